What follows belongs to an exercise in optimizing a design on an open flow for small area and a short achievable clock period; a production flow would make more cautious choices.
At most, simulation tests tie the RTL to the original design; equivalence was not proved.
The runs stand in the order in which they began. Some may have run side by side, so a run need not build on the results above it, and the first need not be the original design.
Some runs may be left out. An edit can pass the tests and still lose a function that they never use.
No functional check of the RTL was part of runs 3 to 6.
Power and IR drop assume default switching activity.

### constraint.sdc
create_clock -name core_clock -period 10.0 [get_ports {clk}]
set_input_delay 2.0000 -clock core_clock [delete_from_list [all_inputs] [get_ports {clk}]]
set_output_delay 2.0000 -clock core_clock [all_outputs]
set_load 0.01 [all_outputs]
### config.mk
export PLATFORM = sky130hd
export DESIGN_NAME = srve_fc420
export DESIGN_NICKNAME = srve_fc420
export VERILOG_FILES = /design/flow/design.v
export SDC_FILE = /design/flow/constraint.sdc
export NUM_CORES = 4
export LEC_CHECK = 0
export CAP_MARGIN = 20
export CORE_MARGIN = 2
export CORE_UTILIZATION = 40
export SLEW_MARGIN = 20
### run.sh
#!/bin/bash
# synth_recipe.tcl (not shown) runs the flow's synth.tcl, then flattens the netlist and writes it again
# the make line also repeats each setting of config.mk as NAME=value (left out here)
make -C /OpenROAD-flow-scripts/flow DESIGN_CONFIG=/design/flow/config.mk WORK_HOME=/design/flow/orfs CLKGATE_MAP_FILE= SYNTH_SCRIPT=/design/flow/synth_recipe.tcl finish
### design.v
module srve_fc420 (
    input  wire       clk,
    input  wire       rst,
    input  wire [6:0] cfg_w,
    input  wire       in_valid,
    input  wire [7:0] in_r,
    input  wire [7:0] in_g,
    input  wire [7:0] in_b,
    output reg        y_valid,
    output reg  [7:0] y_data,
    output reg        c_valid,
    output reg  [7:0] u_data,
    output reg  [7:0] v_data
);
    localparam HALF_W = 32;      
    reg [5:0] col;
    reg       odd_row;
    always @(posedge clk) begin
        if (rst) begin
            col     <= 6'd0;
            odd_row <= 1'b0;
        end else if (in_valid) begin
            if ({1'b0, col} + 7'd1 == cfg_w) begin
                col     <= 6'd0;
                odd_row <= ~odd_row;
            end else begin
                col <= col + 6'd1;
            end
        end
    end
    reg       s0_valid;
    reg [7:0] s0_r, s0_g, s0_b;
    reg [5:0] s0_col;
    reg       s0_odd;
    always @(posedge clk) begin
        if (rst) s0_valid <= 1'b0;
        else     s0_valid <= in_valid;
        s0_r   <= in_r;
        s0_g   <= in_g;
        s0_b   <= in_b;
        s0_col <= col;
        s0_odd <= odd_row;
    end
    wire [17:0] y1000 = 18'd299 * s0_r + 18'd587 * s0_g + 18'd114 * s0_b;
    wire [22:0] u_pos = 23'd1280000 + 23'd4490 * s0_b;
    wire [22:0] u_neg = 23'd1690 * s0_r + 23'd3310 * s0_g;
    wire [22:0] v_pos = 23'd1280000 + 23'd4990 * s0_r;
    wire [22:0] v_neg = 23'd4180 * s0_g + 23'd813 * s0_b;
    reg        s1_valid;
    reg [17:0] s1_y1000;
    reg [21:0] s1_u, s1_v;       
    reg [5:0]  s1_col;
    reg        s1_odd;
    always @(posedge clk) begin
        if (rst) s1_valid <= 1'b0;
        else     s1_valid <= s0_valid;
        s1_y1000 <= y1000;
        s1_u     <= u_pos - u_neg;
        s1_v     <= v_pos - v_neg;
        s1_col   <= s0_col;
        s1_odd   <= s0_odd;
    end
    reg [21:0] pair_u, pair_v;               
    reg [22:0] line_u [0:HALF_W-1];          
    reg [22:0] line_v [0:HALF_W-1];
    wire [22:0] psum_u = pair_u + s1_u;
    wire [22:0] psum_v = pair_v + s1_v;
    wire [4:0]  blk    = s1_col[5:1];
    reg        s2_valid;
    reg [23:0] s2_su, s2_sv;
    always @(posedge clk) begin
        if (rst) begin
            y_valid  <= 1'b0;
            s2_valid <= 1'b0;
        end else begin
            y_valid  <= s1_valid;
            s2_valid <= s1_valid & s1_col[0] & s1_odd;
        end
        y_data <= s1_y1000 / 18'd1000;
        if (s1_valid && !s1_col[0]) begin
            pair_u <= s1_u;
            pair_v <= s1_v;
        end
        if (s1_valid && s1_col[0] && !s1_odd) begin
            line_u[blk] <= psum_u;
            line_v[blk] <= psum_v;
        end
        s2_su <= line_u[blk] + psum_u;
        s2_sv <= line_v[blk] + psum_v;
    end
    always @(posedge clk) begin
        if (rst) c_valid <= 1'b0;
        else     c_valid <= s2_valid;
        u_data <= s2_su / 24'd40000;
        v_data <= s2_sv / 24'd40000;
    end
endmodule
==> impl_metrics.py, run 1 <==
metrics = {
    "setup_path": {
        "cp_common_cell": "a21oi_1",
        "critPathKind": "reg2reg",
        "critPathMaxStageDelay_ps": 950,
        "cp-startpoint": "s1_y1000[14]",
        "r2r-start": "s1_y1000[14]",
        "worstPathMaxFanout": 11,
        "crit_required_ps": 10740,
        "slowest_stage": "o41ai_2",
        "crit_arrival_ps": 9270,
        "crit_path_end_kind": "register",
        "worstSetupStartpointType": "register",
    },
    "timing": {
        "rsz0062_at_grt": "no",
        "setup_tns_ps": 0,
        "slew_headroom": 0.293,
        "hold_violations": 0,
        "post-route-period-util": 0.853,
        "timing.final.max_slew_violations": 0,
        "clock_skew_ps": 50.4,
        "tightestPinTransition_ps": 1060,
        "max_freq_ghz": 0.117,
        "min_period_ps": 8530,
        "setup_viol": 0,
    },
    "grt": {
        "grt_use_total": 0.201,
        "grt.overflow.total": 0,
        "grt_pass1_vias": 48700,
        "grt_pass1_wl_microns": 317000,
        "grt_max_degree": 106,
        "antenna_found_initial": 3,
    },
    "synth": {
        "synth_xor_area_frac": 0.0305,
        "synth_top_area_share": 0.534,
        "yosys.area_share.simple": 0.0429,
        "synth_comb_area_leader": "adder cells",
        "synth-warning-count": 1,
        "synth_top_area_cell": "edfxtp_1",
        "syn_area_sq_um": 83400,
        "synth.area.mux_share": 0.101,
        "synthAdderAreaFrac": 0.130,
        "synth.area.top_cells": "edfxtp_1 (53%), mux4_2 (9.7%), ha_1 (7.4%), fa_1 (5.5%), dfxtp_1 (4.3%)",
        "synth_cells": 5542,
        "syn_nets": 6297,
        "syn_area_per_cell_sq_um": 15.1,
        "synthArstFlopShare": 0,
        "synth_compound_area_frac": 0.0832,
        "ys_seq_area_frac": 0.577,
        "yosysUniqueCellTypes": 132,
        "synth_edf_count": 1483,
        "synth_ff_type": "edfxtp_1",
        "synth_seq_cells": 1662,
    },
    "floorplanning": {
        "io_pins": 60,
        "die_height_microns": 461,
        "initial_core_util": 0.403,
        "dieArea_sq_um": 212000,
        "die_x_microns": 461,
        "core-area_sq_um": 207000,
        "num_rows": 167,
    },
    "route": {
        "drt_iter0_drc": 4039,
        "wl_microns": 213000,
        "wl_met3_microns": 12600,
        "wl_per_cell_microns": 24.6,
        "met2_length_microns": 108000,
        "wl_met1_microns": 88600,
        "drc": 0,
        "dr.pass1.iters": 5,
        "antenna_left": 0,
        "vias": 48500,
        "topRoutingLayerUsed": "met4",
        "via_per_inst": 5.60,
    },
    "cts": {
        "cts_resized": 0,
        "numCtsBuffers": 174,
        "cts_max_level": 4,
        "cts_tree": "done",
        "post_cts_buffers": 0,
        "cts-root-buf": "clkbuf_16",
        "cts.clk_slew.worst_paths_ps": 60,
        "cts_buffer_depth": 3,
        "clock-sinks": 1662,
        "insertion_delay_ps": 820,
        "postCtsHoldBufs": 0,
    },
    "final_layout": {
        "final_util": 0.454,
        "area_growth_syn_to_layout_pct": 12.8,
        "final_nets": 6476,
        "drive_gt1_frac": 0.158,
    },
    "placement": {
        "place_congestion": 0.840,
        "hpwlAfterDp_microns": 134000,
        "port_buffers": 59,
    },
    "hold_path": {
        "hold_path.class": "reg2reg",
        "holdCritStartpoint": "s0_col[3]",
    },
    "flow_run": {
        "maxCapViolCount": 0,
    },
    "status": {
        "status": "finished clean",
    },
}
[cell type report]
cell class                 count  area, sq um
multi-input combinational   3093        32900
clock buffer                 222         4590
sequential                  1662        48100
tap                         2788         3490
fill                       18200       113000
clock inverter               101         1110
antenna                        3         7.51
inverter                     604         2270
timing repair buffer         186         1640
[cells in the mapped netlist (12+ instances only)]
cell type	n
edfxtp_1	1483
inv_1	595
ha_1	493
mux4_2	360
a21oi_1	228
fa_1	228
xnor2_1	219
nor2_1	186
dfxtp_1	179
o22ai_1	160
o21ai_0	142
clkbuf_1	112
nand2_1	109
o21bai_1	88
xor2_1	59
nor4_1	55
nor3_1	50
buf_1	49
a21o_1	43
nand3_1	40
and2_1	37
a22oi_1	33
nor2b_1	31
nand2b_1	28
a31oi_1	26
o21a_1	24
or3_1	24
nand4_1	21
o211ai_1	20
o31ai_1	18
buf_2	17
or2_2	17
a211oi_1	16
and3_1	16
mux2i_1	16
o21ai_1	16
a22o_1	12
[worst max-delay path, delay by kind of cell (launching register included)]
kind	cells	cell delay, ps
flops	1	460
fa+ha+maj	2	710
compound gates	13	4230
simple gates	8	2020
xor+xnor	2	510
buf+inv	2	260
mux	1	280
[flip-flops by register name, indices dropped and copies added (netlist names), 6 cells and up]
name / cells
s2_su: 23
v_data: 8
s1_col: 6
s0_b: 8
s2_sv: 24
s1_y1000: 15
line_u: 704
s1_v: 22
col: 6
s0_g: 8
s1_u: 21
line_v: 736
y_data: 8
s0_col: 6
u_data: 8
s0_r: 8
pair_u: 21
pair_v: 22
[cells by family after synthesis]
kind of cell | after synthesis
DFF | 1662
AOI/OAI and AO/OA | 1008
buffers and inverters | 787
adders and majority gates | 731
and+or+nand+nor | 682
muxes | 388
xor gates and xnor gates | 284
[cell usage in the layout, fill, tap and decap left out, types with 24 or more instances in the layout]
cell,n
nand2_1,108
a31oi_1,26
o21ai_0,142
clkinv_1,30
edfxtp_1,1483
mux4_2,360
o21bai_1,88
clkbuf_16,174
inv_1,595
nand3_1,39
a21o_1,43
nor3_1,50
nor2_4,33
nor4_1,55
and2_1,37
o22ai_1,160
xnor2_1,196
fa_1,228
nor2_1,149
a21oi_1,228
clkdlybuf4s50_1,59
dfxtp_1,177
a22oi_1,33
clkbuf_1,42
nor2b_1,30
xnor2_2,27
clkinv_2,29
buf_4,120
xor2_1,49
o21a_1,24
ha_1,493
nand2b_1,28
[metal layers]
| layer | track usage | up-vias |
|---|---|---|
| met5 | 0 | - |
| met4 | 0.0464 | 0 |
| met3 | 0.0239 | 261 |
| met2 | 0.353 | 1487 |
| met1 | 0.267 | 25200 |
| li1 | - | 21600 |
[worst paths after layout]
kind                to  slack, ps  cells after the start
max reg2reg  y_data[0]       1470                     28
min reg2reg  s1_col[3]        320                      0
min          s1_col[3]        320                      0
max          y_data[0]       1470                     28
[metrics by stage]
stage	hold WS, ps	std cells	worst slack, ps	instance area, sq um
final	325	8659	1470	94100
after global routing	328	8657	556	94100
after CTS	327	8656	1430	94100
after detailed placement	314	8333	1470	88400
after global placement	313	8332	1510	88400
after floorplan	310	5542	2750	83400
Power of run 1 is not shown: default switching activity piles up to over one toggle a cycle in this logic, so the estimate is an artifact.
==> run 2: changes to the inputs <==
==> design.v (replaced) <==
module srve_fc420 (
    input  wire       clk,
    input  wire       rst,
    input  wire [6:0] cfg_w,
    input  wire       in_valid,
    input  wire [7:0] in_r,
    input  wire [7:0] in_g,
    input  wire [7:0] in_b,
    output reg        y_valid,
    output reg  [7:0] y_data,
    output reg        c_valid,
    output reg  [7:0] u_data,
    output reg  [7:0] v_data
);
    reg       v0, rq;
    reg [7:0] r0, g0, b0;
    reg [4:0] wlast;             
    always @(posedge clk) begin
        v0 <= in_valid & ~rst;
        rq <= rst;
        r0 <= in_r;
        g0 <= in_g;
        b0 <= in_b;
        if (rst) wlast <= cfg_w[5:1] - 5'd1;
    end
    reg [4:0] blk;
    reg       ph, odd;
    always @(posedge clk) begin
        if (rq) begin
            blk <= 5'd0;
            ph  <= 1'b0;
            odd <= 1'b0;
        end else if (v0) begin
            ph <= ~ph;
            if (ph) begin
                if (blk == wlast) begin
                    blk <= 5'd0;
                    odd <= ~odd;
                end else begin
                    blk <= blk + 5'd1;
                end
            end
        end
    end
    wire [17:0] ys = ({10'd0, r0} << 8) + ({10'd0, r0} << 6) - ({10'd0, r0} << 4)
                   - ({10'd0, r0} << 2) - {10'd0, r0}
                   + ({10'd0, g0} << 9) + ({10'd0, g0} << 6) + ({10'd0, g0} << 4)
                   - ({10'd0, g0} << 2) - {10'd0, g0}
                   + ({10'd0, b0} << 7) - ({10'd0, b0} << 4) + ({10'd0, b0} << 1);
    reg        yv1;
    reg [14:0] yt1;              
    always @(posedge clk) begin
        yv1 <= v0 & ~rq;
        yt1 <= ys[17:3];
    end
    wire [35:0] yp = ({21'd0, yt1} << 14) + ({21'd0, yt1} << 9) - ({21'd0, yt1} << 7)
                   + ({21'd0, yt1} << 3) + {21'd0, yt1} + 36'd8192;
    always @(posedge clk) begin
        y_valid <= yv1 & ~rq & ~rst;
        y_data  <= yp[28:21];
    end
    reg [7:0] pr, pg, pb;        
    always @(posedge clk)
        if (v0 && !ph) begin
            pr <= r0;
            pg <= g0;
            pb <= b0;
        end
    reg        cv1, codd1;
    reg [4:0]  cblk1;
    reg [8:0]  sr1, sg1, sb1;    
    always @(posedge clk) begin
        cv1   <= v0 & ph & ~rq;
        codd1 <= odd;
        cblk1 <= blk;
        sr1   <= {1'b0, pr} + {1'b0, r0};
        sg1   <= {1'b0, pg} + {1'b0, g0};
        sb1   <= {1'b0, pb} + {1'b0, b0};
    end
    reg  [26:0] line [0:31];
    wire [26:0] top = line[cblk1];
    always @(posedge clk)
        if (cv1 && !codd1) line[cblk1] <= {sr1, sg1, sb1};
    reg        cv2;
    reg [9:0]  R2, G2, B2;       
    always @(posedge clk) begin
        cv2 <= cv1 & codd1 & ~rq;
        R2  <= {1'b0, top[26:18]} + {1'b0, sr1};
        G2  <= {1'b0, top[17:9]}  + {1'b0, sg1};
        B2  <= {1'b0, top[8:0]}   + {1'b0, sb1};
    end
    wire [9:0]  nR = ~R2, nG = ~G2, nB = ~B2;
    wire [19:0] nu = ({10'd0, nR} << 7) + ({10'd0, nR} << 5) + ({10'd0, nR} << 3) + {10'd0, nR}
                   + ({10'd0, nG} << 8) + ({10'd0, nG} << 6) + ({10'd0, nG} << 4)
                   - ({10'd0, nG} << 2) - {10'd0, nG}
                   + ({10'd0, B2} << 9) - ({10'd0, B2} << 6) + {10'd0, B2} + 20'd500;
    wire [23:0] nv = ({14'd0, R2} << 12) + ({14'd0, R2} << 10) - ({14'd0, R2} << 7)
                   - ({14'd0, R2} << 1)
                   + ({14'd0, nG} << 12) + ({14'd0, nG} << 6) + ({14'd0, nG} << 4)
                   + ({14'd0, nG} << 2)
                   + ({14'd0, nB} << 10) - ({14'd0, nB} << 8) + ({14'd0, nB} << 6)
                   - ({14'd0, nB} << 4) - ({14'd0, nB} << 2) + {14'd0, nB} + 24'd12161;
    reg        cv3;
    reg [14:0] tu3;              
    reg [17:0] tv3;              
    always @(posedge clk) begin
        cv3 <= cv2 & ~rq;
        tu3 <= nu[19:5];
        tv3 <= nv[23:6];
    end
    wire [35:0] up = ({21'd0, tu3} << 14) + ({21'd0, tu3} << 9) - ({21'd0, tu3} << 7)
                   + ({21'd0, tu3} << 3) + {21'd0, tu3} + 36'd8192;
    wire [41:0] vp = ({24'd0, tv3} << 16) - ({24'd0, tv3} << 14) + ({24'd0, tv3} << 12)
                   + ({24'd0, tv3} << 9) - ({24'd0, tv3} << 6) - ({24'd0, tv3} << 3)
                   - {24'd0, tv3} + 42'd32768;
    always @(posedge clk) begin
        c_valid <= cv3 & ~rq & ~rst;
        u_data  <= up[28:21];
        v_data  <= vp[32:25];
    end
endmodule
==> run 2 against run 1 <==
  * Via count fell by 38%
  * Synthesized cell count fell by 33%
  * Hold slack improved by 38 ps
  * Cell count fell by 32%
  * Non-clock buffer count fell by 64
  * Clock skew rose by 31 ps
  * Die area fell by 32%
  * Critical endpoint is now tv3[12]
==> impl_metrics.py, run 2 <==
metrics = {
    "cts": {
        "cts_tree": "done",
        "cts_resized": 0,
        "cts_max_level": 3,
        "post_cts_buffers": 0,
        "numCtsBuffers": 113,
        "insertion_delay_ps": 750,
        "cts.clk_slew.worst_paths_ps": 60,
        "clock-sinks": 1067,
        "cts-root-buf": "clkbuf_16",
        "postCtsHoldBufs": 0,
        "cts_buffer_depth": 3,
    },
    "final_layout": {
        "drive_gt1_frac": 0.130,
        "largest_register_ffs": 864,
        "area_growth_syn_to_layout_pct": 12.7,
        "regMostFlops": "line",
        "n_fill_cell": 12400,
        "final_nets": 4752,
        "final_common_cell": "edfxtp_1",
        "largest_registers": "line: 864 flops, tv3: 18 flops",
        "mostFrequentLayoutCells": "edfxtp_1 (893), inv_1 (722), ha_1 (469)",
    },
    "timing": {
        "rsz0062_at_grt": "no",
        "hold_violations": 0,
        "timing.final.max_slew_violations": 0,
        "setup_tns_ps": 0,
        "clock_skew_ps": 81.8,
        "slew_headroom": 0.251,
        "tightestPinTransition_ps": 1120,
        "min_period_ps": 5450,
        "post-route-period-util": 0.545,
        "max_freq_ghz": 0.184,
        "setup_viol": 0,
    },
    "synth": {
        "ys_seq_area_frac": 0.535,
        "synth_top_area_cell": "edfxtp_1",
        "synth_ff_type": "edfxtp_1",
        "synth_common_cells": "edfxtp_1 (893), inv_1 (722), ha_1 (469)",
        "synthArstFlopShare": 0,
        "synth.most_common_cell": "edfxtp_1",
        "syn_area_per_cell_sq_um": 15.2,
        "synth_top_area_share": 0.474,
        "synth_seq_cells": 1067,
        "synth_edf_count": 893,
        "syn_nets": 4594,
        "synth-warning-count": 1,
        "synth.area.top_cells": "edfxtp_1 (47%), fa_1 (13%), ha_1 (10%), mux4_2 (8.6%), dfxtp_1 (6.2%)",
        "syn_area_sq_um": 56600,
        "yosysUniqueCellTypes": 67,
        "synth_cells": 3717,
    },
    "route": {
        "wl_per_cell_microns": 21.5,
        "via_per_inst": 5.12,
        "wl_met3_microns": 6600,
        "wl_microns": 126000,
        "wl_met1_microns": 53000,
        "drt_iter0_drc": 2221,
        "vias": 30000,
        "met2_length_microns": 63700,
        "antenna_left": 0,
        "dr.pass1.iters": 5,
        "drc": 0,
        "topRoutingLayerUsed": "met4",
    },
    "placement": {
        "port_buffers": 57,
        "place_congestion": 0.834,
        "hpwlAfterDp_microns": 80400,
    },
    "setup_path": {
        "critPathKind": "reg2reg",
        "crit_arrival_ps": 6060,
        "crit_required_ps": 10610,
        "worstPathMaxFanout": 6,
        "crit_chain": "inv_1, fa_1, inv_1, fa_1, inv_1, fa_1, fa_1, inv_1, fa_1, inv_1, ha_1, or2_1, a21oi_1, a31oi_1, a221o_1, or4_1, nand4_1",
        "critPathMaxStageDelay_ps": 560,
        "slowest_stage": "fa_1",
        "crit_path_end_kind": "register",
        "worstSetupStartpointType": "register",
    },
    "grt": {
        "grt_pass1_wl_microns": 193000,
        "grt.overflow.total": 0,
        "antenna_found_initial": 1,
        "grt_use_total": 0.177,
        "grt_max_degree": 142,
        "grt_pass1_vias": 31500,
    },
    "hold_path": {
        "hold_path.class": "reg2reg",
    },
    "status": {
        "status": "finished clean",
    },
    "floorplanning": {
        "num_rows": 138,
        "initial_core_util": 0.401,
        "core-area_sq_um": 141000,
        "io_pins": 60,
        "die_x_microns": 380,
        "dieArea_sq_um": 145000,
        "die_height_microns": 380,
    },
    "flow_run": {
        "maxCapViolCount": 0,
    },
}
[run 2: critical path: cells and delay by family (launching register included)]
family / cells / cell delay, ps
adders and majority gates: 6 / 2820
and+or+nand+nor: 3 / 770
AOI/OAI and AO/OA: 3 / 740
DFF: 1 / 550
buffers and inverters: 5 / 500
[run 2: layout make-up]
| class | instances | area, sq um | area share |
|---|---|---|---|
| clock buffer | 149 | 3010 | 0.0471 |
| multi-input combinational | 1846 | 23500 | 0.369 |
| sequential | 1067 | 30300 | 0.475 |
| tap | 1890 | 2360 | 0.0371 |
| clock inverter | 62 | 777 | 0.0122 |
| timing repair buffer | 122 | 1090 | 0.0170 |
| antenna | 1 | 2.50 | 0.0000392 |
| inverter | 725 | 2720 | 0.0426 |
[run 2: cells by family after synthesis]
logic type               count (synthesis)  share of synthesized area
flip-flops                            1067                      0.535
adder cells (fa/ha/maj)                843                      0.236
buffers and inverters                  804                     0.0538
AO/OA/AOI/OAI                          363                     0.0433
AND/OR/NAND/NOR                        302                     0.0272
multiplexers                           216                     0.0859
XOR/XNOR                               122                     0.0189
[run 2: final timing paths]
check | startpoint | to | slack (ps) | cells past startpoint
setup / recovery | G2[4] | tv3[12] | 4550 | 17
hold / removal | odd | codd1 | 360 | 0
setup reg to reg | G2[4] | tv3[12] | 4550 | 17
hold reg to reg | odd | codd1 | 360 | 0
[run 2: per-stage QoR]
stage,worst slack [ps],utilization,instances,instance area [sq um],hold slack (ps)
after floorplan,5040,-,3717,56600,350
after global placement,4550,0.425,5649,60000,354
after detailed placement,4580,0.425,5649,60000,358
after CTS,4540,0.452,5860,63800,364
after global routing,4030,0.452,5861,63800,375
final,4550,0.452,5862,63800,363
[run 2: metal layers]
layer	track usage	up-vias
li1	-	13600
met3	0.0263	177
met1	0.234	15500
met5	0	-
met2	0.307	730
met4	0.0428	0
Power of run 2 is left out for the same reason.
## Run 3: large edit since run 2, in outline
design.v: 121 -> 2167 lines; modules unchanged: 0
  srve_fc420: edited, 121 -> 2167 lines, shown in part
==> module srve_fc420, changes in run 3, first 53 of 2209 lines <==
@@ -16,2 +16,3 @@
     reg [7:0] r0, g0, b0;
+    reg [10:0] p0;               
     reg [4:0] wlast;             
@@ -23,9 +24,11 @@
         b0 <= in_b;
+        p0 <= {1'b0, in_r, 2'b00} + {3'b000, in_g};
         if (rst) wlast <= cfg_w[5:1] - 5'd1;
     end
-    reg [4:0] blk;
-    reg       ph, odd;
+    reg [31:0] oh;
+    reg        ph, odd;
+    wire       last = oh[wlast];
     always @(posedge clk) begin
         if (rq) begin
-            blk <= 5'd0;
+            oh  <= 32'd1;
             ph  <= 1'b0;
@@ -35,7 +38,7 @@
             if (ph) begin
-                if (blk == wlast) begin
-                    blk <= 5'd0;
+                if (last) begin
+                    oh  <= 32'd1;
                     odd <= ~odd;
                 end else begin
-                    blk <= blk + 5'd1;
+                    oh  <= {oh[30:0], 1'b0};
                 end
@@ -44,19 +47,2 @@
     end
-    wire [17:0] ys = ({10'd0, r0} << 8) + ({10'd0, r0} << 6) - ({10'd0, r0} << 4)
-                   - ({10'd0, r0} << 2) - {10'd0, r0}
-                   + ({10'd0, g0} << 9) + ({10'd0, g0} << 6) + ({10'd0, g0} << 4)
-                   - ({10'd0, g0} << 2) - {10'd0, g0}
-                   + ({10'd0, b0} << 7) - ({10'd0, b0} << 4) + ({10'd0, b0} << 1);
-    reg        yv1;
-    reg [14:0] yt1;              
-    always @(posedge clk) begin
-        yv1 <= v0 & ~rq;
-        yt1 <= ys[17:3];
-    end
-    wire [35:0] yp = ({21'd0, yt1} << 14) + ({21'd0, yt1} << 9) - ({21'd0, yt1} << 7)
-                   + ({21'd0, yt1} << 3) + {21'd0, yt1} + 36'd8192;
-    always @(posedge clk) begin
-        y_valid <= yv1 & ~rq & ~rst;
-        y_data  <= yp[28:21];
-    end
     reg [7:0] pr, pg, pb;        
@@ -68,53 +54,2113 @@
         end
-    reg        cv1, codd1;
removed: run.sh
==> flow/run.sh (new file) <==
#!/bin/bash
set -euo pipefail
bash standard.sh synth > synth.log 2>&1
bash standard.sh SETUP_SLACK_MARGIN=6.6 finish > layout.log 2>&1
==> standard.sh (new file) <==
#!/bin/bash
# synth_recipe.tcl (not shown) runs the flow's synth.tcl, then flattens the netlist and writes it again
# the make line also repeats each setting of config.mk as NAME=value (left out here)
make -C /OpenROAD-flow-scripts/flow DESIGN_CONFIG=/design/flow/config.mk WORK_HOME=/design/flow/orfs CLKGATE_MAP_FILE= SYNTH_SCRIPT=/design/flow/synth_recipe.tcl "${@:-finish}"
==> run 3 against run 2 <==
  * Sequential share of layout area is 2.9 points higher
  * Design area rose by 1.2%
  * Global-route usage up 6.5 points
==> impl_metrics.py, run 3 <==
metrics = {
    "setup_path": {
        "rr_worst_depth": 16,
        "crit_buf_inv": 3,
        "worstPathMaxFanout": 4,
        "crit_family": "adder cells",
        "crit_required_ps": 10640,
        "reg2reg_to": "v_data[7]",
        "cp_common_cell": "fa_1",
        "critPathMaxStageDelay_ps": 530,
        "r2r-start": "va_q305",
        "crit_chain": "inv_4, fa_1, inv_1, fa_1, inv_1, fa_1, fa_1, ha_4, a21o_1, a21oi_2, o22ai_4, o211ai_1, nand3_2, o21a_1, nor2_2, xnor2_1",
        "reg2reg_slack_ps": 6040,
        "crit_arrival_ps": 4600,
        "worstSetupStartpointType": "register",
        "slowest_stage": "fa_1",
        "critPathKind": "reg2reg",
        "crit_path_end_kind": "register",
    },
    "route": {
        "drt_iter0_drc": 4636,
        "wl_microns": 172000,
        "dr.pass1.iters": 5,
        "via_per_inst": 5.71,
        "vias": 33700,
        "drc": 0,
        "antenna_left": 0,
        "wl_per_cell_microns": 29.1,
    },
    "placement": {
        "port_buffers": 57,
        "place_congestion": 0.850,
        "hpwlAfterDp_microns": 88500,
        "preCtsSetupSlack_ps": 5780,
    },
    "grt": {
        "grt_max_degree": 42,
        "grt_pass1_vias": 32700,
        "antenna_found_initial": 9,
        "grt_pass1_wl_microns": 235000,
        "grt_use_total": 0.242,
        "grt.overflow.total": 0,
    },
    "final_layout": {
        "regMostFlops": "line",
        "largest_register_ffs": 864,
        "final_common_cell": "edfxtp_1",
        "area_growth_syn_to_layout_pct": 20.3,
        "drive_gt1_frac": 0.196,
        "mostFrequentLayoutCells": "edfxtp_1 (893), inv_1 (595), fa_1 (333)",
        "largest_registers": "line: 864 flops, oh: 32 flops, p0: 11 flops",
        "final_nets": 4677,
    },
    "synth": {
        "synth.area.top_cells": "edfxtp_1 (50%), fa_1 (13%), dfxtp_1 (10%), ha_1 (6.1%), inv_1 (4.5%)",
        "syn_nets": 4324,
        "synth_top_area_cell": "edfxtp_1",
        "synth_cells": 3679,
        "synth_seq_cells": 1168,
        "synth_ff_type": "edfxtp_1",
        "syn_area_sq_um": 53600,
        "syn_area_per_cell_sq_um": 14.6,
        "synth-warning-count": 2,
        "yosysUniqueCellTypes": 52,
        "synth_common_cells": "edfxtp_1 (893), inv_1 (638), fa_1 (350)",
        "synth_top_area_share": 0.500,
        "ys_seq_area_frac": 0.602,
        "synthArstFlopShare": 0,
        "synth.most_common_cell": "edfxtp_1",
        "synth_edf_count": 893,
    },
    "timing": {
        "whs_ps": 423,
        "rsz0062_at_grt": "yes",
        "post-route-period-util": 0.396,
        "min_period_ps": 3960,
        "timing.final.max_slew_violations": 0,
        "fin_ws_ps": 6040,
        "clock_skew_ps": 120,
        "hold_violations": 0,
        "setup_viol": 0,
        "setup_tns_ps": 0,
        "max_freq_ghz": 0.253,
        "tightestPinTransition_ps": 1100,
        "slew_headroom": 0.267,
    },
    "cts": {
        "cts.clk_slew.worst_paths_ps": 60,
        "cts_max_level": 3,
        "cts-root-buf": "clkbuf_16",
        "numCtsBuffers": 118,
        "cts_buffer_depth": 3,
        "clock-sinks": 1168,
        "insertion_delay_ps": 790,
        "cts_tree": "done",
    },
    "hold_path": {
        "hold_depth": 1,
        "hold_path.class": "reg2reg",
        "hold_path_end": "ua_q259",
        "holdCritStartpoint": "ua_q240",
    },
    "floorplanning": {
        "die_height_microns": 370,
        "io_pins": 60,
        "num_rows": 134,
        "dieArea_sq_um": 137000,
        "die_x_microns": 370,
        "initial_core_util": 0.402,
        "core-area_sq_um": 133000,
    },
    "flow_run": {
        "maxCapViolCount": 0,
    },
    "status": {
        "status": "finished clean",
    },
}
[run 3: worst max-delay path by stage]
stage,start,end,depth (start not counted)
after CTS,va_q305,v_data[7],16
final,va_q305,v_data[7],16
after floorplan,va_q305,v_data[7],16
after detailed placement,oh[19],B1[9],15
after global routing,va_q305,v_data[7],16
after global placement,oh[2],R1[8],14
[run 3: per-layer routing]
metal | routed length, microns | vias to the layer above | GRT usage
met5 | 135 | - | 0
met4 | 9060 | 15 | 0.102
met3 | 22300 | 514 | 0.0663
met2 | 76400 | 2202 | 0.371
met1 | 63800 | 17100 | 0.323
li1 | - | 13900 | -
[run 3: final cells by class]
cell class              count  area, sq um
clock inverters            71          731
flip-flops and latches   1168        32500
well taps                1768         2210
diodes                      3         7.51
clock buffers             147         3150
repair buffers            344         3820
fillers                 11400        68700
multi-input cells        1759        19700
inverters                 641         2450
[run 3: cell families after synthesis]
| group | synth area share |
|---|---|
| AOI/OAI and AO/OA | 0.0981 |
| adders and majority gates | 0.191 |
| DFF | 0.602 |
| buffers and inverters | 0.0530 |
| xor gates and xnor gates | 0.0176 |
| muxes | 0.00438 |
| and+or+nand+nor | 0.0329 |
[run 3: what timing repair did]
| item | in CTS | in global routing |
|---|---|---|
| cloned | 14 | 9 |
| setup buffers | 110 | 68 |
| hold buffers | 0 | 0 |
| resized for setup | 280 | 141 |
| pin swaps | 86 | 100 |
| setup endpoints to repair | 149 | 49 |
[run 3: worst reg2reg max path, cell delays in order, from the launching register on]
cell	delay, ps
dfxtp_2	350
inv_4	60
fa_1	520
inv_1	50
fa_1	470
inv_1	50
fa_1	450
fa_1	530
ha_4	210
a21o_1	160
a21oi_2	170
o22ai_4	100
o211ai_1	210
nand3_2	130
o21a_1	200
nor2_2	100
xnor2_1	120
[run 3: metrics by stage]
stage | area [sq um] | instances | util
global route | 64600 | 5898 | 0.484
floorplan | 53700 | 3679 | -
global placement | 56900 | 5478 | 0.427
CTS | 63100 | 5821 | 0.474
finish | 64600 | 5901 | 0.484
detailed placement | 56900 | 5479 | 0.427
Power of run 3 is not shown: the default activity estimate is doubtful for this run.
--- run 4: outline of the changes from run 3 ---
design.v: 2167 -> 2317 lines; modules unchanged: 0
  srve_fc420: edited, 2167 -> 2317 lines, shown in part
==> module srve_fc420 as of run 4, first 98 of 2317 lines <==
module srve_fc420 (
    input  wire       clk,
    input  wire       rst,
    input  wire [6:0] cfg_w,
    input  wire       in_valid,
    input  wire [7:0] in_r,
    input  wire [7:0] in_g,
    input  wire [7:0] in_b,
    output reg        y_valid,
    output reg  [7:0] y_data,
    output reg        c_valid,
    output reg  [7:0] u_data,
    output reg  [7:0] v_data
);
    wire ya_s1;
    wire ya_c2;
    wire ya_s3;
    wire ya_c4;
    wire ya_s5;
    wire ya_c6;
    wire ya_s7;
    wire ya_c8;
    wire ya_s9;
    wire ya_c10;
    wire ya_s11;
    wire ya_c12;
    wire ya_s13;
    wire ya_c14;
    wire ya_s15;
    wire ya_c16;
    wire ya_s17;
    wire ya_c18;
    wire ya_s19;
    wire ya_c20;
    wire ya_s21;
    wire ya_c22;
    wire ya_s23;
    wire ya_c24;
    wire ya_s25;
    wire ya_c26;
    wire ya_s27;
    wire ya_c28;
    wire ya_s29;
    wire ya_c30;
    wire ya_s31;
    wire ya_c32;
    wire ya_s33;
    wire ya_c34;
    wire ya_s35;
    wire ya_c36;
    wire ya_s37;
    wire ya_c38;
    wire ya_s39;
    wire ya_c40;
    wire ya_s41;
    wire ya_c42;
    wire ya_s43;
    wire ya_c44;
    wire ya_s45;
    wire ya_c46;
    wire ya_s47;
    wire ya_c48;
    wire ya_s49;
    wire ya_c50;
    wire ya_s51;
    wire ya_c52;
    wire ya_s53;
    wire ya_c54;
    wire ya_s55;
    wire ya_c56;
    wire ya_s57;
    wire ya_c58;
    wire ya_s59;
    wire ya_c60;
    wire ya_s61;
    wire ya_c62;
    wire ya_s63;
    wire ya_c64;
    wire ya_s65;
    wire ya_c66;
    wire ya_s67;
    wire ya_c68;
    wire ya_s69;
    wire ya_c70;
    wire ya_s71;
    wire ya_c72;
    wire ya_s73;
    wire ya_c74;
    wire ya_s75;
    wire ya_c76;
    wire ya_s77;
    wire ya_c78;
    wire ya_s79;
    wire ya_c80;
    wire ya_s81;
    wire ya_c82;
    wire ya_s83;
    wire ya_c84;
removed: flow/run.sh
removed: standard.sh
==> run.sh (new file) <==
#!/bin/bash
# synth_recipe.tcl (not shown) runs the flow's synth.tcl, then flattens the netlist and writes it again
# the make line also repeats each setting of config.mk as NAME=value (left out here)
make -C /OpenROAD-flow-scripts/flow DESIGN_CONFIG=/design/flow/config.mk WORK_HOME=/design/flow/orfs CLKGATE_MAP_FILE= SYNTH_SCRIPT=/design/flow/synth_recipe.tcl finish
==> run 4 against run 3 <==
  * Cell count down 3.6%
  * Global-route usage fell by 1.8 points
  * Largest cell class unchanged
  * Critical endpoint is now ar[8]
  * Routed wire length down 8.3%
  * Die area up 2.8%
  * Design area decreased by 4.1%
  * Sequential cell count up 76
  * Hold slack better by 6.8 ps
==> impl_metrics.py, run 4 <==
metrics = {
    "final_layout": {
        "regMostFlops": "line",
        "multi_input_area_sq_um": 18300,
        "largest_registers": "line: 864 flops, oh: 32 flops, p0: 11 flops",
        "final_common_cell": "edfxtp_1",
        "mostFrequentLayoutCells": "edfxtp_1 (899), inv_1 (559), fa_1 (327)",
        "seq_area_sq_um": 33900,
        "drive_gt1_frac": 0.0976,
        "final_nets": 4410,
        "area_growth_syn_to_layout_pct": 12.3,
        "n_fill_cell": 12000,
        "largest_register_ffs": 864,
    },
    "setup_path": {
        "reg2reg_to": "ar[8]",
        "rr_worst_depth": 14,
        "crit_arrival_ps": 4450,
        "worstSetupStartpointType": "register",
        "worstPathMaxFanout": 19,
        "crit_required_ps": 10480,
        "r2r-start": "oh[7]",
        "critPathKind": "reg2reg",
        "reg2reg_slack_ps": 6030,
        "crit_path_end_kind": "register",
    },
    "synth": {
        "synth-warning-count": 2,
        "synth.area.top_cells": "edfxtp_1 (49%), dfxtp_1 (13%), fa_1 (12%), ha_1 (5.9%), inv_1 (3.8%)",
        "ys_seq_area_frac": 0.615,
        "synth_common_cells": "edfxtp_1 (899), inv_1 (560), dfxtp_1 (345)",
        "yosysUniqueCellTypes": 61,
        "syn_nets": 4250,
        "synth_edf_count": 899,
        "synth_cells": 3629,
        "synth.most_common_cell": "edfxtp_1",
        "synth_top_area_cell": "edfxtp_1",
        "synthArstFlopShare": 0,
        "synth_ff_type": "edfxtp_1",
        "synth_top_area_share": 0.489,
        "syn_area_sq_um": 55200,
        "synth_seq_cells": 1244,
        "syn_area_per_cell_sq_um": 15.2,
    },
    "floorplanning": {
        "die_x_microns": 375,
        "initial_core_util": 0.402,
        "num_rows": 136,
        "core-area_sq_um": 137000,
        "die_height_microns": 375,
        "dieArea_sq_um": 141000,
        "io_pins": 60,
    },
    "route": {
        "drt_iter0_drc": 3539,
        "antenna_left": 0,
        "via_per_inst": 5.65,
        "wl_per_cell_microns": 27.7,
        "drc": 0,
        "wl_microns": 157000,
        "dr.pass1.iters": 5,
        "vias": 32100,
    },
    "timing": {
        "setup_viol": 0,
        "whs_ps": 430,
        "setup_tns_ps": 0,
        "clock_skew_ps": 65.1,
        "min_period_ps": 3970,
        "tightestPinTransition_ps": 1180,
        "rsz0062_at_grt": "no",
        "timing.final.max_slew_violations": 0,
        "post-route-period-util": 0.397,
        "slew_headroom": 0.203,
        "max_freq_ghz": 0.252,
        "hold_violations": 0,
    },
    "grt": {
        "antenna_found_initial": 4,
        "grt_pass1_vias": 31700,
        "grt_use_total": 0.223,
        "grt.overflow.total": 0,
        "grt_pass1_wl_microns": 225000,
        "grt_max_degree": 34,
    },
    "hold_path": {
        "hold_depth": 0,
        "holdCritStartpoint": "ya_q185",
        "hold_path_end": "ya_q271",
        "hold_path.class": "reg2reg",
    },
    "cts": {
        "cts_buffer_depth": 3,
        "cts_resized": 0,
        "post_cts_buffers": 0,
        "postCtsHoldBufs": 0,
        "clock-sinks": 1244,
        "numCtsBuffers": 121,
        "insertion_delay_ps": 780,
        "cts.clk_slew.worst_paths_ps": 60,
        "cts_max_level": 3,
        "cts-root-buf": "clkbuf_16",
        "cts_tree": "done",
    },
    "flow_run": {
        "maxCapViolCount": 0,
    },
    "power": {
        "ir_drop_uv": 391,
        "p_per_area_nw_per_um2": 299,
        "p_leak_nw": 23.7,
    },
    "status": {
        "status": "finished clean",
    },
    "placement": {
        "hpwlAfterDp_microns": 95400,
        "port_buffers": 57,
        "place_congestion": 0.826,
    },
}
[run 4: changes by cell type after synthesis, sizes merged, moves of 11 or more]
cell / previous run / this run
a22o: 96 / 130
nand2b: 21 / 8
nor3: 31 / 11
dfxtp: 275 / 345
fa: 350 / 327
xnor2: 69 / 80
o31a: 4 / 23
a22oi: 271 / 232
nor2: 63 / 41
inv: 641 / 560
[run 4: kinds of logic after synthesis]
family | share of synthesized area
adder cells (fa/ha/maj) | 0.178
XOR/XNOR | 0.0187
multiplexers | 0.00474
buffers and inverters | 0.0577
flip-flops | 0.615
AND/OR/NAND/NOR | 0.0285
AO/OA/AOI/OAI | 0.0981
[run 4: cell type report]
class | count | share of cell area
sequential | 1244 | 0.548
multi-input combinational | 1714 | 0.296
clock buffer | 151 | 0.0519
tap | 1794 | 0.0362
inverter | 560 | 0.0339
timing repair buffer | 148 | 0.0202
clock inverter | 78 | 0.0138
antenna | 2 | 0.0000808
[run 4: critical path, stage by stage, from the launching register on]
cell,delay (ps)
dfxtp_2,520
buf_4,400
a22o_1,260
a221oi_1,210
nand4_1,210
o31a_1,370
ha_1,240
fa_1,430
a21oi_1,160
nor2_1,50
nor2_1,170
o21bai_1,100
a21oi_1,220
o21ai_0,160
xnor2_1,140
[run 4: worst max path at each step]
stage / startpoint / end / slack (ps)
after floorplan: in_r[1] / p0[9] / 6660
after global placement: in_r[0] / p0[10] / 6000
after detailed placement: in_r[0] / p0[10] / 6000
after CTS: oh[7] / ar[8] / 6100
after global routing: oh[7] / ar[8] / 5850
final: oh[7] / ar[8] / 6030
[run 4: power breakdown]
| group | internal, mW | switching (mW) | total (mW) |
|---|---|---|---|
| Clock | 2.65 | 2.02 | 4.67 |
| Combinational | 3.18 | 3.95 | 7.13 |
| Sequential | 6.37 | 0.353 | 6.72 |
| Total | 12.2 | 6.33 | 18.5 |
[run 4: per-stage QoR]
| step | cells | cell area [sq um] | setup slack [ps] | util | power, mW |
|---|---|---|---|---|---|
| after CTS | 5689 | 61900 | 6100 | 0.451 | 18.8 |
| after detailed placement | 5460 | 57900 | 6000 | 0.422 | 14.1 |
| after floorplan | 3629 | 55200 | 6660 | - | 12.1 |
| after global routing | 5689 | 61900 | 5850 | 0.451 | 20.2 |
| after global placement | 5459 | 57800 | 6000 | 0.422 | 14.0 |
| final | 5691 | 61900 | 6030 | 0.452 | 18.5 |
[run 4: layer usage]
metal | up-vias | GRT usage | share of wire
li1 | 13500 | - | -
met4 | 2 | 0.0774 | 0.038
met2 | 1807 | 0.354 | 0.46
met3 | 341 | 0.0515 | 0.11
met1 | 16500 | 0.302 | 0.39
met5 | - | 0 | 0.000076
==> run 5: changes to the inputs <==
==> flow/run.sh (new file) <==
#!/bin/bash
set -euo pipefail
bash standard.sh synth > synth.log 2>&1
bash standard.sh SETUP_SLACK_MARGIN=6.8 'BUFFER_PORTS_ARGS=-buffer_cell sky130_fd_sc_hd__buf_4' finish > layout.log 2>&1
==> standard.sh (new file) <==
#!/bin/bash
# synth_recipe.tcl (not shown) runs the flow's synth.tcl, then flattens the netlist and writes it again
# the make line also repeats each setting of config.mk as NAME=value (left out here)
make -C /OpenROAD-flow-scripts/flow DESIGN_CONFIG=/design/flow/config.mk WORK_HOME=/design/flow/orfs CLKGATE_MAP_FILE= SYNTH_SCRIPT=/design/flow/synth_recipe.tcl "${@:-finish}"
removed: run.sh
==> run 5 against run 4 <==
  * Hold slack worse by 5.7 ps
  * Count of clock-buffer cells in the layout is 24 higher
  * Via count rose by 3.5%
  * Cell count is 2.7% higher
  * Register-to-register slack gained 710 ps
  * Routed wire length increased by 4.8%
  * Clock skew down 29 ps
  * Core utilization is 1.9 points higher
  * Global-route usage increased by 0.81 points
  * Worst setup slack improved by 710 ps
  * First-iteration DRC count increased by 9.4%
  * Critical path type unchanged
  * Critical endpoint unchanged
==> impl_metrics.py, run 5 <==
metrics = {
    "cts": {
        "cts.clk_slew.worst_paths_ps": 60,
        "cts_buffer_depth": 3,
        "clock-sinks": 1244,
        "cts-root-buf": "clkbuf_16",
        "numCtsBuffers": 130,
        "cts_tree": "done",
        "insertion_delay_ps": 790,
        "cts_max_level": 4,
    },
    "power": {
        "p_leak_nw": 24.8,
        "p_int_mw": 12.3,
        "total_power_mw": 18.8,
        "clkPwrFrac": 0.251,
        "swShare": 0.345,
        "ir_drop_uv": 394,
        "p_seq_frac": 0.359,
        "p_switching_mw": 6.49,
        "p_per_area_nw_per_um2": 292,
        "power_frac_comb": 0.390,
    },
    "floorplanning": {
        "initial_core_util": 0.402,
        "die_x_microns": 375,
        "die_height_microns": 375,
        "num_rows": 136,
        "io_pins": 60,
        "dieArea_sq_um": 141000,
        "core-area_sq_um": 137000,
    },
    "final_layout": {
        "largest_register_ffs": 864,
        "largest_registers": "line: 864 flops, oh: 32 flops, p0: 11 flops",
        "final_cells": 5846,
        "drive_gt1_frac": 0.188,
        "antenna_cells": 0,
        "regMostFlops": "line",
        "final_common_cell": "edfxtp_1",
        "area_growth_syn_to_layout_pct": 16.9,
        "final_nets": 4568,
        "mostFrequentLayoutCells": "edfxtp_1 (899), inv_1 (521), fa_1 (307)",
    },
    "placement": {
        "port_buffers": 57,
        "hpwlAfterDp_microns": 95900,
        "place_inst": 5458,
        "place_congestion": 0.842,
    },
    "hold_path": {
        "hold_path_end": "va_q314",
        "hold_depth": 1,
        "holdCritStartpoint": "va_q293",
        "hold_path.class": "reg2reg",
    },
    "timing": {
        "setup_viol": 0,
        "max_freq_ghz": 0.307,
        "setup_tns_ps": 0,
        "post-route-period-util": 0.326,
        "hold_violations": 0,
        "rsz0062_at_grt": "yes",
        "tightestPinTransition_ps": 1140,
        "min_period_ps": 3260,
        "timing.final.max_slew_violations": 0,
        "clock_skew_ps": 35.8,
        "slew_headroom": 0.242,
    },
    "synth": {
        "synth_compound_area_frac": 0.0981,
        "syn_area_per_cell_sq_um": 15.2,
        "synthArstFlopShare": 0,
        "syn_nets": 4250,
        "synth_top_area_cell": "edfxtp_1",
        "synth.most_common_cell": "edfxtp_1",
        "ys_seq_area_frac": 0.615,
        "synth_comb_area_leader": "adder cells",
        "synthAdderAreaFrac": 0.178,
        "yosys.area_share.simple": 0.0285,
        "yosysUniqueCellTypes": 61,
        "synth_xor_area_frac": 0.0187,
        "synth.area.top_cells": "edfxtp_1 (49%), dfxtp_1 (13%), fa_1 (12%), ha_1 (5.9%), inv_1 (3.8%)",
        "synth_common_cells": "edfxtp_1 (899), inv_1 (560), dfxtp_1 (345)",
        "synth_cells": 3629,
        "synth_top_area_share": 0.489,
        "synth_edf_count": 899,
        "synth-warning-count": 2,
        "synth_seq_cells": 1244,
        "syn_area_sq_um": 55200,
        "synth_ff_type": "edfxtp_1",
        "synth.area.mux_share": 0.00474,
    },
    "setup_path": {
        "cp_common_cell": "a21oi_2",
        "worstSetupStartpointType": "register",
        "critPathMaxStageDelay_ps": 430,
        "crit_arrival_ps": 3770,
        "crit_chain": "buf_12, a22oi_1, nand4_1, o31a_1, ha_2, fa_2, a21oi_2, nor2_2, nor2_4, o21bai_1, a21oi_2, o21ai_2, xnor2_1",
        "critPathKind": "reg2reg",
        "rr_worst_depth": 13,
        "reg2reg_to": "ar[8]",
        "worstPathMaxFanout": 11,
        "crit_path_end_kind": "register",
        "crit_required_ps": 10510,
        "reg2reg_slack_ps": 6740,
        "r2r-start": "oh[17]",
        "slowest_stage": "dfxtp_4",
    },
    "route": {
        "via_per_inst": 5.69,
        "antenna_left": 0,
        "dr.pass1.iters": 6,
        "wl_microns": 165000,
        "drt_iter0_drc": 3870,
        "drc": 0,
        "vias": 33300,
        "wl_per_cell_microns": 28.2,
    },
    "grt": {
        "antenna_found_initial": 4,
        "grt_max_degree": 34,
        "grt_pass1_wl_microns": 232000,
        "grt_pass1_vias": 32700,
        "grt_use_total": 0.231,
        "grt.overflow.total": 0,
    },
    "flow_run": {
        "maxCapViolCount": 0,
    },
    "status": {
        "status": "finished clean",
    },
}
-- run 5: how the worst max path moves through the flow --
stage | startpoint | to | depth (start not counted)
floorplan | in_r[1] | p0[9] | 8
global placement | oh[5] | ar[8] | 13
detailed placement | oh[24] | ar[8] | 13
CTS | u_data[0] | u_data[0] | 1
global route | oh[4] | ag[8] | 15
finish | oh[17] | ar[8] | 13
-- run 5: power by group through the flow --
stage / sequential (mW) / combinational (mW) / clock, mW
floorplan: 6.73 / 5.39 / 0
global placement: 6.84 / 7.13 / 0
detailed placement: 6.85 / 7.27 / 0
CTS: 6.77 / 7.49 / 4.78
global route: 6.82 / 8.83 / 5.00
finish: 6.75 / 7.35 / 4.73
-- run 5: cell type report --
| type | instances | area, sq um |
|---|---|---|
| Fill cell | 11800 | 72700 |
| Sequential cell | 1244 | 34200 |
| Multi-Input combinational cell | 1715 | 18700 |
| Clock buffer | 175 | 3540 |
| Timing Repair Buffer | 296 | 3050 |
| Tap cell | 1794 | 2240 |
| Inverter | 560 | 2210 |
| Clock inverter | 62 | 611 |
-- run 5: cell families (layout without fill, tap and decap cells) --
logic type	count (synthesis)	after routing
and+or+nand+nor	282	282
adders and majority gates	587	587
AOI/OAI and AO/OA	716	716
DFF	1244	1244
xor gates and xnor gates	118	119
muxes	11	11
buffers and inverters	671	1093
-- run 5: repair_timing --
| action | 4_1_cts | 5_1_grt |
|---|---|---|
| gates resized for setup | 270 | 85 |
| pin swaps | 42 | 83 |
| setup endpoints to repair | 110 | 155 |
| hold buffers | 0 | 0 |
| gates cloned | 8 | 5 |
| setup buffers | 72 | 65 |
-- run 5: worst max-delay path: cells and delay by family (launching register included) --
| kind | cells | cell delay, ps |
|---|---|---|
| AOI/OAI and AO/OA | 6 | 1180 |
| xor gates and xnor gates | 1 | 120 |
| adders and majority gates | 2 | 580 |
| buffers and inverters | 1 | 210 |
| DFF | 1 | 430 |
| and+or+nand+nor | 3 | 460 |
-- run 5: routing by layer --
metal | vias up | wire, microns | track usage
li1 | 13800 | - | -
met1 | 17100 | 63400 | 0.308
met2 | 1920 | 75600 | 0.364
met3 | 455 | 17600 | 0.0501
met4 | 4 | 8390 | 0.102
met5 | - | 29 | 0
-- run 5: per-stage QoR --
step | worst slack [ps] | util | area [sq um] | hold WS (ps)
5_1_grt | 6650 | 0.470 | 64500 | 429
4_1_cts | 6700 | 0.463 | 63600 | 419
3_3_place_gp | 5980 | 0.421 | 57700 | 414
3_5_place_dp | 6020 | 0.421 | 57700 | 409
2_1_floorplan | 6760 | - | 55200 | 372
6_report | 6740 | 0.470 | 64500 | 424
==> run 6: changes to the inputs <==
--- a/config.mk
+++ b/config.mk
@@ -9,3 +9,5 @@
 export CORE_MARGIN = 2
-export CORE_UTILIZATION = 40
+export CORE_UTILIZATION = 55
+export CTS_CLUSTER_DIAMETER = 80
+export CTS_CLUSTER_SIZE = 30
 export SLEW_MARGIN = 20
==> run 6 against run 5 <==
  * Clock skew increased by 24 ps
  * Critical path type unchanged
  * Largest cell class unchanged
  * Critical endpoint is now ag[8]
  * Largest power group unchanged
  * Design area shrank 4.5%
  * Still clean
  * Routed wire length decreased by 2.4%
  * Highest routed layer unchanged
==> impl_metrics.py, run 6 <==
metrics = {
    "final_layout": {
        "multi_input_area_sq_um": 18800,
        "final_common_cell": "edfxtp_1",
        "final_util": 0.617,
        "mostFrequentLayoutCells": "edfxtp_1 (899), inv_1 (527), fa_1 (308)",
        "final_nets": 4508,
        "drive_gt1_frac": 0.166,
        "largest_register_ffs": 864,
        "area_growth_syn_to_layout_pct": 11.6,
        "final_cells": 5233,
        "regMostFlops": "line",
        "final_area_sq_um": 61600,
        "largest_registers": "line: 864 flops, oh: 32 flops, p0: 11 flops",
        "n_fill_cell": 7500,
        "seq_area_sq_um": 34100,
    },
    "timing": {
        "rsz0062_at_grt": "yes",
        "slew_headroom": 0.159,
        "hold_violations": 0,
        "clock_skew_ps": 60.1,
        "min_period_ps": 3270,
        "max_freq_ghz": 0.306,
        "tightestPinTransition_ps": 1250,
        "post-route-period-util": 0.327,
        "setup_tns_ps": 0,
        "setup_viol": 0,
        "timing.final.max_slew_violations": 0,
    },
    "route": {
        "wl_microns": 161000,
        "drc": 0,
        "drt_iter0_drc": 3708,
        "via_per_inst": 6.21,
        "antenna_left": 0,
        "dr.pass1.iters": 6,
        "wl_per_cell_microns": 30.8,
        "vias": 32500,
    },
    "hold_path": {
        "hold_path.class": "reg2reg",
    },
    "setup_path": {
        "crit_arrival_ps": 3730,
        "rr_worst_depth": 14,
        "reg2reg_to": "ag[8]",
        "worstSetupStartpointType": "register",
        "cp-startpoint": "oh[14]",
        "worstPathMaxFanout": 4,
        "critPathCapture": "ag[8]",
        "r2r-start": "oh[14]",
        "crit_required_ps": 10460,
        "critPathKind": "reg2reg",
        "crit_path_end_kind": "register",
        "reg2reg_slack_ps": 6730,
    },
    "flow_run": {
        "maxCapViolCount": 0,
    },
    "cts": {
        "cts_max_level": 2,
        "clock-sinks": 1244,
        "cts.clk_slew.worst_paths_ps": 120,
        "cts_tree": "done",
        "insertion_delay_ps": 750,
        "cts-root-buf": "clkbuf_16",
        "postCtsHoldBufs": 0,
        "cts_buffer_depth": 3,
        "numCtsBuffers": 54,
    },
    "synth": {
        "synth_top_area_cell": "edfxtp_1",
        "yosysUniqueCellTypes": 61,
        "synth.most_common_cell": "edfxtp_1",
        "synth_cells": 3629,
        "synth_ff_type": "edfxtp_1",
        "synth.area.top_cells": "edfxtp_1 (49%), dfxtp_1 (13%), fa_1 (12%), ha_1 (5.9%), inv_1 (3.8%)",
        "syn_area_sq_um": 55200,
        "synth-warning-count": 2,
        "synth_seq_cells": 1244,
        "synthArstFlopShare": 0,
        "synth_edf_count": 899,
        "syn_area_per_cell_sq_um": 15.2,
        "ys_seq_area_frac": 0.615,
        "synth_top_area_share": 0.489,
        "synth_common_cells": "edfxtp_1 (899), inv_1 (560), dfxtp_1 (345)",
        "syn_nets": 4250,
    },
    "placement": {
        "place_inst": 4961,
        "place_congestion": 0.858,
        "place_area_sq_um": 57100,
        "hpwlAfterDp_microns": 96100,
        "port_buffers": 57,
    },
    "floorplanning": {
        "die_height_microns": 321,
        "dieArea_sq_um": 103000,
        "core-area_sq_um": 99700,
        "io_pins": 60,
        "die_x_microns": 321,
        "num_rows": 116,
        "initial_core_util": 0.553,
    },
    "grt": {
        "grt-busiest-layer": "met2",
        "grt_pass1_wl_microns": 229000,
        "gr-usage-met3": 0.0491,
        "grt_pass1_vias": 32700,
        "grt_max_degree": 34,
        "grt_use_total": 0.315,
        "met1_usage": 0.401,
        "grt.overflow.total": 0,
        "antenna_found_initial": 7,
        "gr-usage-met2": 0.535,
    },
    "status": {
        "status": "finished clean",
    },
    "power": {
        "p_per_area_nw_per_um2": 279,
        "ir_drop_uv": 524,
        "p_leak_nw": 23.7,
    },
}
## run 6: cell types whose count changed in the layout (fill, tap and decap cells not counted), sizes merged
cell / change
clkbuf: -102
clkinv: -38
buf: +23
inv: +7
clkinvlp: -4
bufbuf: -3
bufinv: -2
diode: +2
## run 6: kinds of logic (layout without fill, tap and decap cells)
kind of cell	count (synthesis)	after routing	synth area share
compound gates	716	716	0.0981
xor+xnor	118	119	0.0187
fa+ha+maj	587	587	0.178
buf+inv	671	974	0.0577
flops	1244	1244	0.615
mux	11	11	0.00474
other cells	0	2	0
simple gates	282	282	0.0285
## run 6: final cells by class
cell class	count	share of cell area
Antenna cell	2	0.0000813
Tap cell	1298	0.0264
Multi-Input combinational cell	1715	0.305
Sequential cell	1244	0.554
Clock inverter	25	0.00620
Inverter	560	0.0356
Timing Repair Buffer	312	0.0493
Clock buffer	77	0.0235
## run 6: how the worst min path moves through the flow
stage / endpoint / start / cells after the start / slack, ps
global route: va_q314 / va_q293 / 1 / 430
floorplan: ua_q344 / ua_q258 / 0 / 370
global placement: cv3 / cv2 / 1 / 420
CTS: va_q314 / va_q293 / 1 / 420
detailed placement: va_q314 / va_q293 / 1 / 420
finish: cv3 / cv2 / 1 / 420
## run 6: report_power, final
group          total, mW  leakage [nW]  switching (mW)  internal (mW)
clock network       2.84         0.865            1.70           1.14
registers           6.70          11.0           0.335           6.37
logic               7.63          11.8            4.18           3.46
total               17.2          23.7            6.21           11.0
## run 6: repair_timing
action | in CTS | in global routing
setup buffers | 104 | 56
pin swaps | 49 | 80
gates cloned | 5 | 1
setup endpoints to repair | 129 | 109
gates resized for setup | 253 | 76
## run 6: stage by stage
step                worst slack (ps)  hold WS (ps)  total power [mW]
CTS                             6720           424              17.1
global placement                5990           418              14.0
global route                    6610           431              18.9
finish                          6730           423              17.2
detailed placement              5970           415              14.2
floorplan                       6760           372              12.1
## run 6: critical path: stages, from the launching register on
cell      delay, ps
dfxtp_4         370
buf_12          140
a22o_1          210
a221oi_2        230
nand4_1         180
o31a_1          380
ha_2            250
fa_2            380
a21oi_2         150
nor2_1           60
nor2_2          140
o21bai_2         90
a21oi_2         200
o21ai_2          80
xnor2_1         140
## run 6: metal layers
metal  vias to the layer above  share of wire
li1                      13600              -
met1                     16700           0.36
met2                      1744           0.49
met3                       403          0.093
met4                         2          0.057
met5                         -       0.000075
==> run 7: changes to the inputs <==
--- a/design.v
+++ b/design.v
@@ -1137,8 +1137,7 @@
     end
-    reg [31:0] oh;
-    reg        ph, odd;
-    wire       last = oh[wlast];
+    reg [4:0] blk;
+    reg       ph, odd;
     always @(posedge clk) begin
         if (rq) begin
-            oh  <= 32'd1;
+            blk <= 5'd0;
             ph  <= 1'b0;
@@ -1148,7 +1147,7 @@
             if (ph) begin
-                if (last) begin
-                    oh  <= 32'd1;
+                if (blk == wlast) begin
+                    blk <= 5'd0;
                     odd <= ~odd;
                 end else begin
-                    oh  <= {oh[30:0], 1'b0};
+                    blk <= blk + 5'd1;
                 end
@@ -1158,9 +1157,9 @@
     reg  [26:0] line [0:31];
-    reg  [26:0] top;
+    reg         shift;
+    always @(posedge clk)
+        shift <= in_valid & ~rst & ~rq & (ph ^ v0);
+    wire [1:0]  seg = wlast[4:3];
+    wire [2:0]  tap = wlast[2:0];
+    wire [26:0] top = odd ? line[{2'b11, tap}] : 27'd0;
     integer k;
-    always @(*) begin
-        top = 27'd0;
-        for (k = 0; k < 32; k = k + 1)
-            top = top | (line[k] & {27{oh[k] & odd}});
-    end
     reg [9:0] ar, ag, ab;        
@@ -1175,5 +1174,12 @@
     wire [9:0] sb = ab + {2'b0, b0};
+    wire [26:0] push = {sr[8:0], sg[8:0], sb[8:0]};
     always @(posedge clk)
-        for (k = 0; k < 32; k = k + 1)
-            if (v0 && ph && !odd && oh[k]) line[k] <= {sr[8:0], sg[8:0], sb[8:0]};
+        if (shift) begin
+            line[0]  <= push;
+            line[8]  <= (seg == 2'd2) ? push : line[7];
+            line[16] <= (seg == 2'd1) ? push : line[15];
+            line[24] <= (seg == 2'd0) ? push : line[23];
+            for (k = 1; k < 32; k = k + 1)
+                if (k % 8 != 0) line[k] <= line[k - 1];
+        end
     reg       cv1;
--- a/config.mk
+++ b/config.mk
@@ -9,5 +9,5 @@
 export CORE_MARGIN = 2
-export CORE_UTILIZATION = 55
-export CTS_CLUSTER_DIAMETER = 80
-export CTS_CLUSTER_SIZE = 30
+export CORE_UTILIZATION = 65
+export CTS_CLUSTER_DIAMETER = 60
+export CTS_CLUSTER_SIZE = 20
 export SLEW_MARGIN = 20
==> run 7 against run 6 <==
  * Sequential share of layout area increased by 2.8 points
  * Total power is 4.3% higher
  * Still clean on timing, DRC and antenna
  * Clock power increased by 17%
  * Worst setup slack worse by 1.5 ps
  * Count of clock-buffer cells in the layout increased by 28
  * Critical path depth fell by 3
  * Critical endpoint is now va_q261
  * Non-clock buffer count is 113 lower
  * Via count fell by 21%
==> impl_metrics.py, run 7 <==
metrics = {
    "synth": {
        "synthAdderAreaFrac": 0.191,
        "synth.area.mux_share": 0.00381,
        "synth_compound_area_frac": 0.0567,
        "syn_area_sq_um": 51300,
        "yosys.area_share.simple": 0.0266,
        "syn_area_per_cell_sq_um": 15.4,
        "synth-warning-count": 2,
        "yosysUniqueCellTypes": 62,
        "synth.most_common_cell": "edfxtp_1",
        "synth_xor_area_frac": 0.0215,
        "synth_cells": 3338,
        "synth_top_area_cell": "edfxtp_1",
        "synth_top_area_share": 0.527,
        "synth_ff_type": "edfxtp_1",
        "ys_seq_area_frac": 0.651,
        "synth_edf_count": 899,
        "synth_seq_cells": 1218,
        "synth_common_cells": "edfxtp_1 (899), inv_1 (613), fa_1 (326)",
        "synthArstFlopShare": 0,
        "synth_comb_area_leader": "adder cells",
        "syn_nets": 3961,
        "synth.area.top_cells": "edfxtp_1 (53%), fa_1 (13%), dfxtp_1 (12%), ha_1 (6.4%), inv_1 (4.5%)",
    },
    "setup_path": {
        "crit_required_ps": 10530,
        "reg2reg_to": "va_q261",
        "worstPathMaxFanout": 2,
        "rr_worst_depth": 11,
        "critPathMaxStageDelay_ps": 560,
        "worstSetupStartpointType": "register",
        "crit_chain": "inv_6, fa_1, inv_1, fa_1, inv_2, fa_1, inv_1, fa_1, inv_1, fa_1, inv_1",
        "crit_arrival_ps": 3800,
        "reg2reg_slack_ps": 6730,
        "r2r-start": "R1[1]",
        "slowest_stage": "fa_1",
        "cp_common_cell": "fa_1",
        "critPathKind": "reg2reg",
        "crit_path_end_kind": "register",
    },
    "timing": {
        "min_period_ps": 3270,
        "max_freq_ghz": 0.306,
        "rsz0062_at_grt": "yes",
        "setup_tns_ps": 0,
        "clock_skew_ps": 42.0,
        "fin_ws_ps": 6730,
        "tightestPinTransition_ps": 1140,
        "post-route-period-util": 0.327,
        "setup_viol": 0,
        "hold_violations": 0,
        "timing.final.max_slew_violations": 0,
        "slew_headroom": 0.243,
    },
    "grt": {
        "grt_pass1_vias": 26800,
        "grt_max_degree": 205,
        "grt_use_total": 0.245,
        "grt.overflow.total": 0,
        "grt_pass1_wl_microns": 151000,
        "antenna_found_initial": 8,
    },
    "cts": {
        "cts.clk_slew.worst_paths_ps": 80,
        "clock-sinks": 1218,
        "cts-root-buf": "clkbuf_16",
        "cts_max_level": 3,
        "insertion_delay_ps": 660,
        "cts_tree": "done",
        "numCtsBuffers": 79,
        "cts_buffer_depth": 3,
    },
    "route": {
        "antenna_left": 0,
        "wl_per_cell_microns": 21.0,
        "wl_microns": 97900,
        "vias": 25600,
        "drc": 0,
        "dr.pass1.iters": 5,
        "drt_iter0_drc": 1887,
        "via_per_inst": 5.48,
    },
    "hold_path": {
        "hold_depth": 0,
        "holdCritStartpoint": "line[19][16]",
        "hold_path_end": "line[20][16]",
        "hold_path.class": "reg2reg",
    },
    "floorplanning": {
        "initial_core_util": 0.660,
        "die_x_microns": 285,
        "dieArea_sq_um": 81100,
        "num_rows": 102,
        "io_pins": 60,
        "core-area_sq_um": 77700,
        "die_height_microns": 285,
    },
    "final_layout": {
        "largest_registers": "line: 864 flops, p0: 11 flops",
        "final_util": 0.740,
        "regMostFlops": "line",
        "drive_gt1_frac": 0.145,
        "final_common_cell": "edfxtp_1",
        "final_nets": 4192,
        "area_growth_syn_to_layout_pct": 12.2,
        "largest_register_ffs": 864,
        "mostFrequentLayoutCells": "edfxtp_1 (899), inv_1 (569), fa_1 (304)",
        "n_fill_cell": 4795,
    },
    "placement": {
        "place_congestion": 0.869,
        "port_buffers": 57,
        "hpwlAfterDp_microns": 64400,
        "preCtsSetupSlack_ps": 5730,
    },
    "power": {
        "ir_drop_uv": 310,
        "p_per_area_nw_per_um2": 311,
        "total_power_mw": 17.9,
        "p_leak_nw": 22.7,
    },
    "status": {
        "status": "finished clean",
    },
    "flow_run": {
        "maxCapViolCount": 0,
    },
}
## run 7: cell types whose count changed after synthesis, sizes merged, moves of 26 or more
cell    previous run  this run
dfxtp            345       319
and2              34         2
nand4             80         4
clkbuf            95        37
a221oi            99        13
nand2             33       112
inv              560       613
o21ai             42       129
a22o             130        10
a22oi            232        81
## run 7: final cells by class
type	instances	area, sq um	area share
timing repair inverter	1	7.51	0.000130
sequential	1218	33500	0.582
inverter	613	2420	0.0420
clock inverter	34	422	0.00733
multi-input combinational	1457	15900	0.276
timing repair buffer	199	1850	0.0322
antenna	3	7.51	0.000130
clock buffer	105	2150	0.0373
tap	1040	1300	0.0226
## run 7: what timing repair did
action,CTS,global route
setup buffers,95,20
hold endpoints to repair,0,0
cloned,7,2
resized for setup,175,90
endpoints found under the setup margin,70,37
pin swaps,63,86
hold buffers,0,0
## run 7: report_power, final
part | switching, mW | total (mW) | internal [mW]
combinational | 4.45 | 8.02 | 3.58
sequential | 0.385 | 6.58 | 6.19
clock | 1.71 | 3.31 | 1.60
total | 6.54 | 17.9 | 11.4
## run 7: routing by layer
metal  vias to the layer above  track usage  share of wire
li1                      11900            -              -
met1                     12800        0.339           0.42
met2                       746        0.408           0.49
met3                       201       0.0313          0.050
met4                         0       0.0846          0.040
met5                         -            0              0
## run 7: worst max path at each step
stage / slack, ps / end / from / cells after the start
after floorplan: 3370 / line[0][0] / shift / 0
after global placement: 5850 / ar[6] / wlast[2] / 15
after detailed placement: 5730 / ar[6] / wlast[2] / 15
after CTS: 6720 / va_q261 / R1[1] / 11
after global routing: 6630 / va_q261 / R1[1] / 11
final: 6730 / va_q261 / R1[1] / 11
## run 7: stage by stage
step / instance area [sq um] / cells / hold WS [ps]
6_report: 57500 / 4670 / 392
5_1_grt: 57500 / 4667 / 400
4_1_cts: 57000 / 4645 / 398
3_5_place_dp: 53000 / 4404 / 405
3_3_place_gp: 53000 / 4403 / 400
2_1_floorplan: 51300 / 3338 / 372
## run 7: cells by family (layout without fill, tap and decap cells)
group	count (synthesis)	in the layout
flip-flops	1218	1218
AND/OR/NAND/NOR	279	279
adder cells (fa/ha/maj)	589	589
XOR/XNOR	126	126
buffers and inverters	663	952
AO/OA/AOI/OAI	445	445
multiplexers	18	18
other	0	3
## run 7: worst max-delay path, delay by kind of cell (launching register included)
family	cells	cell delay (ps)
adder cells (fa/ha/maj)	5	2510
flip-flops	1	360
buffers and inverters	6	290
==> run 8: changes to the inputs <==
--- a/config.mk
+++ b/config.mk
@@ -9,5 +9,5 @@
 export CORE_MARGIN = 2
-export CORE_UTILIZATION = 65
-export CTS_CLUSTER_DIAMETER = 60
-export CTS_CLUSTER_SIZE = 20
+export CORE_UTILIZATION = 55
+export CTS_CLUSTER_DIAMETER = 80
+export CTS_CLUSTER_SIZE = 24
 export SLEW_MARGIN = 20
==> run 8 against run 7 <==
  * First-iteration DRC count increased by 1.4%
  * Sequential cell count unchanged
  * Clock skew increased by 1.4 ps
  * Sequential share of layout area increased by 0.15 points
  * Routed wire length decreased by 0.30%
  * Maximum frequency increased by 0.44%
  * Design area decreased by 0.21%
  * Largest cell class unchanged
==> impl_metrics.py, run 8 <==
metrics = {
    "status": {
        "status": "finished clean",
    },
    "synth": {
        "synth_common_cells": "edfxtp_1 (899), inv_1 (613), fa_1 (326)",
        "yosysUniqueCellTypes": 62,
        "syn_area_per_cell_sq_um": 15.4,
        "synth_compound_area_frac": 0.0567,
        "synth.area.top_cells": "edfxtp_1 (53%), fa_1 (13%), dfxtp_1 (12%), ha_1 (6.4%), inv_1 (4.5%)",
        "synth_top_area_share": 0.527,
        "syn_area_sq_um": 51300,
        "synth.most_common_cell": "edfxtp_1",
        "ys_seq_area_frac": 0.651,
        "synth_xor_area_frac": 0.0215,
        "synth_seq_cells": 1218,
        "synth-warning-count": 2,
        "synth_cells": 3338,
        "synthArstFlopShare": 0,
        "synth_top_area_cell": "edfxtp_1",
        "syn_nets": 3961,
        "synth_ff_type": "edfxtp_1",
        "synth_comb_area_leader": "adder cells",
        "synth_edf_count": 899,
        "yosys.area_share.simple": 0.0266,
        "synth.area.mux_share": 0.00381,
        "synthAdderAreaFrac": 0.191,
    },
    "grt": {
        "grt_max_degree": 212,
        "grt_pass1_vias": 26100,
        "antenna_found_initial": 5,
        "grt_pass1_wl_microns": 150000,
        "grt_use_total": 0.207,
        "grt.overflow.total": 0,
    },
    "timing": {
        "max_freq_ghz": 0.307,
        "min_period_ps": 3260,
        "tightestPinTransition_ps": 1130,
        "timing.final.max_slew_violations": 0,
        "setup_viol": 0,
        "rsz0062_at_grt": "yes",
        "post-route-period-util": 0.326,
        "fin_ws_ps": 6740,
        "hold_violations": 0,
        "clock_skew_ps": 43.5,
        "setup_tns_ps": 0,
        "slew_headroom": 0.249,
    },
    "power": {
        "p_per_area_nw_per_um2": 301,
        "ir_drop_uv": 333,
        "p_leak_nw": 22.5,
        "total_power_mw": 17.3,
    },
    "final_layout": {
        "mostFrequentLayoutCells": "edfxtp_1 (899), inv_1 (572), fa_1 (306)",
        "largest_register_ffs": 864,
        "area_growth_syn_to_layout_pct": 12.0,
        "final_nets": 4186,
        "drive_gt1_frac": 0.138,
        "largest_registers": "line: 864 flops, p0: 11 flops",
        "final_common_cell": "edfxtp_1",
        "regMostFlops": "line",
        "final_cells": 4859,
    },
    "hold_path": {
        "hold_path.class": "reg2reg",
    },
    "route": {
        "via_per_inst": 5.17,
        "vias": 25100,
        "wl_microns": 97600,
        "drc": 0,
        "wl_per_cell_microns": 20.1,
        "drt_iter0_drc": 1913,
        "dr.pass1.iters": 5,
        "antenna_left": 0,
    },
    "setup_path": {
        "crit_family": "adder cells",
        "worstPathMaxFanout": 2,
        "critPathMaxStageDelay_ps": 530,
        "crit_arrival_ps": 3860,
        "slowest_stage": "fa_1",
        "crit_required_ps": 10600,
        "crit_path_end_kind": "register",
        "worstSetupStartpointType": "register",
        "crit_buf_inv": 6,
        "critPathKind": "reg2reg",
        "crit_chain": "buf_6, fa_1, inv_1, fa_1, inv_1, fa_1, inv_1, fa_1, inv_1, fa_1, inv_1",
    },
    "floorplanning": {
        "initial_core_util": 0.557,
        "die_x_microns": 309,
        "die_height_microns": 309,
        "num_rows": 111,
        "io_pins": 60,
        "dieArea_sq_um": 95700,
        "core-area_sq_um": 92100,
    },
    "cts": {
        "cts-root-buf": "clkbuf_16",
        "cts_max_level": 2,
        "cts_tree": "done",
        "clock-sinks": 1218,
        "postCtsHoldBufs": 0,
        "cts_buffer_depth": 3,
        "numCtsBuffers": 60,
        "cts.clk_slew.worst_paths_ps": 90,
        "insertion_delay_ps": 720,
    },
    "placement": {
        "port_buffers": 57,
        "preCtsSetupSlack_ps": 6020,
        "place_congestion": 0.866,
        "place_inst": 4610,
        "hpwlAfterDp_microns": 65200,
    },
    "flow_run": {
        "maxCapViolCount": 0,
    },
}
-- run 8: cell count changes in the layout (fill, tap and decap cells not counted), moves of 7 or more --
cell | before | now
clkbuf_1 | 20 | 38
clkbuf_16 | 82 | 66
buf_6 | 16 | 30
dfxtp_2 | 13 | 27
dfxtp_1 | 277 | 264
buf_4 | 162 | 154
clkinv_2 | 7 | 0
-- run 8: worst reg2reg max path, cell delays in order, from the launching register on --
cell,delay (ps)
dfxtp_4,380
buf_6,130
fa_1,470
inv_1,50
fa_1,530
inv_1,50
fa_1,470
inv_1,50
fa_1,470
inv_1,50
fa_1,470
inv_1,40
-- run 8: what timing repair did --
| action | 4_1_cts | 5_1_grt |
|---|---|---|
| cloned | 8 | 6 |
| pin swaps | 74 | 59 |
| gates resized for setup | 204 | 74 |
| setup buffers | 87 | 33 |
| setup endpoints to repair | 470 | 57 |
-- run 8: stage by stage --
stage,area [sq um],utilization,hold slack (ps)
6_report,57400,0.624,399
5_1_grt,57400,0.624,420
4_1_cts,56700,0.616,408
3_5_place_dp,53300,0.579,405
3_3_place_gp,53300,0.579,400
2_1_floorplan,51300,-,372
-- run 8: kinds of logic after synthesis --
family / Yosys count
mux: 18
compound gates: 445
xor+xnor: 126
fa+ha+maj: 589
flops: 1218
buf+inv: 663
simple gates: 279
-- run 8: area by class of cell --
cell class,count,area [sq um]
well taps,1243,1560
diodes,2,5.00
flip-flops and latches,1218,33500
inverters,613,2410
clock inverters,13,226
repair buffers,213,2190
multi-input cells,1457,15800
clock buffers,100,1670
fillers,6897,34700
-- run 8: path summary, 6_finish.rpt --
check                   start          end  slack, ps  depth (start not counted)
hold reg to reg   line[5][13]  line[6][13]        400                          0
setup / recovery        R1[6]      va_q261       6740                         11
setup reg to reg        R1[6]      va_q261       6740                         11
hold / removal    line[5][13]  line[6][13]        400                          0
-- run 8: power by group --
group	switching (mW)	internal, mW
clock network	1.58	1.20
registers	0.390	6.20
logic	4.36	3.55
total	6.33	10.9
-- run 8: routing by layer --
| layer | vias up | GRT usage | part of all wire |
|---|---|---|---|
| met1 | 12700 | 0.288 | 0.45 |
| met5 | - | 0 | 0 |
| met2 | 444 | 0.341 | 0.48 |
| li1 | 11800 | - | - |
| met3 | 172 | 0.0215 | 0.033 |
| met4 | 0 | 0.0799 | 0.042 |
==> run 9: changes to the inputs <==
--- a/design.v
+++ b/design.v
@@ -459,46 +459,36 @@
     wire ua_c170;
-    wire ua_s171;
-    wire ua_c172;
-    wire ua_s173;
-    wire ua_c174;
-    wire ua_s175;
-    wire ua_c176;
-    wire ua_s177;
-    wire ua_c178;
-    wire ua_s179;
-    wire ua_c180;
-    wire ua_s181;
-    wire ua_c182;
-    wire ua_s183;
-    wire ua_c184;
-    wire ua_s185;
-    wire ua_c186;
-    wire ua_s187;
-    wire ua_c188;
-    wire ua_s189;
-    wire ua_c190;
-    wire ua_s191;
-    wire ua_c192;
-    wire ua_s193;
-    wire ua_c194;
-    wire ua_s195;
-    wire ua_c196;
-    wire ua_s197;
-    wire ua_c198;
-    wire ua_s199;
-    wire ua_c200;
-    wire ua_s201;
-    wire ua_c202;
-    wire ua_s203;
-    wire ua_c204;
-    wire ua_s205;
-    wire ua_c206;
-    wire ua_s207;
-    wire ua_c208;
-    wire [4:0] ua_la209;
-    wire [4:0] ua_lb210;
-    wire [5:0] ua_ls211;
-    wire [14:0] ua_A242;
-    wire [14:0] ua_B243;
-    wire [14:0] ua_S244;
+    wire ua_s226;
+    wire ua_c227;
+    wire ua_s228;
+    wire ua_c229;
+    wire ua_s230;
+    wire ua_c231;
+    wire ua_s232;
+    wire ua_c233;
+    wire ua_s234;
+    wire ua_c235;
+    wire ua_s236;
+    wire ua_c237;
+    wire ua_s238;
+    wire ua_c239;
+    wire ua_s240;
+    wire ua_c241;
+    wire ua_s242;
+    wire ua_c243;
+    wire ua_s244;
+    wire ua_c245;
+    wire ua_s246;
+    wire ua_c247;
+    wire ua_s248;
+    wire ua_c249;
+    wire ua_s250;
+    wire ua_c251;
+    wire ua_s252;
+    wire ua_c253;
+    wire ua_s254;
+    wire ua_c255;
+    wire ua_s256;
+    wire ua_c257;
+    wire ua_s258;
+    wire ua_c259;
     wire ua_s260;
@@ -507,20 +497,5 @@
     wire ua_c263;
-    wire ua_s264;
-    wire ua_c265;
-    wire ua_s266;
-    wire ua_c267;
-    wire ua_s268;
-    wire ua_c269;
-    wire ua_s270;
-    wire ua_c271;
-    wire ua_s272;
-    wire ua_c273;
-    wire ua_s274;
-    wire ua_c275;
-    wire ua_s276;
-    wire ua_c277;
-    wire ua_s278;
-    wire ua_c279;
-    wire ua_s280;
-    wire ua_c281;
+    wire [19:0] ua_A264;
+    wire [19:0] ua_B265;
+    wire [19:0] ua_S266;
     wire ua_s282;
@@ -569,8 +544,71 @@
     wire ua_c325;
-    wire [20:0] ua_la326;
-    wire [20:0] ua_lb327;
-    wire [21:0] ua_ls328;
-    wire [7:0] ua_A346;
-    wire [7:0] ua_B347;
-    wire [7:0] ua_S348;
+    wire ua_s326;
+    wire ua_c327;
+    wire ua_s328;
+    wire ua_c329;
+    wire ua_s330;
+    wire ua_c331;
+    wire ua_s332;
+    wire ua_c333;
+    wire ua_s334;
+    wire ua_c335;
+    wire ua_s336;
+    wire ua_c337;
+    wire ua_s338;
+    wire ua_c339;
+    wire ua_s340;
+    wire ua_c341;
+    wire ua_s342;
+    wire ua_c343;
+    wire ua_s344;
+    wire ua_c345;
+    wire ua_s346;
+    wire ua_c347;
+    wire [20:0] ua_la348;
+    wire [20:0] ua_lb349;
+    wire [21:0] ua_ls350;
+    wire [7:0] ua_A368;
+    wire [7:0] ua_B369;
+    wire [7:0] ua_S370;
+    reg ua_q171;
+    reg ua_q172;
+    reg ua_q173;
+    reg ua_q174;
+    reg ua_q175;
+    reg ua_q176;
+    reg ua_q177;
+    reg ua_q178;
+    reg ua_q179;
+    reg ua_q180;
+    reg ua_q181;
+    reg ua_q182;
+    reg ua_q183;
+    reg ua_q184;
+    reg ua_q185;
+    reg ua_q186;
+    reg ua_q187;
+    reg ua_q188;
+    reg ua_q189;
+    reg ua_q190;
+    reg ua_q191;
+    reg ua_q192;
+    reg ua_q193;
+    reg ua_q194;
+    reg ua_q195;
+    reg ua_q196;
+    reg ua_q197;
+    reg ua_q198;
+    reg ua_q199;
+    reg ua_q200;
+    reg ua_q201;
+    reg ua_q202;
+    reg ua_q203;
+    reg ua_q204;
+    reg ua_q205;
+    reg ua_q206;
+    reg ua_q207;
+    reg ua_q208;
+    reg ua_q209;
+    reg ua_q210;
+    reg ua_q211;
     reg ua_q212;
@@ -589,50 +627,34 @@
     reg ua_q225;
-    reg ua_q226;
-    reg ua_q227;
-    reg ua_q228;
-    reg ua_q229;
-    reg ua_q230;
-    reg ua_q231;
-    reg ua_q232;
-    reg ua_q233;
-    reg ua_q234;
-    reg ua_q235;
-    reg ua_q236;
-    reg ua_q237;
-    reg ua_q238;
-    reg ua_q239;
-    reg ua_q240;
-    reg ua_q241;
-    reg ua_q245;
-    reg ua_q246;
-    reg ua_q247;
-    reg ua_q248;
-    reg ua_q249;
-    reg ua_q250;
-    reg ua_q251;
-    reg ua_q252;
-    reg ua_q253;
-    reg ua_q254;
-    reg ua_q255;
-    reg ua_q256;
-    reg ua_q257;
-    reg ua_q258;
-    reg ua_q259;
-    reg ua_q329;
-    reg ua_q330;
-    reg ua_q331;
-    reg ua_q332;
-    reg ua_q333;
-    reg ua_q334;
-    reg ua_q335;
-    reg ua_q336;
-    reg ua_q337;
-    reg ua_q338;
-    reg ua_q339;
-    reg ua_q340;
-    reg ua_q341;
-    reg ua_q342;
-    reg ua_q343;
-    reg ua_q344;
-    reg ua_q345;
+    reg ua_q267;
+    reg ua_q268;
+    reg ua_q269;
+    reg ua_q270;
+    reg ua_q271;
+    reg ua_q272;
+    reg ua_q273;
+    reg ua_q274;
+    reg ua_q275;
+    reg ua_q276;
+    reg ua_q277;
+    reg ua_q278;
+    reg ua_q279;
+    reg ua_q280;
+    reg ua_q281;
+    reg ua_q351;
+    reg ua_q352;
+    reg ua_q353;
+    reg ua_q354;
+    reg ua_q355;
+    reg ua_q356;
+    reg ua_q357;
+    reg ua_q358;
+    reg ua_q359;
+    reg ua_q360;
+    reg ua_q361;
+    reg ua_q362;
+    reg ua_q363;
+    reg ua_q364;
+    reg ua_q365;
+    reg ua_q366;
+    reg ua_q367;
     wire va_s1;
@@ -841,67 +863,49 @@
     wire va_c204;
-    wire va_s205;
-    wire va_c206;
-    wire va_s207;
-    wire va_c208;
-    wire va_s209;
-    wire va_c210;
-    wire va_s211;
-    wire va_c212;
-    wire va_s213;
-    wire va_c214;
-    wire va_s215;
-    wire va_c216;
-    wire va_s217;
-    wire va_c218;
-    wire va_s219;
-    wire va_c220;
-    wire va_s221;
-    wire va_c222;
-    wire va_s223;
-    wire va_c224;
-    wire va_s225;
-    wire va_c226;
-    wire va_s227;
-    wire va_c228;
-    wire va_s229;
-    wire va_c230;
-    wire va_s231;
-    wire va_c232;
-    wire va_s233;
-    wire va_c234;
-    wire va_s235;
-    wire va_c236;
-    wire va_s237;
-    wire va_c238;
-    wire va_s239;
-    wire va_c240;
-    wire va_s241;
-    wire va_c242;
-    wire va_s243;
-    wire va_c244;
-    wire va_s245;
-    wire va_c246;
-    wire va_s247;
-    wire va_c248;
-    wire [23:0] va_A294;
-    wire [23:0] va_B295;
-    wire [23:0] va_S296;
-    wire va_s315;
-    wire va_c316;
-    wire va_s317;
-    wire va_c318;
-    wire va_s319;
-    wire va_c320;
-    wire va_s321;
-    wire va_c322;
-    wire va_s323;
-    wire va_c324;
-    wire va_s325;
-    wire va_c326;
-    wire va_s327;
-    wire va_c328;
-    wire va_s329;
-    wire va_c330;
-    wire va_s331;
-    wire va_c332;
+    wire va_s268;
+    wire va_c269;
+    wire va_s270;
+    wire va_c271;
+    wire va_s272;
+    wire va_c273;
+    wire va_s274;
+    wire va_c275;
+    wire va_s276;
+    wire va_c277;
+    wire va_s278;
+    wire va_c279;
+    wire va_s280;
+    wire va_c281;
+    wire va_s282;
+    wire va_c283;
+    wire va_s284;
+    wire va_c285;
+    wire va_s286;
+    wire va_c287;
+    wire va_s288;
+    wire va_c289;
+    wire va_s290;
+    wire va_c291;
+    wire va_s292;
+    wire va_c293;
+    wire va_s294;
+    wire va_c295;
+    wire va_s296;
+    wire va_c297;
+    wire va_s298;
+    wire va_c299;
+    wire va_s300;
+    wire va_c301;
+    wire va_s302;
+    wire va_c303;
+    wire va_s304;
+    wire va_c305;
+    wire va_s306;
+    wire va_c307;
+    wire va_s308;
+    wire va_c309;
+    wire va_s310;
+    wire va_c311;
+    wire [23:0] va_A312;
+    wire [23:0] va_B313;
+    wire [23:0] va_S314;
     wire va_s333;
@@ -1030,8 +1034,70 @@
     wire va_c456;
-    wire [20:0] va_la457;
-    wire [20:0] va_lb458;
-    wire [21:0] va_ls459;
-    wire [11:0] va_A485;
-    wire [11:0] va_B486;
-    wire [11:0] va_S487;
+    wire va_s457;
+    wire va_c458;
+    wire va_s459;
+    wire va_c460;
+    wire va_s461;
+    wire va_c462;
+    wire va_s463;
+    wire va_c464;
+    wire va_s465;
+    wire va_c466;
+    wire va_s467;
+    wire va_c468;
+    wire va_s469;
+    wire va_c470;
+    wire va_s471;
+    wire va_c472;
+    wire va_s473;
+    wire va_c474;
+    wire [16:0] va_la475;
+    wire [16:0] va_lb476;
+    wire [17:0] va_ls477;
+    wire [15:0] va_A511;
+    wire [15:0] va_B512;
+    wire [15:0] va_S513;
+    reg va_q205;
+    reg va_q206;
+    reg va_q207;
+    reg va_q208;
+    reg va_q209;
+    reg va_q210;
+    reg va_q211;
+    reg va_q212;
+    reg va_q213;
+    reg va_q214;
+    reg va_q215;
+    reg va_q216;
+    reg va_q217;
+    reg va_q218;
+    reg va_q219;
+    reg va_q220;
+    reg va_q221;
+    reg va_q222;
+    reg va_q223;
+    reg va_q224;
+    reg va_q225;
+    reg va_q226;
+    reg va_q227;
+    reg va_q228;
+    reg va_q229;
+    reg va_q230;
+    reg va_q231;
+    reg va_q232;
+    reg va_q233;
+    reg va_q234;
+    reg va_q235;
+    reg va_q236;
+    reg va_q237;
+    reg va_q238;
+    reg va_q239;
+    reg va_q240;
+    reg va_q241;
+    reg va_q242;
+    reg va_q243;
+    reg va_q244;
+    reg va_q245;
+    reg va_q246;
+    reg va_q247;
+    reg va_q248;
     reg va_q249;
@@ -1055,64 +1121,20 @@
     reg va_q267;
-    reg va_q268;
-    reg va_q269;
-    reg va_q270;
-    reg va_q271;
-    reg va_q272;
-    reg va_q273;
-    reg va_q274;
-    reg va_q275;
-    reg va_q276;
-    reg va_q277;
-    reg va_q278;
-    reg va_q279;
-    reg va_q280;
-    reg va_q281;
-    reg va_q282;
-    reg va_q283;
-    reg va_q284;
-    reg va_q285;
-    reg va_q286;
-    reg va_q287;
-    reg va_q288;
-    reg va_q289;
-    reg va_q290;
-    reg va_q291;
-    reg va_q292;
-    reg va_q293;
-    reg va_q297;
-    reg va_q298;
-    reg va_q299;
-    reg va_q300;
-    reg va_q301;
-    reg va_q302;
-    reg va_q303;
-    reg va_q304;
-    reg va_q305;
-    reg va_q306;
-    reg va_q307;
-    reg va_q308;
-    reg va_q309;
-    reg va_q310;
-    reg va_q311;
-    reg va_q312;
-    reg va_q313;
-    reg va_q314;
-    reg va_q460;
-    reg va_q461;
-    reg va_q462;
-    reg va_q463;
-    reg va_q464;
-    reg va_q465;
-    reg va_q466;
-    reg va_q467;
-    reg va_q468;
-    reg va_q469;
-    reg va_q470;
-    reg va_q471;
-    reg va_q472;
-    reg va_q473;
-    reg va_q474;
-    reg va_q475;
-    reg va_q476;
-    reg va_q477;
+    reg va_q315;
+    reg va_q316;
+    reg va_q317;
+    reg va_q318;
+    reg va_q319;
+    reg va_q320;
+    reg va_q321;
+    reg va_q322;
+    reg va_q323;
+    reg va_q324;
+    reg va_q325;
+    reg va_q326;
+    reg va_q327;
+    reg va_q328;
+    reg va_q329;
+    reg va_q330;
+    reg va_q331;
+    reg va_q332;
     reg va_q478;
@@ -1124,2 +1146,28 @@
     reg va_q484;
+    reg va_q485;
+    reg va_q486;
+    reg va_q487;
+    reg va_q488;
+    reg va_q489;
+    reg va_q490;
+    reg va_q491;
+    reg va_q492;
+    reg va_q493;
+    reg va_q494;
+    reg va_q495;
+    reg va_q496;
+    reg va_q497;
+    reg va_q498;
+    reg va_q499;
+    reg va_q500;
+    reg va_q501;
+    reg va_q502;
+    reg va_q503;
+    reg va_q504;
+    reg va_q505;
+    reg va_q506;
+    reg va_q507;
+    reg va_q508;
+    reg va_q509;
+    reg va_q510;
     reg       v0, rq;
@@ -1128,2 +1176,3 @@
     reg [4:0] wlast;             
+    reg [7:0] tapsel;            
     always @(posedge clk) begin
@@ -1136,2 +1185,3 @@
         if (rst) wlast <= cfg_w[5:1] - 5'd1;
+        if (rst) tapsel <= 8'd1 << (cfg_w[3:1] - 3'd1);
     end
@@ -1161,5 +1211,9 @@
     wire [1:0]  seg = wlast[4:3];
-    wire [2:0]  tap = wlast[2:0];
-    wire [26:0] top = odd ? line[{2'b11, tap}] : 27'd0;
+    reg  [26:0] top;
     integer k;
+    always @(*) begin
+        top = 27'd0;
+        for (k = 0; k < 8; k = k + 1)
+            top = top | (line[24 + k] & {27{tapsel[k] & odd}});
+    end
     reg [9:0] ar, ag, ab;        
@@ -1203,4 +1257,4 @@
         y_data  <= {ya_S275[7], ya_S275[6], ya_S275[5], ya_S275[4], ya_S275[3], ya_S275[2], ya_S275[1], ya_S275[0]};
-        u_data  <= {ua_S348[7], ua_S348[6], ua_S348[5], ua_S348[4], ua_S348[3], ua_S348[2], ua_S348[1], ua_S348[0]};
-        v_data  <= {va_S487[11], va_S487[10], va_S487[9], va_S487[8], va_S487[7], va_S487[6], va_S487[5], va_S487[4]};
+        u_data  <= {ua_S370[7], ua_S370[6], ua_S370[5], ua_S370[4], ua_S370[3], ua_S370[2], ua_S370[1], ua_S370[0]};
+        v_data  <= {va_S513[15], va_S513[14], va_S513[13], va_S513[12], va_S513[11], va_S513[10], va_S513[9], va_S513[8]};
     end
@@ -1653,181 +1707,203 @@
     assign ua_c170 = (~G1[9] & B1[8]) | (1'b1 & (~G1[9] ^ B1[8]));
-    assign ua_s171 = B1[0] ^ 1'b1;
-    assign ua_c172 = B1[0] & 1'b1;
-    assign ua_s173 = B1[1] ^ ua_s137 ^ ua_c136;
-    assign ua_c174 = (B1[1] & ua_s137) | (ua_c136 & (B1[1] ^ ua_s137));
-    assign ua_s175 = B1[2] ^ ua_s139 ^ ua_c138;
-    assign ua_c176 = (B1[2] & ua_s139) | (ua_c138 & (B1[2] ^ ua_s139));
-    assign ua_s177 = ua_s83 ^ ua_s141 ^ ua_c140;
-    assign ua_c178 = (ua_s83 & ua_s141) | (ua_c140 & (ua_s83 ^ ua_s141));
-    assign ua_s179 = ua_c84 ^ ua_s143 ^ ua_c142;
-    assign ua_c180 = (ua_c84 & ua_s143) | (ua_c142 & (ua_c84 ^ ua_s143));
-    assign ua_s181 = ua_c88 ^ ua_s145 ^ ua_c144;
-    assign ua_c182 = (ua_c88 & ua_s145) | (ua_c144 & (ua_c88 ^ ua_s145));
-    assign ua_s183 = ua_c92 ^ ua_s147 ^ ua_c146;
-    assign ua_c184 = (ua_c92 & ua_s147) | (ua_c146 & (ua_c92 ^ ua_s147));
-    assign ua_s185 = ua_c96 ^ ua_s149 ^ ua_c148;
-    assign ua_c186 = (ua_c96 & ua_s149) | (ua_c148 & (ua_c96 ^ ua_s149));
-    assign ua_s187 = ua_c100 ^ ua_s151 ^ ua_c150;
-    assign ua_c188 = (ua_c100 & ua_s151) | (ua_c150 & (ua_c100 ^ ua_s151));
-    assign ua_s189 = ua_c104 ^ ua_s153 ^ ua_c152;
-    assign ua_c190 = (ua_c104 & ua_s153) | (ua_c152 & (ua_c104 ^ ua_s153));
-    assign ua_s191 = ua_c108 ^ ua_s155 ^ ua_c154;
-    assign ua_c192 = (ua_c108 & ua_s155) | (ua_c154 & (ua_c108 ^ ua_s155));
-    assign ua_s193 = ua_c112 ^ ua_s157 ^ ua_c156;
-    assign ua_c194 = (ua_c112 & ua_s157) | (ua_c156 & (ua_c112 ^ ua_s157));
-    assign ua_s195 = ua_c116 ^ ua_s159 ^ ua_c158;
-    assign ua_c196 = (ua_c116 & ua_s159) | (ua_c158 & (ua_c116 ^ ua_s159));
-    assign ua_s197 = ua_c120 ^ ua_s161 ^ ua_c160;
-    assign ua_c198 = (ua_c120 & ua_s161) | (ua_c160 & (ua_c120 ^ ua_s161));
-    assign ua_s199 = ua_c124 ^ ua_s163 ^ ua_c162;
-    assign ua_c200 = (ua_c124 & ua_s163) | (ua_c162 & (ua_c124 ^ ua_s163));
-    assign ua_s201 = ua_c128 ^ ua_s165 ^ ua_c164;
-    assign ua_c202 = (ua_c128 & ua_s165) | (ua_c164 & (ua_c128 ^ ua_s165));
-    assign ua_s203 = ua_c132 ^ ua_s167 ^ ua_c166;
-    assign ua_c204 = (ua_c132 & ua_s167) | (ua_c166 & (ua_c132 ^ ua_s167));
-    assign ua_s205 = ua_c134 ^ ua_s169 ^ ua_c168;
-    assign ua_c206 = (ua_c134 & ua_s169) | (ua_c168 & (ua_c134 ^ ua_s169));
-    assign ua_s207 = B1[9] ^ 1'b1 ^ ua_c170;
-    assign ua_c208 = (B1[9] & 1'b1) | (ua_c170 & (B1[9] ^ 1'b1));
-    assign ua_la209 = {ua_s179, ua_s177, ua_s175, ua_s173, ua_s135};
-    assign ua_lb210 = {ua_c178, ua_c176, ua_c174, ua_c172, ua_s171};
-    assign ua_ls211 = {1'b0, ua_la209} + {1'b0, ua_lb210};
-    assign ua_A242 = {1'b1, ua_q225, ua_q224, ua_q223, ua_q222, ua_q221, ua_q220, ua_q219, ua_q218, ua_q217, ua_q216, ua_q215, ua_q214, ua_q213, ua_q212};
-    assign ua_B243 = {ua_q240, ua_q239, ua_q238, ua_q237, ua_q236, ua_q235, ua_q234, ua_q233, ua_q232, ua_q231, ua_q230, ua_q229, ua_q228, ua_q227, ua_q226};
-    assign ua_S244 = ua_A242 + ua_B243 + {14'd0, ua_q241};
-    assign ua_s260 = ua_q259 ^ ua_q256 ^ ~ua_q252;
-    assign ua_c261 = (ua_q259 & ua_q256) | (~ua_q252 & (ua_q259 ^ ua_q256));
-    assign ua_s262 = ua_q257 ^ ~ua_q253;
-    assign ua_c263 = ua_q257 & ~ua_q253;
-    assign ua_s264 = ua_q258 ^ ~ua_q254;
-    assign ua_c265 = ua_q258 & ~ua_q254;
-    assign ua_s266 = ua_q259 ^ ~ua_q255;
-    assign ua_c267 = ua_q259 & ~ua_q255;
-    assign ua_s268 = ua_q257 ^ ua_q254;
-    assign ua_c269 = ua_q257 & ua_q254;
-    assign ua_s270 = ua_q258 ^ ua_q255 ^ ~ua_q251;
-    assign ua_c271 = (ua_q258 & ua_q255) | (~ua_q251 & (ua_q258 ^ ua_q255));
-    assign ua_s272 = ua_q250 ^ ua_q245 ^ 1'b1;
-    assign ua_c273 = (ua_q250 & ua_q245) | (1'b1 & (ua_q250 ^ ua_q245));
-    assign ua_s274 = ua_q251 ^ ua_q246 ^ ua_s262;
-    assign ua_c275 = (ua_q251 & ua_q246) | (ua_s262 & (ua_q251 ^ ua_q246));
-    assign ua_s276 = ua_q252 ^ ua_q247 ^ ua_s264;
-    assign ua_c277 = (ua_q252 & ua_q247) | (ua_s264 & (ua_q252 ^ ua_q247));
-    assign ua_s278 = ua_q253 ^ ua_q248 ^ ua_s266;
-    assign ua_c279 = (ua_q253 & ua_q248) | (ua_s266 & (ua_q253 ^ ua_q248));
-    assign ua_s280 = ~ua_q256 ^ ua_q254 ^ ua_q249;
-    assign ua_c281 = (~ua_q256 & ua_q254) | (ua_q249 & (~ua_q256 ^ ua_q254));
-    assign ua_s282 = ~ua_q257 ^ ua_q255;
-    assign ua_c283 = ~ua_q257 & ua_q255;
-    assign ua_s284 = ~ua_q258 ^ ua_q256;
-    assign ua_c285 = ~ua_q258 & ua_q256;
-    assign ua_s286 = ~ua_q259 ^ ua_q257;
-    assign ua_c287 = ~ua_q259 & ua_q257;
-    assign ua_s288 = ua_q258 ^ ua_q253;
-    assign ua_c289 = ua_q258 & ua_q253;
-    assign ua_s290 = ua_q259 ^ ua_q254;
-    assign ua_c291 = ua_q259 & ua_q254;
-    assign ua_s292 = ~ua_q250 ^ ua_q248;
-    assign ua_c293 = ~ua_q250 & ua_q248;
-    assign ua_s294 = ua_q249 ^ ua_s270 ^ ua_c269;
-    assign ua_c295 = (ua_q249 & ua_s270) | (ua_c269 & (ua_q249 ^ ua_s270));
-    assign ua_s296 = ua_s260 ^ ua_s272 ^ ua_c271;
-    assign ua_c297 = (ua_s260 & ua_s272) | (ua_c271 & (ua_s260 ^ ua_s272));
-    assign ua_s298 = ua_c261 ^ ua_s274 ^ ua_c273;
-    assign ua_c299 = (ua_c261 & ua_s274) | (ua_c273 & (ua_c261 ^ ua_s274));
-    assign ua_s300 = ua_c263 ^ ua_s276 ^ ua_c275;
-    assign ua_c301 = (ua_c263 & ua_s276) | (ua_c275 & (ua_c263 ^ ua_s276));
-    assign ua_s302 = ua_c265 ^ ua_s278 ^ ua_c277;
-    assign ua_c303 = (ua_c265 & ua_s278) | (ua_c277 & (ua_c265 ^ ua_s278));
-    assign ua_s304 = ua_c267 ^ ua_s280 ^ ua_c279;
-    assign ua_c305 = (ua_c267 & ua_s280) | (ua_c279 & (ua_c267 ^ ua_s280));
-    assign ua_s306 = ua_q250 ^ ua_s282 ^ ua_c281;
-    assign ua_c307 = (ua_q250 & ua_s282) | (ua_c281 & (ua_q250 ^ ua_s282));
-    assign ua_s308 = ua_q251 ^ ua_s284 ^ ua_c283;
-    assign ua_c309 = (ua_q251 & ua_s284) | (ua_c283 & (ua_q251 ^ ua_s284));
-    assign ua_s310 = ua_q252 ^ ua_s286 ^ ua_c285;
-    assign ua_c311 = (ua_q252 & ua_s286) | (ua_c285 & (ua_q252 ^ ua_s286));
-    assign ua_s312 = 1'b1 ^ ua_s288 ^ ua_c287;
-    assign ua_c313 = (1'b1 & ua_s288) | (ua_c287 & (1'b1 ^ ua_s288));
-    assign ua_s314 = 1'b1 ^ ua_s290 ^ ua_c289;
-    assign ua_c315 = (1'b1 & ua_s290) | (ua_c289 & (1'b1 ^ ua_s290));
-    assign ua_s316 = ua_q255 ^ 1'b1 ^ ua_c291;
-    assign ua_c317 = (ua_q255 & 1'b1) | (ua_c291 & (ua_q255 ^ 1'b1));
-    assign ua_s318 = ua_q256 ^ 1'b1;
-    assign ua_c319 = ua_q256 & 1'b1;
-    assign ua_s320 = ua_q257 ^ 1'b1;
-    assign ua_c321 = ua_q257 & 1'b1;
-    assign ua_s322 = ua_q258 ^ 1'b1;
-    assign ua_c323 = ua_q258 & 1'b1;
-    assign ua_s324 = ua_q259 ^ 1'b1;
-    assign ua_c325 = ua_q259 & 1'b1;
-    assign ua_la326 = {ua_s308, ua_s306, ua_s304, ua_s302, ua_s300, ua_s298, ua_s296, ua_s294, ua_s268, 1'b0, 1'b0, 1'b0, 1'b0, 1'b0, 1'b0, 1'b0, 1'b0, 1'b0, 1'b0, 1'b0, 1'b0};
-    assign ua_lb327 = {ua_c307, ua_c305, ua_c303, ua_c301, ua_c299, ua_c297, ua_c295, ua_c293, ua_s292, 1'b0, 1'b0, 1'b0, 1'b0, 1'b0, 1'b0, 1'b0, 1'b0, 1'b0, 1'b0, 1'b0, 1'b0};
-    assign ua_ls328 = {1'b0, ua_la326} + {1'b0, ua_lb327};
-    assign ua_A346 = {ua_q336, ua_q335, ua_q334, ua_q333, ua_q332, ua_q331, ua_q330, ua_q329};
-    assign ua_B347 = {ua_q344, ua_q343, ua_q342, ua_q341, ua_q340, ua_q339, ua_q338, ua_q337};
-    assign ua_S348 = ua_A346 + ua_B347 + {7'd0, ua_q345};
+    assign ua_s226 = ua_q171 ^ 1'b1;
+    assign ua_c227 = ua_q171 & 1'b1;
+    assign ua_s228 = ua_q173 ^ ua_q174 ^ ua_q175;
+    assign ua_c229 = (ua_q173 & ua_q174) | (ua_q175 & (ua_q173 ^ ua_q174));
+    assign ua_s230 = ua_q176 ^ ua_q177 ^ ua_q178;
+    assign ua_c231 = (ua_q176 & ua_q177) | (ua_q178 & (ua_q176 ^ ua_q177));
+    assign ua_s232 = ua_q179 ^ ua_q180 ^ ua_q181;
+    assign ua_c233 = (ua_q179 & ua_q180) | (ua_q181 & (ua_q179 ^ ua_q180));
+    assign ua_s234 = ua_q182 ^ ua_q183 ^ ua_q184;
+    assign ua_c235 = (ua_q182 & ua_q183) | (ua_q184 & (ua_q182 ^ ua_q183));
+    assign ua_s236 = ua_q185 ^ ua_q186 ^ ua_q187;
+    assign ua_c237 = (ua_q185 & ua_q186) | (ua_q187 & (ua_q185 ^ ua_q186));
+    assign ua_s238 = ua_q188 ^ ua_q189 ^ ua_q190;
+    assign ua_c239 = (ua_q188 & ua_q189) | (ua_q190 & (ua_q188 ^ ua_q189));
+    assign ua_s240 = ua_q191 ^ ua_q192 ^ ua_q193;
+    assign ua_c241 = (ua_q191 & ua_q192) | (ua_q193 & (ua_q191 ^ ua_q192));
+    assign ua_s242 = ua_q194 ^ ua_q195 ^ ua_q196;
+    assign ua_c243 = (ua_q194 & ua_q195) | (ua_q196 & (ua_q194 ^ ua_q195));
+    assign ua_s244 = ua_q197 ^ ua_q198 ^ ua_q199;
+    assign ua_c245 = (ua_q197 & ua_q198) | (ua_q199 & (ua_q197 ^ ua_q198));
+    assign ua_s246 = ua_q200 ^ ua_q201 ^ ua_q202;
+    assign ua_c247 = (ua_q200 & ua_q201) | (ua_q202 & (ua_q200 ^ ua_q201));
+    assign ua_s248 = ua_q203 ^ ua_q204 ^ ua_q205;
+    assign ua_c249 = (ua_q203 & ua_q204) | (ua_q205 & (ua_q203 ^ ua_q204));
+    assign ua_s250 = ua_q206 ^ ua_q207 ^ ua_q208;
+    assign ua_c251 = (ua_q206 & ua_q207) | (ua_q208 & (ua_q206 ^ ua_q207));
+    assign ua_s252 = ua_q209 ^ ua_q210 ^ ua_q211;
+    assign ua_c253 = (ua_q209 & ua_q210) | (ua_q211 & (ua_q209 ^ ua_q210));
+    assign ua_s254 = ua_q212 ^ ua_q213 ^ ua_q214;
+    assign ua_c255 = (ua_q212 & ua_q213) | (ua_q214 & (ua_q212 ^ ua_q213));
+    assign ua_s256 = ua_q215 ^ ua_q216 ^ ua_q217;
+    assign ua_c257 = (ua_q215 & ua_q216) | (ua_q217 & (ua_q215 ^ ua_q216));
+    assign ua_s258 = ua_q218 ^ ua_q219 ^ ua_q220;
+    assign ua_c259 = (ua_q218 & ua_q219) | (ua_q220 & (ua_q218 ^ ua_q219));
+    assign ua_s260 = ua_q221 ^ ua_q222 ^ ua_q223;
+    assign ua_c261 = (ua_q221 & ua_q222) | (ua_q223 & (ua_q221 ^ ua_q222));
+    assign ua_s262 = ua_q224 ^ 1'b1 ^ ua_q225;
+    assign ua_c263 = (ua_q224 & 1'b1) | (ua_q225 & (ua_q224 ^ 1'b1));
+    assign ua_A264 = {1'b1, ua_s262, ua_s260, ua_s258, ua_s256, ua_s254, ua_s252, ua_s250, ua_s248, ua_s246, ua_s244, ua_s242, ua_s240, ua_s238, ua_s236, ua_s234, ua_s232, ua_s230, ua_s228, ua_q172};
+    assign ua_B265 = {ua_c263, ua_c261, ua_c259, ua_c257, ua_c255, ua_c253, ua_c251, ua_c249, ua_c247, ua_c245, ua_c243, ua_c241, ua_c239, ua_c237, ua_c235, ua_c233, ua_c231, ua_c229, ua_c227, ua_s226};
+    assign ua_S266 = ua_A264 + ua_B265 + {19'd0, 1'b0};
+    assign ua_s282 = ua_q281 ^ ua_q278 ^ ~ua_q274;
+    assign ua_c283 = (ua_q281 & ua_q278) | (~ua_q274 & (ua_q281 ^ ua_q278));
+    assign ua_s284 = ua_q279 ^ ~ua_q275;
+    assign ua_c285 = ua_q279 & ~ua_q275;
+    assign ua_s286 = ua_q280 ^ ~ua_q276;
+    assign ua_c287 = ua_q280 & ~ua_q276;
+    assign ua_s288 = ua_q281 ^ ~ua_q277;
+    assign ua_c289 = ua_q281 & ~ua_q277;
+    assign ua_s290 = ua_q279 ^ ua_q276;
+    assign ua_c291 = ua_q279 & ua_q276;
+    assign ua_s292 = ua_q280 ^ ua_q277 ^ ~ua_q273;
+    assign ua_c293 = (ua_q280 & ua_q277) | (~ua_q273 & (ua_q280 ^ ua_q277));
+    assign ua_s294 = ua_q272 ^ ua_q267 ^ 1'b1;
+    assign ua_c295 = (ua_q272 & ua_q267) | (1'b1 & (ua_q272 ^ ua_q267));
+    assign ua_s296 = ua_q273 ^ ua_q268 ^ ua_s284;
+    assign ua_c297 = (ua_q273 & ua_q268) | (ua_s284 & (ua_q273 ^ ua_q268));
+    assign ua_s298 = ua_q274 ^ ua_q269 ^ ua_s286;
+    assign ua_c299 = (ua_q274 & ua_q269) | (ua_s286 & (ua_q274 ^ ua_q269));
+    assign ua_s300 = ua_q275 ^ ua_q270 ^ ua_s288;
+    assign ua_c301 = (ua_q275 & ua_q270) | (ua_s288 & (ua_q275 ^ ua_q270));
+    assign ua_s302 = ~ua_q278 ^ ua_q276 ^ ua_q271;
+    assign ua_c303 = (~ua_q278 & ua_q276) | (ua_q271 & (~ua_q278 ^ ua_q276));
+    assign ua_s304 = ~ua_q279 ^ ua_q277;
+    assign ua_c305 = ~ua_q279 & ua_q277;
+    assign ua_s306 = ~ua_q280 ^ ua_q278;
+    assign ua_c307 = ~ua_q280 & ua_q278;
+    assign ua_s308 = ~ua_q281 ^ ua_q279;
+    assign ua_c309 = ~ua_q281 & ua_q279;
+    assign ua_s310 = ua_q280 ^ ua_q275;
+    assign ua_c311 = ua_q280 & ua_q275;
+    assign ua_s312 = ua_q281 ^ ua_q276;
+    assign ua_c313 = ua_q281 & ua_q276;
+    assign ua_s314 = ~ua_q272 ^ ua_q270;
+    assign ua_c315 = ~ua_q272 & ua_q270;
+    assign ua_s316 = ua_q271 ^ ua_s292 ^ ua_c291;
+    assign ua_c317 = (ua_q271 & ua_s292) | (ua_c291 & (ua_q271 ^ ua_s292));
+    assign ua_s318 = ua_s282 ^ ua_s294 ^ ua_c293;
+    assign ua_c319 = (ua_s282 & ua_s294) | (ua_c293 & (ua_s282 ^ ua_s294));
+    assign ua_s320 = ua_c283 ^ ua_s296 ^ ua_c295;
+    assign ua_c321 = (ua_c283 & ua_s296) | (ua_c295 & (ua_c283 ^ ua_s296));
+    assign ua_s322 = ua_c285 ^ ua_s298 ^ ua_c297;
+    assign ua_c323 = (ua_c285 & ua_s298) | (ua_c297 & (ua_c285 ^ ua_s298));
+    assign ua_s324 = ua_c287 ^ ua_s300 ^ ua_c299;
+    assign ua_c325 = (ua_c287 & ua_s300) | (ua_c299 & (ua_c287 ^ ua_s300));
+    assign ua_s326 = ua_c289 ^ ua_s302 ^ ua_c301;
+    assign ua_c327 = (ua_c289 & ua_s302) | (ua_c301 & (ua_c289 ^ ua_s302));
+    assign ua_s328 = ua_q272 ^ ua_s304 ^ ua_c303;
+    assign ua_c329 = (ua_q272 & ua_s304) | (ua_c303 & (ua_q272 ^ ua_s304));
+    assign ua_s330 = ua_q273 ^ ua_s306 ^ ua_c305;
+    assign ua_c331 = (ua_q273 & ua_s306) | (ua_c305 & (ua_q273 ^ ua_s306));
+    assign ua_s332 = ua_q274 ^ ua_s308 ^ ua_c307;
+    assign ua_c333 = (ua_q274 & ua_s308) | (ua_c307 & (ua_q274 ^ ua_s308));
+    assign ua_s334 = 1'b1 ^ ua_s310 ^ ua_c309;
+    assign ua_c335 = (1'b1 & ua_s310) | (ua_c309 & (1'b1 ^ ua_s310));
+    assign ua_s336 = 1'b1 ^ ua_s312 ^ ua_c311;
+    assign ua_c337 = (1'b1 & ua_s312) | (ua_c311 & (1'b1 ^ ua_s312));
+    assign ua_s338 = ua_q277 ^ 1'b1 ^ ua_c313;
+    assign ua_c339 = (ua_q277 & 1'b1) | (ua_c313 & (ua_q277 ^ 1'b1));
+    assign ua_s340 = ua_q278 ^ 1'b1;
+    assign ua_c341 = ua_q278 & 1'b1;
+    assign ua_s342 = ua_q279 ^ 1'b1;
+    assign ua_c343 = ua_q279 & 1'b1;
+    assign ua_s344 = ua_q280 ^ 1'b1;
+    assign ua_c345 = ua_q280 & 1'b1;
+    assign ua_s346 = ua_q281 ^ 1'b1;
+    assign ua_c347 = ua_q281 & 1'b1;
+    assign ua_la348 = {ua_s330, ua_s328, ua_s326, ua_s324, ua_s322, ua_s320, ua_s318, ua_s316, ua_s290, 1'b0, 1'b0, 1'b0, 1'b0, 1'b0, 1'b0, 1'b0, 1'b0, 1'b0, 1'b0, 1'b0, 1'b0};
+    assign ua_lb349 = {ua_c329, ua_c327, ua_c325, ua_c323, ua_c321, ua_c319, ua_c317, ua_c315, ua_s314, 1'b0, 1'b0, 1'b0, 1'b0, 1'b0, 1'b0, 1'b0, 1'b0, 1'b0, 1'b0, 1'b0, 1'b0};
+    assign ua_ls350 = {1'b0, ua_la348} + {1'b0, ua_lb349};
+    assign ua_A368 = {ua_q358, ua_q357, ua_q356, ua_q355, ua_q354, ua_q353, ua_q352, ua_q351};
+    assign ua_B369 = {ua_q366, ua_q365, ua_q364, ua_q363, ua_q362, ua_q361, ua_q360, ua_q359};
+    assign ua_S370 = ua_A368 + ua_B369 + {7'd0, ua_q367};
     always @(posedge clk) begin
-        ua_q212 <= ua_s181;
-        ua_q213 <= ua_s183;
-        ua_q214 <= ua_s185;
-        ua_q215 <= ua_s187;
-        ua_q216 <= ua_s189;
-        ua_q217 <= ua_s191;
-        ua_q218 <= ua_s193;
-        ua_q219 <= ua_s195;
-        ua_q220 <= ua_s197;
-        ua_q221 <= ua_s199;
-        ua_q222 <= ua_s201;
-        ua_q223 <= ua_s203;
-        ua_q224 <= ua_s205;
-        ua_q225 <= ua_s207;
-        ua_q226 <= ua_c180;
-        ua_q227 <= ua_c182;
-        ua_q228 <= ua_c184;
-        ua_q229 <= ua_c186;
-        ua_q230 <= ua_c188;
-        ua_q231 <= ua_c190;
-        ua_q232 <= ua_c192;
-        ua_q233 <= ua_c194;
-        ua_q234 <= ua_c196;
-        ua_q235 <= ua_c198;
-        ua_q236 <= ua_c200;
-        ua_q237 <= ua_c202;
-        ua_q238 <= ua_c204;
-        ua_q239 <= ua_c206;
-        ua_q240 <= ua_c208;
-        ua_q241 <= ua_ls211[5];
-        ua_q245 <= ua_S244[0];
-        ua_q246 <= ua_S244[1];
-        ua_q247 <= ua_S244[2];
-        ua_q248 <= ua_S244[3];
-        ua_q249 <= ua_S244[4];
-        ua_q250 <= ua_S244[5];
-        ua_q251 <= ua_S244[6];
-        ua_q252 <= ua_S244[7];
-        ua_q253 <= ua_S244[8];
-        ua_q254 <= ua_S244[9];
-        ua_q255 <= ua_S244[10];
-        ua_q256 <= ua_S244[11];
-        ua_q257 <= ua_S244[12];
-        ua_q258 <= ua_S244[13];
-        ua_q259 <= ua_S244[14];
-        ua_q329 <= ua_s310;
-        ua_q330 <= ua_s312;
-        ua_q331 <= ua_s314;
-        ua_q332 <= ua_s316;
-        ua_q333 <= ua_s318;
-        ua_q334 <= ua_s320;
-        ua_q335 <= ua_s322;
-        ua_q336 <= ua_s324;
-        ua_q337 <= ua_c309;
-        ua_q338 <= ua_c311;
-        ua_q339 <= ua_c313;
-        ua_q340 <= ua_c315;
-        ua_q341 <= ua_c317;
-        ua_q342 <= ua_c319;
-        ua_q343 <= ua_c321;
-        ua_q344 <= ua_c323;
-        ua_q345 <= ua_ls328[21];
+        ua_q171 <= B1[0];
+        ua_q172 <= ua_s135;
+        ua_q173 <= B1[1];
+        ua_q174 <= ua_s137;
+        ua_q175 <= ua_c136;
+        ua_q176 <= B1[2];
+        ua_q177 <= ua_s139;
+        ua_q178 <= ua_c138;
+        ua_q179 <= ua_s83;
+        ua_q180 <= ua_s141;
+        ua_q181 <= ua_c140;
+        ua_q182 <= ua_c84;
+        ua_q183 <= ua_s143;
+        ua_q184 <= ua_c142;
+        ua_q185 <= ua_c88;
+        ua_q186 <= ua_s145;
+        ua_q187 <= ua_c144;
+        ua_q188 <= ua_c92;
+        ua_q189 <= ua_s147;
+        ua_q190 <= ua_c146;
+        ua_q191 <= ua_c96;
+        ua_q192 <= ua_s149;
+        ua_q193 <= ua_c148;
+        ua_q194 <= ua_c100;
+        ua_q195 <= ua_s151;
+        ua_q196 <= ua_c150;
+        ua_q197 <= ua_c104;
+        ua_q198 <= ua_s153;
+        ua_q199 <= ua_c152;
+        ua_q200 <= ua_c108;
+        ua_q201 <= ua_s155;
+        ua_q202 <= ua_c154;
+        ua_q203 <= ua_c112;
+        ua_q204 <= ua_s157;
+        ua_q205 <= ua_c156;
+        ua_q206 <= ua_c116;
+        ua_q207 <= ua_s159;
+        ua_q208 <= ua_c158;
+        ua_q209 <= ua_c120;
+        ua_q210 <= ua_s161;
+        ua_q211 <= ua_c160;
+        ua_q212 <= ua_c124;
+        ua_q213 <= ua_s163;
+        ua_q214 <= ua_c162;
+        ua_q215 <= ua_c128;
+        ua_q216 <= ua_s165;
+        ua_q217 <= ua_c164;
+        ua_q218 <= ua_c132;
+        ua_q219 <= ua_s167;
+        ua_q220 <= ua_c166;
+        ua_q221 <= ua_c134;
+        ua_q222 <= ua_s169;
+        ua_q223 <= ua_c168;
+        ua_q224 <= B1[9];
+        ua_q225 <= ua_c170;
+        ua_q267 <= ua_S266[5];
+        ua_q268 <= ua_S266[6];
+        ua_q269 <= ua_S266[7];
+        ua_q270 <= ua_S266[8];
+        ua_q271 <= ua_S266[9];
+        ua_q272 <= ua_S266[10];
+        ua_q273 <= ua_S266[11];
+        ua_q274 <= ua_S266[12];
+        ua_q275 <= ua_S266[13];
+        ua_q276 <= ua_S266[14];
+        ua_q277 <= ua_S266[15];
+        ua_q278 <= ua_S266[16];
+        ua_q279 <= ua_S266[17];
+        ua_q280 <= ua_S266[18];
+        ua_q281 <= ua_S266[19];
+        ua_q351 <= ua_s332;
+        ua_q352 <= ua_s334;
+        ua_q353 <= ua_s336;
+        ua_q354 <= ua_s338;
+        ua_q355 <= ua_s340;
+        ua_q356 <= ua_s342;
+        ua_q357 <= ua_s344;
+        ua_q358 <= ua_s346;
+        ua_q359 <= ua_c331;
+        ua_q360 <= ua_c333;
+        ua_q361 <= ua_c335;
+        ua_q362 <= ua_c337;
+        ua_q363 <= ua_c339;
+        ua_q364 <= ua_c341;
+        ua_q365 <= ua_c343;
+        ua_q366 <= ua_c345;
+        ua_q367 <= ua_ls350[21];
     end
@@ -2037,286 +2113,312 @@
     assign va_c204 = (R1[9] & ~G1[9]) | (1'b1 & (R1[9] ^ ~G1[9]));
-    assign va_s205 = ~R1[0] ^ ~B1[1];
-    assign va_c206 = ~R1[0] & ~B1[1];
-    assign va_s207 = 1'b1 ^ va_s95 ^ va_s165;
-    assign va_c208 = (1'b1 & va_s95) | (va_s165 & (1'b1 ^ va_s95));
-    assign va_s209 = va_c96 ^ va_s167 ^ va_c166;
-    assign va_c210 = (va_c96 & va_s167) | (va_c166 & (va_c96 ^ va_s167));
-    assign va_s211 = va_c98 ^ va_s169 ^ va_c168;
-    assign va_c212 = (va_c98 & va_s169) | (va_c168 & (va_c98 ^ va_s169));
-    assign va_s213 = va_c102 ^ va_s171 ^ va_c170;
-    assign va_c214 = (va_c102 & va_s171) | (va_c170 & (va_c102 ^ va_s171));
-    assign va_s215 = va_c106 ^ va_s173 ^ va_c172;
-    assign va_c216 = (va_c106 & va_s173) | (va_c172 & (va_c106 ^ va_s173));
-    assign va_s217 = va_c110 ^ va_s175 ^ va_c174;
-    assign va_c218 = (va_c110 & va_s175) | (va_c174 & (va_c110 ^ va_s175));
-    assign va_s219 = va_c114 ^ va_s177 ^ va_c176;
-    assign va_c220 = (va_c114 & va_s177) | (va_c176 & (va_c114 ^ va_s177));
-    assign va_s221 = va_c118 ^ va_s179 ^ va_c178;
-    assign va_c222 = (va_c118 & va_s179) | (va_c178 & (va_c118 ^ va_s179));
-    assign va_s223 = va_c122 ^ va_s181 ^ va_c180;
-    assign va_c224 = (va_c122 & va_s181) | (va_c180 & (va_c122 ^ va_s181));
-    assign va_s225 = va_c126 ^ va_s183 ^ va_c182;
-    assign va_c226 = (va_c126 & va_s183) | (va_c182 & (va_c126 ^ va_s183));
-    assign va_s227 = va_c130 ^ va_s185 ^ va_c184;
-    assign va_c228 = (va_c130 & va_s185) | (va_c184 & (va_c130 ^ va_s185));
-    assign va_s229 = va_c134 ^ va_s187 ^ va_c186;
-    assign va_c230 = (va_c134 & va_s187) | (va_c186 & (va_c134 ^ va_s187));
-    assign va_s231 = va_c138 ^ va_s189 ^ va_c188;
-    assign va_c232 = (va_c138 & va_s189) | (va_c188 & (va_c138 ^ va_s189));
-    assign va_s233 = va_c142 ^ va_s191 ^ va_c190;
-    assign va_c234 = (va_c142 & va_s191) | (va_c190 & (va_c142 ^ va_s191));
-    assign va_s235 = va_c146 ^ va_s193 ^ va_c192;
-    assign va_c236 = (va_c146 & va_s193) | (va_c192 & (va_c146 ^ va_s193));
-    assign va_s237 = va_c150 ^ va_s195 ^ va_c194;
-    assign va_c238 = (va_c150 & va_s195) | (va_c194 & (va_c150 ^ va_s195));
-    assign va_s239 = va_c154 ^ va_s197 ^ va_c196;
-    assign va_c240 = (va_c154 & va_s197) | (va_c196 & (va_c154 ^ va_s197));
-    assign va_s241 = va_c158 ^ va_s199 ^ va_c198;
-    assign va_c242 = (va_c158 & va_s199) | (va_c198 & (va_c158 ^ va_s199));
-    assign va_s243 = va_c162 ^ va_s201 ^ va_c200;
-    assign va_c244 = (va_c162 & va_s201) | (va_c200 & (va_c162 ^ va_s201));
-    assign va_s245 = va_c164 ^ va_s203 ^ va_c202;
-    assign va_c246 = (va_c164 & va_s203) | (va_c202 & (va_c164 ^ va_s203));
-    assign va_s247 = 1'b1 ^ va_c204;
-    assign va_c248 = 1'b1 & va_c204;
-    assign va_A294 = {1'b1, va_q270, va_q269, va_q268, va_q267, va_q266, va_q265, va_q264, va_q263, va_q262, va_q261, va_q260, va_q259, va_q258, va_q257, va_q256, va_q255, va_q254, va_q253, va_q252, va_q251, va_q250, 1'b1, va_q249};
-    assign va_B295 = {va_q293, va_q292, va_q291, va_q290, va_q289, va_q288, va_q287, va_q286, va_q285, va_q284, va_q283, va_q282, va_q281, va_q280, va_q279, va_q278, va_q277, va_q276, va_q275, va_q274, va_q273, va_q272, va_q271, 1'b1};
-    assign va_S296 = va_A294 + va_B295 + {23'd0, 1'b0};
-    assign va_s315 = ~va_q313 ^ ~va_q310 ^ ~va_q307;
-    assign va_c316 = (~va_q313 & ~va_q310) | (~va_q307 & (~va_q313 ^ ~va_q310));
-    assign va_s317 = ~va_q314 ^ ~va_q311 ^ ~va_q308;
-    assign va_c318 = (~va_q314 & ~va_q311) | (~va_q308 & (~va_q314 ^ ~va_q311));
-    assign va_s319 = ~va_q312 ^ ~va_q309 ^ va_q306;
-    assign va_c320 = (~va_q312 & ~va_q309) | (va_q306 & (~va_q312 ^ ~va_q309));
-    assign va_s321 = ~va_q313 ^ ~va_q310 ^ va_q307;
-    assign va_c322 = (~va_q313 & ~va_q310) | (va_q307 & (~va_q313 ^ ~va_q310));
-    assign va_s323 = ~va_q314 ^ ~va_q311 ^ va_q308;
-    assign va_c324 = (~va_q314 & ~va_q311) | (va_q308 & (~va_q314 ^ ~va_q311));
-    assign va_s325 = ~va_q310 ^ ~va_q307;
-    assign va_c326 = ~va_q310 & ~va_q307;
-    assign va_s327 = ~va_q311 ^ ~va_q308 ^ ~va_q305;
-    assign va_c328 = (~va_q311 & ~va_q308) | (~va_q305 & (~va_q311 ^ ~va_q308));
-    assign va_s329 = va_q302 ^ va_q299;
-    assign va_c330 = va_q302 & va_q299;
-    assign va_s331 = ~va_q312 ^ ~va_q309 ^ ~va_q306;
-    assign va_c332 = (~va_q312 & ~va_q309) | (~va_q306 & (~va_q312 ^ ~va_q309));
-    assign va_s333 = va_q303 ^ va_q300 ^ ~va_q298;
-    assign va_c334 = (va_q303 & va_q300) | (~va_q298 & (va_q303 ^ va_q300));
-    assign va_s335 = va_q304 ^ va_q301 ^ ~va_q299;
-    assign va_c336 = (va_q304 & va_q301) | (~va_q299 & (va_q304 ^ va_q301));
-    assign va_s337 = va_q297 ^ 1'b1 ^ va_s315;
-    assign va_c338 = (va_q297 & 1'b1) | (va_s315 & (va_q297 ^ 1'b1));
-    assign va_s339 = va_q305 ^ va_q302 ^ ~va_q300;
-    assign va_c340 = (va_q305 & va_q302) | (~va_q300 & (va_q305 ^ va_q302));
-    assign va_s341 = va_q298 ^ va_s317 ^ va_c316;
-    assign va_c342 = (va_q298 & va_s317) | (va_c316 & (va_q298 ^ va_s317));
-    assign va_s343 = va_q303 ^ ~va_q301 ^ va_q299;
-    assign va_c344 = (va_q303 & ~va_q301) | (va_q299 & (va_q303 ^ ~va_q301));
-    assign va_s345 = 1'b1 ^ va_s319 ^ va_c318;
-    assign va_c346 = (1'b1 & va_s319) | (va_c318 & (1'b1 ^ va_s319));
-    assign va_s347 = va_q304 ^ ~va_q302 ^ va_q300;
-    assign va_c348 = (va_q304 & ~va_q302) | (va_q300 & (va_q304 ^ ~va_q302));
-    assign va_s349 = 1'b1 ^ va_s321 ^ va_c320;
-    assign va_c350 = (1'b1 & va_s321) | (va_c320 & (1'b1 ^ va_s321));
-    assign va_s351 = va_q305 ^ ~va_q303 ^ va_q301;
-    assign va_c352 = (va_q305 & ~va_q303) | (va_q301 & (va_q305 ^ ~va_q303));
-    assign va_s353 = 1'b1 ^ va_s323 ^ va_c322;
-    assign va_c354 = (1'b1 & va_s323) | (va_c322 & (1'b1 ^ va_s323));
-    assign va_s355 = ~va_q312 ^ va_q309 ^ va_q306;
-    assign va_c356 = (~va_q312 & va_q309) | (va_q306 & (~va_q312 ^ va_q309));
-    assign va_s357 = ~va_q304 ^ va_q302 ^ va_c324;
-    assign va_c358 = (~va_q304 & va_q302) | (va_c324 & (~va_q304 ^ va_q302));
-    assign va_s359 = ~va_q313 ^ va_q310 ^ va_q307;
-    assign va_c360 = (~va_q313 & va_q310) | (va_q307 & (~va_q313 ^ va_q310));
-    assign va_s361 = ~va_q305 ^ va_q303 ^ 1'b1;
-    assign va_c362 = (~va_q305 & va_q303) | (1'b1 & (~va_q305 ^ va_q303));
-    assign va_s363 = ~va_q314 ^ va_q311 ^ va_q308;
-    assign va_c364 = (~va_q314 & va_q311) | (va_q308 & (~va_q314 ^ va_q311));
-    assign va_s365 = ~va_q306 ^ va_q304 ^ 1'b1;
-    assign va_c366 = (~va_q306 & va_q304) | (1'b1 & (~va_q306 ^ va_q304));
-    assign va_s367 = va_q312 ^ va_q309 ^ ~va_q307;
-    assign va_c368 = (va_q312 & va_q309) | (~va_q307 & (va_q312 ^ va_q309));
-    assign va_s369 = va_q313 ^ va_q310 ^ ~va_q308;
-    assign va_c370 = (va_q313 & va_q310) | (~va_q308 & (va_q313 ^ va_q310));
-    assign va_s371 = va_q314 ^ va_q311 ^ ~va_q309;
-    assign va_c372 = (va_q314 & va_q311) | (~va_q309 & (va_q314 ^ va_q311));
-    assign va_s373 = va_q312 ^ ~va_q310;
-    assign va_c374 = va_q312 & ~va_q310;
-    assign va_s375 = va_q313 ^ ~va_q311;
-    assign va_c376 = va_q313 & ~va_q311;
-    assign va_s377 = va_q314 ^ ~va_q312;
-    assign va_c378 = va_q314 & ~va_q312;
-    assign va_s379 = ~va_q304 ^ va_q301;
-    assign va_c380 = ~va_q304 & va_q301;
-    assign va_s381 = ~va_q297 ^ va_s327 ^ va_s329;
-    assign va_c382 = (~va_q297 & va_s327) | (va_s329 & (~va_q297 ^ va_s327));
-    assign va_s383 = va_s331 ^ va_s333 ^ va_c328;
-    assign va_c384 = (va_s331 & va_s333) | (va_c328 & (va_s331 ^ va_s333));
-    assign va_s385 = va_s335 ^ va_s337 ^ va_c332;
-    assign va_c386 = (va_s335 & va_s337) | (va_c332 & (va_s335 ^ va_s337));
-    assign va_s387 = va_s339 ^ va_s341 ^ va_c336;
-    assign va_c388 = (va_s339 & va_s341) | (va_c336 & (va_s339 ^ va_s341));
-    assign va_s389 = va_s343 ^ va_s345 ^ va_c340;
-    assign va_c390 = (va_s343 & va_s345) | (va_c340 & (va_s343 ^ va_s345));
-    assign va_s391 = va_s347 ^ va_s349 ^ va_c344;
-    assign va_c392 = (va_s347 & va_s349) | (va_c344 & (va_s347 ^ va_s349));
-    assign va_s393 = va_s351 ^ va_s353 ^ va_c348;
-    assign va_c394 = (va_s351 & va_s353) | (va_c348 & (va_s351 ^ va_s353));
-    assign va_s395 = va_s355 ^ va_s357 ^ va_c352;
-    assign va_c396 = (va_s355 & va_s357) | (va_c352 & (va_s355 ^ va_s357));
-    assign va_s397 = va_s359 ^ va_s361 ^ va_c356;
-    assign va_c398 = (va_s359 & va_s361) | (va_c356 & (va_s359 ^ va_s361));
-    assign va_s399 = va_s363 ^ va_s365 ^ va_c360;
-    assign va_c400 = (va_s363 & va_s365) | (va_c360 & (va_s363 ^ va_s365));
-    assign va_s401 = va_q305 ^ va_s367 ^ va_c364;
-    assign va_c402 = (va_q305 & va_s367) | (va_c364 & (va_q305 ^ va_s367));
-    assign va_s403 = va_q306 ^ 1'b1 ^ va_s369;
-    assign va_c404 = (va_q306 & 1'b1) | (va_s369 & (va_q306 ^ 1'b1));
-    assign va_s405 = va_q307 ^ 1'b1 ^ va_s371;
-    assign va_c406 = (va_q307 & 1'b1) | (va_s371 & (va_q307 ^ 1'b1));
-    assign va_s407 = va_q308 ^ 1'b1 ^ va_s373;
-    assign va_c408 = (va_q308 & 1'b1) | (va_s373 & (va_q308 ^ 1'b1));
-    assign va_s409 = va_q309 ^ 1'b1 ^ va_s375;
-    assign va_c410 = (va_q309 & 1'b1) | (va_s375 & (va_q309 ^ 1'b1));
-    assign va_s411 = va_q310 ^ 1'b1 ^ va_s377;
-    assign va_c412 = (va_q310 & 1'b1) | (va_s377 & (va_q310 ^ 1'b1));
-    assign va_s413 = ~va_q313 ^ va_q311 ^ 1'b1;
-    assign va_c414 = (~va_q313 & va_q311) | (1'b1 & (~va_q313 ^ va_q311));
-    assign va_s415 = ~va_q314 ^ va_q312;
-    assign va_c416 = ~va_q314 & va_q312;
-    assign va_s417 = va_q298 ^ va_s325;
-    assign va_c418 = va_q298 & va_s325;
-    assign va_s419 = va_c326 ^ va_s381 ^ va_c380;
-    assign va_c420 = (va_c326 & va_s381) | (va_c380 & (va_c326 ^ va_s381));
-    assign va_s421 = va_c330 ^ va_s383 ^ va_c382;
-    assign va_c422 = (va_c330 & va_s383) | (va_c382 & (va_c330 ^ va_s383));
-    assign va_s423 = va_c334 ^ va_s385 ^ va_c384;
-    assign va_c424 = (va_c334 & va_s385) | (va_c384 & (va_c334 ^ va_s385));
-    assign va_s425 = va_c338 ^ va_s387 ^ va_c386;
-    assign va_c426 = (va_c338 & va_s387) | (va_c386 & (va_c338 ^ va_s387));
-    assign va_s427 = va_c342 ^ va_s389 ^ va_c388;
-    assign va_c428 = (va_c342 & va_s389) | (va_c388 & (va_c342 ^ va_s389));
-    assign va_s429 = va_c346 ^ va_s391 ^ va_c390;
-    assign va_c430 = (va_c346 & va_s391) | (va_c390 & (va_c346 ^ va_s391));
-    assign va_s431 = va_c350 ^ va_s393 ^ va_c392;
-    assign va_c432 = (va_c350 & va_s393) | (va_c392 & (va_c350 ^ va_s393));
-    assign va_s433 = va_c354 ^ va_s395 ^ va_c394;
-    assign va_c434 = (va_c354 & va_s395) | (va_c394 & (va_c354 ^ va_s395));
-    assign va_s435 = va_c358 ^ va_s397 ^ va_c396;
-    assign va_c436 = (va_c358 & va_s397) | (va_c396 & (va_c358 ^ va_s397));
-    assign va_s437 = va_c362 ^ va_s399 ^ va_c398;
-    assign va_c438 = (va_c362 & va_s399) | (va_c398 & (va_c362 ^ va_s399));
-    assign va_s439 = va_c366 ^ va_s401 ^ va_c400;
-    assign va_c440 = (va_c366 & va_s401) | (va_c400 & (va_c366 ^ va_s401));
-    assign va_s441 = va_c368 ^ va_s403 ^ va_c402;
-    assign va_c442 = (va_c368 & va_s403) | (va_c402 & (va_c368 ^ va_s403));
-    assign va_s443 = va_c370 ^ va_s405 ^ va_c404;
-    assign va_c444 = (va_c370 & va_s405) | (va_c404 & (va_c370 ^ va_s405));
-    assign va_s445 = va_c372 ^ va_s407 ^ va_c406;
-    assign va_c446 = (va_c372 & va_s407) | (va_c406 & (va_c372 ^ va_s407));
-    assign va_s447 = va_c374 ^ va_s409 ^ va_c408;
-    assign va_c448 = (va_c374 & va_s409) | (va_c408 & (va_c374 ^ va_s409));
-    assign va_s449 = va_c376 ^ va_s411 ^ va_c410;
-    assign va_c450 = (va_c376 & va_s411) | (va_c410 & (va_c376 ^ va_s411));
-    assign va_s451 = va_c378 ^ va_s413 ^ va_c412;
-    assign va_c452 = (va_c378 & va_s413) | (va_c412 & (va_c378 ^ va_s413));
-    assign va_s453 = 1'b1 ^ va_s415 ^ va_c414;
-    assign va_c454 = (1'b1 & va_s415) | (va_c414 & (1'b1 ^ va_s415));
-    assign va_s455 = va_q313 ^ va_c416;
-    assign va_c456 = va_q313 & va_c416;
-    assign va_la457 = {va_s431, va_s429, va_s427, va_s425, va_s423, va_s421, va_s419, va_s379, 1'b0, 1'b0, 1'b0, 1'b0, 1'b0, 1'b0, 1'b0, 1'b0, 1'b0, 1'b0, 1'b0, 1'b0, 1'b0};
-    assign va_lb458 = {va_c430, va_c428, va_c426, va_c424, va_c422, va_c420, va_c418, va_s417, 1'b0, 1'b0, 1'b0, 1'b0, 1'b0, 1'b0, 1'b0, 1'b0, 1'b0, 1'b0, 1'b0, 1'b0, 1'b0};
-    assign va_ls459 = {1'b0, va_la457} + {1'b0, va_lb458};
-    assign va_A485 = {va_q471, va_q470, va_q469, va_q468, va_q467, va_q466, va_q465, va_q464, va_q463, va_q462, va_q461, va_q460};
-    assign va_B486 = {va_q483, va_q482, va_q481, va_q480, va_q479, va_q478, va_q477, va_q476, va_q475, va_q474, va_q473, va_q472};
-    assign va_S487 = va_A485 + va_B486 + {11'd0, va_q484};
+    assign va_s268 = va_q206 ^ va_q207;
+    assign va_c269 = va_q206 & va_q207;
+    assign va_s270 = 1'b1 ^ va_q208 ^ va_q209;
+    assign va_c271 = (1'b1 & va_q208) | (va_q209 & (1'b1 ^ va_q208));
+    assign va_s272 = va_q210 ^ va_q211 ^ va_q212;
+    assign va_c273 = (va_q210 & va_q211) | (va_q212 & (va_q210 ^ va_q211));
+    assign va_s274 = va_q213 ^ va_q214 ^ va_q215;
+    assign va_c275 = (va_q213 & va_q214) | (va_q215 & (va_q213 ^ va_q214));
+    assign va_s276 = va_q216 ^ va_q217 ^ va_q218;
+    assign va_c277 = (va_q216 & va_q217) | (va_q218 & (va_q216 ^ va_q217));
+    assign va_s278 = va_q219 ^ va_q220 ^ va_q221;
+    assign va_c279 = (va_q219 & va_q220) | (va_q221 & (va_q219 ^ va_q220));
+    assign va_s280 = va_q222 ^ va_q223 ^ va_q224;
+    assign va_c281 = (va_q222 & va_q223) | (va_q224 & (va_q222 ^ va_q223));
+    assign va_s282 = va_q225 ^ va_q226 ^ va_q227;
+    assign va_c283 = (va_q225 & va_q226) | (va_q227 & (va_q225 ^ va_q226));
+    assign va_s284 = va_q228 ^ va_q229 ^ va_q230;
+    assign va_c285 = (va_q228 & va_q229) | (va_q230 & (va_q228 ^ va_q229));
+    assign va_s286 = va_q231 ^ va_q232 ^ va_q233;
+    assign va_c287 = (va_q231 & va_q232) | (va_q233 & (va_q231 ^ va_q232));
+    assign va_s288 = va_q234 ^ va_q235 ^ va_q236;
+    assign va_c289 = (va_q234 & va_q235) | (va_q236 & (va_q234 ^ va_q235));
+    assign va_s290 = va_q237 ^ va_q238 ^ va_q239;
+    assign va_c291 = (va_q237 & va_q238) | (va_q239 & (va_q237 ^ va_q238));
+    assign va_s292 = va_q240 ^ va_q241 ^ va_q242;
+    assign va_c293 = (va_q240 & va_q241) | (va_q242 & (va_q240 ^ va_q241));
+    assign va_s294 = va_q243 ^ va_q244 ^ va_q245;
+    assign va_c295 = (va_q243 & va_q244) | (va_q245 & (va_q243 ^ va_q244));
+    assign va_s296 = va_q246 ^ va_q247 ^ va_q248;
+    assign va_c297 = (va_q246 & va_q247) | (va_q248 & (va_q246 ^ va_q247));
+    assign va_s298 = va_q249 ^ va_q250 ^ va_q251;
+    assign va_c299 = (va_q249 & va_q250) | (va_q251 & (va_q249 ^ va_q250));
+    assign va_s300 = va_q252 ^ va_q253 ^ va_q254;
+    assign va_c301 = (va_q252 & va_q253) | (va_q254 & (va_q252 ^ va_q253));
+    assign va_s302 = va_q255 ^ va_q256 ^ va_q257;
+    assign va_c303 = (va_q255 & va_q256) | (va_q257 & (va_q255 ^ va_q256));
+    assign va_s304 = va_q258 ^ va_q259 ^ va_q260;
+    assign va_c305 = (va_q258 & va_q259) | (va_q260 & (va_q258 ^ va_q259));
+    assign va_s306 = va_q261 ^ va_q262 ^ va_q263;
+    assign va_c307 = (va_q261 & va_q262) | (va_q263 & (va_q261 ^ va_q262));
+    assign va_s308 = va_q264 ^ va_q265 ^ va_q266;
+    assign va_c309 = (va_q264 & va_q265) | (va_q266 & (va_q264 ^ va_q265));
+    assign va_s310 = 1'b1 ^ va_q267;
+    assign va_c311 = 1'b1 & va_q267;
+    assign va_A312 = {1'b1, va_s310, va_s308, va_s306, va_s304, va_s302, va_s300, va_s298, va_s296, va_s294, va_s292, va_s290, va_s288, va_s286, va_s284, va_s282, va_s280, va_s278, va_s276, va_s274, va_s272, va_s270, 1'b1, va_q205};
+    assign va_B313 = {va_c311, va_c309, va_c307, va_c305, va_c303, va_c301, va_c299, va_c297, va_c295, va_c293, va_c291, va_c289, va_c287, va_c285, va_c283, va_c281, va_c279, va_c277, va_c275, va_c273, va_c271, va_c269, va_s268, 1'b1};
+    assign va_S314 = va_A312 + va_B313 + {23'd0, 1'b0};
+    assign va_s333 = ~va_q331 ^ ~va_q328 ^ ~va_q325;
+    assign va_c334 = (~va_q331 & ~va_q328) | (~va_q325 & (~va_q331 ^ ~va_q328));
+    assign va_s335 = ~va_q332 ^ ~va_q329 ^ ~va_q326;
+    assign va_c336 = (~va_q332 & ~va_q329) | (~va_q326 & (~va_q332 ^ ~va_q329));
+    assign va_s337 = ~va_q330 ^ ~va_q327 ^ va_q324;
+    assign va_c338 = (~va_q330 & ~va_q327) | (va_q324 & (~va_q330 ^ ~va_q327));
+    assign va_s339 = ~va_q331 ^ ~va_q328 ^ va_q325;
+    assign va_c340 = (~va_q331 & ~va_q328) | (va_q325 & (~va_q331 ^ ~va_q328));
+    assign va_s341 = ~va_q332 ^ ~va_q329 ^ va_q326;
+    assign va_c342 = (~va_q332 & ~va_q329) | (va_q326 & (~va_q332 ^ ~va_q329));
+    assign va_s343 = ~va_q328 ^ ~va_q325;
+    assign va_c344 = ~va_q328 & ~va_q325;
+    assign va_s345 = ~va_q329 ^ ~va_q326 ^ ~va_q323;
+    assign va_c346 = (~va_q329 & ~va_q326) | (~va_q323 & (~va_q329 ^ ~va_q326));
+    assign va_s347 = va_q320 ^ va_q317;
+    assign va_c348 = va_q320 & va_q317;
+    assign va_s349 = ~va_q330 ^ ~va_q327 ^ ~va_q324;
+    assign va_c350 = (~va_q330 & ~va_q327) | (~va_q324 & (~va_q330 ^ ~va_q327));
+    assign va_s351 = va_q321 ^ va_q318 ^ ~va_q316;
+    assign va_c352 = (va_q321 & va_q318) | (~va_q316 & (va_q321 ^ va_q318));
+    assign va_s353 = va_q322 ^ va_q319 ^ ~va_q317;
+    assign va_c354 = (va_q322 & va_q319) | (~va_q317 & (va_q322 ^ va_q319));
+    assign va_s355 = va_q315 ^ 1'b1 ^ va_s333;
+    assign va_c356 = (va_q315 & 1'b1) | (va_s333 & (va_q315 ^ 1'b1));
+    assign va_s357 = va_q323 ^ va_q320 ^ ~va_q318;
+    assign va_c358 = (va_q323 & va_q320) | (~va_q318 & (va_q323 ^ va_q320));
+    assign va_s359 = va_q316 ^ va_s335 ^ va_c334;
+    assign va_c360 = (va_q316 & va_s335) | (va_c334 & (va_q316 ^ va_s335));
+    assign va_s361 = va_q321 ^ ~va_q319 ^ va_q317;
+    assign va_c362 = (va_q321 & ~va_q319) | (va_q317 & (va_q321 ^ ~va_q319));
+    assign va_s363 = 1'b1 ^ va_s337 ^ va_c336;
+    assign va_c364 = (1'b1 & va_s337) | (va_c336 & (1'b1 ^ va_s337));
+    assign va_s365 = va_q322 ^ ~va_q320 ^ va_q318;
+    assign va_c366 = (va_q322 & ~va_q320) | (va_q318 & (va_q322 ^ ~va_q320));
+    assign va_s367 = 1'b1 ^ va_s339 ^ va_c338;
+    assign va_c368 = (1'b1 & va_s339) | (va_c338 & (1'b1 ^ va_s339));
+    assign va_s369 = va_q323 ^ ~va_q321 ^ va_q319;
+    assign va_c370 = (va_q323 & ~va_q321) | (va_q319 & (va_q323 ^ ~va_q321));
+    assign va_s371 = 1'b1 ^ va_s341 ^ va_c340;
+    assign va_c372 = (1'b1 & va_s341) | (va_c340 & (1'b1 ^ va_s341));
+    assign va_s373 = ~va_q330 ^ va_q327 ^ va_q324;
+    assign va_c374 = (~va_q330 & va_q327) | (va_q324 & (~va_q330 ^ va_q327));
+    assign va_s375 = ~va_q322 ^ va_q320 ^ va_c342;
+    assign va_c376 = (~va_q322 & va_q320) | (va_c342 & (~va_q322 ^ va_q320));
+    assign va_s377 = ~va_q331 ^ va_q328 ^ va_q325;
+    assign va_c378 = (~va_q331 & va_q328) | (va_q325 & (~va_q331 ^ va_q328));
+    assign va_s379 = ~va_q323 ^ va_q321 ^ 1'b1;
+    assign va_c380 = (~va_q323 & va_q321) | (1'b1 & (~va_q323 ^ va_q321));
+    assign va_s381 = ~va_q332 ^ va_q329 ^ va_q326;
+    assign va_c382 = (~va_q332 & va_q329) | (va_q326 & (~va_q332 ^ va_q329));
+    assign va_s383 = ~va_q324 ^ va_q322 ^ 1'b1;
+    assign va_c384 = (~va_q324 & va_q322) | (1'b1 & (~va_q324 ^ va_q322));
+    assign va_s385 = va_q330 ^ va_q327 ^ ~va_q325;
+    assign va_c386 = (va_q330 & va_q327) | (~va_q325 & (va_q330 ^ va_q327));
+    assign va_s387 = va_q331 ^ va_q328 ^ ~va_q326;
+    assign va_c388 = (va_q331 & va_q328) | (~va_q326 & (va_q331 ^ va_q328));
+    assign va_s389 = va_q332 ^ va_q329 ^ ~va_q327;
+    assign va_c390 = (va_q332 & va_q329) | (~va_q327 & (va_q332 ^ va_q329));
+    assign va_s391 = va_q330 ^ ~va_q328;
+    assign va_c392 = va_q330 & ~va_q328;
+    assign va_s393 = va_q331 ^ ~va_q329;
+    assign va_c394 = va_q331 & ~va_q329;
+    assign va_s395 = va_q332 ^ ~va_q330;
+    assign va_c396 = va_q332 & ~va_q330;
+    assign va_s397 = ~va_q322 ^ va_q319;
+    assign va_c398 = ~va_q322 & va_q319;
+    assign va_s399 = ~va_q315 ^ va_s345 ^ va_s347;
+    assign va_c400 = (~va_q315 & va_s345) | (va_s347 & (~va_q315 ^ va_s345));
+    assign va_s401 = va_s349 ^ va_s351 ^ va_c346;
+    assign va_c402 = (va_s349 & va_s351) | (va_c346 & (va_s349 ^ va_s351));
+    assign va_s403 = va_s353 ^ va_s355 ^ va_c350;
+    assign va_c404 = (va_s353 & va_s355) | (va_c350 & (va_s353 ^ va_s355));
+    assign va_s405 = va_s357 ^ va_s359 ^ va_c354;
+    assign va_c406 = (va_s357 & va_s359) | (va_c354 & (va_s357 ^ va_s359));
+    assign va_s407 = va_s361 ^ va_s363 ^ va_c358;
+    assign va_c408 = (va_s361 & va_s363) | (va_c358 & (va_s361 ^ va_s363));
+    assign va_s409 = va_s365 ^ va_s367 ^ va_c362;
+    assign va_c410 = (va_s365 & va_s367) | (va_c362 & (va_s365 ^ va_s367));
+    assign va_s411 = va_s369 ^ va_s371 ^ va_c366;
+    assign va_c412 = (va_s369 & va_s371) | (va_c366 & (va_s369 ^ va_s371));
+    assign va_s413 = va_s373 ^ va_s375 ^ va_c370;
+    assign va_c414 = (va_s373 & va_s375) | (va_c370 & (va_s373 ^ va_s375));
+    assign va_s415 = va_s377 ^ va_s379 ^ va_c374;
+    assign va_c416 = (va_s377 & va_s379) | (va_c374 & (va_s377 ^ va_s379));
+    assign va_s417 = va_s381 ^ va_s383 ^ va_c378;
+    assign va_c418 = (va_s381 & va_s383) | (va_c378 & (va_s381 ^ va_s383));
+    assign va_s419 = va_q323 ^ va_s385 ^ va_c382;
+    assign va_c420 = (va_q323 & va_s385) | (va_c382 & (va_q323 ^ va_s385));
+    assign va_s421 = va_q324 ^ 1'b1 ^ va_s387;
+    assign va_c422 = (va_q324 & 1'b1) | (va_s387 & (va_q324 ^ 1'b1));
+    assign va_s423 = va_q325 ^ 1'b1 ^ va_s389;
+    assign va_c424 = (va_q325 & 1'b1) | (va_s389 & (va_q325 ^ 1'b1));
+    assign va_s425 = va_q326 ^ 1'b1 ^ va_s391;
+    assign va_c426 = (va_q326 & 1'b1) | (va_s391 & (va_q326 ^ 1'b1));
+    assign va_s427 = va_q327 ^ 1'b1 ^ va_s393;
+    assign va_c428 = (va_q327 & 1'b1) | (va_s393 & (va_q327 ^ 1'b1));
+    assign va_s429 = va_q328 ^ 1'b1 ^ va_s395;
+    assign va_c430 = (va_q328 & 1'b1) | (va_s395 & (va_q328 ^ 1'b1));
+    assign va_s431 = ~va_q331 ^ va_q329 ^ 1'b1;
+    assign va_c432 = (~va_q331 & va_q329) | (1'b1 & (~va_q331 ^ va_q329));
+    assign va_s433 = ~va_q332 ^ va_q330;
+    assign va_c434 = ~va_q332 & va_q330;
+    assign va_s435 = va_q316 ^ va_s343;
+    assign va_c436 = va_q316 & va_s343;
+    assign va_s437 = va_c344 ^ va_s399 ^ va_c398;
+    assign va_c438 = (va_c344 & va_s399) | (va_c398 & (va_c344 ^ va_s399));
+    assign va_s439 = va_c348 ^ va_s401 ^ va_c400;
+    assign va_c440 = (va_c348 & va_s401) | (va_c400 & (va_c348 ^ va_s401));
+    assign va_s441 = va_c352 ^ va_s403 ^ va_c402;
+    assign va_c442 = (va_c352 & va_s403) | (va_c402 & (va_c352 ^ va_s403));
+    assign va_s443 = va_c356 ^ va_s405 ^ va_c404;
+    assign va_c444 = (va_c356 & va_s405) | (va_c404 & (va_c356 ^ va_s405));
+    assign va_s445 = va_c360 ^ va_s407 ^ va_c406;
+    assign va_c446 = (va_c360 & va_s407) | (va_c406 & (va_c360 ^ va_s407));
+    assign va_s447 = va_c364 ^ va_s409 ^ va_c408;
+    assign va_c448 = (va_c364 & va_s409) | (va_c408 & (va_c364 ^ va_s409));
+    assign va_s449 = va_c368 ^ va_s411 ^ va_c410;
+    assign va_c450 = (va_c368 & va_s411) | (va_c410 & (va_c368 ^ va_s411));
+    assign va_s451 = va_c372 ^ va_s413 ^ va_c412;
+    assign va_c452 = (va_c372 & va_s413) | (va_c412 & (va_c372 ^ va_s413));
+    assign va_s453 = va_c376 ^ va_s415 ^ va_c414;
+    assign va_c454 = (va_c376 & va_s415) | (va_c414 & (va_c376 ^ va_s415));
+    assign va_s455 = va_c380 ^ va_s417 ^ va_c416;
+    assign va_c456 = (va_c380 & va_s417) | (va_c416 & (va_c380 ^ va_s417));
+    assign va_s457 = va_c384 ^ va_s419 ^ va_c418;
+    assign va_c458 = (va_c384 & va_s419) | (va_c418 & (va_c384 ^ va_s419));
+    assign va_s459 = va_c386 ^ va_s421 ^ va_c420;
+    assign va_c460 = (va_c386 & va_s421) | (va_c420 & (va_c386 ^ va_s421));
+    assign va_s461 = va_c388 ^ va_s423 ^ va_c422;
+    assign va_c462 = (va_c388 & va_s423) | (va_c422 & (va_c388 ^ va_s423));
+    assign va_s463 = va_c390 ^ va_s425 ^ va_c424;
+    assign va_c464 = (va_c390 & va_s425) | (va_c424 & (va_c390 ^ va_s425));
+    assign va_s465 = va_c392 ^ va_s427 ^ va_c426;
+    assign va_c466 = (va_c392 & va_s427) | (va_c426 & (va_c392 ^ va_s427));
+    assign va_s467 = va_c394 ^ va_s429 ^ va_c428;
+    assign va_c468 = (va_c394 & va_s429) | (va_c428 & (va_c394 ^ va_s429));
+    assign va_s469 = va_c396 ^ va_s431 ^ va_c430;
+    assign va_c470 = (va_c396 & va_s431) | (va_c430 & (va_c396 ^ va_s431));
+    assign va_s471 = 1'b1 ^ va_s433 ^ va_c432;
+    assign va_c472 = (1'b1 & va_s433) | (va_c432 & (1'b1 ^ va_s433));
+    assign va_s473 = va_q331 ^ va_c434;
+    assign va_c474 = va_q331 & va_c434;
+    assign va_la475 = {va_s441, va_s439, va_s437, va_s397, 1'b0, 1'b0, 1'b0, 1'b0, 1'b0, 1'b0, 1'b0, 1'b0, 1'b0, 1'b0, 1'b0, 1'b0, 1'b0};
+    assign va_lb476 = {va_c440, va_c438, va_c436, va_s435, 1'b0, 1'b0, 1'b0, 1'b0, 1'b0, 1'b0, 1'b0, 1'b0, 1'b0, 1'b0, 1'b0, 1'b0, 1'b0};
+    assign va_ls477 = {1'b0, va_la475} + {1'b0, va_lb476};
+    assign va_A511 = {va_q493, va_q492, va_q491, va_q490, va_q489, va_q488, va_q487, va_q486, va_q485, va_q484, va_q483, va_q482, va_q481, va_q480, va_q479, va_q478};
+    assign va_B512 = {va_q509, va_q508, va_q507, va_q506, va_q505, va_q504, va_q503, va_q502, va_q501, va_q500, va_q499, va_q498, va_q497, va_q496, va_q495, va_q494};
+    assign va_S513 = va_A511 + va_B512 + {15'd0, va_q510};
     always @(posedge clk) begin
-        va_q249 <= ~B1[0];
-        va_q250 <= va_s207;
-        va_q251 <= va_s209;
-        va_q252 <= va_s211;
-        va_q253 <= va_s213;
-        va_q254 <= va_s215;
-        va_q255 <= va_s217;
-        va_q256 <= va_s219;
-        va_q257 <= va_s221;
-        va_q258 <= va_s223;
-        va_q259 <= va_s225;
-        va_q260 <= va_s227;
-        va_q261 <= va_s229;
-        va_q262 <= va_s231;
-        va_q263 <= va_s233;
-        va_q264 <= va_s235;
-        va_q265 <= va_s237;
-        va_q266 <= va_s239;
-        va_q267 <= va_s241;
-        va_q268 <= va_s243;
-        va_q269 <= va_s245;
-        va_q270 <= va_s247;
-        va_q271 <= va_s205;
-        va_q272 <= va_c206;
-        va_q273 <= va_c208;
-        va_q274 <= va_c210;
-        va_q275 <= va_c212;
-        va_q276 <= va_c214;
-        va_q277 <= va_c216;
-        va_q278 <= va_c218;
-        va_q279 <= va_c220;
-        va_q280 <= va_c222;
-        va_q281 <= va_c224;
-        va_q282 <= va_c226;
-        va_q283 <= va_c228;
-        va_q284 <= va_c230;
-        va_q285 <= va_c232;
-        va_q286 <= va_c234;
-        va_q287 <= va_c236;
-        va_q288 <= va_c238;
-        va_q289 <= va_c240;
-        va_q290 <= va_c242;
-        va_q291 <= va_c244;
-        va_q292 <= va_c246;
-        va_q293 <= va_c248;
-        va_q297 <= va_S296[6];
-        va_q298 <= va_S296[7];
-        va_q299 <= va_S296[8];
-        va_q300 <= va_S296[9];
-        va_q301 <= va_S296[10];
-        va_q302 <= va_S296[11];
-        va_q303 <= va_S296[12];
-        va_q304 <= va_S296[13];
-        va_q305 <= va_S296[14];
-        va_q306 <= va_S296[15];
-        va_q307 <= va_S296[16];
-        va_q308 <= va_S296[17];
-        va_q309 <= va_S296[18];
-        va_q310 <= va_S296[19];
-        va_q311 <= va_S296[20];
-        va_q312 <= va_S296[21];
-        va_q313 <= va_S296[22];
-        va_q314 <= va_S296[23];
-        va_q460 <= va_s433;
-        va_q461 <= va_s435;
-        va_q462 <= va_s437;
-        va_q463 <= va_s439;
-        va_q464 <= va_s441;
-        va_q465 <= va_s443;
-        va_q466 <= va_s445;
-        va_q467 <= va_s447;
-        va_q468 <= va_s449;
-        va_q469 <= va_s451;
-        va_q470 <= va_s453;
-        va_q471 <= va_s455;
-        va_q472 <= va_c432;
-        va_q473 <= va_c434;
-        va_q474 <= va_c436;
-        va_q475 <= va_c438;
-        va_q476 <= va_c440;
-        va_q477 <= va_c442;
-        va_q478 <= va_c444;
-        va_q479 <= va_c446;
-        va_q480 <= va_c448;
-        va_q481 <= va_c450;
-        va_q482 <= va_c452;
-        va_q483 <= va_c454;
-        va_q484 <= va_ls459[21];
+        va_q205 <= ~B1[0];
+        va_q206 <= ~R1[0];
+        va_q207 <= ~B1[1];
+        va_q208 <= va_s95;
+        va_q209 <= va_s165;
+        va_q210 <= va_c96;
+        va_q211 <= va_s167;
+        va_q212 <= va_c166;
+        va_q213 <= va_c98;
+        va_q214 <= va_s169;
+        va_q215 <= va_c168;
+        va_q216 <= va_c102;
+        va_q217 <= va_s171;
+        va_q218 <= va_c170;
+        va_q219 <= va_c106;
+        va_q220 <= va_s173;
+        va_q221 <= va_c172;
+        va_q222 <= va_c110;
+        va_q223 <= va_s175;
+        va_q224 <= va_c174;
+        va_q225 <= va_c114;
+        va_q226 <= va_s177;
+        va_q227 <= va_c176;
+        va_q228 <= va_c118;
+        va_q229 <= va_s179;
+        va_q230 <= va_c178;
+        va_q231 <= va_c122;
+        va_q232 <= va_s181;
+        va_q233 <= va_c180;
+        va_q234 <= va_c126;
+        va_q235 <= va_s183;
+        va_q236 <= va_c182;
+        va_q237 <= va_c130;
+        va_q238 <= va_s185;
+        va_q239 <= va_c184;
+        va_q240 <= va_c134;
+        va_q241 <= va_s187;
+        va_q242 <= va_c186;
+        va_q243 <= va_c138;
+        va_q244 <= va_s189;
+        va_q245 <= va_c188;
+        va_q246 <= va_c142;
+        va_q247 <= va_s191;
+        va_q248 <= va_c190;
+        va_q249 <= va_c146;
+        va_q250 <= va_s193;
+        va_q251 <= va_c192;
+        va_q252 <= va_c150;
+        va_q253 <= va_s195;
+        va_q254 <= va_c194;
+        va_q255 <= va_c154;
+        va_q256 <= va_s197;
+        va_q257 <= va_c196;
+        va_q258 <= va_c158;
+        va_q259 <= va_s199;
+        va_q260 <= va_c198;
+        va_q261 <= va_c162;
+        va_q262 <= va_s201;
+        va_q263 <= va_c200;
+        va_q264 <= va_c164;
+        va_q265 <= va_s203;
+        va_q266 <= va_c202;
+        va_q267 <= va_c204;
+        va_q315 <= va_S314[6];
+        va_q316 <= va_S314[7];
+        va_q317 <= va_S314[8];
+        va_q318 <= va_S314[9];
+        va_q319 <= va_S314[10];
+        va_q320 <= va_S314[11];
+        va_q321 <= va_S314[12];
+        va_q322 <= va_S314[13];
+        va_q323 <= va_S314[14];
+        va_q324 <= va_S314[15];
+        va_q325 <= va_S314[16];
+        va_q326 <= va_S314[17];
+        va_q327 <= va_S314[18];
+        va_q328 <= va_S314[19];
+        va_q329 <= va_S314[20];
+        va_q330 <= va_S314[21];
+        va_q331 <= va_S314[22];
+        va_q332 <= va_S314[23];
+        va_q478 <= va_s443;
+        va_q479 <= va_s445;
+        va_q480 <= va_s447;
+        va_q481 <= va_s449;
+        va_q482 <= va_s451;
+        va_q483 <= va_s453;
+        va_q484 <= va_s455;
+        va_q485 <= va_s457;
+        va_q486 <= va_s459;
+        va_q487 <= va_s461;
+        va_q488 <= va_s463;
+        va_q489 <= va_s465;
+        va_q490 <= va_s467;
+        va_q491 <= va_s469;
+        va_q492 <= va_s471;
+        va_q493 <= va_s473;
+        va_q494 <= va_c442;
+        va_q495 <= va_c444;
+        va_q496 <= va_c446;
+        va_q497 <= va_c448;
+        va_q498 <= va_c450;
+        va_q499 <= va_c452;
+        va_q500 <= va_c454;
+        va_q501 <= va_c456;
+        va_q502 <= va_c458;
+        va_q503 <= va_c460;
+        va_q504 <= va_c462;
+        va_q505 <= va_c464;
+        va_q506 <= va_c466;
+        va_q507 <= va_c468;
+        va_q508 <= va_c470;
+        va_q509 <= va_c472;
+        va_q510 <= va_ls477[17];
     end
==> run 9 against run 8 <==
  * First-iteration DRC count down 3.9%
  * Sequential power grew 5.8%
  * Die area is 1.7% higher
  * Critical path type unchanged
  * Largest cell class unchanged
  * Highest routed layer unchanged
==> impl_metrics.py, run 9 <==
metrics = {
    "floorplanning": {
        "dieArea_sq_um": 97300,
        "initial_core_util": 0.557,
        "die_height_microns": 312,
        "num_rows": 112,
        "die_x_microns": 312,
        "core-area_sq_um": 93600,
        "io_pins": 60,
    },
    "timing": {
        "post-route-period-util": 0.319,
        "max_freq_ghz": 0.314,
        "slew_headroom": 0.197,
        "setup_viol": 0,
        "setup_tns_ps": 0,
        "rsz0062_at_grt": "yes",
        "tightestPinTransition_ps": 1200,
        "clock_skew_ps": 26.2,
        "hold_violations": 0,
        "min_period_ps": 3190,
        "timing.final.max_slew_violations": 0,
    },
    "placement": {
        "place_congestion": 0.878,
        "place_area_sq_um": 54200,
        "port_buffers": 57,
        "hpwlAfterDp_microns": 64800,
    },
    "synth": {
        "synth_edf_count": 907,
        "ys_seq_area_frac": 0.664,
        "synthArstFlopShare": 0,
        "syn_area_per_cell_sq_um": 15.8,
        "synth_top_area_cell": "edfxtp_1",
        "synth_top_area_share": 0.522,
        "synth_ff_type": "edfxtp_1",
        "synth.most_common_cell": "edfxtp_1",
        "synth_seq_cells": 1276,
        "synth_common_cells": "edfxtp_1 (907), inv_1 (514), dfxtp_1 (369)",
        "synth-warning-count": 2,
        "synth_cells": 3298,
        "syn_nets": 3928,
        "syn_area_sq_um": 52200,
        "yosysUniqueCellTypes": 66,
        "synth.area.top_cells": "edfxtp_1 (52%), dfxtp_1 (14%), fa_1 (13%), ha_1 (6.4%), inv_1 (3.7%)",
    },
    "setup_path": {
        "crit_chain": "and2_1, buf_12, a22o_1, or4_4, inv_2, fa_1, inv_1, a21o_1, a21oi_1, o21bai_1, a21oi_2, o21ai_0, xnor2_1",
        "worstPathMaxFanout": 26,
        "crit_arrival_ps": 3560,
        "critPathMaxStageDelay_ps": 550,
        "slowest_stage": "or4_4",
        "critPathKind": "reg2reg",
        "worstSetupStartpointType": "register",
        "crit_path_end_kind": "register",
        "crit_required_ps": 10380,
    },
    "power": {
        "p_per_area_nw_per_um2": 311,
        "ir_drop_uv": 298,
        "total_power_mw": 17.6,
        "p_leak_nw": 22.1,
    },
    "route": {
        "via_per_inst": 5.22,
        "wl_microns": 93900,
        "antenna_left": 0,
        "drt_iter0_drc": 1839,
        "drc": 0,
        "wl_per_cell_microns": 19.9,
        "dr.pass1.iters": 5,
        "vias": 24600,
    },
    "cts": {
        "cts.clk_slew.worst_paths_ps": 90,
        "postCtsHoldBufs": 0,
        "cts-root-buf": "clkbuf_16",
        "clock-sinks": 1276,
        "cts_tree": "done",
        "numCtsBuffers": 66,
        "insertion_delay_ps": 660,
        "cts_buffer_depth": 3,
        "cts_max_level": 3,
    },
    "grt": {
        "grt.overflow.total": 0,
        "grt_max_degree": 194,
        "grt_use_total": 0.198,
        "grt_pass1_vias": 26000,
        "grt_pass1_wl_microns": 148000,
        "antenna_found_initial": 5,
    },
    "final_layout": {
        "final_common_cell": "edfxtp_1",
        "mostFrequentLayoutCells": "edfxtp_1 (907), inv_1 (511), dfxtp_1 (353)",
        "regMostFlops": "line",
        "multi_input_area_sq_um": 15500,
        "final_nets": 4044,
        "final_util": 0.604,
        "drive_gt1_frac": 0.0731,
        "final_area_sq_um": 56600,
        "seq_area_sq_um": 34700,
        "area_growth_syn_to_layout_pct": 8.43,
        "largest_registers": "line: 864 flops, p0: 11 flops",
        "largest_register_ffs": 864,
        "n_fill_cell": 7210,
    },
    "hold_path": {
        "hold_path.class": "reg2reg",
    },
    "status": {
        "status": "finished clean",
    },
    "flow_run": {
        "maxCapViolCount": 0,
    },
}
-- run 9: kinds of logic after synthesis --
logic type                 after synthesis  share of synthesized area
adders and majority gates              596                      0.190
buffers and inverters                  564                     0.0406
xor gates and xnor gates               124                     0.0208
DFF                                   1276                      0.664
AOI/OAI and AO/OA                      422                     0.0539
and+or+nand+nor                        306                     0.0286
muxes                                   10                    0.00214
-- run 9: final timing paths --
kind | startpoint | end | slack (ps) | cells past startpoint
max | tapsel[3] | ag[8] | 6810 | 13
min reg2reg | line[10][15] | line[11][15] | 410 | 0
min | line[10][15] | line[11][15] | 410 | 0
max reg2reg | tapsel[3] | ag[8] | 6810 | 13
-- run 9: what timing repair did --
action,CTS,global route
setup endpoints to repair,24,106
resized for setup,34,25
pin swaps,3,6
gates cloned,0,0
setup buffers,8,9
-- run 9: stage by stage --
step           hold WS, ps  std cells  worst slack, ps
2_1_floorplan          387       3298             3370
3_5_place_dp           405       4582             6320
5_1_grt                418       4714             6630
4_1_cts                414       4704             6810
6_report               412       4715             6810
3_3_place_gp           401       4582             6300
-- run 9: routing by layer --
layer  vias to the layer above  share of wire  global-route usage
li1                      11500              -                   -
met1                     12500           0.46               0.289
met2                       448           0.47               0.317
met3                       126          0.040              0.0280
met4                         0          0.026              0.0535
met5                         -              0                   0
-- run 9: area by class of cell --
type / count / share of cell area
Multi-Input combinational cell: 1458 / 0.275
Clock inverter: 17 / 0.00396
Clock buffer: 97 / 0.0320
Tap cell: 1254 / 0.0277
Timing Repair Buffer: 96 / 0.0146
Inverter: 516 / 0.0343
Antenna cell: 1 / 0.0000442
Sequential cell: 1276 / 0.613
-- run 9: power breakdown --
part           total, mW  internal, mW  switching (mW)
Clock               2.96          1.31            1.65
Combinational       7.64          3.43            4.21
Sequential          6.97          6.50           0.466
Total               17.6          11.2            6.32
-- run 9: worst max-delay path: cells and delay by family (launching register included) --
family          cells  cell delay [ps]
compound gates      6             1080
simple gates        2              760
flops               1              400
buf+inv             3              310
fa+ha+maj           1              200
xor+xnor            1              140
==> run 10: changes to the inputs <==
--- a/design.v
+++ b/design.v
@@ -1213,2 +1213,6 @@
     integer k;
+    reg [7:0] tso;
+    always @(posedge clk)
+        if (rq) tso <= 8'd0;
+        else if (v0 && ph && blk == wlast) tso <= odd ? 8'd0 : tapsel;
     always @(*) begin
@@ -1216,3 +1220,3 @@
         for (k = 0; k < 8; k = k + 1)
-            top = top | (line[24 + k] & {27{tapsel[k] & odd}});
+            top = top | (line[24 + k] & {27{tso[k]}});
     end
@@ -1239,3 +1243,4 @@
     reg       cv1;
-    reg [9:0] R1, G1, B1;        
+    reg [9:0] R1, B1;            
+    reg [9:0] G1n;               
     always @(posedge clk) begin
@@ -1243,3 +1248,3 @@
         R1  <= sr;
-        G1  <= sg;
+        G1n <= ~sg;
         B1  <= sb;
@@ -1541,18 +1546,18 @@
     assign ua_c4 = (~R1[8] & ~R1[5]) | (~R1[3] & (~R1[8] ^ ~R1[5]));
-    assign ua_s5 = ~R1[1] ^ G1[8];
-    assign ua_c6 = ~R1[1] & G1[8];
+    assign ua_s5 = ~R1[1] ^ ~G1n[8];
+    assign ua_c6 = ~R1[1] & ~G1n[8];
     assign ua_s7 = ~R1[9] ^ ~R1[6] ^ ~R1[4];
     assign ua_c8 = (~R1[9] & ~R1[6]) | (~R1[4] & (~R1[9] ^ ~R1[6]));
-    assign ua_s9 = ~R1[2] ^ G1[9] ^ G1[7];
-    assign ua_c10 = (~R1[2] & G1[9]) | (G1[7] & (~R1[2] ^ G1[9]));
-    assign ua_s11 = ~G1[5] ^ ~G1[3] ^ ~G1[1];
-    assign ua_c12 = (~G1[5] & ~G1[3]) | (~G1[1] & (~G1[5] ^ ~G1[3]));
+    assign ua_s9 = ~R1[2] ^ ~G1n[9] ^ ~G1n[7];
+    assign ua_c10 = (~R1[2] & ~G1n[9]) | (~G1n[7] & (~R1[2] ^ ~G1n[9]));
+    assign ua_s11 = G1n[5] ^ G1n[3] ^ G1n[1];
+    assign ua_c12 = (G1n[5] & G1n[3]) | (G1n[1] & (G1n[5] ^ G1n[3]));
     assign ua_s13 = ~R1[7] ^ ~R1[5] ^ ~R1[3];
     assign ua_c14 = (~R1[7] & ~R1[5]) | (~R1[3] & (~R1[7] ^ ~R1[5]));
-    assign ua_s15 = G1[8] ^ ~G1[6] ^ ~G1[4];
-    assign ua_c16 = (G1[8] & ~G1[6]) | (~G1[4] & (G1[8] ^ ~G1[6]));
+    assign ua_s15 = ~G1n[8] ^ G1n[6] ^ G1n[4];
+    assign ua_c16 = (~G1n[8] & G1n[6]) | (G1n[4] & (~G1n[8] ^ G1n[6]));
     assign ua_s17 = ~R1[8] ^ ~R1[6] ^ ~R1[4];
     assign ua_c18 = (~R1[8] & ~R1[6]) | (~R1[4] & (~R1[8] ^ ~R1[6]));
-    assign ua_s19 = G1[9] ^ ~G1[7];
-    assign ua_c20 = G1[9] & ~G1[7];
+    assign ua_s19 = ~G1n[9] ^ G1n[7];
+    assign ua_c20 = ~G1n[9] & G1n[7];
     assign ua_s21 = ~R1[9] ^ ~R1[7];
@@ -1563,20 +1568,20 @@
     assign ua_c26 = (~R1[5] & ~R1[2]) | (~R1[0] & (~R1[5] ^ ~R1[2]));
-    assign ua_s27 = G1[5] ^ G1[3];
-    assign ua_c28 = G1[5] & G1[3];
+    assign ua_s27 = ~G1n[5] ^ ~G1n[3];
+    assign ua_c28 = ~G1n[5] & ~G1n[3];
     assign ua_s29 = ~R1[6] ^ ~R1[3] ^ ~R1[1];
     assign ua_c30 = (~R1[6] & ~R1[3]) | (~R1[1] & (~R1[6] ^ ~R1[3]));
-    assign ua_s31 = G1[6] ^ G1[4] ^ ~G1[2];
-    assign ua_c32 = (G1[6] & G1[4]) | (~G1[2] & (G1[6] ^ G1[4]));
-    assign ua_s33 = ~G1[0] ^ B1[6];
-    assign ua_c34 = ~G1[0] & B1[6];
-    assign ua_s35 = ~R1[2] ^ ~R1[0] ^ G1[7];
-    assign ua_c36 = (~R1[2] & ~R1[0]) | (G1[7] & (~R1[2] ^ ~R1[0]));
-    assign ua_s37 = G1[5] ^ ~G1[3] ^ ~G1[1];
-    assign ua_c38 = (G1[5] & ~G1[3]) | (~G1[1] & (G1[5] ^ ~G1[3]));
+    assign ua_s31 = ~G1n[6] ^ ~G1n[4] ^ G1n[2];
+    assign ua_c32 = (~G1n[6] & ~G1n[4]) | (G1n[2] & (~G1n[6] ^ ~G1n[4]));
+    assign ua_s33 = G1n[0] ^ B1[6];
+    assign ua_c34 = G1n[0] & B1[6];
+    assign ua_s35 = ~R1[2] ^ ~R1[0] ^ ~G1n[7];
+    assign ua_c36 = (~R1[2] & ~R1[0]) | (~G1n[7] & (~R1[2] ^ ~R1[0]));
+    assign ua_s37 = ~G1n[5] ^ G1n[3] ^ G1n[1];
+    assign ua_c38 = (~G1n[5] & G1n[3]) | (G1n[1] & (~G1n[5] ^ G1n[3]));
     assign ua_s39 = B1[7] ^ ~B1[1] ^ ua_s1;
     assign ua_c40 = (B1[7] & ~B1[1]) | (ua_s1 & (B1[7] ^ ~B1[1]));
-    assign ua_s41 = G1[6] ^ ~G1[4] ^ ~G1[2];
-    assign ua_c42 = (G1[6] & ~G1[4]) | (~G1[2] & (G1[6] ^ ~G1[4]));
-    assign ua_s43 = ~G1[0] ^ B1[8] ^ ~B1[2];
-    assign ua_c44 = (~G1[0] & B1[8]) | (~B1[2] & (~G1[0] ^ B1[8]));
+    assign ua_s41 = ~G1n[6] ^ G1n[4] ^ G1n[2];
+    assign ua_c42 = (~G1n[6] & G1n[4]) | (G1n[2] & (~G1n[6] ^ G1n[4]));
+    assign ua_s43 = G1n[0] ^ B1[8] ^ ~B1[2];
+    assign ua_c44 = (G1n[0] & B1[8]) | (~B1[2] & (G1n[0] ^ B1[8]));
     assign ua_s45 = ua_s3 ^ ua_s5 ^ ua_c2;
@@ -1589,4 +1594,4 @@
     assign ua_c52 = (ua_s11 & ua_c4) | (ua_c6 & (ua_s11 ^ ua_c4));
-    assign ua_s53 = ~G1[2] ^ ~B1[4] ^ B1[1];
-    assign ua_c54 = (~G1[2] & ~B1[4]) | (B1[1] & (~G1[2] ^ ~B1[4]));
+    assign ua_s53 = G1n[2] ^ ~B1[4] ^ B1[1];
+    assign ua_c54 = (G1n[2] & ~B1[4]) | (B1[1] & (G1n[2] ^ ~B1[4]));
     assign ua_s55 = 1'b1 ^ ua_s13 ^ ua_s15;
@@ -1595,4 +1600,4 @@
     assign ua_c58 = (ua_c8 & ua_c10) | (ua_c12 & (ua_c8 ^ ua_c10));
-    assign ua_s59 = ~G1[5] ^ ~G1[3] ^ ~B1[5];
-    assign ua_c60 = (~G1[5] & ~G1[3]) | (~B1[5] & (~G1[5] ^ ~G1[3]));
+    assign ua_s59 = G1n[5] ^ G1n[3] ^ ~B1[5];
+    assign ua_c60 = (G1n[5] & G1n[3]) | (~B1[5] & (G1n[5] ^ G1n[3]));
     assign ua_s61 = B1[2] ^ 1'b1 ^ ua_s17;
@@ -1601,28 +1606,28 @@
     assign ua_c64 = (ua_s19 & ua_c14) | (ua_c16 & (ua_s19 ^ ua_c14));
-    assign ua_s65 = ~R1[5] ^ ~G1[8] ^ ~G1[6];
-    assign ua_c66 = (~R1[5] & ~G1[8]) | (~G1[6] & (~R1[5] ^ ~G1[8]));
-    assign ua_s67 = ~G1[4] ^ ~B1[6] ^ B1[3];
-    assign ua_c68 = (~G1[4] & ~B1[6]) | (B1[3] & (~G1[4] ^ ~B1[6]));
+    assign ua_s65 = ~R1[5] ^ G1n[8] ^ G1n[6];
+    assign ua_c66 = (~R1[5] & G1n[8]) | (G1n[6] & (~R1[5] ^ G1n[8]));
+    assign ua_s67 = G1n[4] ^ ~B1[6] ^ B1[3];
+    assign ua_c68 = (G1n[4] & ~B1[6]) | (B1[3] & (G1n[4] ^ ~B1[6]));
     assign ua_s69 = ua_s21 ^ ua_c18 ^ ua_c20;
     assign ua_c70 = (ua_s21 & ua_c18) | (ua_c20 & (ua_s21 ^ ua_c18));
-    assign ua_s71 = ~R1[8] ^ ~R1[6] ^ ~G1[9];
-    assign ua_c72 = (~R1[8] & ~R1[6]) | (~G1[9] & (~R1[8] ^ ~R1[6]));
-    assign ua_s73 = ~G1[7] ^ ~G1[5] ^ ~B1[7];
-    assign ua_c74 = (~G1[7] & ~G1[5]) | (~B1[7] & (~G1[7] ^ ~G1[5]));
+    assign ua_s71 = ~R1[8] ^ ~R1[6] ^ G1n[9];
+    assign ua_c72 = (~R1[8] & ~R1[6]) | (G1n[9] & (~R1[8] ^ ~R1[6]));
+    assign ua_s73 = G1n[7] ^ G1n[5] ^ ~B1[7];
+    assign ua_c74 = (G1n[7] & G1n[5]) | (~B1[7] & (G1n[7] ^ G1n[5]));
     assign ua_s75 = B1[4] ^ 1'b1 ^ ua_c22;
     assign ua_c76 = (B1[4] & 1'b1) | (ua_c22 & (B1[4] ^ 1'b1));
-    assign ua_s77 = ~R1[9] ^ ~R1[7] ^ ~G1[8];
-    assign ua_c78 = (~R1[9] & ~R1[7]) | (~G1[8] & (~R1[9] ^ ~R1[7]));
-    assign ua_s79 = ~G1[6] ^ ~B1[8] ^ B1[5];
-    assign ua_c80 = (~G1[6] & ~B1[8]) | (B1[5] & (~G1[6] ^ ~B1[8]));
-    assign ua_s81 = ~R1[8] ^ ~G1[9] ^ ~G1[7];
-    assign ua_c82 = (~R1[8] & ~G1[9]) | (~G1[7] & (~R1[8] ^ ~G1[9]));
-    assign ua_s83 = ~R1[3] ^ ~R1[0] ^ G1[3];
-    assign ua_c84 = (~R1[3] & ~R1[0]) | (G1[3] & (~R1[3] ^ ~R1[0]));
-    assign ua_s85 = G1[4] ^ G1[2] ^ ~G1[0];
-    assign ua_c86 = (G1[4] & G1[2]) | (~G1[0] & (G1[4] ^ G1[2]));
+    assign ua_s77 = ~R1[9] ^ ~R1[7] ^ G1n[8];
+    assign ua_c78 = (~R1[9] & ~R1[7]) | (G1n[8] & (~R1[9] ^ ~R1[7]));
+    assign ua_s79 = G1n[6] ^ ~B1[8] ^ B1[5];
+    assign ua_c80 = (G1n[6] & ~B1[8]) | (B1[5] & (G1n[6] ^ ~B1[8]));
+    assign ua_s81 = ~R1[8] ^ G1n[9] ^ G1n[7];
+    assign ua_c82 = (~R1[8] & G1n[9]) | (G1n[7] & (~R1[8] ^ G1n[9]));
+    assign ua_s83 = ~R1[3] ^ ~R1[0] ^ ~G1n[3];
+    assign ua_c84 = (~R1[3] & ~R1[0]) | (~G1n[3] & (~R1[3] ^ ~R1[0]));
+    assign ua_s85 = ~G1n[4] ^ ~G1n[2] ^ G1n[0];
+    assign ua_c86 = (~G1n[4] & ~G1n[2]) | (G1n[0] & (~G1n[4] ^ ~G1n[2]));
     assign ua_s87 = B1[4] ^ 1'b1;
     assign ua_c88 = B1[4] & 1'b1;
-    assign ua_s89 = ~G1[1] ^ B1[5] ^ 1'b1;
-    assign ua_c90 = (~G1[1] & B1[5]) | (1'b1 & (~G1[1] ^ B1[5]));
+    assign ua_s89 = G1n[1] ^ B1[5] ^ 1'b1;
+    assign ua_c90 = (G1n[1] & B1[5]) | (1'b1 & (G1n[1] ^ B1[5]));
     assign ua_s91 = ua_s25 ^ ua_s27 ^ ua_c24;
@@ -1669,12 +1674,12 @@
     assign ua_c132 = (ua_s81 & ua_c78) | (ua_c80 & (ua_s81 ^ ua_c78));
-    assign ua_s133 = ~R1[9] ^ ~G1[8] ^ B1[7];
-    assign ua_c134 = (~R1[9] & ~G1[8]) | (B1[7] & (~R1[9] ^ ~G1[8]));
-    assign ua_s135 = ~R1[0] ^ G1[0];
-    assign ua_c136 = ~R1[0] & G1[0];
-    assign ua_s137 = ~R1[1] ^ G1[1];
-    assign ua_c138 = ~R1[1] & G1[1];
-    assign ua_s139 = ~R1[2] ^ G1[2] ^ G1[0];
-    assign ua_c140 = (~R1[2] & G1[2]) | (G1[0] & (~R1[2] ^ G1[2]));
-    assign ua_s141 = G1[1] ^ B1[3] ^ 1'b1;
-    assign ua_c142 = (G1[1] & B1[3]) | (1'b1 & (G1[1] ^ B1[3]));
+    assign ua_s133 = ~R1[9] ^ G1n[8] ^ B1[7];
+    assign ua_c134 = (~R1[9] & G1n[8]) | (B1[7] & (~R1[9] ^ G1n[8]));
+    assign ua_s135 = ~R1[0] ^ ~G1n[0];
+    assign ua_c136 = ~R1[0] & ~G1n[0];
+    assign ua_s137 = ~R1[1] ^ ~G1n[1];
+    assign ua_c138 = ~R1[1] & ~G1n[1];
+    assign ua_s139 = ~R1[2] ^ ~G1n[2] ^ ~G1n[0];
+    assign ua_c140 = (~R1[2] & ~G1n[2]) | (~G1n[0] & (~R1[2] ^ ~G1n[2]));
+    assign ua_s141 = ~G1n[1] ^ B1[3] ^ 1'b1;
+    assign ua_c142 = (~G1n[1] & B1[3]) | (1'b1 & (~G1n[1] ^ B1[3]));
     assign ua_s143 = ua_s23 ^ ua_s85 ^ ua_s87;
@@ -1705,4 +1710,4 @@
     assign ua_c168 = (ua_c82 & ua_s133) | (ua_c130 & (ua_c82 ^ ua_s133));
-    assign ua_s169 = ~G1[9] ^ B1[8] ^ 1'b1;
-    assign ua_c170 = (~G1[9] & B1[8]) | (1'b1 & (~G1[9] ^ B1[8]));
+    assign ua_s169 = G1n[9] ^ B1[8] ^ 1'b1;
+    assign ua_c170 = (G1n[9] & B1[8]) | (1'b1 & (G1n[9] ^ B1[8]));
     assign ua_s226 = ua_q171 ^ 1'b1;
@@ -1909,22 +1914,22 @@
     end
-    assign va_s1 = ~R1[7] ^ ~R1[1] ^ ~G1[6];
-    assign va_c2 = (~R1[7] & ~R1[1]) | (~G1[6] & (~R1[7] ^ ~R1[1]));
-    assign va_s3 = ~R1[8] ^ ~R1[2] ^ ~G1[7];
-    assign va_c4 = (~R1[8] & ~R1[2]) | (~G1[7] & (~R1[8] ^ ~R1[2]));
+    assign va_s1 = ~R1[7] ^ ~R1[1] ^ G1n[6];
+    assign va_c2 = (~R1[7] & ~R1[1]) | (G1n[6] & (~R1[7] ^ ~R1[1]));
+    assign va_s3 = ~R1[8] ^ ~R1[2] ^ G1n[7];
+    assign va_c4 = (~R1[8] & ~R1[2]) | (G1n[7] & (~R1[8] ^ ~R1[2]));
     assign va_s5 = ~R1[9] ^ ~R1[3] ^ R1[0];
     assign va_c6 = (~R1[9] & ~R1[3]) | (R1[0] & (~R1[9] ^ ~R1[3]));
-    assign va_s7 = ~G1[8] ^ ~G1[6];
-    assign va_c8 = ~G1[8] & ~G1[6];
-    assign va_s9 = ~R1[4] ^ R1[1] ^ ~G1[9];
-    assign va_c10 = (~R1[4] & R1[1]) | (~G1[9] & (~R1[4] ^ R1[1]));
-    assign va_s11 = ~G1[7] ^ ~G1[5] ^ B1[9];
-    assign va_c12 = (~G1[7] & ~G1[5]) | (B1[9] & (~G1[7] ^ ~G1[5]));
+    assign va_s7 = G1n[8] ^ G1n[6];
+    assign va_c8 = G1n[8] & G1n[6];
+    assign va_s9 = ~R1[4] ^ R1[1] ^ G1n[9];
+    assign va_c10 = (~R1[4] & R1[1]) | (G1n[9] & (~R1[4] ^ R1[1]));
+    assign va_s11 = G1n[7] ^ G1n[5] ^ B1[9];
+    assign va_c12 = (G1n[7] & G1n[5]) | (B1[9] & (G1n[7] ^ G1n[5]));
     assign va_s13 = ~R1[5] ^ R1[2] ^ R1[0];
     assign va_c14 = (~R1[5] & R1[2]) | (R1[0] & (~R1[5] ^ R1[2]));
-    assign va_s15 = ~G1[8] ^ ~G1[6] ^ ~G1[0];
-    assign va_c16 = (~G1[8] & ~G1[6]) | (~G1[0] & (~G1[8] ^ ~G1[6]));
+    assign va_s15 = G1n[8] ^ G1n[6] ^ G1n[0];
+    assign va_c16 = (G1n[8] & G1n[6]) | (G1n[0] & (G1n[8] ^ G1n[6]));
     assign va_s17 = ~R1[6] ^ R1[3] ^ R1[1];
     assign va_c18 = (~R1[6] & R1[3]) | (R1[1] & (~R1[6] ^ R1[3]));
-    assign va_s19 = ~G1[9] ^ ~G1[7];
-    assign va_c20 = ~G1[9] & ~G1[7];
+    assign va_s19 = G1n[9] ^ G1n[7];
+    assign va_c20 = G1n[9] & G1n[7];
     assign va_s21 = ~R1[7] ^ R1[4] ^ R1[2];
@@ -1933,18 +1938,18 @@
     assign va_c24 = ~R1[8] & R1[5];
-    assign va_s25 = ~R1[3] ^ ~G1[2];
-    assign va_c26 = ~R1[3] & ~G1[2];
-    assign va_s27 = ~R1[4] ^ ~G1[3];
-    assign va_c28 = ~R1[4] & ~G1[3];
-    assign va_s29 = ~R1[5] ^ ~G1[4] ^ ~G1[2];
-    assign va_c30 = (~R1[5] & ~G1[4]) | (~G1[2] & (~R1[5] ^ ~G1[4]));
-    assign va_s31 = ~G1[0] ^ ~B1[6];
-    assign va_c32 = ~G1[0] & ~B1[6];
-    assign va_s33 = ~R1[6] ^ ~R1[0] ^ ~G1[5];
-    assign va_c34 = (~R1[6] & ~R1[0]) | (~G1[5] & (~R1[6] ^ ~R1[0]));
-    assign va_s35 = ~G1[3] ^ ~G1[1] ^ ~B1[7];
-    assign va_c36 = (~G1[3] & ~G1[1]) | (~B1[7] & (~G1[3] ^ ~G1[1]));
+    assign va_s25 = ~R1[3] ^ G1n[2];
+    assign va_c26 = ~R1[3] & G1n[2];
+    assign va_s27 = ~R1[4] ^ G1n[3];
+    assign va_c28 = ~R1[4] & G1n[3];
+    assign va_s29 = ~R1[5] ^ G1n[4] ^ G1n[2];
+    assign va_c30 = (~R1[5] & G1n[4]) | (G1n[2] & (~R1[5] ^ G1n[4]));
+    assign va_s31 = G1n[0] ^ ~B1[6];
+    assign va_c32 = G1n[0] & ~B1[6];
+    assign va_s33 = ~R1[6] ^ ~R1[0] ^ G1n[5];
+    assign va_c34 = (~R1[6] & ~R1[0]) | (G1n[5] & (~R1[6] ^ ~R1[0]));
+    assign va_s35 = G1n[3] ^ G1n[1] ^ ~B1[7];
+    assign va_c36 = (G1n[3] & G1n[1]) | (~B1[7] & (G1n[3] ^ G1n[1]));
     assign va_s37 = B1[5] ^ B1[3];
     assign va_c38 = B1[5] & B1[3];
-    assign va_s39 = ~G1[4] ^ ~G1[2] ^ ~B1[8];
-    assign va_c40 = (~G1[4] & ~G1[2]) | (~B1[8] & (~G1[4] ^ ~G1[2]));
+    assign va_s39 = G1n[4] ^ G1n[2] ^ ~B1[8];
+    assign va_c40 = (G1n[4] & G1n[2]) | (~B1[8] & (G1n[4] ^ G1n[2]));
     assign va_s41 = B1[6] ^ B1[4] ^ ~B1[2];
@@ -1953,4 +1958,4 @@
     assign va_c44 = (B1[0] & 1'b1) | (va_s1 & (B1[0] ^ 1'b1));
-    assign va_s45 = ~G1[5] ^ ~G1[3] ^ ~B1[9];
-    assign va_c46 = (~G1[5] & ~G1[3]) | (~B1[9] & (~G1[5] ^ ~G1[3]));
+    assign va_s45 = G1n[5] ^ G1n[3] ^ ~B1[9];
+    assign va_c46 = (G1n[5] & G1n[3]) | (~B1[9] & (G1n[5] ^ G1n[3]));
     assign va_s47 = B1[7] ^ B1[5] ^ ~B1[3];
@@ -1959,4 +1964,4 @@
     assign va_c50 = (B1[1] & va_s3) | (va_c2 & (B1[1] ^ va_s3));
-    assign va_s51 = ~G1[4] ^ B1[8] ^ B1[6];
-    assign va_c52 = (~G1[4] & B1[8]) | (B1[6] & (~G1[4] ^ B1[8]));
+    assign va_s51 = G1n[4] ^ B1[8] ^ B1[6];
+    assign va_c52 = (G1n[4] & B1[8]) | (B1[6] & (G1n[4] ^ B1[8]));
     assign va_s53 = ~B1[4] ^ B1[2] ^ ~B1[0];
@@ -1977,4 +1982,4 @@
     assign va_c68 = (va_s15 & va_c10) | (va_c12 & (va_s15 ^ va_c10));
-    assign va_s69 = ~G1[1] ^ B1[9] ^ ~B1[7];
-    assign va_c70 = (~G1[1] & B1[9]) | (~B1[7] & (~G1[1] ^ B1[9]));
+    assign va_s69 = G1n[1] ^ B1[9] ^ ~B1[7];
+    assign va_c70 = (G1n[1] & B1[9]) | (~B1[7] & (G1n[1] ^ B1[9]));
     assign va_s71 = B1[5] ^ ~B1[3] ^ va_s17;
@@ -1983,4 +1988,4 @@
     assign va_c74 = (va_s19 & va_c14) | (va_c16 & (va_s19 ^ va_c14));
-    assign va_s75 = ~G1[8] ^ ~G1[2] ^ ~B1[8];
-    assign va_c76 = (~G1[8] & ~G1[2]) | (~B1[8] & (~G1[8] ^ ~G1[2]));
+    assign va_s75 = G1n[8] ^ G1n[2] ^ ~B1[8];
+    assign va_c76 = (G1n[8] & G1n[2]) | (~B1[8] & (G1n[8] ^ G1n[2]));
     assign va_s77 = B1[6] ^ ~B1[4] ^ 1'b1;
@@ -1989,4 +1994,4 @@
     assign va_c80 = (va_s21 & va_c18) | (va_c20 & (va_s21 ^ va_c18));
-    assign va_s81 = R1[3] ^ ~G1[9] ^ ~G1[3];
-    assign va_c82 = (R1[3] & ~G1[9]) | (~G1[3] & (R1[3] ^ ~G1[9]));
+    assign va_s81 = R1[3] ^ G1n[9] ^ G1n[3];
+    assign va_c82 = (R1[3] & G1n[9]) | (G1n[3] & (R1[3] ^ G1n[9]));
     assign va_s83 = ~B1[9] ^ B1[7] ^ ~B1[5];
@@ -1997,18 +2002,18 @@
     assign va_c88 = (~R1[9] & R1[6]) | (R1[4] & (~R1[9] ^ R1[6]));
-    assign va_s89 = ~G1[4] ^ B1[8] ^ ~B1[6];
-    assign va_c90 = (~G1[4] & B1[8]) | (~B1[6] & (~G1[4] ^ B1[8]));
+    assign va_s89 = G1n[4] ^ B1[8] ^ ~B1[6];
+    assign va_c90 = (G1n[4] & B1[8]) | (~B1[6] & (G1n[4] ^ B1[8]));
     assign va_s91 = 1'b1 ^ va_c24;
     assign va_c92 = 1'b1 & va_c24;
-    assign va_s93 = R1[7] ^ R1[5] ^ ~G1[5];
-    assign va_c94 = (R1[7] & R1[5]) | (~G1[5] & (R1[7] ^ R1[5]));
-    assign va_s95 = ~R1[1] ^ ~G1[0];
-    assign va_c96 = ~R1[1] & ~G1[0];
-    assign va_s97 = ~R1[2] ^ ~G1[1];
-    assign va_c98 = ~R1[2] & ~G1[1];
-    assign va_s99 = ~G1[0] ^ ~B1[4] ^ B1[2];
-    assign va_c100 = (~G1[0] & ~B1[4]) | (B1[2] & (~G1[0] ^ ~B1[4]));
+    assign va_s93 = R1[7] ^ R1[5] ^ G1n[5];
+    assign va_c94 = (R1[7] & R1[5]) | (G1n[5] & (R1[7] ^ R1[5]));
+    assign va_s95 = ~R1[1] ^ G1n[0];
+    assign va_c96 = ~R1[1] & G1n[0];
+    assign va_s97 = ~R1[2] ^ G1n[1];
+    assign va_c98 = ~R1[2] & G1n[1];
+    assign va_s99 = G1n[0] ^ ~B1[4] ^ B1[2];
+    assign va_c100 = (G1n[0] & ~B1[4]) | (B1[2] & (G1n[0] ^ ~B1[4]));
     assign va_s101 = B1[0] ^ 1'b1;
     assign va_c102 = B1[0] & 1'b1;
-    assign va_s103 = ~G1[1] ^ ~B1[5] ^ B1[3];
-    assign va_c104 = (~G1[1] & ~B1[5]) | (B1[3] & (~G1[1] ^ ~B1[5]));
+    assign va_s103 = G1n[1] ^ ~B1[5] ^ B1[3];
+    assign va_c104 = (G1n[1] & ~B1[5]) | (B1[3] & (G1n[1] ^ ~B1[5]));
     assign va_s105 = B1[1] ^ va_s27 ^ va_c26;
@@ -2063,12 +2068,12 @@
     assign va_c154 = (va_c88 & va_c90) | (va_c92 & (va_c88 ^ va_c90));
-    assign va_s155 = R1[8] ^ R1[6] ^ ~G1[6];
-    assign va_c156 = (R1[8] & R1[6]) | (~G1[6] & (R1[8] ^ R1[6]));
+    assign va_s155 = R1[8] ^ R1[6] ^ G1n[6];
+    assign va_c156 = (R1[8] & R1[6]) | (G1n[6] & (R1[8] ^ R1[6]));
     assign va_s157 = ~B1[8] ^ va_c94;
     assign va_c158 = ~B1[8] & va_c94;
-    assign va_s159 = R1[9] ^ R1[7] ^ ~G1[7];
-    assign va_c160 = (R1[9] & R1[7]) | (~G1[7] & (R1[9] ^ R1[7]));
+    assign va_s159 = R1[9] ^ R1[7] ^ G1n[7];
+    assign va_c160 = (R1[9] & R1[7]) | (G1n[7] & (R1[9] ^ R1[7]));
     assign va_s161 = ~B1[9] ^ 1'b1;
     assign va_c162 = ~B1[9] & 1'b1;
-    assign va_s163 = R1[8] ^ ~G1[8];
-    assign va_c164 = R1[8] & ~G1[8];
+    assign va_s163 = R1[8] ^ G1n[8];
+    assign va_c164 = R1[8] & G1n[8];
     assign va_s165 = ~B1[2] ^ B1[0];
@@ -2111,4 +2116,4 @@
     assign va_c202 = (1'b1 & va_s163) | (va_c160 & (1'b1 ^ va_s163));
-    assign va_s203 = R1[9] ^ ~G1[9] ^ 1'b1;
-    assign va_c204 = (R1[9] & ~G1[9]) | (1'b1 & (R1[9] ^ ~G1[9]));
+    assign va_s203 = R1[9] ^ G1n[9] ^ 1'b1;
+    assign va_c204 = (R1[9] & G1n[9]) | (1'b1 & (R1[9] ^ G1n[9]));
     assign va_s268 = va_q206 ^ va_q207;
==> flow/run.sh (replaced) <==
#!/bin/bash
set -euo pipefail
bash standard.sh synth > synth.log 2>&1
bash standard.sh SETUP_SLACK_MARGIN=7.0 'BUFFER_PORTS_ARGS=-buffer_cell sky130_fd_sc_hd__buf_4' finish > layout.log 2>&1
==> run 10 against run 9 <==
  * Via count is 0.35% higher
  * Critical path depth is 12 lower
  * Critical endpoint is now y_valid
  * Total power is 1.9% lower
  * Still clean
  * Global-route usage is 0.24 points higher
  * Maximum frequency is 2.6% higher
  * Worst setup slack better by 80 ps
  * Synthesized area is 0.17% lower
==> impl_metrics.py, run 10 <==
metrics = {
    "grt": {
        "grt_pass1_vias": 25500,
        "grt.overflow.total": 0,
        "antenna_found_initial": 2,
        "grt_use_total": 0.201,
        "grt_pass1_wl_microns": 149000,
        "grt_max_degree": 206,
    },
    "final_layout": {
        "area_growth_syn_to_layout_pct": 9.22,
        "final_common_cell": "edfxtp_1",
        "largest_register_ffs": 864,
        "mostFrequentLayoutCells": "edfxtp_1 (907), inv_1 (508), fa_1 (323)",
        "antenna_cells": 0,
        "final_cells": 4717,
        "drive_gt1_frac": 0.0950,
        "n_fill_cell": 7191,
        "largest_registers": "line: 864 flops, p0: 11 flops",
        "regMostFlops": "line",
        "final_nets": 4042,
    },
    "status": {
        "status": "finished clean",
    },
    "power": {
        "ir_drop_uv": 161,
        "p_int_mw": 11.2,
        "p_switching_mw": 6.03,
        "p_per_area_nw_per_um2": 303,
        "power_frac_comb": 0.421,
        "p_seq_frac": 0.406,
        "swShare": 0.350,
        "p_leak_nw": 22.1,
        "clkPwrFrac": 0.173,
    },
    "route": {
        "dr.pass1.iters": 5,
        "drc": 0,
        "antenna_left": 0,
        "drt_iter0_drc": 1970,
        "via_per_inst": 5.24,
        "vias": 24700,
        "wl_per_cell_microns": 20.0,
        "wl_microns": 94600,
    },
    "timing": {
        "setup_tns_ps": 0,
        "timing.final.max_slew_violations": 0,
        "rsz0062_at_grt": "yes",
        "hold_violations": 0,
        "max_freq_ghz": 0.322,
        "post-route-period-util": 0.311,
        "tightestPinTransition_ps": 1110,
        "slew_headroom": 0.261,
        "clock_skew_ps": 30.3,
        "setup_viol": 0,
        "min_period_ps": 3110,
    },
    "setup_path": {
        "critPathKind": "reg2out",
        "crit_buf_inv": 1,
        "crit_required_ps": 8000,
        "critPathMaxStageDelay_ps": 330,
        "crit_chain": "buf_6",
        "crit_family": "flip-flops",
        "worstSetupStartpointType": "register",
        "crit_arrival_ps": 1110,
        "worstPathMaxFanout": 1,
        "slowest_stage": "dfxtp_2",
        "crit_path_end_kind": "output port",
    },
    "placement": {
        "place_congestion": 0.857,
        "port_buffers": 57,
        "place_inst": 4573,
        "hpwlAfterDp_microns": 64400,
    },
    "cts": {
        "cts-root-buf": "clkbuf_16",
        "clock-sinks": 1284,
        "insertion_delay_ps": 660,
        "cts_buffer_depth": 3,
        "numCtsBuffers": 66,
        "cts_max_level": 3,
        "cts.clk_slew.worst_paths_ps": 90,
        "cts_tree": "done",
        "postCtsHoldBufs": 0,
    },
    "synth": {
        "synth_cells": 3283,
        "ys_seq_area_frac": 0.668,
        "synth_top_area_share": 0.523,
        "synth_edf_count": 907,
        "synth_seq_cells": 1284,
        "syn_area_sq_um": 52100,
        "synth-warning-count": 2,
        "syn_nets": 3913,
        "synth.most_common_cell": "edfxtp_1",
        "synth_top_area_cell": "edfxtp_1",
        "synthArstFlopShare": 0,
        "syn_area_per_cell_sq_um": 15.9,
        "synth.area.top_cells": "edfxtp_1 (52%), dfxtp_1 (14%), fa_1 (13%), ha_1 (6.5%), inv_1 (3.7%)",
        "yosysUniqueCellTypes": 57,
        "synth_common_cells": "edfxtp_1 (907), inv_1 (520), dfxtp_1 (377)",
        "synth_ff_type": "edfxtp_1",
    },
    "floorplanning": {
        "num_rows": 112,
        "dieArea_sq_um": 97100,
        "die_height_microns": 312,
        "core-area_sq_um": 93600,
        "die_x_microns": 312,
        "io_pins": 60,
        "initial_core_util": 0.556,
    },
    "hold_path": {
        "hold_path.class": "reg2reg",
    },
    "flow_run": {
        "maxCapViolCount": 0,
    },
}
[run 10: cell count changes in the layout (fill, tap and decap cells not counted), moves of 11 or more]
cell / change
o21ai_1: -15
buf_4: -16
dfxtp_4: +13
dfxtp_1: -44
buf_6: +26
nand3_1: +11
dfxtp_2: +39
and2_1: -11
[run 10: worst paths after layout]
path,slack (ps),cells after the start,end,startpoint
worst min register to register,400,0,ua_q366,ua_q280
worst max register to register,7090,6,va_q229,G1n[7]
worst max-delay path,6890,1,y_valid,y_valid
worst min-delay path,400,0,ua_q366,ua_q280
[run 10: timing repair]
item / in CTS / in global routing
setup buffers: 10 / 15
cloned: 0 / 0
setup endpoints to repair: 186 / 135
pin swaps: 6 / 18
gates resized for setup: 98 / 71
[run 10: layout make-up]
type / count / area, sq um / area share
flip-flops and latches: 1284 / 34900 / 0.614
well taps: 1254 / 1570 / 0.0276
clock inverters: 15 / 156 / 0.00275
multi-input cells: 1435 / 15400 / 0.270
inverters: 520 / 1980 / 0.0348
clock buffers: 104 / 1890 / 0.0332
repair buffers: 105 / 991 / 0.0174
[run 10: logic make-up after synthesis]
family,count (synthesis),synth area share
DFF,1284,0.668
AOI/OAI and AO/OA,414,0.0524
adders and majority gates,596,0.190
xor gates and xnor gates,117,0.0197
muxes,7,0.00149
buffers and inverters,564,0.0407
and+or+nand+nor,301,0.0274
[run 10: per-stage QoR]
step                setup WS (ps)  utilization  instance area, sq um  hold slack [ps]  power [mW]
finish                       6890        0.608                 56900              398        17.2
global route                 6830        0.608                 56900              396        18.9
CTS                          6840        0.604                 56600              417        17.4
detailed placement           6360        0.579                 54200              405        14.3
global placement             6350        0.579                 54200              400        14.1
floorplan                    3370            -                 52100              372        12.3
[run 10: power by group through the flow]
stage                     Combinational (mW)  Clock, mW  Sequential, mW
after CTS                               7.32       3.10            7.00
after global placement                  7.04          0            7.08
after global routing                    8.57       3.27            7.07
after floorplan                         5.27          0            7.01
final                                   7.26       2.98            6.99
after detailed placement                7.17          0            7.10
[run 10: routing by layer]
metal | track usage | part of all wire | vias up
li1 | - | - | 11500
met4 | 0.0554 | 0.027 | 0
met3 | 0.0291 | 0.037 | 136
met5 | 0 | 0 | -
met1 | 0.300 | 0.47 | 12600
met2 | 0.310 | 0.46 | 433
==> run 11: changes to the inputs <==
==> flow/run.sh (replaced) <==
#!/bin/bash
set -euo pipefail
bash standard.sh synth > synth.log 2>&1
bash standard.sh SETUP_SLACK_MARGIN=6.9 'BUFFER_PORTS_ARGS=-buffer_cell sky130_fd_sc_hd__buf_4' finish > layout.log 2>&1
==> run 11 against run 10 <==
  * Still clean
  * Core utilization decreased by 0.12 points
  * Register-to-register slack got worse by 120 ps
  * First-iteration DRC count rose by 3.1%
  * Non-clock buffer count fell by 15
  * Clock skew barely moved
  * Global-route usage decreased by 0.25 points
  * Sequential power about the same
  * Cell count shrank 0.21%
  * Via count down 0.95%
  * Worst setup slack improved by 10 ps
  * Largest power group unchanged
==> impl_metrics.py, run 11 <==
metrics = {
    "cts": {
        "cts.clk_slew.worst_paths_ps": 90,
        "cts_max_level": 3,
        "numCtsBuffers": 67,
        "cts-root-buf": "clkbuf_16",
        "clock-sinks": 1284,
        "cts_buffer_depth": 3,
        "cts_tree": "done",
        "insertion_delay_ps": 660,
    },
    "timing": {
        "clock_skew_ps": 30.3,
        "setup_tns_ps": 0,
        "hold_violations": 0,
        "max_freq_ghz": 0.323,
        "post-route-period-util": 0.310,
        "min_period_ps": 3100,
        "slew_headroom": 0.224,
        "tightestPinTransition_ps": 1160,
        "setup_viol": 0,
        "fin_ws_ps": 6900,
        "rsz0062_at_grt": "yes",
        "timing.final.max_slew_violations": 0,
    },
    "power": {
        "ir_drop_uv": 175,
        "p_per_area_nw_per_um2": 304,
        "power_frac_comb": 0.416,
        "p_int_mw": 11.2,
        "p_leak_nw": 22.1,
        "total_power_mw": 17.3,
        "p_switching_mw": 6.04,
        "clkPwrFrac": 0.180,
        "swShare": 0.349,
        "p_seq_frac": 0.404,
    },
    "final_layout": {
        "seq_area_sq_um": 34900,
        "final_common_cell": "edfxtp_1",
        "largest_registers": "line: 864 flops, p0: 11 flops",
        "area_growth_syn_to_layout_pct": 9.00,
        "final_util": 0.606,
        "largest_register_ffs": 864,
        "final_nets": 4028,
        "antenna_cells": 0,
        "multi_input_area_sq_um": 15300,
        "drive_gt1_frac": 0.0805,
        "n_fill_cell": 7142,
        "mostFrequentLayoutCells": "edfxtp_1 (907), inv_1 (515), dfxtp_1 (325)",
        "regMostFlops": "line",
    },
    "floorplanning": {
        "dieArea_sq_um": 97100,
        "io_pins": 60,
        "initial_core_util": 0.556,
        "num_rows": 112,
        "core-area_sq_um": 93600,
        "die_x_microns": 312,
        "die_height_microns": 312,
    },
    "setup_path": {
        "critPathMaxStageDelay_ps": 330,
        "crit_path_end_kind": "output port",
        "crit_arrival_ps": 1100,
        "crit_family": "flip-flops",
        "slowest_stage": "dfxtp_2",
        "critPathKind": "reg2out",
        "crit_buf_inv": 1,
        "crit_required_ps": 8000,
        "worstSetupStartpointType": "register",
        "crit_chain": "buf_6",
        "worstPathMaxFanout": 1,
    },
    "grt": {
        "antenna_found_initial": 6,
        "grt.overflow.total": 0,
        "grt_pass1_vias": 25300,
        "grt_max_degree": 207,
        "grt_pass1_wl_microns": 147000,
        "grt_use_total": 0.198,
    },
    "route": {
        "antenna_left": 0,
        "drc": 0,
        "via_per_inst": 5.20,
        "wl_microns": 94200,
        "vias": 24500,
        "wl_per_cell_microns": 20.0,
        "dr.pass1.iters": 5,
        "drt_iter0_drc": 2032,
    },
    "synth": {
        "synth_ff_type": "edfxtp_1",
        "synth_edf_count": 907,
        "synthArstFlopShare": 0,
        "syn_nets": 3913,
        "ys_seq_area_frac": 0.668,
        "synth-warning-count": 2,
        "syn_area_per_cell_sq_um": 15.9,
        "synth_common_cells": "edfxtp_1 (907), inv_1 (520), dfxtp_1 (377)",
        "synth_cells": 3283,
        "synth.area.top_cells": "edfxtp_1 (52%), dfxtp_1 (14%), fa_1 (13%), ha_1 (6.5%), inv_1 (3.7%)",
        "yosysUniqueCellTypes": 57,
        "syn_area_sq_um": 52100,
        "synth_top_area_share": 0.523,
        "synth_seq_cells": 1284,
        "synth.most_common_cell": "edfxtp_1",
        "synth_top_area_cell": "edfxtp_1",
    },
    "placement": {
        "hpwlAfterDp_microns": 63400,
        "port_buffers": 57,
        "place_congestion": 0.864,
        "preCtsSetupSlack_ps": 6330,
    },
    "status": {
        "status": "finished clean",
    },
    "hold_path": {
        "hold_path.class": "reg2reg",
    },
    "flow_run": {
        "maxCapViolCount": 0,
    },
}
-- run 11: layout make-up --
cell class	instances	share of cell area
sequential	1284	0.614
multi-input combinational	1435	0.269
clock inverter	18	0.00498
tap	1254	0.0276
clock buffer	106	0.0334
inverter	520	0.0346
timing repair buffer	90	0.0157
-- run 11: stage by stage --
stage	hold slack (ps)	cell area, sq um	instances
after floorplan	372	52100	3283
after global placement	400	54100	4571
after detailed placement	405	54100	4571
after CTS	411	56500	4697
after global routing	408	56800	4707
final	405	56800	4707
-- run 11: cells by family after synthesis --
family          after synthesis  share of synthesized area
compound gates              414                     0.0524
xor+xnor                    117                     0.0197
fa+ha+maj                   596                      0.190
buf+inv                     564                     0.0407
flops                      1284                      0.668
mux                           7                    0.00149
simple gates                301                     0.0274
-- run 11: final timing paths --
kind                start  endpoint  slack, ps  depth (start not counted)
setup / recovery  c_valid   c_valid       6900                          1
hold / removal    ua_q280   ua_q366        410                          0
setup reg to reg   tso[2]     ab[8]       6970                         13
hold reg to reg   ua_q280   ua_q366        410                          0
-- run 11: power groups by stage --
stage,clock (mW),sequential [mW],combinational [mW]
2_1_floorplan,0,7.01,5.27
3_3_place_gp,0,7.08,7.06
3_5_place_dp,0,7.09,7.17
4_1_cts,3.23,6.99,7.32
5_1_grt,3.41,7.07,8.51
6_report,3.10,6.98,7.19
-- run 11: repair_timing --
action	CTS	global route
pin swaps	0	6
setup buffers	2	8
hold buffers	0	0
setup endpoints to repair	302	245
gates resized for setup	73	38
gates cloned	0	1
-- run 11: routing by layer --
metal  vias to the layer above  share of wire  wire length [microns]  GRT usage
met5                         -        0.00014                     13          0
li1                      11500              -                      -          -
met3                       126          0.047                   4440     0.0276
met1                     12400           0.47                  44500      0.297
met4                         2          0.022                   2050     0.0542
met2                       479           0.46                  43200      0.307
==> run 12: changes to the inputs <==
==> flow/run.sh (replaced) <==
#!/bin/bash
set -euo pipefail
bash standard.sh synth > synth.log 2>&1
bash standard.sh SETUP_SLACK_MARGIN=7.0 'BUFFER_PORTS_ARGS=-buffer_cell sky130_fd_sc_hd__buf_4' finish > layout.log 2>&1
--- a/config.mk
+++ b/config.mk
@@ -10,4 +10,4 @@
 export CORE_UTILIZATION = 55
-export CTS_CLUSTER_DIAMETER = 80
-export CTS_CLUSTER_SIZE = 24
+export CTS_CLUSTER_DIAMETER = 60
+export CTS_CLUSTER_SIZE = 28
 export SLEW_MARGIN = 20
==> run 12 against run 11 <==
  * Highest routed layer is now met4
  * Largest power group unchanged
  * Register-to-register slack better by 130 ps
  * Synthesized cell count stayed put
  * Non-clock buffer count is 18 higher
  * Maximum frequency is 0.83% lower
  * Clock power is 32% higher
  * Critical path depth stayed put
  * Total power is 6.2% higher
  * Routed wire length is 1.5% higher
  * Sequential cell count stayed put
  * Cell count is 1.5% higher
  * Still clean on timing, DRC and antenna
==> impl_metrics.py, run 12 <==
metrics = {
    "status": {
        "status": "finished clean",
    },
    "synth": {
        "synth_edf_count": 907,
        "synth_ff_type": "edfxtp_1",
        "synth_common_cells": "edfxtp_1 (907), inv_1 (520), dfxtp_1 (377)",
        "syn_area_sq_um": 52100,
        "ys_seq_area_frac": 0.668,
        "synth_top_area_cell": "edfxtp_1",
        "synthArstFlopShare": 0,
        "syn_area_per_cell_sq_um": 15.9,
        "synth_cells": 3283,
        "syn_nets": 3913,
        "synth.area.top_cells": "edfxtp_1 (52%), dfxtp_1 (14%), fa_1 (13%), ha_1 (6.5%), inv_1 (3.7%)",
        "yosysUniqueCellTypes": 57,
        "synth.most_common_cell": "edfxtp_1",
        "synth-warning-count": 2,
        "synth_seq_cells": 1284,
        "synth_top_area_share": 0.523,
    },
    "setup_path": {
        "crit_buf_inv": 1,
        "reg2reg_slack_ps": 7100,
        "worstPathMaxFanout": 1,
        "slowest_stage": "dfxtp_2",
        "reg2reg_to": "ua_q195",
        "r2r-start": "R1[8]",
        "crit_chain": "buf_6",
        "crit_path_end_kind": "output port",
        "crit_required_ps": 8000,
        "critPathMaxStageDelay_ps": 330,
        "crit_cells": 1,
        "worstSetupStartpointType": "register",
        "crit_arrival_ps": 1120,
        "rr_worst_depth": 5,
        "critPathKind": "reg2out",
        "crit_family": "flip-flops",
    },
    "final_layout": {
        "regMostFlops": "line",
        "mostFrequentLayoutCells": "edfxtp_1 (907), inv_1 (507), fa_1 (323)",
        "n_fill_cell": 7034,
        "final_nets": 4072,
        "final_util": 0.623,
        "largest_register_ffs": 864,
        "area_growth_syn_to_layout_pct": 12.0,
        "final_common_cell": "edfxtp_1",
        "largest_registers": "line: 864 flops, p0: 11 flops",
        "drive_gt1_frac": 0.119,
    },
    "power": {
        "power_frac_comb": 0.396,
        "clkPwrFrac": 0.223,
        "p_per_area_nw_per_um2": 315,
        "p_seq_frac": 0.381,
        "p_leak_nw": 22.8,
        "swShare": 0.353,
        "p_int_mw": 11.9,
        "p_switching_mw": 6.48,
        "ir_drop_uv": 180,
    },
    "timing": {
        "tightestPinTransition_ps": 1190,
        "post-route-period-util": 0.312,
        "setup_tns_ps": 0,
        "min_period_ps": 3120,
        "fin_ws_ps": 6880,
        "max_freq_ghz": 0.320,
        "clock_skew_ps": 40.5,
        "timing.final.max_slew_violations": 0,
        "rsz0062_at_grt": "yes",
        "slew_headroom": 0.205,
        "hold_violations": 0,
        "setup_viol": 0,
    },
    "cts": {
        "postCtsHoldBufs": 0,
        "cts.clk_slew.worst_paths_ps": 90,
        "clock-sinks": 1284,
        "cts_max_level": 3,
        "cts-root-buf": "clkbuf_16",
        "cts_tree": "done",
        "insertion_delay_ps": 690,
        "cts_buffer_depth": 3,
        "numCtsBuffers": 93,
    },
    "route": {
        "dr.pass1.iters": 5,
        "wl_microns": 95700,
        "wl_per_cell_microns": 20.0,
        "drc": 0,
        "antenna_left": 0,
        "vias": 24900,
        "via_per_inst": 5.22,
        "drt_iter0_drc": 2211,
    },
    "hold_path": {
        "hold_path.class": "reg2reg",
        "hold_depth": 0,
        "holdCritStartpoint": "ua_q280",
        "hold_path_end": "ua_q366",
    },
    "floorplanning": {
        "io_pins": 60,
        "dieArea_sq_um": 97100,
        "core-area_sq_um": 93600,
        "initial_core_util": 0.556,
        "die_height_microns": 312,
        "die_x_microns": 312,
        "num_rows": 112,
    },
    "grt": {
        "grt_pass1_vias": 25600,
        "grt_pass1_wl_microns": 149000,
        "grt_use_total": 0.201,
        "grt_max_degree": 206,
        "grt.overflow.total": 0,
        "antenna_found_initial": 7,
    },
    "placement": {
        "preCtsSetupSlack_ps": 6360,
        "port_buffers": 57,
        "place_congestion": 0.857,
        "hpwlAfterDp_microns": 64400,
    },
    "flow_run": {
        "maxCapViolCount": 0,
    },
}
-- run 12: cell types whose count changed in the layout (fill, tap and decap cells not counted), moves of 6 or more --
cell,previous run,this run
inv_1,515,507
inv_6,3,14
clkbuf_16,71,98
inv_16,0,7
buf_4,53,68
clkinvlp_4,3,9
inv_8,3,13
clkbuf_1,35,4
dfxtp_4,8,20
clkinv_8,5,18
dfxtp_1,325,306
dfxtp_2,44,51
-- run 12: timing repair --
item,CTS,global route
pin swaps,6,19
setup buffers,10,16
endpoints found under the setup margin,138,422
gates cloned,0,2
endpoints found under the hold margin,0,0
resized for setup,94,79
-- run 12: how the worst max path moves through the flow --
stage	from	endpoint	slack, ps
floorplan	shift	line[0][0]	3370
global placement	in_r[0]	p0[8]	6350
detailed placement	in_r[0]	p0[8]	6360
CTS	c_valid	c_valid	6840
global route	y_valid	y_valid	6830
finish	y_valid	y_valid	6880
-- run 12: logic make-up after synthesis --
kind of cell               count (synthesis)  synth area share
adders and majority gates                596             0.190
xor gates and xnor gates                 117            0.0197
and+or+nand+nor                          301            0.0274
DFF                                     1284             0.668
muxes                                      7           0.00149
AOI/OAI and AO/OA                        414            0.0524
buffers and inverters                    564            0.0407
-- run 12: per-stage QoR --
stage                     cell area, sq um  std cells  power, mW  hold slack, ps
after global routing                 58300       4776       20.1             399
after floorplan                      52100       3283       12.3             372
final                                58300       4777       18.4             390
after detailed placement             54200       4573       14.3             405
after CTS                            58000       4758       18.5             413
after global placement               54200       4573       14.1             400
-- run 12: final cells by class --
class	count	area (sq um)	area share
timing repair buffer	108	1050	0.0180
sequential	1284	34900	0.599
antenna	1	2.50	0.0000429
inverter	520	1980	0.0339
clock inverter	73	995	0.0171
tap	1254	1570	0.0269
clock buffer	102	2440	0.0419
multi-input combinational	1435	15400	0.263
-- run 12: power groups by stage --
stage	Clock (mW)	Combinational [mW]	Sequential [mW]
detailed placement	0	7.17	7.10
global route	4.41	8.59	7.07
finish	4.09	7.27	6.99
floorplan	0	5.27	7.01
global placement	0	7.04	7.08
CTS	4.22	7.33	7.01
-- run 12: per-layer routing --
| metal | routed length, microns | track usage | vias up |
|---|---|---|---|
| met2 | 44500 | 0.312 | 512 |
| met5 | 0 | 0 | - |
| met3 | 4580 | 0.0317 | 116 |
| met1 | 44300 | 0.298 | 12700 |
| met4 | 2340 | 0.0582 | 0 |
| li1 | - | - | 11600 |

[what the ideal ports hide]
In the flow no input, the clock included, has a driving cell. The finished layouts below were timed again as built, in two steps. Step 1 (the two cells are an assumption about what drives the block):
set clk [get_ports {clk}]
set_driving_cell -lib_cell sky130_fd_sc_hd__clkbuf_16 $clk
set_driving_cell -lib_cell sky130_fd_sc_hd__buf_2 [delete_from_list [all_inputs] $clk]
Step 2 moves the port delays by t, midway between the first and last clock arrival at a register: inputs arrive t later, outputs are due t later. That takes back most of the time a late clock gives input paths. a / b / c = ideal / step 1 / step 2; a / b = the first two.
run	t, ns	slack for setup (ns)	worst hold slack (ns)	clock arrival spread, ns	worst register clock-pin slew, ns
run 1	0.879	1.468 / 1.468 / 1.468	0.325 / 0.325 / 0.325	0.051 / 0.051	0.07 / 0.07
run 2	0.783	4.551 / 4.551 / 4.551	0.363 / 0.363 / 0.363	0.081 / 0.082	0.07 / 0.07
run 3	0.797	6.044 / 6.044 / 6.006	0.423 / 0.423 / 0.423	0.122 / 0.122	0.07 / 0.07
run 4	0.814	6.031 / 6.031 / 6.002	0.430 / 0.430 / 0.430	0.071 / 0.071	0.07 / 0.07
run 5	0.843	6.739 / 6.692 / 6.494	0.424 / 0.424 / 0.424	0.039 / 0.038	0.07 / 0.07
run 6	0.790	6.728 / 6.728 / 6.443	0.423 / 0.423 / 0.423	0.073 / 0.073	0.12 / 0.12
run 7	0.711	6.727 / 6.727 / 6.485	0.392 / 0.392 / 0.392	0.047 / 0.048	0.09 / 0.09
run 8	0.766	6.741 / 6.741 / 6.466	0.399 / 0.399 / 0.399	0.048 / 0.047	0.10 / 0.10
run 9	0.704	6.815 / 6.815 / 6.501	0.412 / 0.412 / 0.412	0.029 / 0.029	0.10 / 0.10
run 10	0.719	6.894 / 6.823 / 6.395	0.398 / 0.398 / 0.398	0.042 / 0.042	0.10 / 0.10
run 11	0.708	6.905 / 6.841 / 6.344	0.405 / 0.405 / 0.405	0.041 / 0.041	0.10 / 0.10
run 12	0.735	6.879 / 6.815 / 6.413	0.390 / 0.390 / 0.390	0.048 / 0.048	0.10 / 0.10
After both steps every run listed still meets setup and hold. The setup slack of run 11, which loses most, moves by -0.064 ns with the drivers and by -0.561 ns with both steps.
